What follows belongs to an exercise in optimizing a design on an open flow for small area, a short achievable clock period and few clock cycles per item; a production flow would make more cautious choices.
Where RTL was checked, it was by simulation tests only, not by an equivalence proof against the original.
Runs are listed by start time; runs that overlapped did not see each other's results, and the first one shown may already differ from the original design.
Some runs may be left out. An edit can pass the tests and still lose a function that they never use.
Function not checked in runs 1 and 2: the RTL went through the layout flow alone.

==> design/flow/design.v <==
module g2c1_pie_tx (
    input  wire         clk,
    input  wire         rst,           
    input  wire         start,
    output wire         ready,
    input  wire [2:0]   msg_type,      
    input  wire [127:0] fields,        
    input  wire [31:0]  tari,          
    input  wire [31:0]  blf,           
    input  wire         trunc,
    output wire         pulse_valid,
    input  wire         pulse_ready,
    output wire [31:0]  pulse_dur,     
    output wire         pulse_last,
    output reg          done,
    output reg  [2:0]   err,
    output reg  [2:0]   tx_type,
    output reg  [5:0]   tx_len,
    output reg  [31:0]  tx_bits,       
    output reg  [5:0]   pulse_cnt
);
    localparam [2:0] E_NONE = 3'd0, E_OVERFLOW = 3'd1, E_NOTFOUND = 3'd2, E_PARAM = 3'd4;
    localparam [2:0] T_QUERY = 3'd0, T_QADJ = 3'd1, T_QREP = 3'd2, T_ACK = 3'd3, T_NAK = 3'd4;
    localparam [31:0] TARI_MIN = 32'd409600;    
    localparam [31:0] TARI_MAX = 32'd1638400;   
    localparam [31:0] DELIM    = 32'd819200;    
    localparam [2:0] S_IDLE = 3'd0, S_CRC = 3'd1, S_CHECK = 3'd2, S_DIV = 3'd3,
                     S_DIVCHK = 3'd4, S_EMIT = 3'd5, S_DONE = 3'd6;
    wire [15:0] f0 = fields[15:0];
    wire [15:0] f1 = fields[31:16];
    wire [15:0] f2 = fields[47:32];
    wire [15:0] f3 = fields[63:48];
    wire [15:0] f4 = fields[79:64];
    wire [15:0] f5 = fields[95:80];
    wire [15:0] f6 = fields[111:96];
    reg [2:0]  a_err;
    reg [21:0] a_bits;    
    reg [5:0]  a_len;     
    reg [1:0]  m_pat;
    reg [2:0]  updn_pat;
    always @(*) begin
        a_err  = E_NONE;
        a_bits = 22'd0;
        a_len  = 6'd0;
        m_pat  = 2'b00;
        updn_pat = 3'b000;
        case (f1)
            16'd1: m_pat = 2'b00;
            16'd2: m_pat = 2'b01;
            16'd4: m_pat = 2'b10;
            16'd8: m_pat = 2'b11;
            default: m_pat = 2'b00;
        endcase
        case (f1)
            16'd0: updn_pat = 3'b000;
            16'd1: updn_pat = 3'b110;
            16'd2: updn_pat = 3'b011;
            default: updn_pat = 3'b000;
        endcase
        case (msg_type)
            T_QUERY: begin
                a_len  = 6'd17;
                a_bits = {4'b1000, f0[0], m_pat, f2[0], f3[1:0], f4[1:0], f5[0], f6[3:0], 5'd0};
                if (f0 >= 16'd2)
                    a_err = E_NOTFOUND;
                else if (f1 != 16'd1 && f1 != 16'd2 && f1 != 16'd4 && f1 != 16'd8)
                    a_err = E_NOTFOUND;
                else if (f2 >= 16'd2)
                    a_err = E_NOTFOUND;
                else if (f3 >= 16'd4)
                    a_err = E_NOTFOUND;
                else if (f4 >= 16'd4)
                    a_err = E_OVERFLOW;
                else if (f5 >= 16'd2)
                    a_err = E_NOTFOUND;
                else if (f6 >= 16'd16)
                    a_err = E_OVERFLOW;
            end
            T_QADJ: begin
                a_len  = 6'd9;
                a_bits = {4'b1001, f0[1:0], updn_pat, 13'd0};
                if (f0 >= 16'd4)
                    a_err = E_OVERFLOW;
                else if (f1 >= 16'd3)
                    a_err = E_NOTFOUND;
            end
            T_QREP: begin
                a_len  = 6'd4;
                a_bits = {2'b00, f0[1:0], 18'd0};
                if (f0 >= 16'd4)
                    a_err = E_OVERFLOW;
            end
            T_ACK: begin
                a_len  = 6'd18;
                a_bits = {2'b01, f0, 4'd0};
            end
            T_NAK: begin
                a_len  = 6'd8;
                a_bits = {8'b11000000, 14'd0};
            end
            default: a_err = E_NOTFOUND;
        endcase
    end
    reg [2:0]  state;
    reg [2:0]  r_type;
    reg        r_dr;         
    reg [31:0] r_tari;
    reg [31:0] r_blf;
    reg        r_trunc;
    reg [21:0] r_bits;       
    reg [5:0]  r_len;        
    reg [21:0] crc_sh;       
    reg [4:0]  crc;
    reg [5:0]  cnt;          
    reg [5:0]  r_pcnt;       
    reg [38:0] div_num;      
    reg [33:0] div_den;      
    reg [34:0] div_rem;      
    reg [38:0] div_q;        
    assign ready = (state == S_IDLE);
    wire        is_query = (r_type == T_QUERY);
    wire [31:0] pw       = {1'b0, r_tari[31:1]};
    wire [33:0] tari3    = {2'b00, r_tari} + {1'b0, r_tari, 1'b0};
    wire [31:0] h1       = tari3[32:1];              
    wire [31:0] rt_high  = tari3[31:0] - pw;         
    wire [31:0] trc      = div_q[31:0];
    wire [31:0] tr_high  = trc - pw;
    wire       crc_fb   = crc[4] ^ crc_sh[21];
    wire [4:0] crc_next = {crc[3:0], 1'b0} ^ (crc_fb ? 5'b01001 : 5'b00000);
    wire [34:0] div_trial = {div_rem[33:0], div_num[38]};
    wire [35:0] div_diff  = {1'b0, div_trial} - {2'b00, div_den};
    wire        div_ge    = ~div_diff[35];
    wire tari_ok = (r_tari >= TARI_MIN) && (r_tari <= TARI_MAX);
    wire [5:0] hdr_len = is_query ? 6'd7 : 6'd5;
    wire [5:0] data_idx = cnt - hdr_len;
    wire [4:0] bit_idx  = data_idx[5:1];
    wire [21:0] bits_shifted = r_bits << bit_idx;
    wire       cur_bit  = bits_shifted[21];
    reg [31:0] pulse_raw;
    always @(*) begin
        if (cnt < hdr_len) begin
            case (cnt)
                6'd0: pulse_raw = DELIM;
                6'd3: pulse_raw = rt_high;
                6'd5: pulse_raw = tr_high;
                default: pulse_raw = pw;
            endcase
        end else if (data_idx[0] == 1'b0) begin
            pulse_raw = cur_bit ? h1 : pw;
        end else begin
            pulse_raw = pw;
        end
    end
    assign pulse_valid = (state == S_EMIT);
    assign pulse_dur   = r_trunc ? {pulse_raw[31:16], 16'd0} : pulse_raw;
    assign pulse_last  = (cnt == r_pcnt - 6'd1);
    always @(posedge clk) begin
        if (rst) begin
            state     <= S_IDLE;
            done      <= 1'b0;
            err       <= E_NONE;
            tx_type   <= 3'd0;
            tx_len    <= 6'd0;
            tx_bits   <= 32'd0;
            pulse_cnt <= 6'd0;
            cnt       <= 6'd0;
        end else begin
            done <= 1'b0;
            case (state)
                S_IDLE: begin
                    if (start) begin
                        r_type  <= msg_type;
                        r_dr    <= f0[0];
                        r_tari  <= tari;
                        r_blf   <= blf;
                        r_trunc <= trunc;
                        r_bits  <= a_bits;
                        r_len   <= a_len;
                        crc_sh  <= a_bits;
                        crc     <= 5'b01001;
                        cnt     <= 6'd0;
                        if (a_err != E_NONE) begin
                            err   <= a_err;
                            state <= S_DONE;
                        end else if (msg_type == T_QUERY) begin
                            state <= S_CRC;
                        end else begin
                            state <= S_CHECK;
                        end
                    end
                end
                S_CRC: begin
                    crc    <= crc_next;
                    crc_sh <= crc_sh << 1;
                    cnt    <= cnt + 6'd1;
                    if (cnt == 6'd16) begin
                        state <= S_CHECK;
                    end
                end
                S_CHECK: begin
                    cnt <= 6'd0;
                    if (is_query) begin
                        r_bits <= {r_bits[21:5], crc};
                        r_len  <= 6'd22;
                    end
                    r_pcnt <= hdr_len + {r_len[4:0], 1'b0} + (is_query ? 6'd10 : 6'd0);
                    if (!tari_ok || (is_query && r_blf == 32'd0)) begin
                        err   <= E_PARAM;
                        state <= S_DONE;
                    end else if (is_query) begin
                        div_num <= r_dr ? (39'd1 << 38) : (39'd1 << 35);
                        div_den <= r_dr ? ({2'b00, r_blf} + {1'b0, r_blf, 1'b0}) : {2'b00, r_blf};
                        div_rem <= 35'd0;
                        div_q   <= 39'd0;
                        state   <= S_DIV;
                    end else begin
                        err   <= E_NONE;
                        state <= S_EMIT;
                    end
                end
                S_DIV: begin
                    div_rem <= div_ge ? div_diff[34:0] : div_trial;
                    div_q   <= {div_q[37:0], div_ge};
                    div_num <= {div_num[37:0], 1'b0};
                    cnt     <= cnt + 6'd1;
                    if (cnt == 6'd38) begin
                        state <= S_DIVCHK;
                    end
                end
                S_DIVCHK: begin
                    cnt <= 6'd0;
                    if (div_q[38:32] != 7'd0 || trc <= pw) begin
                        err   <= E_PARAM;
                        state <= S_DONE;
                    end else begin
                        err   <= E_NONE;
                        state <= S_EMIT;
                    end
                end
                S_EMIT: begin
                    if (pulse_ready) begin
                        cnt <= cnt + 6'd1;
                        if (pulse_last) begin
                            state <= S_DONE;
                        end
                    end
                end
                S_DONE: begin
                    done  <= 1'b1;
                    state <= S_IDLE;
                    if (err == E_NONE) begin
                        tx_type   <= r_type;
                        tx_len    <= r_len;
                        tx_bits   <= {r_bits, 10'd0};
                        pulse_cnt <= r_pcnt;
                    end else begin
                        tx_type   <= 3'd0;
                        tx_len    <= 6'd0;
                        tx_bits   <= 32'd0;
                        pulse_cnt <= 6'd0;
                    end
                end
                default: state <= S_IDLE;
            endcase
        end
    end
endmodule
==> design/flow/run.sh <==
#!/bin/bash
# synth_recipe.tcl (not shown) runs the flow's synth.tcl, then flattens the netlist and writes it again
# the make line also repeats each setting of config.mk as NAME=value (left out here)
make -C /OpenROAD-flow-scripts/flow DESIGN_CONFIG=/design/flow/config.mk WORK_HOME=/design/flow/orfs CLKGATE_MAP_FILE= SYNTH_SCRIPT=/design/flow/synth_recipe.tcl finish
==> design/flow/config.mk <==
export PLATFORM = sky130hd
export DESIGN_NAME = g2c1_pie_tx
export DESIGN_NICKNAME = g2c1_pie_tx
export VERILOG_FILES = /design/flow/design.v
export SDC_FILE = /design/flow/constraint.sdc
export NUM_CORES = 4
export LEC_CHECK = 0
export CAP_MARGIN = 20
export CORE_MARGIN = 2
export CORE_UTILIZATION = 40
export PLACE_DENSITY = 0.6
export SLEW_MARGIN = 20
==> design/flow/constraint.sdc <==
create_clock -name core_clock -period 9.0 [get_ports {clk}]
set_input_delay 1.8000 -clock core_clock [delete_from_list [all_inputs] [get_ports {clk}]]
set_output_delay 1.8000 -clock core_clock [all_outputs]
set_load 0.01 [all_outputs]
==> results of run 1 <==
==> worst max-delay path by stage <==
| stage | start | endpoint |
|---|---|---|
| global route | r_tari[2] | pulse_dur[28] |
| finish | r_tari[2] | pulse_dur[31] |
| global placement | r_tari[1] | pulse_dur[30] |
| detailed placement | r_tari[1] | pulse_dur[30] |
| floorplan | rst | crc[0] |
| CTS | r_tari[1] | pulse_dur[30] |
==> cells in the final DEF (no fill, tap or decap), types with 63 or more instances in the layout <==
cell and n:
edfxtp_1 235, nand3_1 69, ha_1 209, o21ai_0 152
nor2_1 211, clkdlybuf4s50_1 257, a21o_1 76, inv_1 162
a21oi_1 192, and3_1 63, nand2_1 165, xnor2_1 77
==> cell usage after synthesis (8+ instances only) <==
master,instances,area share [%]
edfxtp_1,235,32
nor2_1,211,3.6
ha_1,209,12
a21oi_1,193,4.4
nand2_1,165,2.8
inv_1,162,2.7
o21ai_0,152,3.4
clkbuf_1,88,1.5
xnor2_1,77,3.0
a21o_1,76,2.6
nand3_1,69,1.6
and3_1,63,1.8
nor3_1,55,1.2
a22oi_1,53,1.8
dfxtp_1,49,4.4
xor2_1,47,1.9
a211oi_1,42,1.4
o21a_1,33,1.1
nand2b_1,31,0.88
nor4_1,30,0.85
mux2i_1,28,1.3
nand4_1,25,0.71
nor2b_1,22,0.62
o211ai_1,22,0.75
or3_1,22,0.62
a221oi_1,21,0.83
a31oi_1,21,0.59
o21bai_1,16,0.54
o22ai_1,14,0.40
o31ai_1,14,0.47
nor3b_1,13,0.44
a21boi_0,11,0.37
buf_4,11,0.37
a211o_1,10,0.40
and2_1,10,0.28
mux2_2,9,0.46
o311ai_0,9,0.36
o31a_1,9,0.36
a2111oi_0,8,0.32
and4_1,8,0.32
buf_1,8,0.14
or2_2,8,0.23
==> kinds of logic after synthesis <==
kind of cell             synth area share (%)
AND/OR/NAND/NOR                          16.9
AO/OA/AOI/OAI                            22.3
flip-flops                               36.3
buffers and inverters                    4.99
adder cells (fa/ha/maj)                  12.4
XOR/XNOR                                 5.01
multiplexers                             2.03
other                                  0.0169
==> stage by stage <==
| stage | setup WS [ns] | utilization, % | instance area [µm²] | hold slack, ns | cells |
|---|---|---|---|---|---|
| after detailed placement | 1.24 | 46.3 | 25400 | 0.455 | 3337 |
| after CTS | 0.576 | 48.6 | 26700 | 0.472 | 3404 |
| after global routing | 0.135 | 48.7 | 26700 | 0.483 | 3405 |
| final | 0.471 | 48.7 | 26700 | 0.472 | 3405 |
| after global placement | 1.25 | 46.3 | 25400 | 0.442 | 3337 |
| after floorplan | 0.420 | - | 22200 | 0.427 | 2464 |
==> metal layers <==
layer  wire length, µm  vias to the layer above
met5                13                        -
met4              1760                        2
met3              3670                       99
met2             31900                      560
met1             29200                     9356
li1                  -                     9569
==> layout make-up <==
class                   count  area [µm²]  share of cell area, %
multi-input cells        1905       13100                   49.1
flip-flops and latches    284        8040                   30.1
repair buffers            283        2770                   10.3
clock buffers              46         991                   3.71
well taps                 704         881                   3.30
inverters                 162         608                   2.28
clock inverters            21         319                   1.19
==> worst reg2reg max path, delay by kind of cell, from the launching register on <==
family / cells / cell delay [ns]
and+or+nand+nor: 4 / 1.81
buffers and inverters: 2 / 0.99
DFF: 1 / 0.56
AOI/OAI and AO/OA: 2 / 0.31
adders and majority gates: 1 / 0.16
==> registers in the layout, indices dropped and copies added, names as in the netlist, 6 cells and up <==
register / flops
r_bits: 22
div_den: 34
div_q: 39
crc_sh: 18
r_blf: 32
cnt: 6
div_rem: 34
r_tari: 32
tx_bits: 22
pulse_cnt: 6
==> summary.txt, run 1 <==
crit-path max cell delay 0.58 ns; Die Footprint 0.0573 mm²; worst path cell trace inv_1 -> ha_1 -> o21ai_0 -> o21ai_0 -> nand3_1 -> a21oi_1 -> o211ai_1 -> a31oi_1 -> xor2_1 -> ha_1 -> and3_1 -> and2_1 -> a221o_1 -> o31ai_1 -> o21ai_0 -> xor3_1 -> a221o_1 -> clkdlybuf4s50_1; CP most frequent cell o21ai_0; Die Wd 239 µm; Hold EP r_pcnt[1]; DR pass1 iterations 5; post-CTS resize count 0; first-pass GRT wire length 104 mm; fin. max-slew vios 0; post-synthesis cell area 0.0222 mm²; worst-case reg-to-reg path depth 9; H-tree depth 2; FF-to-FF Start r_tari[2]; Port Buffers 258; via count 19600; GR Util met2 39.2%; Setup Fix Bufs, Post-CTS 0; ANT cells 0; status no timing/DRC/antenna violations; hold buffer count at cts 0; CP endpoint kind output port; post-route ant nets 0; global routing's busiest layer met2; fraction of layout cells with a size suffix above 1 4.89%; Num CTS Buffers 37; Clock Skews 0.0189 ns; yosys warns 1; Final min period 8.53 ns; vias in the first global route 19200; Critical Path RT 7.20 ns; flop-to-flop setup slack 4.71 ns; Slew @ Worst Pin 1.04 ns; sequential share of the synthesized area 36.3%; FF+latch count, synth 284; Hold Fails Final Rpt 0; worst-path fanout max 8; CP Launch Type flip-flop; Synth Instances 2454; met3 global-route usage 3.72%; reg2reg end div_rem[16]; DIE HEIGHT 239 µm; EDFF count, synth 235; worst min path class reg -> reg; CP top delay family compound AO/OA/AOI/OAI gates; Setup CP Type reg -> out; initial antenna violation count 1; syn_area_per_cell 9.03 µm²; Clock Tree Buf Depth 3; Filler Cells Inserted 5167; Routed WL 66.6 mm; clk latency of the worst-skew pair 0.57 ns; Cell variety after synth 83; CP arrival 6.73 ns; routability cong. 0.906; Total GRT Usage 22.9%; Main synth FF type edfxtp_1; CP Depth 18; Setup Viol. Count Final 0; largest net degree at the start of global routing 78; Async SR Flop Fraction 0%; M1 GR Usage 29.4%; vias per cell 5.75; Starting Density 40.4%; Placement Rows 86; max_cap viols 0; Slew HR 30.5%; TritonCTS clock tree done; DRT iter0 DRCs 1427; Layout area overhead 20.6%; Clock Pin Slew Worst Setup and Hold Paths 0.06 ns; # DRC 0; RSZ-0062 raised after global routing false; Hold Crit Start r_len[0]; NumNets Final 3089; CP bufs+invs 2; Slowest-stage cell, CP edfxtp_1; number of I/O pins 286; HPWL Detailed 50.3 mm; f_max 117 MHz; total gr overflow 0; Final Cycle Share 94.8%; Min-Delay Path Depth 0; Clock Sinks 284; Setup TNS 0 ns; wire per inst 19.6 µm; core area 0.0549 mm²; CTS root buf clkbuf_16
Power of run 1 is not shown: the default activity estimate is doubtful for this run.
==> run 2: changes to the inputs <==
==> design/flow/design.v (replaced) <==
module g2c1_pie_tx (
    input  wire         clk,
    input  wire         rst,           
    input  wire         start,
    output wire         ready,
    input  wire [2:0]   msg_type,      
    input  wire [127:0] fields,        
    input  wire [31:0]  tari,          
    input  wire [31:0]  blf,           
    input  wire         trunc,
    output wire         pulse_valid,
    input  wire         pulse_ready,
    output wire [31:0]  pulse_dur,     
    output wire         pulse_last,
    output reg          done,
    output reg  [2:0]   err,
    output wire [2:0]   tx_type,
    output wire [5:0]   tx_len,
    output wire [31:0]  tx_bits,       
    output wire [5:0]   pulse_cnt
);
    localparam [2:0] E_NONE = 3'd0, E_OVERFLOW = 3'd1, E_NOTFOUND = 3'd2, E_PARAM = 3'd4;
    localparam [2:0] T_QUERY = 3'd0, T_QADJ = 3'd1, T_QREP = 3'd2, T_ACK = 3'd3, T_NAK = 3'd4;
    wire [15:0] f0 = fields[15:0];
    wire [15:0] f1 = fields[31:16];
    wire [15:0] f2 = fields[47:32];
    wire [15:0] f3 = fields[63:48];
    wire [15:0] f4 = fields[79:64];
    wire [15:0] f5 = fields[95:80];
    wire [15:0] f6 = fields[111:96];
    wire f0_lt2  = (f0[15:1] == 15'd0);
    wire f0_lt4  = (f0[15:2] == 14'd0);
    wire f1_hi0  = (f1[15:4] == 12'd0);
    wire f1_m    = f1_hi0 && (f1[3:0] == 4'd1 || f1[3:0] == 4'd2 || f1[3:0] == 4'd4 || f1[3:0] == 4'd8);
    wire f1_lt3  = f1_hi0 && (f1[3:2] == 2'd0) && (f1[1:0] != 2'd3);
    wire f2_lt2  = (f2[15:1] == 15'd0);
    wire f3_lt4  = (f3[15:2] == 14'd0);
    wire f4_lt4  = (f4[15:2] == 14'd0);
    wire f5_lt2  = (f5[15:1] == 15'd0);
    wire f6_lt16 = (f6[15:4] == 12'd0);
    wire [1:0] m_pat    = {f1[3] | f1[2], f1[3] | f1[1]};
    wire [2:0] updn_pat = {f1[0], f1[0] | f1[1], f1[1]};
    wire [16:0] q_data = {4'b1000, f0[0], m_pat, f2[0], f3[1:0], f4[1:0], f5[0], f6[3:0]};
    reg  [4:0]  q_crc;
    integer k;
    always @(*) begin
        q_crc = 5'b01001;
        for (k = 16; k >= 0; k = k - 1)
            q_crc = {q_crc[3:0], 1'b0} ^ ((q_crc[4] ^ q_data[k]) ? 5'b01001 : 5'b00000);
    end
    reg [2:0]  a_err;
    reg [21:0] a_bits;    
    always @(*) begin
        a_err  = E_NONE;
        a_bits = 22'd0;
        case (msg_type)
            T_QUERY: begin
                a_bits = {q_data, q_crc};
                if (!f0_lt2 || !f1_m || !f2_lt2 || !f3_lt4)
                    a_err = E_NOTFOUND;
                else if (!f4_lt4)
                    a_err = E_OVERFLOW;
                else if (!f5_lt2)
                    a_err = E_NOTFOUND;
                else if (!f6_lt16)
                    a_err = E_OVERFLOW;
            end
            T_QADJ: begin
                a_bits = {4'b1001, f0[1:0], updn_pat, 13'd0};
                if (!f0_lt4)
                    a_err = E_OVERFLOW;
                else if (!f1_lt3)
                    a_err = E_NOTFOUND;
            end
            T_QREP: begin
                a_bits = {2'b00, f0[1:0], 18'd0};
                if (!f0_lt4)
                    a_err = E_OVERFLOW;
            end
            T_ACK:   a_bits = {2'b01, f0, 4'd0};
            T_NAK:   a_bits = {8'b11000000, 14'd0};
            default: a_err = E_NOTFOUND;
        endcase
    end
    wire tari_bad = (tari < 32'd409600) || (tari > 32'd1638400);
    wire is_q     = (msg_type == T_QUERY);
    wire dr_in    = f0[0];
    wire blf_bad  = (blf[31:20] != 12'd0) || (dr_in ? (blf[19:0] < 20'd22) : (blf[19:0] < 20'd9));
    wire blf_fast = dr_in ? (blf[19:0] <= 20'd111847) : (blf[19:0] <= 20'd41942);
    reg        act;          
    reg        chk;          
    reg        pv;           
    reg        pl;           
    reg [31:0] pd;           
    reg [5:0]  cn;           
    reg [2:0]  r_type;
    reg [21:0] r_bits;
    reg        r_trunc;
    reg [20:0] r_t;          
    reg        r_dr;
    reg        ph;           
    reg [19:0] d_den;        
    reg [19:0] d_rem;
    reg [32:0] d_q;          
    assign ready       = ~act;
    assign pulse_valid = pv;
    assign pulse_dur   = pd;
    assign pulse_last  = pl;
    wire ok = (err == E_NONE);
    assign tx_type = r_type;
    assign tx_bits = ok ? {r_bits, 10'd0} : 32'd0;
    reg [5:0] len_t, pcnt_t;
    always @(*) begin
        case (r_type)
            T_QUERY: begin len_t = 6'd22; pcnt_t = 6'd51; end
            T_QADJ:  begin len_t = 6'd9;  pcnt_t = 6'd23; end
            T_QREP:  begin len_t = 6'd4;  pcnt_t = 6'd13; end
            T_ACK:   begin len_t = 6'd18; pcnt_t = 6'd41; end
            default: begin len_t = 6'd8;  pcnt_t = 6'd21; end
        endcase
    end
    assign tx_len    = ok ? len_t : 6'd0;
    assign pulse_cnt = ok ? pcnt_t : 6'd0;
    wire r_q = (r_type == T_QUERY);
    wire        d_done  = d_q[32];
    wire [20:0] d_trial = {d_rem, r_dr & ph};
    wire [21:0] d_diff  = {1'b0, d_trial} - {2'b00, d_den};
    wire        d_ge    = ~d_diff[21];
    wire [19:0] pw    = r_t[20:1];
    wire        c_rt  = (cn == 6'd3);
    wire        c_tr  = (cn == 6'd5) | chk;
    wire [4:0]  bidx  = cn[5:1] - 5'd3;
    wire        c_h1  = cn[0] & (cn >= 6'd7) & r_bits[5'd21 - bidx];
    wire [31:0] ax    = c_tr ? d_q[31:0] : c_rt ? {11'd0, r_t, 1'b0} : c_h1 ? {11'd0, r_t} : 32'd0;
    wire [31:0] ay    = c_tr ? ~{12'd0, pw} : {12'd0, pw};
    wire        acin  = c_tr ? ~chk : (c_rt & r_t[0]);
    wire [32:0] asum  = {1'b0, ax} + {1'b0, ay} + {32'd0, acin};
    wire [31:0] nval  = {asum[31:16], asum[15:0] & {16{~r_trunc}}};
    reg [5:0] last_idx;
    always @(*) begin
        case (r_type)
            T_QUERY: last_idx = 6'd50;
            T_QADJ:  last_idx = 6'd24;
            T_QREP:  last_idx = 6'd14;
            T_ACK:   last_idx = 6'd42;
            default: last_idx = 6'd22;
        endcase
    end
    wire accept = start & ~act;
    wire xfer   = pv & pulse_ready;
    wire need   = act & ~chk & (~pv | (xfer & ~pl));
    wire can    = (cn != 6'd5) | d_done;
    wire [5:0] cn_inc = (cn == 6'd4 && !r_q) ? 6'd7 : cn + 6'd1;
    wire [2:0] acc_err = (a_err != E_NONE) ? a_err :
                         tari_bad ? E_PARAM :
                         (is_q && blf_bad) ? E_PARAM : E_NONE;
    always @(posedge clk) begin
        d_rem <= d_ge ? d_diff[19:0] : d_trial[19:0];
        ph    <= ~ph;
        if (!d_done)
            d_q <= {d_q[31:0], d_ge};
        if (rst) begin
            act  <= 1'b0;
            chk  <= 1'b0;
            pv   <= 1'b0;
            done <= 1'b0;
        end else begin
            done <= 1'b0;
            if (accept) begin
                r_type  <= (acc_err != E_NONE) ? 3'd0 : msg_type;
                r_bits  <= a_bits;
                r_trunc <= trunc;
                r_t     <= tari[20:0];
                r_dr    <= dr_in;
                d_den   <= blf[19:0];
                d_rem   <= dr_in ? 20'd21 : 20'd8;
                ph      <= 1'b0;
                d_q     <= is_q ? 33'd1 : {1'b1, 32'd0};
                err     <= acc_err;
                cn      <= 6'd1;
                pd      <= {12'd0, 5'b11001 & {4'b1111, ~trunc}, 15'd0};
                pl      <= 1'b0;
                if (acc_err != E_NONE) begin
                    done <= 1'b1;
                end else if (is_q && !blf_fast) begin
                    act <= 1'b1;
                    chk <= 1'b1;
                end else begin
                    act <= 1'b1;
                    pv  <= 1'b1;
                end
            end else if (chk) begin
                if (d_done) begin
                    chk <= 1'b0;
                    if (!asum[32]) begin
                        err  <= E_PARAM;
                        act  <= 1'b0;
                        done <= 1'b1;
                    end else begin
                        pv <= 1'b1;
                    end
                end
            end else if (act) begin
                if (xfer && pl) begin
                    pv   <= 1'b0;
                    act  <= 1'b0;
                    done <= 1'b1;
                end else if (need) begin
                    if (can) begin
                        pd <= nval;
                        pv <= 1'b1;
                        pl <= (cn == last_idx);
                        cn <= cn_inc;
                    end else begin
                        pv <= 1'b0;
                    end
                end
            end
        end
    end
endmodule
==> run 2 against run 1 <==
Compared with the run above: critical endpoint is now pd[22]; clock skew fell by 0.0091 ns; register-to-register slack worse by 1.8 ns; sequential share of layout area grew 1.5 points; still clean; core utilization increased by 5.4 points; sequential cell count is 116 lower; critical path depth up 1; maximum frequency up 41%; synthesized area is 52% lower; global-route usage shrank 1.4 points; routed wire length is 54% lower.
==> summary.txt, run 2 <==
Hold Fails Final Rpt 0 (unchanged); H-tree depth 4 (was 2); via count 9314 (was 19600); Clock Pin Slew Worst Setup and Hold Paths 0.07 ns (was 0.06 ns); Total GRT Usage 21.5% (was 22.9%); sequential share of the synthesized area 41.8% (was 36.3%); Synth Instances 1137 (was 2454); commonest non-fill, non-tap cell in the layout clkdlybuf4s50_1 (unchanged); Clock Tree Buf Depth 2 (was 3); core area 0.0261 mm² (was 0.0549 mm²); FF+latch count, synth 168 (was 284); Critical Path RT 9.30 ns (was 7.20 ns); post-CTS resize count 0 (unchanged); wire per inst 17.6 µm (was 19.6 µm); yosys warns 1 (unchanged); Post-synth top cells nor2_1, edfxtp_1, nand2_1, a21oi_1, xnor2_1 (was edfxtp_1, nor2_1, ha_1, a21oi_1, nand2_1); syn_area_per_cell 9.39 µm² (was 9.03 µm²); most frequent cell after synthesis nor2_1 (was edfxtp_1); CTS root buf clkbuf_16 (unchanged); final instance count without filler cells 1718 (was 3405); vias per cell 5.42 (was 5.75); number of I/O pins 286 (unchanged); DRT iter0 DRCs 567 (was 1427); largest net degree at the start of global routing 65 (was 78); clk latency of the worst-skew pair 0.44 ns (was 0.57 ns); fin. max-slew vios 0 (unchanged); Num CTS Buffers 17 (was 37); Clock Sinks 168 (was 284); largest area contributor in the netlist edfxtp_1 (unchanged); NumNets Final 1618 (was 3089); Die Wd 167 µm (was 239 µm); Top reg by flops d_q (was div_q); post-route ant nets 0 (unchanged); Final Cycle Share 67.3% (was 94.8%); Clock Skews 0.00980 ns (was 0.0189 ns); CP Launch Type flip-flop (unchanged); ANT cells 0 (unchanged); # DRC 0 (unchanged); Starting Density 40.9% (was 40.4%); post-synthesis cell area 0.0107 mm² (was 0.0222 mm²); HPWL Detailed 23.5 mm (was 50.3 mm); Final min period 6.06 ns (was 8.53 ns); Die Footprint 0.0280 mm² (was 0.0573 mm²); worst-path fanout max 21 (was 8); initial antenna violation count 0 (was 1); Setup Fix Bufs, Post-CTS 0 (unchanged); top cell type's share of synthesized area 30.9% (was 31.9%); TritonCTS clock tree done (unchanged); Routed WL 30.3 mm (was 66.6 mm); RSZ-0062 raised after global routing false (unchanged); dpl cells 1686 (was 3337); vias in the first global route 9114 (was 19200); Setup Viol. Count Final 0 (unchanged); Setup CP Type reg -> reg (was reg -> out); first-pass GRT wire length 47.8 mm (was 104 mm); Main synth FF type edfxtp_1 (unchanged); Layout area overhead 32.3% (was 20.6%); Async SR Flop Fraction 0% (unchanged); Port Buffers 258 (unchanged); DR pass1 iterations 19 (was 5); total gr overflow 0 (unchanged); max reg flops 33 (was 39); crit-path max cell delay 0.77 ns (was 0.58 ns); most frequent cells in the layout clkdlybuf4s50_1, nor2_1, edfxtp_1 (was clkdlybuf4s50_1, edfxtp_1, nor2_1); DIE HEIGHT 167 µm (was 239 µm); Slew @ Worst Pin 1.10 ns (was 1.04 ns); top post-synthesis cells by area edfxtp_1, dfxtp_1, nor2_1, ha_1, xnor2_1 (was edfxtp_1, ha_1, dfxtp_1, a21oi_1, nor2_1); Largest regs d_q (33), pd (32), r_bits (22) (was div_q (39), div_den (34), div_rem (34)); CP endpoint kind flip-flop (was output port); Cell variety after synth 77 (was 83); CP most frequent cell fa_1 (was o21ai_0); Setup TNS 0 ns (unchanged); Slowest-stage cell, CP edfxtp_1 (unchanged); worst path cell trace inv_2 -> ha_1 -> inv_1 -> o41ai_1 -> a32oi_1 -> a211oi_2 -> buf_4 -> and3_1 -> a21oi_1 -> fa_1 -> fa_1 -> nor2b_1 -> o31a_1 -> o2111ai_1 -> or3_4 -> a31oi_4 -> nand2_1 -> or4_1 -> nand3_1 (was inv_1 -> ha_1 -> o21ai_0 -> o21ai_0 -> nand3_1 -> a21oi_1 -> o211ai_1 -> a31oi_1 -> xor2_1 -> ha_1 -> and3_1 -> and2_1 -> a221o_1 -> o31ai_1 -> o21ai_0 -> xor3_1 -> a221o_1 -> clkdlybuf4s50_1); Slew HR 26.6% (was 30.5%); hold buffer count at cts 0 (unchanged); fraction of layout cells with a size suffix above 1 5.06% (was 4.89%); max_cap viols 0 (unchanged); fin util 54.1% (was 48.7%); routability cong. 0.828 (was 0.906); CP arrival 6.36 ns (was 6.73 ns); f_max 165 MHz (was 117 MHz); Hold WS 0.417 ns (was 0.472 ns); status no timing/DRC/antenna violations (unchanged); worst min path class reg -> reg (unchanged); Placement Rows 59 (was 86); EDFF count, synth 110 (was 235)
[run 2: worst paths after layout]
| check | startpoint | endpoint | cells after the start | slack, ns |
|---|---|---|---|---|
| worst max-delay path | cn[1] | pd[22] | 19 | 2.94 |
| worst min-delay path | ph | ph | 1 | 0.42 |
| worst max register to register | cn[1] | pd[22] | 19 | 2.94 |
| worst min register to register | ph | ph | 1 | 0.42 |
[run 2: final cells by class]
| cell class | count | area, µm² |
|---|---|---|
| Fill cell | 2434 | 12000 |
| Clock buffer | 17 | 425 |
| Tap cell | 335 | 419 |
| Multi-Input combinational cell | 874 | 5830 |
| Inverter | 43 | 164 |
| Sequential cell | 168 | 4470 |
| Timing Repair Buffer | 266 | 2640 |
| Clock inverter | 15 | 181 |
[run 2: through the flow]
step           instance area, µm²  setup WS, ns
6_report                    14100          2.94
5_1_grt                     14100          2.39
4_1_cts                     14100          2.97
3_5_place_dp                13500          3.00
3_3_place_gp                13500          3.04
2_1_floorplan               10700          3.68
[run 2: cells by family after synthesis]
group / synth area share, %
and+or+nand+nor: 19.6
buffers and inverters: 4.28
DFF: 41.8
other: 0.0351
muxes: 5.59
adders and majority gates: 5.83
xor gates and xnor gates: 6.64
AOI/OAI and AO/OA: 16.2
[run 2: layer usage]
metal  vias to the layer above  routed length (µm)  GRT usage, %
li1                       4613                   -             -
met1                      4410               12800          26.2
met2                       263               15700          39.4
met3                        28                1360          3.57
met4                         0                 457          5.67
met5                         -                   0             0
[run 2: worst max-delay path, delay by kind of cell (launching register included)]
family	cells	cell delay [ns]
adders and majority gates	3	1.40
AOI/OAI and AO/OA	7	1.59
DFF	1	0.77
buffers and inverters	3	0.56
and+or+nand+nor	6	1.58
Power of run 2 is not shown: the default activity estimate is doubtful for this run.
==> run 3: changes to the inputs <==
--- a/design/flow/design.v
+++ b/design/flow/design.v
@@ -21,6 +21,25 @@
 );
     localparam [2:0] E_NONE = 3'd0, E_OVERFLOW = 3'd1, E_NOTFOUND = 3'd2, E_PARAM = 3'd4;
     localparam [2:0] T_QUERY = 3'd0, T_QADJ = 3'd1, T_QREP = 3'd2, T_ACK = 3'd3, T_NAK = 3'd4;
+    function automatic [32:0] padd32(input [31:0] a, input [31:0] b, input cin);
+        reg [31:0] g, p, gg, pp;
+        integer l, i, j;
+        begin
+            g = a & b;
+            p = a ^ b;
+            gg = g;
+            pp = p;
+            gg[0] = g[0] | (p[0] & cin);
+            for (l = 0; l < 5; l = l + 1)
+                for (i = 0; i < 32; i = i + 1)
+                    if ((i >> l) & 1) begin
+                        j = ((i >> l) << l) - 1;
+                        gg[i] = gg[i] | (pp[i] & gg[j]);
+                        pp[i] = pp[i] & pp[j];
+                    end
+            padd32 = {gg[31], p ^ {gg[30:0], cin}};
+        end
+    endfunction
     wire [15:0] f0 = fields[15:0];
     wire [15:0] f1 = fields[31:16];
     wire [15:0] f2 = fields[47:32];
@@ -93,6 +112,10 @@
     reg        pl;           
     reg [31:0] pd;           
     reg [5:0]  cn;           
+    reg        k_rt;         
+    reg        k_tr;         
+    reg        k_h1;         
+    reg        ok;           
     reg [2:0]  r_type;
     reg [21:0] r_bits;
     reg        r_trunc;
@@ -102,21 +125,22 @@
     reg [19:0] d_den;        
     reg [19:0] d_rem;
     reg [32:0] d_q;          
+    reg        d_dly;        
+    reg        a_cy;         
     assign ready       = ~act;
     assign pulse_valid = pv;
     assign pulse_dur   = pd;
     assign pulse_last  = pl;
-    wire ok = (err == E_NONE);
     assign tx_type = r_type;
     assign tx_bits = ok ? {r_bits, 10'd0} : 32'd0;
-    reg [5:0] len_t, pcnt_t;
+    reg [5:0] len_t, pcnt_t, last_idx;
     always @(*) begin
         case (r_type)
-            T_QUERY: begin len_t = 6'd22; pcnt_t = 6'd51; end
-            T_QADJ:  begin len_t = 6'd9;  pcnt_t = 6'd23; end
-            T_QREP:  begin len_t = 6'd4;  pcnt_t = 6'd13; end
-            T_ACK:   begin len_t = 6'd18; pcnt_t = 6'd41; end
-            default: begin len_t = 6'd8;  pcnt_t = 6'd21; end
+            T_QUERY: begin len_t = 6'd22; pcnt_t = 6'd51; last_idx = 6'd50; end
+            T_QADJ:  begin len_t = 6'd9;  pcnt_t = 6'd23; last_idx = 6'd24; end
+            T_QREP:  begin len_t = 6'd4;  pcnt_t = 6'd13; last_idx = 6'd14; end
+            T_ACK:   begin len_t = 6'd18; pcnt_t = 6'd41; last_idx = 6'd42; end
+            default: begin len_t = 6'd8;  pcnt_t = 6'd21; last_idx = 6'd22; end
         endcase
     end
     assign tx_len    = ok ? len_t : 6'd0;
@@ -124,32 +148,27 @@
     wire r_q = (r_type == T_QUERY);
     wire        d_done  = d_q[32];
     wire [20:0] d_trial = {d_rem, r_dr & ph};
-    wire [21:0] d_diff  = {1'b0, d_trial} - {2'b00, d_den};
-    wire        d_ge    = ~d_diff[21];
+    wire [32:0] d_sum   = padd32({11'd0, d_trial}, ~{12'd0, d_den}, 1'b1);
+    wire        d_ge    = d_sum[32];
+    wire [20:0] d_diff  = d_sum[20:0];
     wire [19:0] pw    = r_t[20:1];
-    wire        c_rt  = (cn == 6'd3);
-    wire        c_tr  = (cn == 6'd5) | chk;
-    wire [4:0]  bidx  = cn[5:1] - 5'd3;
-    wire        c_h1  = cn[0] & (cn >= 6'd7) & r_bits[5'd21 - bidx];
-    wire [31:0] ax    = c_tr ? d_q[31:0] : c_rt ? {11'd0, r_t, 1'b0} : c_h1 ? {11'd0, r_t} : 32'd0;
-    wire [31:0] ay    = c_tr ? ~{12'd0, pw} : {12'd0, pw};
-    wire        acin  = c_tr ? ~chk : (c_rt & r_t[0]);
-    wire [32:0] asum  = {1'b0, ax} + {1'b0, ay} + {32'd0, acin};
+    wire [31:0] ax    = ({32{k_tr}} & d_q[31:0]) | ({32{k_rt}} & {11'd0, r_t, 1'b0}) |
+                        ({32{k_h1}} & {11'd0, r_t});
+    wire [31:0] ay    = {32{k_tr}} ^ {12'd0, pw};
+    wire        acin  = (k_tr & ~chk) | (k_rt & r_t[0]);
+    wire [32:0] asum  = padd32(ax, ay, acin);
     wire [31:0] nval  = {asum[31:16], asum[15:0] & {16{~r_trunc}}};
-    reg [5:0] last_idx;
-    always @(*) begin
-        case (r_type)
-            T_QUERY: last_idx = 6'd50;
-            T_QADJ:  last_idx = 6'd24;
-            T_QREP:  last_idx = 6'd14;
-            T_ACK:   last_idx = 6'd42;
-            default: last_idx = 6'd22;
-        endcase
-    end
-    wire accept = start & ~act;
+    wire [24:0] bv;
+    genvar gi;
+    generate
+        for (gi = 0; gi < 22; gi = gi + 1) begin : g_bv
+            assign bv[gi + 3] = r_bits[21 - gi];
+        end
+    endgenerate
+    assign bv[2:0] = 3'd0;
     wire xfer   = pv & pulse_ready;
     wire need   = act & ~chk & (~pv | (xfer & ~pl));
-    wire can    = (cn != 6'd5) | d_done;
+    wire can    = ~k_tr | d_done;
     wire [5:0] cn_inc = (cn == 6'd4 && !r_q) ? 6'd7 : cn + 6'd1;
     wire [2:0] acc_err = (a_err != E_NONE) ? a_err :
                          tari_bad ? E_PARAM :
@@ -159,6 +178,8 @@
         ph    <= ~ph;
         if (!d_done)
             d_q <= {d_q[31:0], d_ge};
+        d_dly <= d_done;
+        a_cy  <= asum[32];
         if (rst) begin
             act  <= 1'b0;
             chk  <= 1'b0;
@@ -166,7 +187,7 @@
             done <= 1'b0;
         end else begin
             done <= 1'b0;
-            if (accept) begin
+            if (!act) begin
                 r_type  <= (acc_err != E_NONE) ? 3'd0 : msg_type;
                 r_bits  <= a_bits;
                 r_trunc <= trunc;
@@ -176,24 +197,33 @@
                 d_rem   <= dr_in ? 20'd21 : 20'd8;
                 ph      <= 1'b0;
                 d_q     <= is_q ? 33'd1 : {1'b1, 32'd0};
+                d_dly   <= 1'b0;
                 err     <= acc_err;
+                ok      <= (acc_err == E_NONE);
                 cn      <= 6'd1;
+                k_rt    <= 1'b0;
+                k_h1    <= 1'b0;
+                k_tr    <= is_q & ~blf_fast;
                 pd      <= {12'd0, 5'b11001 & {4'b1111, ~trunc}, 15'd0};
                 pl      <= 1'b0;
-                if (acc_err != E_NONE) begin
-                    done <= 1'b1;
-                end else if (is_q && !blf_fast) begin
-                    act <= 1'b1;
-                    chk <= 1'b1;
-                end else begin
-                    act <= 1'b1;
-                    pv  <= 1'b1;
+                if (start) begin
+                    if (acc_err != E_NONE) begin
+                        done <= 1'b1;
+                    end else if (is_q && !blf_fast) begin
+                        act  <= 1'b1;
+                        chk  <= 1'b1;
+                    end else begin
+                        act <= 1'b1;
+                        pv  <= 1'b1;
+                    end
                 end
             end else if (chk) begin
-                if (d_done) begin
-                    chk <= 1'b0;
-                    if (!asum[32]) begin
+                if (d_dly) begin
+                    chk  <= 1'b0;
+                    k_tr <= 1'b0;
+                    if (!a_cy) begin
                         err  <= E_PARAM;
+                        ok   <= 1'b0;
                         act  <= 1'b0;
                         done <= 1'b1;
                     end else begin
@@ -207,10 +237,13 @@
                     done <= 1'b1;
                 end else if (need) begin
                     if (can) begin
-                        pd <= nval;
-                        pv <= 1'b1;
-                        pl <= (cn == last_idx);
-                        cn <= cn_inc;
+                        pd   <= nval;
+                        pv   <= 1'b1;
+                        pl   <= (cn == last_idx);
+                        cn   <= cn_inc;
+                        k_rt <= (cn_inc == 6'd3);
+                        k_tr <= (cn_inc == 6'd5);
+                        k_h1 <= cn_inc[0] & (cn_inc >= 6'd7) & bv[cn_inc[5:1]];
                     end else begin
                         pv <= 1'b0;
                     end
--- a/design/flow/config.mk
+++ b/design/flow/config.mk
@@ -9,4 +9,5 @@
 export CORE_MARGIN = 2
 export CORE_UTILIZATION = 40
 export PLACE_DENSITY = 0.6
+export SETUP_SLACK_MARGIN = 5
 export SLEW_MARGIN = 20
==> run 3 against run 2 <==
Compared with the run above: still clean; register-to-register slack better by 2.3 ns; design area down 0.39%; critical path depth is 10 lower; synthesized area is 2.4% lower.
==> summary.txt, run 3 <==
status no timing/DRC/antenna violations (unchanged); complex-gate fraction of the synthesized area 13.8% (was 16.2%); commonest non-fill, non-tap cell in the layout clkdlybuf4s50_1 (unchanged); crit-path max cell delay 0.50 ns (was 0.77 ns); hold buffer count at cts 0 (unchanged); largest area contributor in the netlist edfxtp_1 (unchanged); largest net degree at the start of global routing 64 (was 65); post-route ant nets 0 (unchanged); yosys warns 1 (unchanged); post-synthesis mux area share 5.61% (was 5.59%); max_cap viols 0 (unchanged); Main synth FF type edfxtp_1 (unchanged); Setup Viol. Count Final 0 (unchanged); Final min period 3.90 ns (was 6.06 ns); largest family of logic cells by synthesized area simple AND/OR/NAND/NOR gates (unchanged); Num CTS Buffers 17 (unchanged); most frequent cells in the layout clkdlybuf4s50_1, nor2_1, edfxtp_1 (unchanged); Critical Path RT 9.31 ns (was 9.30 ns); Clock Tree Buf Depth 2 (unchanged); met3 global-route usage 3.17% (was 3.57%); Placement Rows 59 (unchanged); adder-cell share of the synthesized area 7.04% (was 5.83%); EDFF count, synth 114 (was 110); fraction of layout cells with a size suffix above 1 7.07% (was 5.06%); core area 0.0258 mm² (was 0.0261 mm²); Clock Pin Slew Worst Setup and Hold Paths 0.07 ns (about the same); FF+latch count, synth 174 (was 168); Final Cycle Share 43.4% (was 67.3%); CP bufs+invs 1 (was 3); total gr overflow 0 (unchanged); RSZ-0062 raised after global routing false (unchanged); top cell type's share of synthesized area 32.9% (was 30.9%); Top reg by flops d_q (unchanged); top post-synthesis cells by area edfxtp_1, dfxtp_1, mux2i_1, ha_1, nor2_1 (was edfxtp_1, dfxtp_1, nor2_1, ha_1, xnor2_1); CP arrival 4.21 ns (was 6.36 ns); clk latency of the worst-skew pair 0.43 ns (was 0.44 ns); Clock Sinks 174 (was 168); # DRC 0 (unchanged); Clock Skews 0.0119 ns (was 0.00980 ns); Port Buffers 258 (unchanged); global routing's busiest layer met2 (unchanged); f_max 256 MHz (was 165 MHz); Post-synth top cells nor2_1, edfxtp_1, inv_1, dfxtp_1, mux2i_1 (was nor2_1, edfxtp_1, nand2_1, a21oi_1, xnor2_1); Starting Density 40.3% (was 40.9%); Die Wd 165 µm (was 167 µm); Setup TNS 0 ns (unchanged); Slew HR 33.6% (was 26.6%); CTS root buf clkbuf_16 (unchanged); Hold Fails Final Rpt 0 (unchanged); NumNets Final 1540 (was 1618); Cell variety after synth 82 (was 77); fin. max-slew vios 0 (unchanged); most frequent cell after synthesis nor2_1 (unchanged); Synth Instances 1039 (was 1137); vias per cell 5.24 (was 5.42); TritonCTS clock tree done (unchanged); flop-to-flop setup slack 5.22 ns (was 2.94 ns); CP endpoint kind flip-flop (unchanged); Simple-Gate Fraction of Synth Area 17.6% (was 19.6%); worst-path fanout max 3 (was 21); post-synthesis cell area 0.0104 mm² (was 0.0107 mm²); GR Util met2 36.5% (was 39.4%); fin util 54.5% (was 54.1%); Async SR Flop Fraction 0% (unchanged); DIE HEIGHT 165 µm (was 167 µm); worst path cell trace clkdlybuf4s50_1 -> or4_1 -> nor2_2 -> o311a_1 -> a31oi_4 -> o2111ai_2 -> nor3b_2 -> a41oi_1 -> mux2_1 (was inv_2 -> ha_1 -> inv_1 -> o41ai_1 -> a32oi_1 -> a211oi_2 -> buf_4 -> and3_1 -> a21oi_1 -> fa_1 -> fa_1 -> nor2b_1 -> o31a_1 -> o2111ai_1 -> or3_4 -> a31oi_4 -> nand2_1 -> or4_1 -> nand3_1); Largest regs d_q (33), pd (32), r_bits (22) (unchanged); Slowest-stage cell, CP or4_1 (was edfxtp_1); M1 GR Usage 24.6% (was 26.2%); number of I/O pins 286 (unchanged); HPWL Detailed 20.9 mm (was 23.5 mm); DRT iter0 DRCs 591 (was 567); Layout area overhead 35.1% (was 32.3%); worst min path class reg -> reg (unchanged); syn_area_per_cell 10.0 µm² (was 9.39 µm²); Slew @ Worst Pin 0.996 ns (was 1.10 ns); initial antenna violation count 0 (unchanged); CP Launch Type input port (was flip-flop); vias in the first global route 8532 (was 9114); ANT cells 0 (unchanged); wire per inst 16.8 µm (was 17.6 µm); CP top delay family compound AO/OA/AOI/OAI gates (unchanged); XOR/XNOR Fraction of Synth Area 6.30% (was 6.64%); first-pass GRT wire length 43.0 mm (was 47.8 mm); max reg flops 33 (unchanged); DR pass1 iterations 6 (was 19); Die Footprint 0.0274 mm² (was 0.0280 mm²); H-tree depth 4 (unchanged); Routed WL 27.5 mm (was 30.3 mm); via count 8578 (was 9314); sequential share of the synthesized area 44.4% (was 41.8%); routability cong. 0.856 (was 0.828); Setup CP Type in -> reg (was reg -> reg); Total GRT Usage 20.1% (was 21.5%)
==> run 3: cell types whose count changed after synthesis, sizes merged, moves of 7 or more <==
cell | previous run | this run
xnor2 | 59 | 36
buf | 21 | 29
inv | 43 | 64
xor2 | 22 | 39
nor2 | 166 | 135
a222oi | 0 | 20
a21oi | 61 | 45
a221oi | 19 | 0
o21ai | 50 | 33
fa | 3 | 11
clkbuf | 41 | 34
nand2 | 66 | 42
mux2i | 42 | 55
==> run 3: repair_timing <==
item                                    in CTS  in global routing
resized for setup                           12                 14
setup buffers                                8                  9
pin swaps                                    3                  5
cloned                                       0                  0
endpoints found under the setup margin      68                 19
==> run 3: worst paths after layout <==
check | cells after the start | start | to
worst min register to register | 1 | ph | ph
worst min-delay path | 1 | ph | ph
worst max register to register | 11 | k_h1 | pd[31]
worst max-delay path | 9 | blf[11] | pv
==> run 3: logic make-up after synthesis <==
logic type	Yosys count
other cells	1
simple gates	360
xor+xnor	75
fa+ha+maj	52
buf+inv	127
mux	57
compound gates	193
flops	174
==> run 3: worst register-to-register path: cells and delay by family (launching register included) <==
family,cells,cell delay [ns]
adders and majority gates,1,0.29
and+or+nand+nor,2,0.41
DFF,1,0.62
buffers and inverters,1,0.09
AOI/OAI and AO/OA,6,1.97
muxes,1,0.24
==> run 3: per-stage QoR <==
stage                     hold WS, ns  instance area [µm²]  instances  setup WS [ns]
after floorplan                 0.393                10500       1049           5.03
after global placement          0.403                13200       1586           4.27
after detailed placement        0.411                13200       1586           4.26
after CTS                       0.422                13900       1626           4.97
after global routing            0.436                14100       1636           5.01
final                           0.415                14100       1636           5.10
==> run 3: area by class of cell <==
class                           count  area [µm²]
Fill cell                        2352       11800
Multi-Input combinational cell    748        5390
Sequential cell                   174        4630
Timing Repair Buffer              283        2800
Clock buffer                       17         425
Tap cell                          335         419
Inverter                           64         248
Clock inverter                     15         166
==> run 3: routing by layer <==
layer	wire [µm]	share of wire [%]	up-vias
met2	14100	51	263
met4	529	1.9	0
met3	1250	4.5	28
met5	0	0	-
met1	11600	42	4002
li1	-	-	4285
Testbench counts for the RTL of run 3, summed over its fixed seeds: cycles 47,400, items 1,280.
Power of run 3 is not shown: the default activity estimate is doubtful for this run.
==> run 4: changes to the inputs <==
--- a/design/flow/design.v
+++ b/design/flow/design.v
@@ -105,6 +105,17 @@
     wire is_q     = (msg_type == T_QUERY);
     wire dr_in    = f0[0];
     wire blf_bad  = (blf[31:20] != 12'd0) || (dr_in ? (blf[19:0] < 20'd22) : (blf[19:0] < 20'd9));
+    wire [19:0] bd = blf[19:0];
+    wire sk12 = dr_in ? (bd > 20'd87381) : (bd > 20'd32768);
+    wire sk10 = dr_in ? (bd > 20'd21845) : (bd > 20'd8192);
+    wire sk8  = dr_in ? (bd > 20'd5461)  : (bd > 20'd2048);
+    wire sk4  = dr_in ? (bd > 20'd341)   : (bd > 20'd128);
+    wire [19:0] rem0 = sk12 ? (dr_in ? 20'd87381 : 20'd32768) :
+                       sk10 ? (dr_in ? 20'd21845 : 20'd8192) :
+                       sk8  ? (dr_in ? 20'd5461  : 20'd2048) :
+                       sk4  ? (dr_in ? 20'd341   : 20'd128) :
+                              (dr_in ? 20'd21    : 20'd8);
+    wire [12:0] q0   = sk12 ? 13'h1000 : sk10 ? 13'h0400 : sk8 ? 13'h0100 : sk4 ? 13'h0010 : 13'h0001;
     wire blf_fast = dr_in ? (blf[19:0] <= 20'd111847) : (blf[19:0] <= 20'd41942);
     reg        act;          
     reg        chk;          
@@ -180,6 +191,43 @@
             d_q <= {d_q[31:0], d_ge};
         d_dly <= d_done;
         a_cy  <= asum[32];
+        if (!act) begin
+            r_type  <= (acc_err != E_NONE) ? 3'd0 : msg_type;
+            r_bits  <= a_bits;
+            r_trunc <= trunc;
+            r_t     <= tari[20:0];
+            r_dr    <= dr_in;
+            d_den   <= blf[19:0];
+            d_rem   <= rem0;
+            ph      <= 1'b0;
+            d_q     <= is_q ? {20'd0, q0} : {1'b1, 32'd0};
+            d_dly   <= 1'b0;
+            err     <= acc_err;
+            ok      <= (acc_err == E_NONE);
+            cn      <= 6'd1;
+            k_rt    <= 1'b0;
+            k_h1    <= 1'b0;
+            k_tr    <= is_q & ~blf_fast;
+            pd      <= {12'd0, 5'b11001 & {4'b1111, ~trunc}, 15'd0};
+            pl      <= 1'b0;
+        end else if (chk) begin
+            if (d_dly) begin
+                k_tr <= 1'b0;
+                if (!a_cy) begin
+                    err <= E_PARAM;
+                    ok  <= 1'b0;
+                end
+            end
+        end else if (need && can) begin
+            pd   <= nval;
+            pl   <= (cn == last_idx);
+            cn   <= cn_inc;
+            k_rt <= (cn_inc == 6'd3);
+            k_tr <= (cn_inc == 6'd5);
+            k_h1 <= cn_inc[0] & (cn_inc >= 6'd7) & bv[cn_inc[5:1]];
+        end
+    end
+    always @(posedge clk) begin
         if (rst) begin
             act  <= 1'b0;
             chk  <= 1'b0;
@@ -188,30 +236,12 @@
         end else begin
             done <= 1'b0;
             if (!act) begin
-                r_type  <= (acc_err != E_NONE) ? 3'd0 : msg_type;
-                r_bits  <= a_bits;
-                r_trunc <= trunc;
-                r_t     <= tari[20:0];
-                r_dr    <= dr_in;
-                d_den   <= blf[19:0];
-                d_rem   <= dr_in ? 20'd21 : 20'd8;
-                ph      <= 1'b0;
-                d_q     <= is_q ? 33'd1 : {1'b1, 32'd0};
-                d_dly   <= 1'b0;
-                err     <= acc_err;
-                ok      <= (acc_err == E_NONE);
-                cn      <= 6'd1;
-                k_rt    <= 1'b0;
-                k_h1    <= 1'b0;
-                k_tr    <= is_q & ~blf_fast;
-                pd      <= {12'd0, 5'b11001 & {4'b1111, ~trunc}, 15'd0};
-                pl      <= 1'b0;
                 if (start) begin
                     if (acc_err != E_NONE) begin
                         done <= 1'b1;
                     end else if (is_q && !blf_fast) begin
-                        act  <= 1'b1;
-                        chk  <= 1'b1;
+                        act <= 1'b1;
+                        chk <= 1'b1;
                     end else begin
                         act <= 1'b1;
                         pv  <= 1'b1;
@@ -219,35 +249,20 @@
                 end
             end else if (chk) begin
                 if (d_dly) begin
-                    chk  <= 1'b0;
-                    k_tr <= 1'b0;
+                    chk <= 1'b0;
                     if (!a_cy) begin
-                        err  <= E_PARAM;
-                        ok   <= 1'b0;
                         act  <= 1'b0;
                         done <= 1'b1;
                     end else begin
                         pv <= 1'b1;
                     end
                 end
-            end else if (act) begin
-                if (xfer && pl) begin
-                    pv   <= 1'b0;
-                    act  <= 1'b0;
-                    done <= 1'b1;
-                end else if (need) begin
-                    if (can) begin
-                        pd   <= nval;
-                        pv   <= 1'b1;
-                        pl   <= (cn == last_idx);
-                        cn   <= cn_inc;
-                        k_rt <= (cn_inc == 6'd3);
-                        k_tr <= (cn_inc == 6'd5);
-                        k_h1 <= cn_inc[0] & (cn_inc >= 6'd7) & bv[cn_inc[5:1]];
-                    end else begin
-                        pv <= 1'b0;
-                    end
-                end
+            end else if (xfer && pl) begin
+                pv   <= 1'b0;
+                act  <= 1'b0;
+                done <= 1'b1;
+            end else if (need) begin
+                pv <= can;
             end
         end
     end
==> design/flow/flow/run.sh (new file) <==
#!/bin/bash
# The standard layout, with the smallest buffer on every input and output port
# (buffer_ports otherwise picks a 10 um2 delay buffer for each of them).
set -euo pipefail
export BUFFER_PORTS_ARGS="-buffer_cell sky130_fd_sc_hd__buf_1"
bash standard.sh finish > standard_flow.log 2>&1
==> design/flow/standard.sh (new file) <==
#!/bin/bash
# synth_recipe.tcl (not shown) runs the flow's synth.tcl, then flattens the netlist and writes it again
# the make line also repeats each setting of config.mk as NAME=value (left out here)
make -C /OpenROAD-flow-scripts/flow DESIGN_CONFIG=/design/flow/config.mk WORK_HOME=/design/flow/orfs CLKGATE_MAP_FILE= SYNTH_SCRIPT=/design/flow/synth_recipe.tcl "${@:-finish}"
removed: design/flow/run.sh
==> run 4 against run 3 <==
Compared with the run above: cell count increased by 4.0%; core utilization is 6.6 points lower; worst setup slack got worse by 0.015 ns; still clean on timing, DRC and antenna; maximum frequency down 0.38%; worst hold slack worse by 0.0056 ns; clock-buffer cell count stayed put; first-iteration DRC count up 7.8%; sequential cell count is the same; clock skew about the same; critical path depth grew 1; sequential share of layout area increased by 3.6 points.
==> summary.txt, run 4 <==
status no timing/DRC/antenna violations (unchanged); RSZ-0062 raised after global routing true (was false); Setup Fix Bufs, Post-CTS 0 (was 8); Simple-Gate Fraction of Synth Area 19.5% (was 17.6%); EDFF count, synth 106 (was 114); most frequent cell after synthesis edfxtp_1 (was nor2_1); dpl cells 1664 (was 1586); NumNets Final 1600 (was 1540); Async SR Flop Fraction 0% (unchanged); largest net degree at the start of global routing 66 (was 64); Setup Viol. Count Final 0 (unchanged); max reg flops 33 (unchanged); worst min path class reg -> reg (unchanged); TritonCTS clock tree done (unchanged); CTS root buf clkbuf_16 (unchanged); Slowest-stage cell, CP nor4_1 (was or4_1); DP Area 0.0118 mm² (was 0.0132 mm²); commonest non-fill, non-tap cell in the layout buf_1 (was clkdlybuf4s50_1); Critical Path RT 9.37 ns (was 9.31 ns); Die Footprint 0.0279 mm² (was 0.0274 mm²); fin. max-slew vios 0 (unchanged); Synth Instances 1117 (was 1039); worst-path fanout max 5 (was 3); CP top delay family simple AND/OR/NAND/NOR gates (was compound AO/OA/AOI/OAI gates); Slew HR 27.5% (was 33.6%); post-synthesis cell area 0.0106 mm² (was 0.0104 mm²); Clock Skews 0.0123 ns (was 0.0119 ns); Main synth FF type edfxtp_1 (unchanged); Post-synth top cells edfxtp_1, nor2_1, nand2_1, dfxtp_1, inv_1 (was nor2_1, edfxtp_1, inv_1, dfxtp_1, mux2i_1); final instance count without filler cells 1701 (was 1636); Cell variety after synth 82 (unchanged); Hold Fails Final Rpt 0 (unchanged); CP Launch Type input port (unchanged); total gr overflow 0 (unchanged); Slew @ Worst Pin 1.09 ns (was 0.996 ns); FF+latch count, synth 174 (unchanged); clk latency of the worst-skew pair 0.44 ns (was 0.43 ns); routability cong. 0.922 (was 0.856); H-tree depth 4 (unchanged); XOR/XNOR Fraction of Synth Area 6.35% (was 6.30%); DIE HEIGHT 167 µm (was 165 µm); Placement Rows 59 (unchanged); register area 0.00455 mm² (was 0.00463 mm²); CP endpoint kind flip-flop (unchanged); Final Cycle Share 43.5% (was 43.4%); most frequent cells in the layout buf_1, edfxtp_1, nand2_1 (was clkdlybuf4s50_1, nor2_1, edfxtp_1); syn_area_per_cell 9.51 µm² (was 10.0 µm²); combined area of the multi-input logic cells 0.00558 mm² (was 0.00539 mm²); Starting Density 40.8% (was 40.3%); Clock Sinks 174 (unchanged); initial antenna violation count 4 (was 0); Num CTS Buffers 17 (unchanged); fraction of layout cells with a size suffix above 1 4.92% (was 7.07%); Largest regs d_q (33), pd (32), r_bits (22) (unchanged); Total GRT Usage 21.8% (was 20.1%); post-synthesis mux area share 1.17% (was 5.61%); adder-cell share of the synthesized area 6.90% (was 7.04%); Port Buffers 258 (unchanged); Layout Cell Area excl Fill 0.0125 mm² (was 0.0141 mm²); CP bufs+invs 2 (was 1); core area 0.0261 mm² (was 0.0258 mm²); top cell type's share of synthesized area 30.0% (was 32.9%); top post-synthesis cells by area edfxtp_1, dfxtp_1, ha_1, xor2_1, and2_1 (was edfxtp_1, dfxtp_1, mux2i_1, ha_1, nor2_1); complex-gate fraction of the synthesized area 17.9% (was 13.8%); vias per cell 5.47 (was 5.24); Clock Tree Buf Depth 2 (unchanged); Final min period 3.92 ns (was 3.90 ns); yosys warns 1 (unchanged); Hold WS 0.410 ns (was 0.415 ns); flop-to-flop setup slack 5.24 ns (was 5.22 ns); sequential share of the synthesized area 42.8% (was 44.4%); DRT iter0 DRCs 637 (was 591); Setup TNS 0 ns (unchanged); wire per inst 18.1 µm (was 16.8 µm); # DRC 0 (unchanged); CP arrival 4.29 ns (was 4.21 ns); max_cap viols 0 (unchanged); Clock Pin Slew Worst Setup and Hold Paths 0.07 ns (about the same); largest area contributor in the netlist edfxtp_1 (unchanged); CP most frequent cell nor4b_1; post-route ant nets 0 (unchanged); Die Wd 167 µm (was 165 µm); DR pass1 iterations 7 (was 6); crit-path max cell delay 0.69 ns (was 0.50 ns); Layout area overhead 17.4% (was 35.1%); number of I/O pins 286 (unchanged); largest family of logic cells by synthesized area simple AND/OR/NAND/NOR gates (unchanged); via count 9298 (was 8578); Setup CP Type in -> reg (unchanged); f_max 255 MHz (was 256 MHz); Filler Cells Inserted 2514 (was 2352); Top reg by flops d_q (unchanged); first-pass GRT wire length 48.1 mm (was 43.0 mm); worst path cell trace buf_1 -> nor4_1 -> nand4_1 -> o41ai_1 -> a21oi_1 -> nor4b_1 -> buf_4 -> nand2_1 -> nor4b_1 -> o31a_1 (was clkdlybuf4s50_1 -> or4_1 -> nor2_2 -> o311a_1 -> a31oi_4 -> o2111ai_2 -> nor3b_2 -> a41oi_1 -> mux2_1); vias in the first global route 8952 (was 8532); HPWL Detailed 23.5 mm (was 20.9 mm); Routed WL 30.8 mm (was 27.5 mm)
## run 4: changes by cell type after synthesis, sizes merged, moves of 10 or more
| cell | before | now |
|---|---|---|
| mux2i | 55 | 9 |
| a21oi | 45 | 55 |
| nand3 | 20 | 39 |
| o21ai | 33 | 59 |
| and2 | 29 | 56 |
| nor2 | 135 | 86 |
| nand2 | 42 | 85 |
## run 4: cell type report
type,instances,area share (%)
sequential,174,36.5
clock inverter,15,1.49
timing repair buffer,268,8.40
clock buffer,17,3.41
antenna,5,0.100
multi-input combinational,819,44.7
tap,335,3.36
inverter,68,2.06
## run 4: repair_timing
action                     4_1_cts  5_1_grt
gates resized for setup          3        3
hold buffers                     0        0
setup endpoints to repair        4        4
## run 4: logic make-up (layout without fill, tap and decap cells)
logic type | count (synthesis) | count (layout)
fa+ha+maj | 52 | 52
xor+xnor | 77 | 77
buf+inv | 134 | 368
simple gates | 400 | 400
flops | 174 | 174
compound gates | 267 | 267
other cells | 1 | 16
mux | 12 | 12
## run 4: path summary, 6_finish.rpt
| path | start | cells after the start | to |
|---|---|---|---|
| max | tari[6] | 10 | pv |
| max reg2reg | k_rt | 12 | pd[31] |
| min | ph | 1 | ph |
| min reg2reg | ph | 1 | ph |
## run 4: per-stage QoR
stage | setup slack (ns) | util (%)
3_5_place_dp | 4.47 | 45.3
3_3_place_gp | 4.42 | 45.3
6_report | 5.08 | 47.9
5_1_grt | 4.93 | 47.8
2_1_floorplan | 5.24 | -
4_1_cts | 5.09 | 47.8
## run 4: per-layer routing
layer | GRT usage (%) | wire, µm
met2 | 38.9 | 15800
met3 | 3.40 | 1570
met4 | 7.91 | 701
met5 | 0 | 0
met1 | 26.6 | 12700
Testbench counts for the RTL of run 4, summed over its fixed seeds: cycles 45,032, items 1,280.
Power of run 4 is not shown: the default activity estimate is doubtful for this run.
==> run 5: changes to the inputs <==
==> design/flow/flow/run.sh (replaced) <==
#!/bin/bash
# The standard layout, with the smallest buffer on every input and output port
# (buffer_ports otherwise picks a 10 um2 delay buffer for each of them), and
# timing repair aimed at 5.5 ns of setup slack.
set -euo pipefail
export BUFFER_PORTS_ARGS="-buffer_cell sky130_fd_sc_hd__buf_1"
bash standard.sh SETUP_SLACK_MARGIN=5.5 finish > standard_flow.log 2>&1
==> run 5 against run 4 <==
Compared with the run above: still clean; core utilization up 2.5 points; register-to-register slack better by 0.33 ns; routed wire length increased by 3.2%; critical endpoint is now d_q[10].
==> summary.txt, run 5 <==
status no timing/DRC/antenna violations (unchanged); FF-to-FF Start k_tr (was k_rt); Hold EP ph (unchanged); Filler Cells Inserted 2502 (was 2514); worst-path fanout max 3 (was 5); fraction of layout cells with a size suffix above 1 10.7% (was 4.92%); Hold Fails Final Rpt 0 (unchanged); post-synthesis cell area 0.0106 mm² (unchanged); top post-synthesis cells by area edfxtp_1, dfxtp_1, ha_1, xor2_1, and2_1 (unchanged); worst-case reg-to-reg path depth 13 (was 12); Final Cycle Share 38.7% (was 43.5%); reg2reg end pd[29] (was pd[31]); Cell variety after synth 82 (unchanged); fin. max-slew vios 0 (unchanged); CTS root buf clkbuf_16 (unchanged); RSZ-0062 raised after global routing true (unchanged); DP Worst Slack 4.41 ns (was 4.47 ns); # DRC 0 (unchanged); HPWL Detailed 23.5 mm (about the same); largest area contributor in the netlist edfxtp_1 (unchanged); initial antenna violation count 5 (was 4); Slew @ Worst Pin 0.917 ns (was 1.09 ns); Hold WS 0.409 ns (was 0.410 ns); post-route ant nets 0 (unchanged); Main synth FF type edfxtp_1 (unchanged); routability cong. 0.933 (was 0.922); yosys warns 1 (unchanged); Clock Skews 0.0148 ns (was 0.0123 ns); syn_area_per_cell 9.51 µm² (unchanged); met3 WL 1.80 mm (was 1.57 mm); Placement Rows 59 (unchanged); DRT iter0 DRCs 823 (was 637); CP endpoint kind flip-flop (unchanged); DR top layer met4 (unchanged); H-tree depth 4 (unchanged); total gr overflow 0 (unchanged); vias in the first global route 8998 (was 8952); most frequent cell after synthesis edfxtp_1 (unchanged); final setup margin 5.51 ns (was 5.08 ns); largest net degree at the start of global routing 56 (was 66); Clock Pin Slew Worst Setup and Hold Paths 0.07 ns (about the same); Layout area overhead 23.5% (was 17.4%); Total GRT Usage 22.0% (was 21.8%); DR pass1 iterations 7 (unchanged); routed wl met2 15.9 mm (was 15.8 mm); Metal-1 WL 13.0 mm (was 12.7 mm); CP Launch Type input port (unchanged); Largest regs d_q (33), pd (32), r_bits (22) (unchanged); via count 9492 (was 9298); Die Footprint 0.0279 mm² (unchanged); flop-to-flop setup slack 5.57 ns (was 5.24 ns); Starting Density 40.8% (unchanged); Die Wd 167 µm (unchanged); worst min path class reg -> reg (unchanged); FF+latch count, synth 174 (unchanged); max_cap viols 0 (unchanged); Post-synth top cells edfxtp_1, nor2_1, nand2_1, dfxtp_1, inv_1 (unchanged); clk latency of the worst-skew pair 0.43 ns (was 0.44 ns); Final min period 3.49 ns (was 3.92 ns); f_max 287 MHz (was 255 MHz); DIE HEIGHT 167 µm (unchanged); most frequent cells in the layout buf_1, edfxtp_1, nand2_1 (unchanged); Top reg by flops d_q (unchanged); top cell type's share of synthesized area 30.0% (unchanged); NumNets Final 1627 (was 1600); Async SR Flop Fraction 0% (unchanged); wire per inst 18.4 µm (was 18.1 µm); max reg flops 33 (unchanged); sequential share of the synthesized area 42.8% (unchanged); Synth Instances 1117 (unchanged); Clock Sinks 174 (unchanged); core area 0.0261 mm² (unchanged); Setup Viol. Count Final 0 (unchanged); Clock Tree Buf Depth 2 (unchanged); EDFF count, synth 106 (unchanged); Port Buffers 258 (unchanged); Setup CP Type in -> reg (unchanged); Min-Delay Path Depth 1 (unchanged); Routed WL 31.8 mm (was 30.8 mm); TritonCTS clock tree done (unchanged); vias per cell 5.49 (was 5.47); commonest non-fill, non-tap cell in the layout buf_1 (unchanged); number of I/O pins 286 (unchanged); Setup TNS 0 ns (unchanged); Slew HR 38.1% (was 27.5%); CP arrival 3.76 ns (was 4.29 ns); first-pass GRT wire length 48.4 mm (was 48.1 mm); Critical Path RT 9.27 ns (was 9.37 ns); Num CTS Buffers 17 (unchanged); Hold Crit Start ph (unchanged)
## run 5: cell counts after synthesis
No cell type changed its count.
## run 5: cells by family (layout without fill, tap and decap cells)
| logic type | Yosys count | after routing | synth area share, % |
|---|---|---|---|
| buf+inv | 134 | 395 | 5.37 |
| fa+ha+maj | 52 | 52 | 6.90 |
| xor+xnor | 77 | 77 | 6.35 |
| other cells | 1 | 16 | 0.0353 |
| mux | 12 | 12 | 1.17 |
| simple gates | 400 | 400 | 19.5 |
| flops | 174 | 174 | 42.8 |
| compound gates | 267 | 267 | 17.9 |
## run 5: how the worst max path moves through the flow
stage	start	end	slack (ns)	cells past startpoint
after floorplan	blf[1]	d_q[12]	5.39	7
after global placement	blf[16]	pv	4.44	9
after detailed placement	blf[16]	pv	4.41	9
after CTS	fields[82]	pv	5.45	9
after global routing	k_tr	pd[31]	5.44	13
final	blf[3]	d_q[10]	5.51	10
## run 5: area by class of cell
| type | instances | area, µm² | share of cell area, % |
|---|---|---|---|
| antenna | 5 | 12.5 | 0.0953 |
| tap | 335 | 419 | 3.19 |
| sequential | 174 | 4540 | 34.6 |
| clock inverter | 12 | 121 | 0.925 |
| clock buffer | 20 | 468 | 3.57 |
| timing repair buffer | 295 | 1410 | 10.7 |
| multi-input combinational | 819 | 5880 | 44.8 |
| inverter | 68 | 269 | 2.05 |
## run 5: what timing repair did
action | CTS | global route
gates cloned | 0 | 4
gates resized for setup | 51 | 40
setup buffers | 12 | 12
setup endpoints to repair | 37 | 44
pin swaps | 16 | 28
hold buffers | 0 | 0
## run 5: critical path: stages
cell and delay [ns]:
buf_8 0.10, or4_4 0.54, nor3b_4 0.20, nand3_2 0.15, o31ai_4 0.22, a21oi_2 0.11, a2111oi_4 0.27, buf_4 0.19
nand2_1 0.05, o21ai_1 0.12
## run 5: routing by layer
layer	vias to the layer above	track usage, %
met5	-	0
met4	0	9.86
met3	55	2.99
met2	357	38.0
met1	4447	27.4
li1	4633	-
## run 5: through the flow
step	util (%)	instance area, µm²	std cells
2_1_floorplan	-	10700	1127
3_3_place_gp	45.4	11800	1663
3_5_place_dp	45.4	11800	1663
4_1_cts	48.8	12700	1707
5_1_grt	50.4	13100	1728
6_report	50.4	13100	1728
Power of run 5 is not shown: the default activity estimate is doubtful for this run.
==> run 6: changes to the inputs <==
==> design/flow/flow/run.sh (replaced) <==
#!/bin/bash
# The standard layout, with the smallest buffer on every input and output port
# (buffer_ports otherwise picks a 10 um2 delay buffer for each of them), and
# timing repair aimed at 5.3 ns of setup slack.
set -euo pipefail
export BUFFER_PORTS_ARGS="-buffer_cell sky130_fd_sc_hd__buf_1"
bash standard.sh SETUP_SLACK_MARGIN=5.3 finish > standard_flow.log 2>&1
==> run 6 against run 5 <==
Compared with the run above: critical path depth shrank 2; cell count shrank 1.6%; clock skew shrank 0.0034 ns; worst hold slack gained 0.00059 ns.
==> summary.txt, run 6 <==
RSZ-0062 raised after global routing true (unchanged); combined area of the multi-input logic cells 0.00571 mm² (was 0.00588 mm²); HPWL Detailed 23.4 mm (was 23.5 mm); CP arrival 3.81 ns (was 3.76 ns); Setup CP Type in -> reg (unchanged); post-route ant nets 0 (unchanged); CP Launch Type input port (unchanged); worst min path class reg -> reg (unchanged); fraction of layout cells with a size suffix above 1 6.45% (was 10.7%); Post-synth top cells edfxtp_1, nor2_1, nand2_1, dfxtp_1, inv_1 (unchanged); # DRC 0 (unchanged); Die Footprint 0.0279 mm² (unchanged); Main synth FF type edfxtp_1 (unchanged); DP Area 0.0118 mm² (about the same); top cell type's share of synthesized area 30.0% (unchanged); Setup Viol. Count Final 0 (unchanged); FF+latch count, synth 174 (unchanged); worst path cell trace buf_1 -> or4_4 -> nor3_2 -> o31ai_2 -> o2111a_1 -> a2111oi_4 -> buf_4 -> o21ai_0 (was buf_8 -> or4_4 -> nor3b_4 -> nand3_2 -> o31ai_4 -> a21oi_2 -> a2111oi_4 -> buf_4 -> nand2_1 -> o21ai_1); Die Wd 167 µm (unchanged); Layout Cell Area excl Fill 0.0126 mm² (was 0.0131 mm²); register area 0.00455 mm² (was 0.00454 mm²); CP bufs+invs 2 (unchanged); core area 0.0261 mm² (unchanged); Setup TNS 0 ns (unchanged); post-synthesis mux area share 1.17% (unchanged); Starting Density 40.8% (unchanged); syn_area_per_cell 9.51 µm² (unchanged); Hold Crit Start ph (unchanged); worst-path fanout max 6 (was 3); Final min period 3.64 ns (was 3.49 ns); Crit. Startpoint blf[1] (was blf[3]); Top reg by flops d_q (unchanged); sequential share of the synthesized area 42.8% (unchanged); Synth Instances 1117 (unchanged); largest net degree at the start of global routing 58 (was 56); yosys warns 1 (unchanged); Cell variety after synth 82 (unchanged); DIE HEIGHT 167 µm (unchanged); Largest regs d_q (33), pd (32), r_bits (22) (unchanged); Total GRT Usage 21.8% (was 22.0%); EDFF count, synth 106 (unchanged); Clock Pin Slew Worst Setup and Hold Paths 0.07 ns (about the same); status no timing/DRC/antenna violations (unchanged); XOR/XNOR Fraction of Synth Area 6.35% (unchanged); post-synthesis cell area 0.0106 mm² (unchanged); max_cap viols 0 (unchanged); complex-gate fraction of the synthesized area 17.9% (unchanged); CP top delay family simple AND/OR/NAND/NOR gates (unchanged); f_max 275 MHz (was 287 MHz); Placement Rows 59 (unchanged); largest area contributor in the netlist edfxtp_1 (unchanged); most frequent cell after synthesis edfxtp_1 (unchanged); TritonCTS clock tree done (unchanged); max reg flops 33 (unchanged); top post-synthesis cells by area edfxtp_1, dfxtp_1, ha_1, xor2_1, and2_1 (unchanged); wire per inst 18.1 µm (was 18.4 µm); Slowest-stage cell, CP or4_4 (unchanged); commonest non-fill, non-tap cell in the layout buf_1 (unchanged); crit-path max cell delay 0.59 ns (was 0.54 ns); dpl cells 1664 (was 1663); Async SR Flop Fraction 0% (unchanged); Simple-Gate Fraction of Synth Area 19.5% (unchanged); clk latency of the worst-skew pair 0.44 ns (was 0.43 ns); Num CTS Buffers 17 (unchanged); initial antenna violation count 3 (was 5); Filler Cells Inserted 2481 (was 2502); most frequent cells in the layout buf_1, edfxtp_1, nand2_1 (unchanged); vias per cell 5.49 (about the same); adder-cell share of the synthesized area 6.90% (unchanged); total gr overflow 0 (unchanged); Clock Tree Buf Depth 2 (unchanged); Final Cycle Share 40.4% (was 38.7%); CP endpoint kind flip-flop (unchanged); H-tree depth 4 (unchanged); vias in the first global route 8964 (was 8998); Layout area overhead 19.1% (was 23.5%); Slew HR 33.6% (was 38.1%); largest family of logic cells by synthesized area simple AND/OR/NAND/NOR gates (unchanged); final instance count without filler cells 1701 (was 1728); via count 9339 (was 9492); Critical Path RT 9.17 ns (was 9.27 ns); first-pass GRT wire length 48.1 mm (was 48.4 mm); fin. max-slew vios 0 (unchanged); Hold Fails Final Rpt 0 (unchanged); NumNets Final 1603 (was 1627); Port Buffers 258 (unchanged); Routed WL 30.7 mm (was 31.8 mm); CTS root buf clkbuf_16 (unchanged); FF-to-FF Start k_tr (unchanged); routability cong. 0.938 (was 0.933); Slew @ Worst Pin 0.996 ns (was 0.917 ns); number of I/O pins 286 (unchanged); DRT iter0 DRCs 645 (was 823); Clock Sinks 174 (unchanged); Clock Skews 0.0115 ns (was 0.0148 ns); DR pass1 iterations 6 (was 7); hold buffer count at cts 0 (unchanged)
## run 6: area by class of cell
| type | count | area share, % |
|---|---|---|
| Antenna cell | 2 | 0.0396 |
| Clock buffer | 17 | 3.36 |
| Clock inverter | 15 | 1.47 |
| Inverter | 68 | 2.12 |
| Multi-Input combinational cell | 819 | 45.1 |
| Sequential cell | 174 | 36.0 |
| Tap cell | 335 | 3.31 |
| Timing Repair Buffer | 271 | 8.61 |
## run 6: per-stage QoR
step	util (%)	setup WS [ns]	hold WS [ns]
floorplan	-	5.35	0.386
global placement	45.3	4.42	0.396
detailed placement	45.3	4.46	0.399
CTS	48.1	5.25	0.411
global route	48.5	5.23	0.448
finish	48.5	5.36	0.410
## run 6: worst register-to-register path: stages, from the launching register on
cell,delay [ns]
edfxtp_1,0.37
buf_12,0.25
a22oi_1,0.20
fa_1,0.48
fa_1,0.43
nand2b_1,0.20
a21o_1,0.22
a21oi_1,0.28
a32o_2,0.31
nor3_4,0.08
o21ai_4,0.24
nor3_1,0.10
a221o_1,0.29
## run 6: per-layer routing
metal	GRT usage, %	routed length, µm	share of wire [%]
met1	26.4	12700	41
met2	38.2	15300	50
met3	3.21	1470	4.8
met4	9.82	1260	4.1
met5	0	13	0.042
## run 6: final timing paths
path | to | slack, ns | cells past startpoint
min | ph | 0.41 | 1
min reg2reg | ph | 0.41 | 1
max reg2reg | pd[29] | 5.44 | 12
max | d_q[12] | 5.36 | 8
## run 6: logic make-up (layout without fill, tap and decap cells)
| group | after synthesis | in the layout |
|---|---|---|
| and+or+nand+nor | 400 | 400 |
| AOI/OAI and AO/OA | 267 | 267 |
| DFF | 174 | 174 |
| buffers and inverters | 134 | 371 |
| xor gates and xnor gates | 77 | 77 |
| adders and majority gates | 52 | 52 |
| muxes | 12 | 12 |
| other | 1 | 13 |
## run 6: timing repair
| item | 4_1_cts | 5_1_grt |
|---|---|---|
| gates resized for setup | 21 | 20 |
| pin swaps | 2 | 3 |
| setup buffers | 2 | 1 |
| setup endpoints to repair | 31 | 24 |
Power of run 6 is not shown: the default activity estimate is doubtful for this run.
==> run 7: changes to the inputs <==
==> design/flow/flow/run.sh (replaced) <==
#!/bin/bash
# The standard layout, with the smallest buffer on every input and output port
# (buffer_ports otherwise picks a 10 um2 delay buffer for each of them), and
# timing repair aimed at 5.5 ns of setup slack.
set -euo pipefail
export BUFFER_PORTS_ARGS="-buffer_cell sky130_fd_sc_hd__buf_1"
bash standard.sh SETUP_SLACK_MARGIN=5.5 finish > standard_flow.log 2>&1
--- a/design/flow/config.mk
+++ b/design/flow/config.mk
@@ -8,6 +8,7 @@
 export CAP_MARGIN = 20
 export CORE_MARGIN = 2
 export CORE_UTILIZATION = 40
+export CTS_BUF_LIST = sky130_fd_sc_hd__clkbuf_8
 export PLACE_DENSITY = 0.6
 export SETUP_SLACK_MARGIN = 5
 export SLEW_MARGIN = 20
==> run 7 against run 6 <==
Compared with the run above: clock-buffer cell count rose by 1; core utilization is 1.0 points higher; non-clock buffer count grew 20; still clean on timing, DRC and antenna; clock skew increased by 0.010 ns; critical endpoint is now d_q[10].
==> summary.txt, run 7 <==
Largest regs d_q (33), pd (32), r_bits (22) (unchanged); complex-gate fraction of the synthesized area 17.9% (unchanged); max reg flops 33 (unchanged); EDFF count, synth 106 (unchanged); Slew HR 34.8% (was 33.6%); XOR/XNOR Fraction of Synth Area 6.35% (unchanged); HPWL Detailed 23.5 mm (was 23.4 mm); Top reg by flops d_q (unchanged); vias per cell 5.51 (was 5.49); Clock Pin Slew Worst Setup and Hold Paths 0.09 ns (was 0.07 ns); worst-path fanout max 3 (was 6); worst path cell trace buf_12 -> or4_4 -> buf_6 -> nor3_4 -> o31ai_4 -> o2111a_2 -> a2111oi_4 -> buf_4 -> nand2_2 -> o21ai_1 (was buf_1 -> or4_4 -> nor3_2 -> o31ai_2 -> o2111a_1 -> a2111oi_4 -> buf_4 -> o21ai_0); Placement Rows 59 (unchanged); Die Wd 167 µm (unchanged); Setup Viol. Count Final 0 (unchanged); Total GRT Usage 22.0% (was 21.8%); most frequent cell after synthesis edfxtp_1 (unchanged); Clock Skews 0.0216 ns (was 0.0115 ns); Clock Sinks 174 (unchanged); Clock Tree Buf Depth 2 (unchanged); post-synthesis cell area 0.0106 mm² (unchanged); Cell variety after synth 82 (unchanged); via count 9487 (was 9339); most frequent cells in the layout buf_1, edfxtp_1, nand2_1 (unchanged); CP bufs+invs 3 (was 2); largest net degree at the start of global routing 56 (was 58); FF+latch count, synth 174 (unchanged); clk latency of the worst-skew pair 0.48 ns (was 0.44 ns); CP top delay family simple AND/OR/NAND/NOR gates (unchanged); Post-synth top cells edfxtp_1, nor2_1, nand2_1, dfxtp_1, inv_1 (unchanged); CP Launch Type input port (unchanged); # DRC 0 (unchanged); Final Cycle Share 39.6% (was 40.4%); H-tree depth 4 (unchanged); Num CTS Buffers 17 (unchanged); Routed WL 31.7 mm (was 30.7 mm); max_cap viols 0 (unchanged); number of I/O pins 286 (unchanged); Main synth FF type edfxtp_1 (unchanged); crit-path max cell delay 0.55 ns (was 0.59 ns); Hold Fails Final Rpt 0 (unchanged); Starting Density 40.8% (unchanged); largest area contributor in the netlist edfxtp_1 (unchanged); Die Footprint 0.0279 mm² (unchanged); total gr overflow 0 (unchanged); sequential share of the synthesized area 42.8% (unchanged); status no timing/DRC/antenna violations (unchanged); top post-synthesis cells by area edfxtp_1, dfxtp_1, ha_1, xor2_1, and2_1 (unchanged); Filler Cells Inserted 2531 (was 2481); fin. max-slew vios 0 (unchanged); Critical Path RT 9.32 ns (was 9.17 ns); DR pass1 iterations 5 (was 6); Synth Instances 1117 (unchanged); syn_area_per_cell 9.51 µm² (unchanged); commonest non-fill, non-tap cell in the layout buf_1 (unchanged); routability cong. 0.933 (was 0.938); Slowest-stage cell, CP or4_4 (unchanged); Port Buffers 258 (unchanged); Slew @ Worst Pin 0.966 ns (was 0.996 ns); Layout area overhead 21.6% (was 19.1%); initial antenna violation count 4 (was 3); TritonCTS clock tree done (unchanged); yosys warns 1 (unchanged); RSZ-0062 raised after global routing true (unchanged); first-pass GRT wire length 48.2 mm (was 48.1 mm); Async SR Flop Fraction 0% (unchanged); post-synthesis mux area share 1.17% (unchanged); NumNets Final 1623 (was 1603); vias in the first global route 8936 (was 8964); Simple-Gate Fraction of Synth Area 19.5% (unchanged); DIE HEIGHT 167 µm (unchanged); Final min period 3.56 ns (was 3.64 ns); top cell type's share of synthesized area 30.0% (unchanged); worst min path class reg -> reg (unchanged); adder-cell share of the synthesized area 6.90% (unchanged); CP arrival 3.89 ns (was 3.81 ns); core area 0.0261 mm² (unchanged); Setup CP Type in -> reg (unchanged); CTS root buf clkbuf_8 (was clkbuf_16); fraction of layout cells with a size suffix above 1 10.5% (was 6.45%); f_max 281 MHz (was 275 MHz); wire per inst 18.4 µm (was 18.1 µm); CP endpoint kind flip-flop (unchanged); post-route ant nets 0 (unchanged); largest family of logic cells by synthesized area simple AND/OR/NAND/NOR gates (unchanged); DRT iter0 DRCs 789 (was 645); Setup TNS 0 ns (unchanged)
==> run 7: layer usage <==
metal / track usage, % / wire, µm
met1: 27.3 / 12900
met2: 38.4 / 15800
met3: 3.30 / 1920
met4: 8.77 / 1040
met5: 0 / 0
==> run 7: layout make-up <==
class	count	area (µm²)	area share (%)
antenna	4	10.0	0.0775
clock inverter	14	155	1.20
clock buffer	18	248	1.92
multi-input combinational	819	5880	45.5
timing repair buffer	291	1380	10.7
sequential	174	4540	35.2
tap	335	419	3.25
inverter	68	282	2.18
==> run 7: worst paths after layout <==
check / start / to / slack, ns / cells past startpoint
worst max-delay path: blf[5] / d_q[10] / 5.44 / 10
worst min-delay path: ph / ph / 0.41 / 1
worst max register to register: k_tr / pd[31] / 5.59 / 12
worst min register to register: ph / ph / 0.41 / 1
==> run 7: logic make-up after synthesis <==
group	after synthesis
muxes	12
other	1
xor gates and xnor gates	77
AOI/OAI and AO/OA	267
buffers and inverters	134
adders and majority gates	52
DFF	174
and+or+nand+nor	400
==> run 7: repair_timing <==
item                       in CTS  in global routing
setup buffers                   4                 18
hold buffers                    0                  0
gates resized for setup        38                 70
setup endpoints to repair      39                 45
cloned                          0                  2
pin swaps                       6                 31
==> run 7: worst reg2reg max path, cell delays in order (launching register included) <==
cell      delay [ns]
edfxtp_1        0.45
buf_12          0.19
a222oi_1        0.33
inv_1           0.12
ha_4            0.28
a21o_1          0.20
o21bai_1        0.16
a221o_1         0.39
and2_4          0.18
nor3_4          0.28
o21ai_4         0.13
o41a_1          0.35
a221o_1         0.25
==> run 7: per-stage QoR <==
| step | hold WS (ns) | cells | setup slack [ns] | util (%) | instance area, µm² |
|---|---|---|---|---|---|
| after CTS | 0.418 | 1699 | 5.39 | 47.8 | 12400 |
| after global placement | 0.396 | 1663 | 4.44 | 45.4 | 11800 |
| after detailed placement | 0.405 | 1663 | 4.41 | 45.4 | 11800 |
| after global routing | 0.430 | 1723 | 5.37 | 49.5 | 12900 |
| final | 0.415 | 1723 | 5.44 | 49.5 | 12900 |
| after floorplan | 0.386 | 1127 | 5.39 | - | 10700 |
Power of run 7 is not shown: the default activity estimate is doubtful for this run.
==> run 8: changes to the inputs <==
==> design/flow/flow/run.sh (replaced) <==
#!/bin/bash
# The standard layout, with the smallest buffer on every input and output port
# (buffer_ports otherwise picks a 10 um2 delay buffer for each of them), and
# timing repair aimed at 5.7 ns of setup slack.
set -euo pipefail
export BUFFER_PORTS_ARGS="-buffer_cell sky130_fd_sc_hd__buf_1"
bash standard.sh SETUP_SLACK_MARGIN=5.7 finish > standard_flow.log 2>&1
==> run 8 against run 7 <==
Compared with the run above: die area unchanged; clock-buffer cell count unchanged; first-iteration DRC count increased by 1.0%.
==> summary.txt, run 8 <==
status no timing/DRC/antenna violations (unchanged); post-synthesis cell area 0.0106 mm² (unchanged); DIE HEIGHT 167 µm (unchanged); DR pass1 iterations 9 (was 5); Layout area overhead 26.8% (was 21.6%); clk latency of the worst-skew pair 0.48 ns (about the same); most frequent cells in the layout buf_1, edfxtp_1, nand2_1 (unchanged); Die Wd 167 µm (unchanged); dpl cells 1664 (was 1663); DR top layer met4 (unchanged); DP Area 0.0119 mm² (was 0.0118 mm²); commonest non-fill, non-tap cell in the layout buf_1 (unchanged); flop-to-flop setup slack 5.54 ns (was 5.59 ns); H-tree depth 4 (unchanged); Top reg by flops d_q (unchanged); yosys warns 1 (unchanged); Filler Cells Inserted 2405 (was 2531); Total GRT Usage 22.3% (was 22.0%); Metal-1 WL 13.4 mm (was 12.9 mm); Clock Sinks 174 (unchanged); Async SR Flop Fraction 0% (unchanged); syn_area_per_cell 9.51 µm² (unchanged); worst-case reg-to-reg path depth 13 (was 12); first-pass GRT wire length 49.1 mm (was 48.2 mm); Main synth FF type edfxtp_1 (unchanged); post-route ant nets 0 (unchanged); total gr overflow 0 (unchanged); Port Buffers 258 (unchanged); f_max 289 MHz (was 281 MHz); via count 9666 (was 9487); # DRC 0 (unchanged); number of I/O pins 286 (unchanged); fin. max-slew vios 0 (unchanged); met3 WL 1.82 mm (was 1.92 mm); largest area contributor in the netlist edfxtp_1 (unchanged); Hold Fails Final Rpt 0 (unchanged); initial antenna violation count 2 (was 4); Final Cycle Share 38.4% (was 39.6%); Num CTS Buffers 17 (unchanged); HPWL Detailed 23.4 mm (was 23.5 mm); DRT iter0 DRCs 797 (was 789); routed wl met2 16.5 mm (was 15.8 mm); Starting Density 40.8% (unchanged); most frequent cell after synthesis edfxtp_1 (unchanged); worst min path class reg -> reg (unchanged); Clock Pin Slew Worst Setup and Hold Paths 0.09 ns (about the same); max reg flops 33 (unchanged); Clock Tree Buf Depth 2 (unchanged); Die Footprint 0.0279 mm² (unchanged); RSZ-0062 raised after global routing true (unchanged); FF+latch count, synth 174 (unchanged); Slew @ Worst Pin 0.963 ns (was 0.966 ns); CP endpoint kind flip-flop (unchanged); Slew HR 34.9% (was 34.8%); Final min period 3.46 ns (was 3.56 ns); CP arrival 3.81 ns (was 3.89 ns); wire per inst 18.7 µm (was 18.4 µm); Crit. Startpoint k_tr (was blf[5]); top cell type's share of synthesized area 30.0% (unchanged); Layout Cell Area excl Fill 0.0135 mm² (was 0.0129 mm²); crit path to pd[31] (was d_q[10]); fraction of layout cells with a size suffix above 1 15.6% (was 10.5%); max_cap viols 0 (unchanged); Critical Path RT 9.35 ns (was 9.32 ns); NumNets Final 1653 (was 1623); Synth Instances 1117 (unchanged); CP Launch Type flip-flop (was input port); Largest regs d_q (33), pd (32), r_bits (22) (unchanged); reg2reg end pd[31] (unchanged); Setup TNS 0 ns (unchanged); final instance count without filler cells 1751 (was 1723); largest net degree at the start of global routing 54 (was 56); vias per cell 5.52 (was 5.51); top post-synthesis cells by area edfxtp_1, dfxtp_1, ha_1, xor2_1, and2_1 (unchanged); Clock Skews 0.0209 ns (was 0.0216 ns); Placement Rows 59 (unchanged); Post-synth top cells edfxtp_1, nor2_1, nand2_1, dfxtp_1, inv_1 (unchanged); core area 0.0261 mm² (unchanged); vias in the first global route 9193 (was 8936); Setup Viol. Count Final 0 (unchanged); FF-to-FF Start k_tr (unchanged); routability cong. 0.915 (was 0.933); worst-path fanout max 8 (was 3); Setup CP Type reg -> reg (was in -> reg); TritonCTS clock tree done (unchanged); EDFF count, synth 106 (unchanged); Cell variety after synth 82 (unchanged); hold buffer count at cts 0 (unchanged); CTS root buf clkbuf_8 (unchanged); Routed WL 32.8 mm (was 31.7 mm); sequential share of the synthesized area 42.8% (unchanged)
==> run 8: repair_timing <==
action,CTS,global route
setup endpoints to repair,74,65
setup buffers,27,23
gates cloned,1,2
gates resized for setup,88,82
pin swaps,38,39
==> run 8: area by class of cell <==
| type | instances | area, µm² | share of cell area (%) |
|---|---|---|---|
| Clock buffer | 18 | 248 | 1.84 |
| Timing Repair Buffer | 320 | 1670 | 12.4 |
| Tap cell | 335 | 419 | 3.11 |
| Antenna cell | 2 | 5.00 | 0.0371 |
| Clock inverter | 14 | 180 | 1.34 |
| Sequential cell | 174 | 4540 | 33.7 |
| Inverter | 68 | 269 | 2.00 |
| Multi-Input combinational cell | 820 | 6140 | 45.5 |
==> run 8: worst max-delay path: stages (launching register included) <==
cell and delay, ns:
edfxtp_1 0.46, buf_12 0.18, buf_8 0.13, a222oi_1 0.35
inv_1 0.09, ha_1 0.35, o21a_1 0.18, o211ai_1 0.24
a21oi_2 0.09, a32o_2 0.33, nor3_4 0.22, o21ai_4 0.12
o41a_1 0.34, a221o_1 0.25
==> run 8: logic make-up (layout without fill, tap and decap cells) <==
kind of cell,Yosys count,after routing,share of synthesized area (%)
simple gates,400,400,19.5
compound gates,267,268,17.9
flops,174,174,42.8
buf+inv,134,420,5.37
xor+xnor,77,77,6.35
fa+ha+maj,52,52,6.90
mux,12,12,1.17
other cells,1,13,0.0353
==> run 8: how the worst min path moves through the flow <==
stage          startpoint  endpoint  slack, ns  depth (start not counted)
2_1_floorplan          ph        ph       0.39                          1
4_1_cts                ph        ph       0.42                          1
3_3_place_gp           ph        ph       0.40                          1
5_1_grt                ph        ph       0.43                          1
3_5_place_dp           ph        ph       0.40                          1
6_report               ph        ph       0.41                          1
==> run 8: metal layers <==
layer | up-vias | GRT usage [%]
met5 | - | 0
met4 | 0 | 9.67
met3 | 53 | 3.35
met2 | 367 | 38.6
met1 | 4569 | 27.7
li1 | 4677 | -
==> run 8: metrics by stage <==
stage | util, % | setup slack, ns | hold slack [ns]
3_3_place_gp | 45.8 | 4.38 | 0.396
4_1_cts | 49.7 | 5.53 | 0.415
5_1_grt | 51.7 | 5.40 | 0.432
2_1_floorplan | - | 5.43 | 0.386
3_5_place_dp | 45.8 | 4.37 | 0.401
6_report | 51.7 | 5.54 | 0.410
Power of run 8 is not shown: the default activity estimate is doubtful for this run.
==> run 9: changes to the inputs <==
--- a/design/flow/design.v
+++ b/design/flow/design.v
@@ -137,6 +137,7 @@
     reg [19:0] d_rem;
     reg [32:0] d_q;          
     reg        d_dly;        
+    reg        d_ok;         
     reg        a_cy;         
     assign ready       = ~act;
     assign pulse_valid = pv;
@@ -180,28 +181,21 @@
     wire xfer   = pv & pulse_ready;
     wire need   = act & ~chk & (~pv | (xfer & ~pl));
     wire can    = ~k_tr | d_done;
+    wire d_busy    = act & r_q & (cn <= 6'd5);
+    wire d_match   = d_ok & (blf[19:0] == d_den) & (dr_in == r_dr);
+    wire d_restart = ~d_busy & ~d_match;
     wire [5:0] cn_inc = (cn == 6'd4 && !r_q) ? 6'd7 : cn + 6'd1;
     wire [2:0] acc_err = (a_err != E_NONE) ? a_err :
                          tari_bad ? E_PARAM :
                          (is_q && blf_bad) ? E_PARAM : E_NONE;
     always @(posedge clk) begin
-        d_rem <= d_ge ? d_diff[19:0] : d_trial[19:0];
-        ph    <= ~ph;
-        if (!d_done)
-            d_q <= {d_q[31:0], d_ge};
-        d_dly <= d_done;
+        d_dly <= d_done & chk;
         a_cy  <= asum[32];
         if (!act) begin
             r_type  <= (acc_err != E_NONE) ? 3'd0 : msg_type;
             r_bits  <= a_bits;
             r_trunc <= trunc;
             r_t     <= tari[20:0];
-            r_dr    <= dr_in;
-            d_den   <= blf[19:0];
-            d_rem   <= rem0;
-            ph      <= 1'b0;
-            d_q     <= is_q ? {20'd0, q0} : {1'b1, 32'd0};
-            d_dly   <= 1'b0;
             err     <= acc_err;
             ok      <= (acc_err == E_NONE);
             cn      <= 6'd1;
@@ -225,6 +219,25 @@
             k_rt <= (cn_inc == 6'd3);
             k_tr <= (cn_inc == 6'd5);
             k_h1 <= cn_inc[0] & (cn_inc >= 6'd7) & bv[cn_inc[5:1]];
+        end
+    end
+    always @(posedge clk) begin
+        if (rst) begin
+            d_ok <= 1'b0;
+        end else if (d_restart) begin
+            d_ok <= 1'b1;
+        end
+        if (d_restart) begin
+            r_dr  <= dr_in;
+            d_den <= blf[19:0];
+            d_rem <= rem0;
+            ph    <= 1'b0;
+            d_q   <= {20'd0, q0};
+        end else begin
+            d_rem <= d_ge ? d_diff[19:0] : d_trial[19:0];
+            ph    <= ~ph;
+            if (!d_done)
+                d_q <= {d_q[31:0], d_ge};
         end
     end
     always @(posedge clk) begin
==> design/flow/flow/run.sh (replaced) <==
#!/bin/bash
# The standard layout, with the smallest buffer on every input and output port
# (buffer_ports otherwise picks a 10 um2 delay buffer for each of them), and
# timing repair aimed at 5.5 ns of setup slack.
set -euo pipefail
export BUFFER_PORTS_ARGS="-buffer_cell sky130_fd_sc_hd__buf_1"
bash standard.sh SETUP_SLACK_MARGIN=5.5 finish > standard_flow.log 2>&1
==> run 9 against run 8 <==
Compared with the run above: global-route usage up 0.60 points; register-to-register slack worse by 0.04 ns; sequential cell count grew 1; largest cell class unchanged; core utilization shrank 0.13 points; synthesized area rose by 3.9%; clock skew is 0.0056 ns lower; clock-buffer cell count is the same; design area is 3.5% higher; synthesized cell count grew 6.4%; still clean.
==> summary.txt, run 9 <==
status no timing/DRC/antenna violations (unchanged); fraction of layout cells with a size suffix above 1 15.9% (was 15.6%); vias in the first global route 9348 (was 9193); Critical Path RT 9.38 ns (was 9.35 ns); Die Wd 170 µm (was 167 µm); initial antenna violation count 4 (was 2); number of I/O pins 286 (unchanged); Metal-1 WL 14.9 mm (was 13.4 mm); worst-path fanout max 4 (was 8); Synth Instances 1188 (was 1117); RSZ-0062 raised after global routing true (unchanged); Main synth FF type dfxtp_1 (was edfxtp_1); # DRC 0 (unchanged); TritonCTS clock tree done (unchanged); CP arrival 4.06 ns (was 3.81 ns); Final Cycle Share 40.9% (was 38.4%); met3 WL 1.89 mm (was 1.82 mm); total gr overflow 0 (unchanged); sequential share of the synthesized area 39.6% (was 42.8%); Setup Viol. Count Final 0 (unchanged); core area 0.0270 mm² (was 0.0261 mm²); yosys warns 1 (unchanged); FF+latch count, synth 175 (was 174); crit path to d_rem[7] (was pd[31]); largest net degree at the start of global routing 54 (unchanged); NumNets Final 1736 (was 1653); flop-to-flop setup slack 5.50 ns (was 5.54 ns); HPWL Detailed 25.3 mm (was 23.4 mm); Die Footprint 0.0289 mm² (was 0.0279 mm²); Slew @ Worst Pin 0.847 ns (was 0.963 ns); fin. max-slew vios 0 (unchanged); Final min period 3.68 ns (was 3.46 ns); top post-synthesis cells by area edfxtp_1, dfxtp_1, ha_1, xnor2_1, nor2_1 (was edfxtp_1, dfxtp_1, ha_1, xor2_1, and2_1); first-pass GRT wire length 51.5 mm (was 49.1 mm); routed wl met2 17.4 mm (was 16.5 mm); Hold Fails Final Rpt 0 (unchanged); syn_area_per_cell 9.29 µm² (was 9.51 µm²); routability cong. 0.970 (was 0.915); Cell variety after synth 84 (was 82); DR top layer met4 (unchanged); CP endpoint kind flip-flop (unchanged); commonest non-fill, non-tap cell in the layout buf_1 (unchanged); DR pass1 iterations 8 (was 9); hold buffer count at cts 0 (unchanged); H-tree depth 4 (unchanged); reg2reg end pd[27] (was pd[31]); Starting Density 40.8% (about the same); FF-to-FF Start k_tr (unchanged); via count 10300 (was 9666); Clock Tree Buf Depth 2 (unchanged); Num CTS Buffers 17 (unchanged); most frequent cells in the layout buf_1, nor2_1, dfxtp_1 (was buf_1, edfxtp_1, nand2_1); Port Buffers 258 (unchanged); CTS root buf clkbuf_8 (unchanged); EDFF count, synth 87 (was 106); Routed WL 35.0 mm (was 32.8 mm); Total GRT Usage 22.9% (was 22.3%); post-route ant nets 0 (unchanged); DIE HEIGHT 170 µm (was 167 µm); worst min path class reg -> reg (unchanged); Setup TNS 0 ns (unchanged); max reg flops 33 (unchanged); Crit. Startpoint blf[19] (was k_tr); post-synthesis cell area 0.0110 mm² (was 0.0106 mm²); Placement Rows 60 (was 59); Layout area overhead 26.3% (was 26.8%); largest area contributor in the netlist edfxtp_1 (unchanged); Setup CP Type in -> reg (was reg -> reg); Top reg by flops d_q (unchanged); CP Launch Type input port (was flip-flop); most frequent cell after synthesis nor2_1 (was edfxtp_1); top cell type's share of synthesized area 23.7% (was 30.0%); Post-synth top cells nor2_1, dfxtp_1, edfxtp_1, nand2_1, inv_1 (was edfxtp_1, nor2_1, nand2_1, dfxtp_1, inv_1); Slew HR 42.9% (was 34.9%); Async SR Flop Fraction 0% (unchanged); vias per cell 5.59 (was 5.52); Largest regs d_q (33), pd (32), r_bits (22) (unchanged); max_cap viols 0 (unchanged); clk latency of the worst-skew pair 0.47 ns (was 0.48 ns); Clock Pin Slew Worst Setup and Hold Paths 0.09 ns (about the same); worst-case reg-to-reg path depth 15 (was 13); DRT iter0 DRCs 796 (was 797); Clock Skews 0.0153 ns (was 0.0209 ns); Clock Sinks 175 (was 174); wire per inst 19.1 µm (was 18.7 µm); f_max 272 MHz (was 289 MHz)
[run 9: changes by cell type after synthesis, moves of 6 or more]
| cell | delta |
|---|---|
| xnor2_1 | +24 |
| and2_1 | -21 |
| dfxtp_1 | +20 |
| edfxtp_1 | -19 |
| nor2_1 | +19 |
| mux2i_1 | +18 |
| nand3_1 | -11 |
| o21ai_0 | +11 |
| a21o_1 | +9 |
| o21ai_1 | +9 |
| nor4_1 | -7 |
| or2_2 | +7 |
| o311ai_0 | -6 |
[run 9: layout make-up]
cell class | count | area, µm²
tap | 341 | 427
fill | 2530 | 13100
timing repair buffer | 332 | 1830
inverter | 71 | 272
antenna | 3 | 7.51
clock buffer | 18 | 248
sequential | 175 | 4370
multi-input combinational | 885 | 6630
clock inverter | 14 | 151
[run 9: kinds of logic (layout without fill, tap and decap cells)]
logic type               count (synthesis)  after routing  share of synthesized area (%)
adder cells (fa/ha/maj)                 54             54                           6.87
AO/OA/AOI/OAI                          294            294                           18.3
buffers and inverters                  138            435                           5.54
multiplexers                            32             32                           2.96
AND/OR/NAND/NOR                        392            392                           18.6
other                                    1             14                         0.0340
flip-flops                             175            175                           39.6
XOR/XNOR                               102            102                           8.09
[run 9: repair_timing]
action / CTS / global route
pin swaps: 22 / 42
gates cloned: 3 / 4
setup buffers: 34 / 22
gates resized for setup: 81 / 77
setup endpoints to repair: 101 / 55
[run 9: worst max-delay path: stages]
cell and delay (ns):
buf_8 0.10, or4_4 0.56, or4_4 0.47, buf_4 0.16
buf_6 0.12, or3_4 0.38, o31ai_4 0.08, nand3_2 0.18
o32ai_2 0.22
[run 9: through the flow]
stage | hold slack, ns | utilization [%] | instance area [µm²] | worst slack (ns) | instances
2_1_floorplan | 0.393 | - | 11200 | 5.10 | 1198
3_3_place_gp | 0.402 | 45.4 | 12300 | 4.18 | 1741
3_5_place_dp | 0.405 | 45.4 | 12300 | 4.14 | 1741
4_1_cts | 0.418 | 49.4 | 13300 | 5.32 | 1810
5_1_grt | 0.445 | 51.6 | 13900 | 5.26 | 1839
6_report | 0.417 | 51.6 | 13900 | 5.32 | 1839
[run 9: metal layers]
| layer | vias to the layer above | global-route usage (%) |
|---|---|---|
| li1 | 4924 | - |
| met1 | 4883 | 29.4 |
| met2 | 414 | 39.5 |
| met3 | 52 | 3.19 |
| met4 | 0 | 7.95 |
| met5 | - | 0 |
[run 9: how the worst min path moves through the flow]
| stage | slack [ns] | end | start | cells after the start |
|---|---|---|---|---|
| floorplan | 0.39 | ph | ph | 1 |
| global placement | 0.40 | ph | ph | 1 |
| detailed placement | 0.41 | ph | ph | 1 |
| CTS | 0.42 | ph | ph | 1 |
| global route | 0.45 | ph | ph | 1 |
| finish | 0.42 | ph | ph | 1 |
Testbench counts for the RTL of run 9, summed over its fixed seeds: cycles 40,781, items 1,280.
Power of run 9 is not shown: the default activity estimate is doubtful for this run.
==> run 10: changes to the inputs <==
--- a/design/flow/design.v
+++ b/design/flow/design.v
@@ -105,16 +105,16 @@
     wire is_q     = (msg_type == T_QUERY);
     wire dr_in    = f0[0];
     wire blf_bad  = (blf[31:20] != 12'd0) || (dr_in ? (blf[19:0] < 20'd22) : (blf[19:0] < 20'd9));
-    wire [19:0] bd = blf[19:0];
-    wire sk12 = dr_in ? (bd > 20'd87381) : (bd > 20'd32768);
-    wire sk10 = dr_in ? (bd > 20'd21845) : (bd > 20'd8192);
-    wire sk8  = dr_in ? (bd > 20'd5461)  : (bd > 20'd2048);
-    wire sk4  = dr_in ? (bd > 20'd341)   : (bd > 20'd128);
-    wire [19:0] rem0 = sk12 ? (dr_in ? 20'd87381 : 20'd32768) :
-                       sk10 ? (dr_in ? 20'd21845 : 20'd8192) :
-                       sk8  ? (dr_in ? 20'd5461  : 20'd2048) :
-                       sk4  ? (dr_in ? 20'd341   : 20'd128) :
-                              (dr_in ? 20'd21    : 20'd8);
+    wire [19:0] bd = d_den;
+    wire sk12 = r_dr ? (bd > 20'd87381) : (bd > 20'd32768);
+    wire sk10 = r_dr ? (bd > 20'd21845) : (bd > 20'd8192);
+    wire sk8  = r_dr ? (bd > 20'd5461)  : (bd > 20'd2048);
+    wire sk4  = r_dr ? (bd > 20'd341)   : (bd > 20'd128);
+    wire [19:0] rem0 = sk12 ? (r_dr ? 20'd87381 : 20'd32768) :
+                       sk10 ? (r_dr ? 20'd21845 : 20'd8192) :
+                       sk8  ? (r_dr ? 20'd5461  : 20'd2048) :
+                       sk4  ? (r_dr ? 20'd341   : 20'd128) :
+                              (r_dr ? 20'd21    : 20'd8);
     wire [12:0] q0   = sk12 ? 13'h1000 : sk10 ? 13'h0400 : sk8 ? 13'h0100 : sk4 ? 13'h0010 : 13'h0001;
     wire blf_fast = dr_in ? (blf[19:0] <= 20'd111847) : (blf[19:0] <= 20'd41942);
     reg        act;          
@@ -137,7 +137,7 @@
     reg [19:0] d_rem;
     reg [32:0] d_q;          
     reg        d_dly;        
-    reg        d_ok;         
+    reg        d_new;        
     reg        a_cy;         
     assign ready       = ~act;
     assign pulse_valid = pv;
@@ -182,14 +182,12 @@
     wire need   = act & ~chk & (~pv | (xfer & ~pl));
     wire can    = ~k_tr | d_done;
     wire d_busy    = act & r_q & (cn <= 6'd5);
-    wire d_match   = d_ok & (blf[19:0] == d_den) & (dr_in == r_dr);
-    wire d_restart = ~d_busy & ~d_match;
     wire [5:0] cn_inc = (cn == 6'd4 && !r_q) ? 6'd7 : cn + 6'd1;
     wire [2:0] acc_err = (a_err != E_NONE) ? a_err :
                          tari_bad ? E_PARAM :
                          (is_q && blf_bad) ? E_PARAM : E_NONE;
     always @(posedge clk) begin
-        d_dly <= d_done & chk;
+        d_dly <= d_done & chk & ~d_new;
         a_cy  <= asum[32];
         if (!act) begin
             r_type  <= (acc_err != E_NONE) ? 3'd0 : msg_type;
@@ -222,14 +220,12 @@
         end
     end
     always @(posedge clk) begin
-        if (rst) begin
-            d_ok <= 1'b0;
-        end else if (d_restart) begin
-            d_ok <= 1'b1;
-        end
-        if (d_restart) begin
+        if (!d_busy) begin
             r_dr  <= dr_in;
             d_den <= blf[19:0];
+        end
+        d_new <= rst | (~d_busy & ((blf[19:0] != d_den) | (dr_in != r_dr)));
+        if (d_new) begin
             d_rem <= rem0;
             ph    <= 1'b0;
             d_q   <= {20'd0, q0};
==> run 10 against run 9 <==
Compared with the run above: routed wire length shrank 7.3%; die area about the same; critical path type is now reg -> reg; worst hold slack better by 0.021 ns; synthesized area rose by 0.10%; sequential share of layout area grew 1.7 points; highest routed layer unchanged; non-clock buffer count shrank 26; sequential cell count unchanged; still clean; worst setup slack gained 0.18 ns; clock-buffer cell count fell by 1.
==> summary.txt, run 10 <==
commonest non-fill, non-tap cell in the layout buf_1 (unchanged); Main synth FF type dfxtp_1 (unchanged); fin. max-slew vios 0 (unchanged); worst min path class reg -> reg (unchanged); via count 9977 (was 10300); RSZ-0062 raised after global routing true (unchanged); core area 0.0270 mm² (unchanged); Setup CP Type reg -> reg (was in -> reg); Placement Rows 60 (unchanged); Clock Sinks 175 (unchanged); combined area of the multi-input logic cells 0.00636 mm² (was 0.00663 mm²); Min-Delay Path Depth 1 (unchanged); Clock Pin Slew Worst Setup and Hold Paths 0.10 ns (was 0.09 ns); syn_area_per_cell 9.23 µm² (was 9.29 µm²); Die Footprint 0.0290 mm² (was 0.0289 mm²); NumNets Final 1716 (was 1736); DP Area 0.0122 mm² (was 0.0123 mm²); largest area contributor in the netlist edfxtp_1 (unchanged); FF-to-FF Start k_tr (unchanged); Largest regs d_q (33), pd (32), r_bits (22) (unchanged); Clock Skews 0.0170 ns (was 0.0153 ns); Top reg by flops d_q (unchanged); flop-to-flop setup slack 5.50 ns (about the same); FF+latch count, synth 175 (unchanged); Metal-1 WL 13.8 mm (was 14.9 mm); Die Wd 170 µm (about the same); EDFF count, synth 87 (unchanged); register area 0.00437 mm² (unchanged); Cell variety after synth 80 (was 84); worst-case reg-to-reg path depth 12 (was 15); clk latency of the worst-skew pair 0.47 ns (about the same); CP endpoint kind flip-flop (unchanged); largest net degree at the start of global routing 58 (was 54); Num CTS Buffers 17 (unchanged); Setup Viol. Count Final 0 (unchanged); Post-synth top cells nand2_1, nor2_1, dfxtp_1, edfxtp_1, inv_1 (was nor2_1, dfxtp_1, edfxtp_1, nand2_1, inv_1); number of I/O pins 286 (unchanged); f_max 286 MHz (was 272 MHz); DIE HEIGHT 170 µm (about the same); initial antenna violation count 3 (was 4); met3 WL 1.40 mm (was 1.89 mm); TritonCTS clock tree done (unchanged); first-pass GRT wire length 50.0 mm (was 51.5 mm); H-tree depth 4 (unchanged); DRT iter0 DRCs 833 (was 796); Final min period 3.50 ns (was 3.68 ns); worst-path fanout max 13 (was 4); vias in the first global route 9426 (was 9348); wire per inst 17.9 µm (was 19.1 µm); Slew @ Worst Pin 0.759 ns (was 0.847 ns); Port Buffers 258 (unchanged); max_cap viols 0 (unchanged); Routed WL 32.5 mm (was 35.0 mm); Hold Fails Final Rpt 0 (unchanged); yosys warns 1 (unchanged); top cell type's share of synthesized area 23.6% (was 23.7%); Setup TNS 0 ns (unchanged); Critical Path RT 9.39 ns (was 9.38 ns); sequential share of the synthesized area 39.6% (about the same); post-synthesis cell area 0.0111 mm² (was 0.0110 mm²); # DRC 0 (unchanged); Final Cycle Share 38.9% (was 40.9%); Hold EP ph (unchanged); Filler Cells Inserted 2619 (was 2530); Hold Crit Start ph (unchanged); Async SR Flop Fraction 0% (unchanged); DR top layer met4 (unchanged); HPWL Detailed 24.6 mm (was 25.3 mm); fraction of layout cells with a size suffix above 1 8.75% (was 15.9%); Starting Density 40.9% (was 40.8%); status no timing/DRC/antenna violations (unchanged); Layout area overhead 19.6% (was 26.3%); CP arrival 3.89 ns (was 4.06 ns); DR pass1 iterations 6 (was 8); CTS root buf clkbuf_8 (unchanged); total gr overflow 0 (unchanged); most frequent cells in the layout buf_1, nand2_1, nor2_1 (was buf_1, nor2_1, dfxtp_1); top post-synthesis cells by area edfxtp_1, dfxtp_1, ha_1, xnor2_1, xor2_1 (was edfxtp_1, dfxtp_1, ha_1, xnor2_1, nor2_1); Slew HR 49.2% (was 42.9%); routed wl met2 16.3 mm (was 17.4 mm); post-route ant nets 0 (unchanged); reg2reg end pd[16] (was pd[27]); routability cong. 0.975 (was 0.970); Total GRT Usage 22.2% (was 22.9%); max reg flops 33 (unchanged); Synth Instances 1197 (was 1188); Layout Cell Area excl Fill 0.0132 mm² (was 0.0139 mm²); vias per cell 5.48 (was 5.59); Clock Tree Buf Depth 2 (unchanged); CP Launch Type flip-flop (was input port)
-- run 10: cell types whose count changed in the layout (fill, tap and decap cells not counted), moves of 12 or more --
cell | previous run | this run
nor3_1 | 21 | 34
nor4_1 | 24 | 38
buf_1 | 234 | 257
buf_4 | 53 | 41
buf_2 | 16 | 1
-- run 10: layout make-up --
cell class                 count  area share [%]
multi-input combinational    898            48.1
sequential                   175            33.1
timing repair buffer         306            10.7
tap                          341            3.23
inverter                      64            1.82
clock buffer                  17            1.77
clock inverter                15            1.21
antenna                        4          0.0757
-- run 10: repair_timing --
action | 4_1_cts | 5_1_grt
hold buffers | 0 | 0
cloned | 2 | 1
pin swaps | 9 | 20
gates resized for setup | 20 | 31
setup endpoints to repair | 49 | 34
hold endpoints to repair | 0 | 0
setup buffers | 18 | 17
-- run 10: stage by stage --
step	hold slack [ns]	setup WS, ns	utilization (%)	std cells
after CTS	0.442	5.43	47.8	1798
after floorplan	0.398	5.52	-	1207
after global routing	0.463	5.38	48.9	1819
after detailed placement	0.422	4.82	45.3	1746
final	0.438	5.50	48.9	1820
after global placement	0.414	4.85	45.3	1746
-- run 10: cell families (layout without fill, tap and decap cells) --
group | count (synthesis) | in the layout | share of synthesized area, %
simple gates | 419 | 419 | 19.4
compound gates | 275 | 275 | 17.2
flops | 175 | 175 | 39.6
buf+inv | 134 | 402 | 5.10
xor+xnor | 104 | 104 | 8.37
fa+ha+maj | 54 | 54 | 6.86
mux | 35 | 35 | 3.45
other cells | 1 | 15 | 0.0339
-- run 10: layer usage --
layer  vias up  track usage (%)
li1       4910                -
met1      4706             27.2
met2       307             38.9
met3        54             2.98
met4         0             9.48
met5         -                0
-- run 10: worst max-delay path by stage --
| stage | startpoint | slack [ns] | depth (start not counted) | endpoint |
|---|---|---|---|---|
| 6_report | k_tr | 5.50 | 12 | pd[16] |
| 4_1_cts | k_tr | 5.43 | 14 | pd[17] |
| 3_5_place_dp | fields[1] | 4.82 | 8 | pv |
| 3_3_place_gp | fields[87] | 4.85 | 8 | pv |
| 2_1_floorplan | k_tr | 5.52 | 13 | pd[16] |
| 5_1_grt | k_tr | 5.38 | 13 | pd[16] |
-- run 10: critical path, cell delays in order (launching register included) --
cell and delay, ns:
edfxtp_1 0.49, buf_12 0.20, a222oi_1 0.37, inv_1 0.16
ha_4 0.28, a21o_1 0.20, a2111oi_4 0.50, a21oi_2 0.13
a21oi_2 0.18, nor2_1 0.08, a41oi_2 0.22, fa_2 0.50
o21ai_2 0.12
Testbench counts for the RTL of run 10, summed over its fixed seeds: cycles 40,864, items 1,280.
Power of run 10 is not shown: the default activity estimate is doubtful for this run.
==> run 11: changes to the inputs <==
--- a/design/flow/design.v
+++ b/design/flow/design.v
@@ -105,17 +105,9 @@
     wire is_q     = (msg_type == T_QUERY);
     wire dr_in    = f0[0];
     wire blf_bad  = (blf[31:20] != 12'd0) || (dr_in ? (blf[19:0] < 20'd22) : (blf[19:0] < 20'd9));
-    wire [19:0] bd = d_den;
-    wire sk12 = r_dr ? (bd > 20'd87381) : (bd > 20'd32768);
-    wire sk10 = r_dr ? (bd > 20'd21845) : (bd > 20'd8192);
-    wire sk8  = r_dr ? (bd > 20'd5461)  : (bd > 20'd2048);
-    wire sk4  = r_dr ? (bd > 20'd341)   : (bd > 20'd128);
-    wire [19:0] rem0 = sk12 ? (r_dr ? 20'd87381 : 20'd32768) :
-                       sk10 ? (r_dr ? 20'd21845 : 20'd8192) :
-                       sk8  ? (r_dr ? 20'd5461  : 20'd2048) :
-                       sk4  ? (r_dr ? 20'd341   : 20'd128) :
-                              (r_dr ? 20'd21    : 20'd8);
-    wire [12:0] q0   = sk12 ? 13'h1000 : sk10 ? 13'h0400 : sk8 ? 13'h0100 : sk4 ? 13'h0010 : 13'h0001;
+    wire sk8 = r_dr ? (d_den > 20'd5461) : (d_den > 20'd2048);
+    wire [19:0] rem0 = sk8 ? (r_dr ? 20'd5461 : 20'd2048) : (r_dr ? 20'd21 : 20'd8);
+    wire [12:0] q0   = sk8 ? 13'h0100 : 13'h0001;
     wire blf_fast = dr_in ? (blf[19:0] <= 20'd111847) : (blf[19:0] <= 20'd41942);
     reg        act;          
     reg        chk;          
==> run 11 against run 10 <==
Compared with the run above: critical path depth decreased by 3; synthesized cell count decreased by 6.3%; first-iteration DRC count decreased by 27%; register-to-register slack about the same; cell count decreased by 4.6%; routed wire length decreased by 6.1%; critical endpoint is now chk; highest routed layer unchanged.
==> summary.txt, run 11 <==
register area 0.00438 mm² (was 0.00437 mm²); total gr overflow 0 (unchanged); post-route ant nets 0 (unchanged); Clock Tree Buf Depth 2 (unchanged); HPWL Detailed 22.5 mm (was 24.6 mm); post-synthesis cell area 0.0106 mm² (was 0.0111 mm²); via count 9399 (was 9977); Async SR Flop Fraction 0% (unchanged); Setup Viol. Count Final 0 (unchanged); f_max 279 MHz (was 286 MHz); Slew HR 44.6% (was 49.2%); clk latency of the worst-skew pair 0.47 ns (about the same); max reg flops 33 (unchanged); Routed WL 30.5 mm (was 32.5 mm); wire per inst 17.6 µm (was 17.9 µm); CP top delay family simple AND/OR/NAND/NOR gates (was compound AO/OA/AOI/OAI gates); Total GRT Usage 21.0% (was 22.2%); Post-synth top cells dfxtp_1, edfxtp_1, nor2_1, nand2_1, inv_1 (was nand2_1, nor2_1, dfxtp_1, edfxtp_1, inv_1); RSZ-0062 raised after global routing true (unchanged); Setup CP Type in -> reg (was reg -> reg); final setup margin 5.42 ns (was 5.50 ns); sequential share of the synthesized area 41.1% (was 39.6%); Filler Cells Inserted 2476 (was 2619); DIE HEIGHT 167 µm (was 170 µm); largest net degree at the start of global routing 58 (unchanged); Setup TNS 0 ns (unchanged); Main synth FF type dfxtp_1 (unchanged); CP bufs+invs 1 (was 2); vias in the first global route 8971 (was 9426); Cell variety after synth 76 (was 80); vias per cell 5.41 (was 5.48); syn_area_per_cell 9.50 µm² (was 9.23 µm²); CP endpoint kind flip-flop (unchanged); Top reg by flops d_q (unchanged); Layout area overhead 23.2% (was 19.6%); TritonCTS clock tree done (unchanged); H-tree depth 4 (unchanged); yosys warns 1 (unchanged); FF+latch count, synth 175 (unchanged); number of I/O pins 286 (unchanged); core area 0.0261 mm² (was 0.0270 mm²); Hold Crit Start pd[29] (was ph); Hold WS 0.446 ns (was 0.438 ns); fraction of layout cells with a size suffix above 1 12.1% (was 8.75%); ANT cells 0 (was 4); fin. max-slew vios 0 (unchanged); FF-to-FF Start k_tr (unchanged); initial antenna violation count 0 (was 3); # DRC 0 (unchanged); status no timing/DRC/antenna violations (unchanged); top post-synthesis cells by area edfxtp_1, dfxtp_1, ha_1, xnor2_1, mux2i_1 (was edfxtp_1, dfxtp_1, ha_1, xnor2_1, xor2_1); Clock Sinks 175 (unchanged); CP arrival 3.96 ns (was 3.89 ns); Clock Skews 0.0190 ns (was 0.0170 ns); Synth Instances 1121 (was 1197); Layout Cell Area excl Fill 0.0131 mm² (was 0.0132 mm²); worst-case reg-to-reg path depth 13 (was 12); Die Wd 167 µm (was 170 µm); worst min path class reg -> reg (unchanged); flop-to-flop setup slack 5.51 ns (was 5.50 ns); Min-Delay Path Depth 2 (was 1); Clock Pin Slew Worst Setup and Hold Paths 0.10 ns (about the same); commonest non-fill, non-tap cell in the layout buf_1 (unchanged); worst path cell trace buf_6 -> nor4_4 -> nand4_1 -> a211o_1 -> a31oi_4 -> and3_4 -> nand2_4 -> or4_4 -> a221oi_2 (was buf_12 -> a222oi_1 -> inv_1 -> ha_4 -> a21o_1 -> a2111oi_4 -> a21oi_2 -> a21oi_2 -> nor2_1 -> a41oi_2 -> fa_2 -> o21ai_2); top cell type's share of synthesized area 24.5% (was 23.6%); EDFF count, synth 87 (unchanged); Slowest-stage cell, CP or4_4 (was a2111oi_4); Hold EP pd[29] (was ph); Hold Fails Final Rpt 0 (unchanged); Largest regs d_q (33), pd (32), r_bits (22) (unchanged); CTS root buf clkbuf_8 (unchanged); reg2reg end pd[30] (was pd[16]); CP Launch Type input port (was flip-flop); DP Area 0.0119 mm² (was 0.0122 mm²); Final min period 3.58 ns (was 3.50 ns); Final Cycle Share 39.8% (was 38.9%); max_cap viols 0 (unchanged); Critical Path RT 9.38 ns (was 9.39 ns); Port Buffers 258 (unchanged); Starting Density 40.9% (about the same); first-pass GRT wire length 47.0 mm (was 50.0 mm); most frequent cells in the layout buf_1, dfxtp_1, edfxtp_1 (was buf_1, nand2_1, nor2_1); Num CTS Buffers 17 (unchanged); DR pass1 iterations 7 (was 6); Placement Rows 59 (was 60); largest area contributor in the netlist edfxtp_1 (unchanged); combined area of the multi-input logic cells 0.00623 mm² (was 0.00636 mm²); Slew @ Worst Pin 0.822 ns (was 0.759 ns); most frequent cell after synthesis dfxtp_1; crit-path max cell delay 0.48 ns (was 0.50 ns); DRT iter0 DRCs 605 (was 833); routability cong. 0.894 (was 0.975); Die Footprint 0.0279 mm² (was 0.0290 mm²); DP Worst Slack 4.59 ns (was 4.82 ns); NumNets Final 1644 (was 1716); worst-path fanout max 2 (was 13)
## run 11: cell types whose count changed in the layout (fill, tap and decap cells not counted), moves of 10 or more
cell     delta
nand2_1    -24
buf_1      -10
nor3_1     -13
mux2i_1    +15
o21ai_1    -20
nand3_1    -13
o21ai_0    +10
## run 11: routing by layer
metal,GRT usage [%],part of all wire (%),wire [µm],vias to the layer above
met5,0,0,0,-
met4,4.57,0.83,253,0
met3,3.36,4.9,1510,16
met2,38.5,52,15900,301
met1,25.9,42,12800,4470
li1,-,-,-,4612
## run 11: per-stage QoR
stage	instances	utilization, %
global route	1737	50.3
floorplan	1131	-
detailed placement	1668	45.8
global placement	1668	45.8
CTS	1716	48.6
finish	1737	50.3
## run 11: cell type report
class / count / area share [%]
multi-input combinational: 823 / 47.5
tap: 335 / 3.20
sequential: 175 / 33.4
timing repair buffer: 306 / 11.3
clock buffer: 17 / 1.78
inverter: 67 / 1.92
clock inverter: 14 / 0.944
## run 11: repair_timing
action / 4_1_cts / 5_1_grt
gates cloned: 1 / 2
gates resized for setup: 45 / 49
endpoints found under the setup margin: 51 / 52
hold buffers: 0 / 0
setup buffers: 16 / 19
pin swaps: 13 / 24
## run 11: cells by family after synthesis
group / synth area share [%]
compound gates: 15.7
xor+xnor: 7.98
fa+ha+maj: 7.12
buf+inv: 5.23
flops: 41.1
mux: 4.78
other cells: 0.0352
simple gates: 18.1
## run 11: how the worst max path moves through the flow
stage / start / to / slack, ns / cells after the start
2_1_floorplan: fields[9] / chk / 5.29 / 8
5_1_grt: tari[5] / chk / 5.34 / 9
6_report: tari[5] / chk / 5.42 / 9
3_3_place_gp: tari[2] / chk / 4.59 / 9
3_5_place_dp: tari[2] / chk / 4.59 / 9
4_1_cts: r_type[1] / tx_len[4] / 5.44 / 4
## run 11: tightest hold or removal path: cells and delay by family (launching register included)
kind	cells	cell delay (ns)
compound gates	1	0.05
flops	1	0.32
simple gates	1	0.05
Testbench counts for the RTL of run 11, summed over its fixed seeds: cycles 41,008, items 1,280.
Power of run 11 is not shown: the default activity estimate is doubtful for this run.
==> run 12: changes to the inputs <==
--- a/design/flow/design.v
+++ b/design/flow/design.v
@@ -118,8 +118,7 @@
     reg        k_rt;         
     reg        k_tr;         
     reg        k_h1;         
-    reg        ok;           
-    reg [2:0]  r_type;
+    reg [2:0]  r_type;       
     reg [21:0] r_bits;
     reg        r_trunc;
     reg [20:0] r_t;          
@@ -135,7 +134,8 @@
     assign pulse_valid = pv;
     assign pulse_dur   = pd;
     assign pulse_last  = pl;
-    assign tx_type = r_type;
+    wire ok = ~(r_type[2] & r_type[1]);
+    assign tx_type = ok ? r_type : 3'd0;
     assign tx_bits = ok ? {r_bits, 10'd0} : 32'd0;
     reg [5:0] len_t, pcnt_t, last_idx;
     always @(*) begin
@@ -144,11 +144,12 @@
             T_QADJ:  begin len_t = 6'd9;  pcnt_t = 6'd23; last_idx = 6'd24; end
             T_QREP:  begin len_t = 6'd4;  pcnt_t = 6'd13; last_idx = 6'd14; end
             T_ACK:   begin len_t = 6'd18; pcnt_t = 6'd41; last_idx = 6'd42; end
-            default: begin len_t = 6'd8;  pcnt_t = 6'd21; last_idx = 6'd22; end
+            T_NAK:   begin len_t = 6'd8;  pcnt_t = 6'd21; last_idx = 6'd22; end
+            default: begin len_t = 6'd0;  pcnt_t = 6'd0;  last_idx = 6'd22; end
         endcase
     end
-    assign tx_len    = ok ? len_t : 6'd0;
-    assign pulse_cnt = ok ? pcnt_t : 6'd0;
+    assign tx_len    = len_t;
+    assign pulse_cnt = pcnt_t;
     wire r_q = (r_type == T_QUERY);
     wire        d_done  = d_q[32];
     wire [20:0] d_trial = {d_rem, r_dr & ph};
@@ -182,12 +183,11 @@
         d_dly <= d_done & chk & ~d_new;
         a_cy  <= asum[32];
         if (!act) begin
-            r_type  <= (acc_err != E_NONE) ? 3'd0 : msg_type;
+            r_type  <= (acc_err != E_NONE) ? 3'd7 : msg_type;
             r_bits  <= a_bits;
             r_trunc <= trunc;
             r_t     <= tari[20:0];
             err     <= acc_err;
-            ok      <= (acc_err == E_NONE);
             cn      <= 6'd1;
             k_rt    <= 1'b0;
             k_h1    <= 1'b0;
@@ -198,8 +198,8 @@
             if (d_dly) begin
                 k_tr <= 1'b0;
                 if (!a_cy) begin
-                    err <= E_PARAM;
-                    ok  <= 1'b0;
+                    err    <= E_PARAM;
+                    r_type <= 3'd7;
                 end
             end
         end else if (need && can) begin
==> run 12 against run 11 <==
Compared with the run above: worst setup slack gained 0.14 ns; still clean; core utilization fell by 2.7 points; first-iteration DRC count is 2.3% lower; critical path type is now reg -> out; via count grew 0.15%; cell count decreased by 0.23%; global-route usage is 0.35 points higher.
==> summary.txt, run 12 <==
Placement Rows 59 (unchanged); HPWL Detailed 23.2 mm (was 22.5 mm); CTS root buf clkbuf_8 (unchanged); max reg flops 33 (unchanged); top cell type's share of synthesized area 24.2% (was 24.5%); Post-synth top cells nor2_1, dfxtp_1, edfxtp_1, nand2_1, xnor2_1 (was dfxtp_1, edfxtp_1, nor2_1, nand2_1, inv_1); Slowest-stage cell, CP edfxtp_1 (was or4_4); Routed WL 30.6 mm (was 30.5 mm); TritonCTS clock tree done (unchanged); CP Launch Type flip-flop (was input port); clk latency of the worst-skew pair 0.48 ns (was 0.47 ns); via count 9413 (was 9399); reg2reg end pd[28] (was pd[30]); Die Wd 167 µm (about the same); post-synthesis cell area 0.0107 mm² (was 0.0106 mm²); number of I/O pins 286 (unchanged); post-route ant nets 0 (unchanged); Total GRT Usage 21.3% (was 21.0%); Clock Sinks 174 (was 175); Min-Delay Path Depth 1 (was 2); Setup TNS 0 ns (unchanged); commonest non-fill, non-tap cell in the layout buf_1 (unchanged); most frequent cell after synthesis nor2_1 (was dfxtp_1); vias per cell 5.43 (was 5.41); worst path cell trace or2_4 -> a21oi_4 -> a21oi_1 -> clkbuf_2 (was buf_6 -> nor4_4 -> nand4_1 -> a211o_1 -> a31oi_4 -> and3_4 -> nand2_4 -> or4_4 -> a221oi_2); Hold Crit Start ph (was pd[29]); first-pass GRT wire length 47.2 mm (was 47.0 mm); Critical Path RT 7.20 ns (was 9.38 ns); worst min path class reg -> reg (unchanged); f_max 290 MHz (was 279 MHz); Setup CP Type reg -> out (was in -> reg); NumNets Final 1635 (was 1644); Main synth FF type dfxtp_1 (unchanged); routability cong. 0.904 (was 0.894); Hold EP ph (was pd[29]); CP top delay family flip-flops (was simple AND/OR/NAND/NOR gates); worst-case reg-to-reg path depth 12 (was 13); EDFF count, synth 86 (was 87); Top reg by flops d_q (unchanged); Die Footprint 0.0280 mm² (was 0.0279 mm²); wire per inst 17.6 µm (about the same); Async SR Flop Fraction 0% (unchanged); fraction of layout cells with a size suffix above 1 6.38% (was 12.1%); sequential share of the synthesized area 40.8% (was 41.1%); syn_area_per_cell 9.39 µm² (was 9.50 µm²); crit-path max cell delay 0.51 ns (was 0.48 ns); Hold Fails Final Rpt 0 (unchanged); worst-path fanout max 5 (was 2); DIE HEIGHT 167 µm (about the same); Clock Pin Slew Worst Setup and Hold Paths 0.09 ns (was 0.10 ns); Clock Skews 0.0245 ns (was 0.0190 ns); Setup Viol. Count Final 0 (unchanged); largest area contributor in the netlist edfxtp_1 (unchanged); yosys warns 1 (unchanged); # DRC 0 (unchanged); CP arrival 1.64 ns (was 3.96 ns); hold buffer count at cts 0 (unchanged); status no timing/DRC/antenna violations (unchanged); initial antenna violation count 2 (was 0); Port Buffers 258 (unchanged); FF+latch count, synth 174 (was 175); fin. max-slew vios 0 (unchanged); Num CTS Buffers 17 (unchanged); DR pass1 iterations 17 (was 7); flop-to-flop setup slack 5.61 ns (was 5.51 ns); Cell variety after synth 76 (unchanged); max_cap viols 0 (unchanged); DRT iter0 DRCs 591 (was 605); core area 0.0261 mm² (about the same); H-tree depth 4 (unchanged); total gr overflow 0 (unchanged); RSZ-0062 raised after global routing true (unchanged); FF-to-FF Start k_tr (unchanged); Slew HR 31.9% (was 44.6%); Final Cycle Share 38.3% (was 39.8%); Largest regs d_q (33), pd (32), r_bits (22) (unchanged); CP bufs+invs 1 (unchanged); top post-synthesis cells by area edfxtp_1, dfxtp_1, xnor2_1, ha_1, nor2_1 (was edfxtp_1, dfxtp_1, ha_1, xnor2_1, mux2i_1); Synth Instances 1135 (was 1121); Starting Density 40.8% (was 40.9%); largest net degree at the start of global routing 53 (was 58); Layout area overhead 16.7% (was 23.2%); Clock Tree Buf Depth 2 (unchanged); vias in the first global route 8955 (was 8971); Final min period 3.44 ns (was 3.58 ns); most frequent cells in the layout buf_1, nor2_1, dfxtp_1, edfxtp_1, nand2_1 (was buf_1, dfxtp_1, edfxtp_1); CP endpoint kind output port (was flip-flop); Slew @ Worst Pin 1.01 ns (was 0.822 ns)
==> run 12: changes by cell type after synthesis, moves of 6 or more <==
cell and delta:
nand2b_1 -6, nor2_1 +17, nand3_1 +7, nor4_1 +6, nor2b_1 +7, nand2_1 +7
==> run 12: through the flow <==
step	hold slack [ns]	setup slack (ns)	instance area (µm²)	instances	util, %
floorplan	0.398	5.52	10700	1145	-
global placement	0.415	4.97	11900	1687	45.4
detailed placement	0.430	4.94	11900	1687	45.4
CTS	0.449	5.51	12300	1725	47.2
global route	0.469	5.50	12400	1732	47.6
finish	0.446	5.56	12400	1733	47.6
==> run 12: area by class of cell <==
type	instances	area, µm²
clock inverters	14	113
multi-input cells	848	5920
diodes	3	7.51
well taps	335	419
flip-flops and latches	174	4350
fillers	2555	13700
inverters	63	236
clock buffers	18	248
repair buffers	278	1150
==> run 12: worst max path at each step <==
stage	startpoint	to	slack [ns]	depth (start not counted)
floorplan	fields[7]	r_type[2]	5.52	7
CTS	fields[10]	r_type[2]	5.51	8
global placement	msg_type[1]	r_type[2]	4.97	6
finish	r_type[1]	pulse_cnt[2]	5.56	4
global route	r_type[1]	pulse_cnt[2]	5.50	4
detailed placement	msg_type[1]	r_type[2]	4.94	6
==> run 12: cells by family (layout without fill, tap and decap cells) <==
group | after synthesis | after routing | synth area share, %
DFF | 174 | 174 | 40.8
AOI/OAI and AO/OA | 244 | 245 | 16.0
and+or+nand+nor | 397 | 397 | 19.0
muxes | 39 | 39 | 3.67
other | 1 | 14 | 0.0352
adders and majority gates | 53 | 53 | 7.00
xor gates and xnor gates | 103 | 103 | 8.46
buffers and inverters | 124 | 373 | 5.07
==> run 12: layer usage <==
| layer | part of all wire [%] | vias to the layer above | global-route usage, % | wire length (µm) |
|---|---|---|---|---|
| li1 | - | 4620 | - | - |
| met1 | 42 | 4394 | 26.7 | 12800 |
| met3 | 5.7 | 44 | 3.26 | 1740 |
| met2 | 50 | 355 | 36.8 | 15200 |
| met4 | 2.5 | 0 | 8.73 | 777 |
| met5 | 0 | - | 0 | 0 |
==> run 12: repair_timing <==
| action | CTS | global route |
|---|---|---|
| setup buffers | 6 | 3 |
| resized for setup | 16 | 12 |
| gates cloned | 0 | 2 |
| setup endpoints to repair | 47 | 25 |
| pin swaps | 1 | 3 |
Testbench counts for the RTL of run 12, summed over its fixed seeds: cycles 41,008, items 1,280.
Power of run 12 is not shown: the default activity estimate is doubtful for this run.
==> run 13: changes to the inputs <==
--- a/design/flow/design.v
+++ b/design/flow/design.v
@@ -113,7 +113,9 @@
     reg        chk;          
     reg        pv;           
     reg        pl;           
-    reg [31:0] pd;           
+    reg [21:0] pd;           
+    reg        p_tr;         
+    reg        p_b;          
     reg [5:0]  cn;           
     reg        k_rt;         
     reg        k_tr;         
@@ -132,7 +134,13 @@
     reg        a_cy;         
     assign ready       = ~act;
     assign pulse_valid = pv;
-    assign pulse_dur   = pd;
+    reg [9:0] tr_hi;
+    integer m;
+    always @(*) begin
+        for (m = 0; m < 10; m = m + 1)
+            tr_hi[m] = p_tr & (d_q[22 + m] ^ (p_b & ~|(d_q[31:22] << (10 - m))));
+    end
+    assign pulse_dur   = {tr_hi, pd};
     assign pulse_last  = pl;
     wire ok = ~(r_type[2] & r_type[1]);
     assign tx_type = ok ? r_type : 3'd0;
@@ -157,12 +165,12 @@
     wire        d_ge    = d_sum[32];
     wire [20:0] d_diff  = d_sum[20:0];
     wire [19:0] pw    = r_t[20:1];
-    wire [31:0] ax    = ({32{k_tr}} & d_q[31:0]) | ({32{k_rt}} & {11'd0, r_t, 1'b0}) |
-                        ({32{k_h1}} & {11'd0, r_t});
-    wire [31:0] ay    = {32{k_tr}} ^ {12'd0, pw};
+    wire [21:0] ax    = ({22{k_tr}} & d_q[21:0]) | ({22{k_rt}} & {r_t, 1'b0}) | ({22{k_h1}} & {1'b0, r_t});
+    wire [21:0] ay    = {22{k_tr}} ^ {2'd0, pw};
     wire        acin  = (k_tr & ~chk) | (k_rt & r_t[0]);
-    wire [32:0] asum  = padd32(ax, ay, acin);
-    wire [31:0] nval  = {asum[31:16], asum[15:0] & {16{~r_trunc}}};
+    wire [32:0] asum  = padd32({10'd0, ax}, {10'd0, ay}, acin);
+    wire        c22   = asum[22];
+    wire [21:0] nval  = {asum[21:16], asum[15:0] & {16{~r_trunc}}};
     wire [24:0] bv;
     genvar gi;
     generate
@@ -174,14 +182,14 @@
     wire xfer   = pv & pulse_ready;
     wire need   = act & ~chk & (~pv | (xfer & ~pl));
     wire can    = ~k_tr | d_done;
-    wire d_busy    = act & r_q & (cn <= 6'd5);
+    wire d_busy    = act & r_q & (cn <= 6'd6);
     wire [5:0] cn_inc = (cn == 6'd4 && !r_q) ? 6'd7 : cn + 6'd1;
     wire [2:0] acc_err = (a_err != E_NONE) ? a_err :
                          tari_bad ? E_PARAM :
                          (is_q && blf_bad) ? E_PARAM : E_NONE;
     always @(posedge clk) begin
         d_dly <= d_done & chk & ~d_new;
-        a_cy  <= asum[32];
+        a_cy  <= (|d_q[31:22]) | c22;
         if (!act) begin
             r_type  <= (acc_err != E_NONE) ? 3'd7 : msg_type;
             r_bits  <= a_bits;
@@ -192,7 +200,8 @@
             k_rt    <= 1'b0;
             k_h1    <= 1'b0;
             k_tr    <= is_q & ~blf_fast;
-            pd      <= {12'd0, 5'b11001 & {4'b1111, ~trunc}, 15'd0};
+            pd      <= {2'd0, 5'b11001 & {4'b1111, ~trunc}, 15'd0};
+            p_tr    <= 1'b0;
             pl      <= 1'b0;
         end else if (chk) begin
             if (d_dly) begin
@@ -204,6 +213,8 @@
             end
         end else if (need && can) begin
             pd   <= nval;
+            p_tr <= k_tr;
+            p_b  <= ~c22;
             pl   <= (cn == last_idx);
             cn   <= cn_inc;
             k_rt <= (cn_inc == 6'd3);
==> run 13 against run 12 <==
Compared with the run above: still clean on timing, DRC and antenna; clock skew down 0.0069 ns; non-clock buffer count up 15; sequential cell count down 8; clock-buffer cell count down 1; maximum frequency down 14%; synthesized cell count down 3.1%; routed wire length about the same; worst hold slack worse by 0.0082 ns; sequential share of layout area down 1.5 points; critical path depth up 2; synthesized area down 4.3%; via count down 1.3%; critical path type unchanged; largest cell class unchanged; highest routed layer unchanged.
==> summary.txt, run 13 <==
most frequent cell after synthesis nor2_1 (unchanged); Largest regs d_q (33), pd (22), r_bits (22) (was d_q (33), pd (32), r_bits (22)); top cell type's share of synthesized area 25.6% (was 24.2%); largest net degree at the start of global routing 56 (was 53); clk latency of the worst-skew pair 0.46 ns (was 0.48 ns); status no timing/DRC/antenna violations (unchanged); fin. max-slew vios 0 (unchanged); first-pass GRT wire length 46.5 mm (was 47.2 mm); max reg flops 33 (unchanged); worst-path fanout max 4 (was 5); Clock Tree Buf Depth 2 (unchanged); largest area contributor in the netlist edfxtp_1 (unchanged); yosys warns 1 (unchanged); vias per cell 5.45 (was 5.43); Setup CP Type reg -> out (unchanged); post-route ant nets 0 (unchanged); Critical Path RT 7.20 ns (about the same); post-synthesis cell area 0.0102 mm² (was 0.0107 mm²); top post-synthesis cells by area edfxtp_1, dfxtp_1, ha_1, xnor2_1, nor2_1 (was edfxtp_1, dfxtp_1, xnor2_1, ha_1, nor2_1); syn_area_per_cell 9.28 µm² (was 9.39 µm²); Total GRT Usage 22.4% (was 21.3%); routability cong. 0.914 (was 0.904); max_cap viols 0 (unchanged); NumNets Final 1616 (was 1635); number of I/O pins 286 (unchanged); Async SR Flop Fraction 0% (unchanged); Clock Skews 0.0176 ns (was 0.0245 ns); # DRC 0 (unchanged); Die Wd 164 µm (was 167 µm); initial antenna violation count 2 (unchanged); Slowest-stage cell, CP or4_4 (was edfxtp_1); wire per inst 17.9 µm (was 17.6 µm); combined area of the multi-input logic cells 0.00587 mm² (was 0.00592 mm²); vias in the first global route 8904 (was 8955); CTS root buf clkbuf_8 (unchanged); FF+latch count, synth 166 (was 174); Setup Viol. Count Final 0 (unchanged); Port Buffers 258 (unchanged); register area 0.00421 mm² (was 0.00435 mm²); core area 0.0251 mm² (was 0.0261 mm²); DR pass1 iterations 7 (was 17); most frequent cells in the layout buf_1, nor2_1, edfxtp_1 (was buf_1, nor2_1, dfxtp_1, edfxtp_1, nand2_1); Cell variety after synth 68 (was 76); Clock Pin Slew Worst Setup and Hold Paths 0.10 ns (was 0.09 ns); via count 9293 (was 9413); worst min path class reg -> reg (unchanged); Post-synth top cells nor2_1, edfxtp_1, dfxtp_1, inv_1, nand2_1 (was nor2_1, dfxtp_1, edfxtp_1, nand2_1, xnor2_1); worst path cell trace or4_4 -> nor2_4 -> nand3_4 -> or3_4 -> a21boi_2 -> buf_2 (was or2_4 -> a21oi_4 -> a21oi_1 -> clkbuf_2); CP top delay family simple AND/OR/NAND/NOR gates (was flip-flops); CP Launch Type flip-flop (unchanged); DRT iter0 DRCs 628 (was 591); EDFF count, synth 87 (was 86); CP endpoint kind output port (unchanged); Num CTS Buffers 17 (unchanged); CP bufs+invs 1 (unchanged); f_max 249 MHz (was 290 MHz); RSZ-0062 raised after global routing true (unchanged); Final min period 4.02 ns (was 3.44 ns); HPWL Detailed 22.7 mm (was 23.2 mm); Die Footprint 0.0268 mm² (was 0.0280 mm²); H-tree depth 4 (unchanged); DIE HEIGHT 164 µm (was 167 µm); Placement Rows 58 (was 59); Filler Cells Inserted 2434 (was 2555); Slew @ Worst Pin 1.06 ns (was 1.01 ns); commonest non-fill, non-tap cell in the layout buf_1 (unchanged); Layout area overhead 23.1% (was 16.7%); Clock Sinks 166 (was 174); crit-path max cell delay 0.54 ns (was 0.51 ns); total gr overflow 0 (unchanged); Synth Instances 1100 (was 1135); Routed WL 30.5 mm (was 30.6 mm); Starting Density 40.6% (was 40.8%); Top reg by flops d_q (unchanged); TritonCTS clock tree done (unchanged); Final Cycle Share 44.7% (was 38.3%); hold buffer count at cts 0 (unchanged); Main synth FF type edfxtp_1 (was dfxtp_1); Setup TNS 0 ns (unchanged); fraction of layout cells with a size suffix above 1 10.8% (was 6.38%); Slew HR 28.4% (was 31.9%); Hold Fails Final Rpt 0 (unchanged); sequential share of the synthesized area 41.1% (was 40.8%); CP arrival 2.22 ns (was 1.64 ns)
[run 13: changes by cell type after synthesis, sizes merged, moves of 6 or more]
cell and change:
xnor2 -6, inv +9, mux2i -12, dfxtp -9
o21ai -6, xor2 +7, nor2 +6
[run 13: cells by family (layout without fill, tap and decap cells)]
logic type,count (synthesis),count (layout),synth area share [%]
AOI/OAI and AO/OA,234,235,15.7
and+or+nand+nor,380,380,18.5
buffers and inverters,132,396,5.37
muxes,29,29,2.88
other,1,12,0.0367
adders and majority gates,54,54,7.43
DFF,166,166,41.1
xor gates and xnor gates,104,104,8.93
[run 13: what timing repair did]
item,CTS,global route
pin swaps,15,17
endpoints found under the setup margin,88,74
setup buffers,15,7
cloned,2,1
hold endpoints to repair,0,0
resized for setup,49,47
[run 13: metal layers]
metal / GRT usage (%) / vias to the layer above / share of wire [%]
met3: 3.36 / 51 / 4.9
met2: 39.4 / 334 / 51
met5: 0 / - / 0
met4: 10.0 / 0 / 3.5
met1: 27.2 / 4413 / 41
li1: - / 4495 / -
[run 13: path summary, 6_finish.rpt]
path         startpoint             to  depth (start not counted)  slack [ns]
max             d_q[25]  pulse_dur[30]                          6        4.98
min                  ph             ph                          1        0.44
max reg2reg        k_tr            p_b                         13        5.69
min reg2reg          ph             ph                          1        0.44
[run 13: worst reg2reg max path, cell delays in order, from the launching register on]
cell and delay (ns):
edfxtp_1 0.45, buf_12 0.18, xnor2_1 0.14, fa_1 0.42
fa_2 0.38, nor2b_1 0.13, o21a_1 0.14, o21ai_1 0.08
a31o_2 0.28, o21ai_4 0.22, a211oi_2 0.13, o31ai_2 0.27
and2_4 0.21, nor2_1 0.04
[run 13: layout make-up]
type	instances	area share (%)
Clock buffer	17	1.86
Timing Repair Buffer	293	10.6
Sequential cell	166	33.5
Clock inverter	15	1.80
Inverter	71	2.15
Tap cell	330	3.29
Multi-Input combinational cell	813	46.7
Antenna cell	1	0.0199
[run 13: stage by stage]
stage	hold slack [ns]	instances	util (%)	worst slack (ns)	area [µm²]
floorplan	0.398	1110	-	4.87	10300
global placement	0.415	1648	45.7	4.34	11500
detailed placement	0.422	1648	45.8	4.27	11500
CTS	0.439	1697	49.0	4.92	12300
global route	0.467	1706	50.0	4.90	12600
finish	0.438	1706	50.0	4.98	12600
Testbench counts for the RTL of run 13, summed over its fixed seeds: cycles 41,008, items 1,280.
Power of run 13 is not shown: the default activity estimate is doubtful for this run.
==> run 14: changes to the inputs <==
--- a/design/flow/design.v
+++ b/design/flow/design.v
@@ -115,7 +115,6 @@
     reg        pl;           
     reg [21:0] pd;           
     reg        p_tr;         
-    reg        p_b;          
     reg [5:0]  cn;           
     reg        k_rt;         
     reg        k_tr;         
@@ -131,16 +130,11 @@
     reg [32:0] d_q;          
     reg        d_dly;        
     reg        d_new;        
+    reg        d_stale;      
     reg        a_cy;         
     assign ready       = ~act;
     assign pulse_valid = pv;
-    reg [9:0] tr_hi;
-    integer m;
-    always @(*) begin
-        for (m = 0; m < 10; m = m + 1)
-            tr_hi[m] = p_tr & (d_q[22 + m] ^ (p_b & ~|(d_q[31:22] << (10 - m))));
-    end
-    assign pulse_dur   = {tr_hi, pd};
+    assign pulse_dur   = {{10{p_tr}} & d_q[31:22], pd};
     assign pulse_last  = pl;
     wire ok = ~(r_type[2] & r_type[1]);
     assign tx_type = ok ? r_type : 3'd0;
@@ -170,6 +164,12 @@
     wire        acin  = (k_tr & ~chk) | (k_rt & r_t[0]);
     wire [32:0] asum  = padd32({10'd0, ax}, {10'd0, ay}, acin);
     wire        c22   = asum[22];
+    reg  [9:0]  tr_hi;
+    integer m;
+    always @(*) begin
+        for (m = 0; m < 10; m = m + 1)
+            tr_hi[m] = d_q[22 + m] ^ (~c22 & ~|(d_q[31:22] << (10 - m)));
+    end
     wire [21:0] nval  = {asum[21:16], asum[15:0] & {16{~r_trunc}}};
     wire [24:0] bv;
     genvar gi;
@@ -183,6 +183,7 @@
     wire need   = act & ~chk & (~pv | (xfer & ~pl));
     wire can    = ~k_tr | d_done;
     wire d_busy    = act & r_q & (cn <= 6'd6);
+    wire tr_load   = act & ~chk & need & can & k_tr;
     wire [5:0] cn_inc = (cn == 6'd4 && !r_q) ? 6'd7 : cn + 6'd1;
     wire [2:0] acc_err = (a_err != E_NONE) ? a_err :
                          tari_bad ? E_PARAM :
@@ -214,7 +215,6 @@
         end else if (need && can) begin
             pd   <= nval;
             p_tr <= k_tr;
-            p_b  <= ~c22;
             pl   <= (cn == last_idx);
             cn   <= cn_inc;
             k_rt <= (cn_inc == 6'd3);
@@ -228,10 +228,14 @@
             d_den <= blf[19:0];
         end
         d_new <= rst | (~d_busy & ((blf[19:0] != d_den) | (dr_in != r_dr)));
-        if (d_new) begin
-            d_rem <= rem0;
-            ph    <= 1'b0;
-            d_q   <= {20'd0, q0};
+        if (d_new | (d_stale & ~d_busy)) begin
+            d_rem   <= rem0;
+            ph      <= 1'b0;
+            d_q     <= {20'd0, q0};
+            d_stale <= 1'b0;
+        end else if (tr_load) begin
+            d_q[31:22] <= tr_hi;
+            d_stale    <= 1'b1;
         end else begin
             d_rem <= d_ge ? d_diff[19:0] : d_trial[19:0];
             ph    <= ~ph;
==> run 14 against run 13 <==
Compared with the run above: synthesized cell count rose by 0.73%; still clean on timing, DRC and antenna; worst setup slack better by 0.45 ns; critical path type is now reg -> reg; critical path depth increased by 7; core utilization down 0.58 points; clock skew is 0.0030 ns higher; largest cell class unchanged; via count increased by 3.2%.
==> summary.txt, run 14 <==
largest area contributor in the netlist edfxtp_1 (unchanged); DRT iter0 DRCs 653 (was 628); FF+latch count, synth 166 (unchanged); CP bufs+invs 2 (was 1); Top reg by flops d_q (unchanged); post-synthesis cell area 0.0106 mm² (was 0.0102 mm²); vias in the first global route 8921 (was 8904); max reg flops 33 (unchanged); fraction of layout cells with a size suffix above 1 9.95% (was 10.8%); combined area of the multi-input logic cells 0.00604 mm² (was 0.00587 mm²); NumNets Final 1628 (was 1616); Die Wd 167 µm (was 164 µm); wire per inst 17.9 µm (about the same); Layout area overhead 21.6% (was 23.1%); Starting Density 40.7% (was 40.6%); CP most frequent cell fa_2; Setup TNS 0 ns (unchanged); hold buffer count at cts 0 (unchanged); Post-synth top cells edfxtp_1, nor2_1, nand2_1, dfxtp_1, inv_1 (was nor2_1, edfxtp_1, dfxtp_1, inv_1, nand2_1); syn_area_per_cell 9.57 µm² (was 9.28 µm²); CTS root buf clkbuf_8 (unchanged); commonest non-fill, non-tap cell in the layout buf_1 (unchanged); top post-synthesis cells by area edfxtp_1, dfxtp_1, ha_1, xnor2_1, xor2_1 (was edfxtp_1, dfxtp_1, ha_1, xnor2_1, nor2_1); final instance count without filler cells 1725 (was 1706); CP Launch Type flip-flop (unchanged); # DRC 0 (unchanged); Slew HR 34.1% (was 28.4%); DIE HEIGHT 167 µm (was 164 µm); Port Buffers 258 (unchanged); Setup CP Type reg -> reg (was reg -> out); CP top delay family compound AO/OA/AOI/OAI gates (was simple AND/OR/NAND/NOR gates); Main synth FF type edfxtp_1 (unchanged); Total GRT Usage 21.0% (was 22.4%); Synth Instances 1108 (was 1100); Async SR Flop Fraction 0% (unchanged); Cell variety after synth 77 (was 68); EDFF count, synth 106 (was 87); Slew @ Worst Pin 0.979 ns (was 1.06 ns); Num CTS Buffers 17 (unchanged); routability cong. 0.888 (was 0.914); total gr overflow 0 (unchanged); CP arrival 3.95 ns (was 2.22 ns); first-pass GRT wire length 46.8 mm (was 46.5 mm); crit-path max cell delay 0.56 ns (was 0.54 ns); final setup margin 5.43 ns (was 4.98 ns); Routed WL 30.9 mm (was 30.5 mm); Final min period 3.57 ns (was 4.02 ns); Slowest-stage cell, CP edfxtp_1 (was or4_4); H-tree depth 4 (unchanged); max_cap viols 0 (unchanged); most frequent cells in the layout buf_1, edfxtp_1, nor2_1 (was buf_1, nor2_1, edfxtp_1); dpl cells 1660 (was 1648); number of I/O pins 286 (unchanged); HPWL Detailed 22.6 mm (was 22.7 mm); f_max 280 MHz (was 249 MHz); Filler Cells Inserted 2460 (was 2434); Placement Rows 59 (was 58); worst min path class reg -> reg (unchanged); clk latency of the worst-skew pair 0.48 ns (was 0.46 ns); fin. max-slew vios 0 (unchanged); top cell type's share of synthesized area 30.0% (was 25.6%); CP endpoint kind flip-flop (was output port); sequential share of the synthesized area 41.4% (was 41.1%); largest net degree at the start of global routing 52 (was 56); Critical Path RT 9.38 ns (was 7.20 ns); Clock Sinks 166 (unchanged); worst path cell trace buf_12 -> xnor2_4 -> fa_2 -> fa_2 -> nand2b_4 -> a21o_1 -> a211oi_4 -> o21bai_2 -> a31oi_4 -> buf_4 -> nor2_4 -> or3_1 -> and3_1 (was or4_4 -> nor2_4 -> nand3_4 -> or3_4 -> a21boi_2 -> buf_2); Final Cycle Share 39.7% (was 44.7%); Clock Pin Slew Worst Setup and Hold Paths 0.10 ns (about the same); most frequent cell after synthesis edfxtp_1 (was nor2_1); Hold Fails Final Rpt 0 (unchanged); DP Worst Slack 4.79 ns (was 4.27 ns); Clock Tree Buf Depth 2 (unchanged); status no timing/DRC/antenna violations (unchanged); yosys warns 1 (unchanged); TritonCTS clock tree done (unchanged); Setup Viol. Count Final 0 (unchanged); register area 0.00438 mm² (was 0.00421 mm²); Die Footprint 0.0278 mm² (was 0.0268 mm²); Largest regs d_q (33), pd (22), r_bits (22) (unchanged); via count 9593 (was 9293); DR pass1 iterations 6 (was 7); post-route ant nets 0 (unchanged); Clock Skews 0.0206 ns (was 0.0176 ns); initial antenna violation count 3 (was 2); worst-path fanout max 6 (was 4); vias per cell 5.56 (was 5.45); core area 0.0261 mm² (was 0.0251 mm²); RSZ-0062 raised after global routing true (unchanged)
[run 14: cell count changes in the layout (fill, tap and decap cells not counted), sizes merged, moves of 7 or more]
cell	before	now
a21oi	52	44
and2	42	50
dfxtp	79	60
edfxtp	87	106
inv	77	62
nor2	110	88
xnor2	59	52
[run 14: per-layer routing]
layer	global-route usage, %	up-vias	wire [µm]
li1	-	4605	-
met1	26.9	4579	13100
met2	35.3	363	15100
met3	3.47	46	1720
met4	8.92	0	966
met5	0	-	0
[run 14: cell families (layout without fill, tap and decap cells)]
| family | Yosys count | count (layout) | share of synthesized area [%] |
|---|---|---|---|
| AO/OA/AOI/OAI | 237 | 238 | 15.6 |
| adder cells (fa/ha/maj) | 54 | 54 | 7.15 |
| other | 1 | 14 | 0.0354 |
| XOR/XNOR | 100 | 100 | 8.33 |
| flip-flops | 166 | 166 | 41.4 |
| multiplexers | 31 | 31 | 3.01 |
| buffers and inverters | 121 | 389 | 4.84 |
| AND/OR/NAND/NOR | 398 | 398 | 19.6 |
[run 14: final timing paths]
check | startpoint | to | slack, ns | depth (start not counted)
min | pd[10] | pd[10] | 0.46 | 2
max reg2reg | k_tr | d_q[26] | 5.43 | 13
min reg2reg | pd[10] | pd[10] | 0.46 | 2
max | k_tr | d_q[26] | 5.43 | 13
[run 14: cell type report]
class                   instances  area share [%]
clock inverters                15            1.68
multi-input cells             832            46.9
diodes                          3          0.0582
clock buffers                  17            1.81
repair buffers                300            10.7
flip-flops and latches        166            34.0
well taps                     335            3.25
inverters                      57            1.66
[run 14: through the flow]
step	hold slack, ns	instance area, µm²	util, %
6_report	0.459	12900	49.5
5_1_grt	0.486	12900	49.5
4_1_cts	0.466	12500	48.1
3_5_place_dp	0.442	11900	45.7
3_3_place_gp	0.435	11900	45.7
2_1_floorplan	0.435	10700	-
[run 14: worst min-delay path: cells and delay by family (launching register included)]
family	cells	cell delay, ns
and+or+nand+nor	1	0.04
DFF	1	0.34
AOI/OAI and AO/OA	1	0.05
[run 14: what timing repair did]
item,in CTS,in global routing
setup buffers,9,17
gates cloned,1,3
pin swaps,5,22
gates resized for setup,17,41
setup endpoints to repair,70,44
Testbench counts for the RTL of run 14, summed over its fixed seeds: cycles 41,008, items 1,280.
Power of run 14 is not shown: the default activity estimate is doubtful for this run.
==> run 15: changes to the inputs <==
==> design/flow/design.v: back to that of run 12 <==
--- a/design/flow/config.mk
+++ b/design/flow/config.mk
@@ -7,8 +7,8 @@
 export LEC_CHECK = 0
 export CAP_MARGIN = 20
 export CORE_MARGIN = 2
-export CORE_UTILIZATION = 40
+export CORE_UTILIZATION = 55
 export CTS_BUF_LIST = sky130_fd_sc_hd__clkbuf_8
-export PLACE_DENSITY = 0.6
+export PLACE_DENSITY = 0.75
 export SETUP_SLACK_MARGIN = 5
 export SLEW_MARGIN = 20
==> run 15 against run 14 <==
Compared with the run above: still clean on timing, DRC and antenna; clock-buffer cell count up 4; core utilization rose by 16 points; synthesized cell count up 2.4%; worst hold slack worse by 0.016 ns; synthesized area rose by 0.57%; register-to-register slack improved by 0.25 ns; maximum frequency increased by 3.5%; clock skew decreased by 0.0011 ns; sequential share of layout area is 1.1 points higher; non-clock buffer count shrank 23.
==> summary.txt, run 15 <==
status no timing/DRC/antenna violations (unchanged); Main synth FF type dfxtp_1 (was edfxtp_1); max_cap viols 0 (unchanged); Die Wd 143 µm (was 167 µm); Starting Density 56.6% (was 40.7%); max reg flops 33 (unchanged); TritonCTS clock tree done (unchanged); number of I/O pins 286 (unchanged); top post-synthesis cells by area edfxtp_1, dfxtp_1, xnor2_1, ha_1, nor2_1 (was edfxtp_1, dfxtp_1, ha_1, xnor2_1, xor2_1); Final min period 3.45 ns (was 3.57 ns); RSZ-0062 raised after global routing true (unchanged); Routed WL 29.9 mm (was 30.9 mm); vias per cell 5.80 (was 5.56); Setup Viol. Count Final 0 (unchanged); Filler Cells Inserted 1568 (was 2460); hold buffer count at cts 0 (unchanged); Total GRT Usage 28.4% (was 21.0%); Setup CP Type reg -> out (was reg -> reg); Async SR Flop Fraction 0% (unchanged); f_max 290 MHz (was 280 MHz); yosys warns 1 (unchanged); flop-to-flop setup slack 5.68 ns (was 5.43 ns); CP Depth 4 (was 13); CP bufs+invs 1 (was 2); Clock Sinks 174 (was 166); Crit. Startpoint r_type[1] (was k_tr); worst min path class reg -> reg (unchanged); reg2reg end pd[31] (was d_q[26]); Slew HR 38.9% (was 34.1%); initial antenna violation count 4 (was 3); Die Footprint 0.0205 mm² (was 0.0278 mm²); via count 9618 (was 9593); post-route ant nets 0 (unchanged); worst-path fanout max 5 (was 6); DIE HEIGHT 143 µm (was 167 µm); Hold Fails Final Rpt 0 (unchanged); Setup TNS 0 ns (unchanged); crit-path max cell delay 0.52 ns (was 0.56 ns); EDFF count, synth 86 (was 106); Clock Pin Slew Worst Setup and Hold Paths 0.09 ns (was 0.10 ns); commonest non-fill, non-tap cell in the layout buf_1 (unchanged); CTS root buf clkbuf_8 (unchanged); most frequent cells in the layout buf_1, nor2_1, dfxtp_1 (was buf_1, edfxtp_1, nor2_1); Final Cycle Share 38.3% (was 39.7%); most frequent cell after synthesis nor2_1 (was edfxtp_1); Port Buffers 258 (unchanged); Hold WS 0.443 ns (was 0.459 ns); total gr overflow 0 (unchanged); clk latency of the worst-skew pair 0.47 ns (was 0.48 ns); worst-case reg-to-reg path depth 12 (was 13); worst path cell trace or2_4 -> a21oi_4 -> a21oi_1 -> clkbuf_2 (was buf_12 -> xnor2_4 -> fa_2 -> fa_2 -> nand2b_4 -> a21o_1 -> a211oi_4 -> o21bai_2 -> a31oi_4 -> buf_4 -> nor2_4 -> or3_1 -> and3_1); core area 0.0188 mm² (was 0.0261 mm²); DR pass1 iterations 9 (was 6); CP Launch Type flip-flop (unchanged); CP arrival 1.65 ns (was 3.95 ns); Synth Instances 1135 (was 1108); HPWL Detailed 22.7 mm (was 22.6 mm); DRT iter0 DRCs 686 (was 653); largest area contributor in the netlist edfxtp_1 (unchanged); syn_area_per_cell 9.39 µm² (was 9.57 µm²); Placement Rows 50 (was 59); wire per inst 18.0 µm (was 17.9 µm); largest net degree at the start of global routing 54 (was 52); Clock Tree Buf Depth 2 (unchanged); Slowest-stage cell, CP edfxtp_1 (unchanged); fin. max-slew vios 0 (unchanged); Slew @ Worst Pin 0.907 ns (was 0.979 ns); first-pass GRT wire length 45.0 mm (was 46.8 mm); vias in the first global route 8865 (was 8921); post-synthesis cell area 0.0107 mm² (was 0.0106 mm²); Cell variety after synth 76 (was 77); fraction of layout cells with a size suffix above 1 6.31% (was 9.95%); crit path to pulse_cnt[2] (was d_q[26]); routability cong. 0.945 (was 0.888); Top reg by flops d_q (unchanged); Layout area overhead 16.2% (was 21.6%); CP top delay family flip-flops (was compound AO/OA/AOI/OAI gates); Post-synth top cells nor2_1, dfxtp_1, edfxtp_1, nand2_1, xnor2_1 (was edfxtp_1, nor2_1, nand2_1, dfxtp_1, inv_1); Min-Delay Path Depth 1 (was 2); Largest regs d_q (33), pd (32), r_bits (22) (was d_q (33), pd (22), r_bits (22)); Clock Skews 0.0195 ns (was 0.0206 ns); FF+latch count, synth 174 (was 166); H-tree depth 4 (unchanged); # DRC 0 (unchanged); sequential share of the synthesized area 40.8% (was 41.4%); Num CTS Buffers 17 (unchanged); CP endpoint kind output port (was flip-flop); NumNets Final 1634 (was 1628); top cell type's share of synthesized area 24.2% (was 30.0%); Critical Path RT 7.20 ns (was 9.38 ns); FF-to-FF Start k_tr (unchanged)
==> run 15: cell count changes after synthesis, sizes merged, moves of 6 or more <==
cell	previous run	this run
nor2	88	104
mux2	7	1
or3	13	7
o21ai	53	62
and2	50	39
dfxtp	60	88
mux2i	24	38
inv	56	62
edfxtp	106	86
xnor2	52	65
a21oi	44	51
xor2	48	38
==> run 15: cell type report <==
cell class                      count  area (µm²)  share of cell area (%)
Sequential cell                   174        4350                    35.1
Multi-Input combinational cell    848        5910                    47.7
Clock buffer                       21         289                    2.33
Timing Repair Buffer              277        1160                    9.33
Tap cell                          260         325                    2.63
Clock inverter                     11         116                   0.939
Antenna cell                        5        12.5                   0.101
Inverter                           63         236                    1.91
==> run 15: cell families (layout without fill, tap and decap cells) <==
kind of cell,Yosys count,after routing,share of synthesized area [%]
adder cells (fa/ha/maj),53,53,7.00
multiplexers,39,39,3.67
buffers and inverters,124,372,5.07
AO/OA/AOI/OAI,244,245,16.0
flip-flops,174,174,40.8
AND/OR/NAND/NOR,397,397,19.0
other,1,16,0.0352
XOR/XNOR,103,103,8.46
==> run 15: how the worst min path moves through the flow <==
stage	startpoint	end	slack, ns
after floorplan	ph	ph	0.40
after global placement	ph	ph	0.42
final	ph	ph	0.44
after global routing	ph	ph	0.47
after CTS	ph	ph	0.44
after detailed placement	ph	ph	0.42
==> run 15: routing by layer <==
metal | track usage [%] | vias to the layer above | share of wire (%)
li1 | - | 4626 | -
met1 | 35.1 | 4523 | 41
met2 | 48.6 | 413 | 50
met3 | 4.66 | 56 | 6.4
met4 | 12.8 | 0 | 3.1
met5 | 0 | - | 0
==> run 15: repair_timing <==
| item | 4_1_cts | 5_1_grt |
|---|---|---|
| gates cloned | 0 | 2 |
| setup buffers | 5 | 2 |
| setup endpoints to repair | 53 | 35 |
| pin swaps | 1 | 3 |
| gates resized for setup | 15 | 13 |
==> run 15: worst reg2reg max path, stage by stage, from the launching register on <==
cell and delay [ns]:
edfxtp_1 0.44, buf_12 0.19, a222oi_1 0.41, inv_1 0.09, ha_1 0.30, nor2b_1 0.15
o2111ai_2 0.22, nand3_2 0.15, a41o_1 0.30, a211o_2 0.45, a211oi_2 0.26, xnor2_1 0.18
o21ai_1 0.08
==> run 15: stage by stage <==
step | area [µm²] | std cells | setup slack (ns) | util (%)
after global placement | 11800 | 1613 | 4.65 | 62.5
after global routing | 12400 | 1657 | 5.49 | 65.8
final | 12400 | 1659 | 5.55 | 65.8
after detailed placement | 11800 | 1613 | 4.66 | 62.5
after CTS | 12300 | 1650 | 5.49 | 65.2
after floorplan | 10700 | 1145 | 5.52 | -
Testbench counts for the RTL of run 15, summed over its fixed seeds: cycles 41,008, items 1,280.
Power of run 15 is not shown: the default activity estimate is doubtful for this run.
==> run 16: changes to the inputs <==
==> design/flow/flow/run.sh (replaced) <==
#!/bin/bash
# The standard layout, with the smallest buffer on every input and output port
# (buffer_ports otherwise picks a 10 um2 delay buffer for each of them), and
# timing repair aimed at 5.7 ns of setup slack.
set -euo pipefail
export BUFFER_PORTS_ARGS="-buffer_cell sky130_fd_sc_hd__buf_1"
bash standard.sh SETUP_SLACK_MARGIN=5.7 finish > standard_flow.log 2>&1
--- a/design/flow/config.mk
+++ b/design/flow/config.mk
@@ -7,8 +7,8 @@
 export LEC_CHECK = 0
 export CAP_MARGIN = 20
 export CORE_MARGIN = 2
-export CORE_UTILIZATION = 55
+export CORE_UTILIZATION = 40
 export CTS_BUF_LIST = sky130_fd_sc_hd__clkbuf_8
-export PLACE_DENSITY = 0.75
+export PLACE_DENSITY = 0.6
 export SETUP_SLACK_MARGIN = 5
 export SLEW_MARGIN = 20
==> run 16 against run 15 <==
Compared with the run above: still clean on timing, DRC and antenna; via count grew 2.1%; routed wire length is 6.7% higher; maximum frequency is 0.59% lower; first-iteration DRC count increased by 6.7%; clock skew is essentially flat; non-clock buffer count up 45; register-to-register slack got worse by 0.08 ns; worst hold slack improved by 0.0023 ns; largest cell class unchanged.
==> summary.txt, run 16 <==
routability cong. 0.898 (was 0.945); M1 GR Usage 26.7% (was 35.1%); Num CTS Buffers 17 (unchanged); combined area of the multi-input logic cells 0.00636 mm² (was 0.00591 mm²); Die Wd 167 µm (was 143 µm); max reg flops 33 (unchanged); CP bufs+invs 2 (was 1); TritonCTS clock tree done (unchanged); NumNets Final 1682 (was 1634); crit-path max cell delay 0.50 ns (was 0.52 ns); status no timing/DRC/antenna violations (unchanged); fin. max-slew vios 0 (unchanged); most frequent cell after synthesis nor2_1 (unchanged); DR pass1 iterations 19 (was 9); Total GRT Usage 21.3% (was 28.4%); Async SR Flop Fraction 0% (unchanged); CP arrival 1.67 ns (was 1.65 ns); post-synthesis cell area 0.0107 mm² (unchanged); worst path cell trace buf_4 -> nand2_1 -> a21oi_4 -> a21oi_1 -> clkbuf_2 (was or2_4 -> a21oi_4 -> a21oi_1 -> clkbuf_2); Die Footprint 0.0280 mm² (was 0.0205 mm²); EDFF count, synth 86 (unchanged); H-tree depth 4 (unchanged); global routing's busiest layer met2 (unchanged); Clock Sinks 174 (unchanged); CTS root buf clkbuf_8 (unchanged); Post-synth top cells nor2_1, dfxtp_1, edfxtp_1, nand2_1, xnor2_1 (unchanged); Hold WS 0.446 ns (was 0.443 ns); final setup margin 5.53 ns (was 5.55 ns); Filler Cells Inserted 2446 (was 1568); FF+latch count, synth 174 (unchanged); commonest non-fill, non-tap cell in the layout buf_1 (unchanged); Port Buffers 258 (unchanged); Routed WL 31.9 mm (was 29.9 mm); CP top delay family flip-flops (unchanged); met3 global-route usage 3.38% (was 4.66%); first-pass GRT wire length 47.4 mm (was 45.0 mm); register area 0.00435 mm² (about the same); hold buffer count at cts 0 (unchanged); Clock Pin Slew Worst Setup and Hold Paths 0.10 ns (was 0.09 ns); syn_area_per_cell 9.39 µm² (unchanged); Placement Rows 59 (was 50); Starting Density 40.8% (was 56.6%); post-route ant nets 0 (unchanged); Top reg by flops d_q (unchanged); Setup TNS 0 ns (unchanged); Slew @ Worst Pin 0.952 ns (was 0.907 ns); Final min period 3.47 ns (was 3.45 ns); largest net degree at the start of global routing 53 (was 54); Clock Skews 0.0198 ns (was 0.0195 ns); clk latency of the worst-skew pair 0.47 ns (about the same); Critical Path RT 7.20 ns (about the same); Setup CP Type reg -> out (unchanged); vias in the first global route 8916 (was 8865); f_max 288 MHz (was 290 MHz); RSZ-0062 raised after global routing true (unchanged); top post-synthesis cells by area edfxtp_1, dfxtp_1, xnor2_1, ha_1, nor2_1 (unchanged); vias per cell 5.51 (was 5.80); HPWL Detailed 23.0 mm (was 22.7 mm); Layout area overhead 26.8% (was 16.2%); Synth Instances 1135 (unchanged); Final Cycle Share 38.5% (was 38.3%); yosys warns 1 (unchanged); fraction of layout cells with a size suffix above 1 17.0% (was 6.31%); number of I/O pins 286 (unchanged); most frequent cells in the layout buf_1, nor2_1, dfxtp_1, edfxtp_1, nand2_1 (was buf_1, nor2_1, dfxtp_1); Setup Viol. Count Final 0 (unchanged); Hold Fails Final Rpt 0 (unchanged); max_cap viols 0 (unchanged); initial antenna violation count 2 (was 4); sequential share of the synthesized area 40.8% (unchanged); GR Util met2 37.0% (was 48.6%); DP Worst Slack 4.93 ns (was 4.66 ns); Largest regs d_q (33), pd (32), r_bits (22) (unchanged); DRT iter0 DRCs 732 (was 686); top cell type's share of synthesized area 24.2% (unchanged); # DRC 0 (unchanged); via count 9816 (was 9618); core area 0.0261 mm² (was 0.0188 mm²); Clock Tree Buf Depth 2 (unchanged); Slew HR 35.9% (was 38.9%); DIE HEIGHT 167 µm (was 143 µm); total gr overflow 0 (unchanged); CP endpoint kind output port (unchanged); Slowest-stage cell, CP edfxtp_1 (unchanged); worst min path class reg -> reg (unchanged); worst-path fanout max 9 (was 5); CP Launch Type flip-flop (unchanged); Cell variety after synth 76 (unchanged); Main synth FF type dfxtp_1 (unchanged); largest area contributor in the netlist edfxtp_1 (unchanged); wire per inst 17.9 µm (was 18.0 µm)
==> run 16: cell counts after synthesis <==
Identical to the previous run, type by type.
==> run 16: final timing paths <==
kind | cells after the start | from | slack [ns] | end
setup reg to reg | 12 | k_tr | 5.60 | pd[31]
setup / recovery | 5 | r_type[0] | 5.53 | pulse_cnt[2]
hold / removal | 1 | ph | 0.45 | ph
hold reg to reg | 1 | ph | 0.45 | ph
==> run 16: layout make-up <==
class	count	area share, %
repair buffers	322	13.0
clock inverters	15	1.11
clock buffers	17	1.73
well taps	335	3.10
inverters	63	1.75
diodes	3	0.0556
flip-flops and latches	174	32.2
multi-input cells	851	47.1
==> run 16: metrics by stage <==
stage	instance area [µm²]	utilization, %	cells
finish	13500	51.7	1780
global route	13500	51.7	1779
CTS	12700	48.4	1741
detailed placement	11900	45.5	1687
global placement	11900	45.5	1687
floorplan	10700	-	1145
==> run 16: cells by family after synthesis <==
kind of cell | count (synthesis) | synth area share [%]
DFF | 174 | 40.8
muxes | 39 | 3.67
buffers and inverters | 124 | 5.07
AOI/OAI and AO/OA | 244 | 16.0
and+or+nand+nor | 397 | 19.0
xor gates and xnor gates | 103 | 8.46
adders and majority gates | 53 | 7.00
other | 1 | 0.0352
==> run 16: routing by layer <==
layer	part of all wire (%)	wire length [µm]
met4	2.8	903
met5	0	0
met2	50	16100
met1	41	13200
met3	5.7	1830
==> run 16: repair_timing <==
item | 4_1_cts | 5_1_grt
setup endpoints to repair | 66 | 65
setup buffers | 20 | 30
gates resized for setup | 51 | 148
pin swaps | 19 | 53
gates cloned | 2 | 6
Power of run 16 is not shown: the default activity estimate is doubtful for this run.
==> run 17: changes to the inputs <==
==> design/flow/flow/run.sh (replaced) <==
#!/bin/bash
# The standard layout, with the smallest buffer on every input and output port
# (buffer_ports otherwise picks a 10 um2 delay buffer for each of them), and
# timing repair aimed at 5.6 ns of setup slack.
set -euo pipefail
export BUFFER_PORTS_ARGS="-buffer_cell sky130_fd_sc_hd__buf_1"
bash standard.sh SETUP_SLACK_MARGIN=5.6 finish > standard_flow.log 2>&1
==> run 17 against run 16 <==
Compared with the run above: maximum frequency is 1.3% higher; synthesized cell count stayed put; highest routed layer unchanged; sequential share of layout area is 1.7 points higher; clock skew is 0.0016 ns higher; core utilization is 2.6 points lower.
==> summary.txt, run 17 <==
vias in the first global route 8974 (was 8916); via count 9477 (was 9816); Routed WL 31.4 mm (was 31.9 mm); yosys warns 1 (unchanged); RSZ-0062 raised after global routing true (unchanged); post-synthesis cell area 0.0107 mm² (unchanged); total gr overflow 0 (unchanged); NumNets Final 1642 (was 1682); Hold Fails Final Rpt 0 (unchanged); Async SR Flop Fraction 0% (unchanged); Slew @ Worst Pin 0.968 ns (was 0.952 ns); Clock Pin Slew Worst Setup and Hold Paths 0.10 ns (about the same); Slew HR 34.8% (was 35.9%); TritonCTS clock tree done (unchanged); FF+latch count, synth 174 (unchanged); Die Footprint 0.0280 mm² (unchanged); clk latency of the worst-skew pair 0.48 ns (was 0.47 ns); CP arrival 1.62 ns (was 1.67 ns); Filler Cells Inserted 2535 (was 2446); status no timing/DRC/antenna violations (unchanged); initial antenna violation count 2 (unchanged); Clock Skews 0.0213 ns (was 0.0198 ns); # DRC 0 (unchanged); worst min path class reg -> reg (unchanged); post-route ant nets 0 (unchanged); fin. max-slew vios 0 (unchanged); first-pass GRT wire length 47.4 mm (about the same); Setup Viol. Count Final 0 (unchanged); fin util 49.1% (was 51.7%); H-tree depth 4 (unchanged); CP Launch Type flip-flop (unchanged); Placement Rows 59 (unchanged); largest area contributor in the netlist edfxtp_1 (unchanged); Die Wd 167 µm (unchanged); Cell variety after synth 76 (unchanged); most frequent cell after synthesis nor2_1 (unchanged); DIE HEIGHT 167 µm (unchanged); largest net degree at the start of global routing 53 (unchanged); Top reg by flops d_q (unchanged); fraction of layout cells with a size suffix above 1 11.0% (was 17.0%); Final min period 3.42 ns (was 3.47 ns); Port Buffers 258 (unchanged); CTS root buf clkbuf_8 (unchanged); core area 0.0261 mm² (unchanged); Largest regs d_q (33), pd (32), r_bits (22) (unchanged); DR pass1 iterations 16 (was 19); Total GRT Usage 21.5% (was 21.3%); Clock Tree Buf Depth 2 (unchanged); top cell type's share of synthesized area 24.2% (unchanged); Layout Cell Area excl Fill 0.0128 mm² (was 0.0135 mm²); worst-path fanout max 5 (was 9); Setup TNS 0 ns (unchanged); vias per cell 5.45 (was 5.51); Starting Density 40.8% (unchanged); number of I/O pins 286 (unchanged); CP endpoint kind output port (unchanged); most frequent cells in the layout buf_1, nor2_1, dfxtp_1, edfxtp_1, nand2_1 (unchanged); Post-synth top cells nor2_1, dfxtp_1, edfxtp_1, nand2_1, xnor2_1 (unchanged); commonest non-fill, non-tap cell in the layout buf_1 (unchanged); Setup CP Type reg -> out (unchanged); sequential share of the synthesized area 40.8% (unchanged); wire per inst 18.0 µm (was 17.9 µm); Layout area overhead 20.3% (was 26.8%); top post-synthesis cells by area edfxtp_1, dfxtp_1, xnor2_1, ha_1, nor2_1 (unchanged); EDFF count, synth 86 (unchanged); Num CTS Buffers 17 (unchanged); Hold WS 0.452 ns (was 0.446 ns); DRT iter0 DRCs 691 (was 732); max reg flops 33 (unchanged); Main synth FF type dfxtp_1 (unchanged); HPWL Detailed 23.4 mm (was 23.0 mm); max_cap viols 0 (unchanged); Synth Instances 1135 (unchanged); f_max 292 MHz (was 288 MHz); Critical Path RT 7.20 ns (about the same); syn_area_per_cell 9.39 µm² (unchanged); Clock Sinks 174 (unchanged); Final Cycle Share 38.0% (was 38.5%); routability cong. 0.902 (was 0.898); DP Area 0.0119 mm² (about the same)
==> run 17: area by class of cell <==
type | instances | area [µm²] | area share, %
Antenna cell | 2 | 5.00 | 0.0390
Tap cell | 335 | 419 | 3.27
Clock inverter | 15 | 178 | 1.39
Sequential cell | 174 | 4350 | 33.9
Clock buffer | 17 | 234 | 1.82
Timing Repair Buffer | 285 | 1290 | 10.1
Inverter | 63 | 236 | 1.84
Multi-Input combinational cell | 848 | 6100 | 47.6
==> run 17: critical path, stage by stage, from the launching register on <==
cell and delay [ns]:
edfxtp_1 0.51, or2_4 0.30, a21oi_4 0.16, a21oi_1 0.05, buf_2 0.14
==> run 17: final timing paths <==
path	from	end	slack, ns	cells past startpoint
max reg2reg	k_tr	pd[22]	5.68	12
max	r_type[1]	pulse_cnt[2]	5.58	4
min	pd[31]	pd[31]	0.45	2
min reg2reg	pd[31]	pd[31]	0.45	2
==> run 17: kinds of logic (layout without fill, tap and decap cells) <==
| group | after synthesis | count (layout) | synth area share [%] |
|---|---|---|---|
| AOI/OAI and AO/OA | 244 | 245 | 16.0 |
| xor gates and xnor gates | 103 | 103 | 8.46 |
| adders and majority gates | 53 | 53 | 7.00 |
| buffers and inverters | 124 | 380 | 5.07 |
| DFF | 174 | 174 | 40.8 |
| muxes | 39 | 39 | 3.67 |
| other | 1 | 13 | 0.0352 |
| and+or+nand+nor | 397 | 397 | 19.0 |
==> run 17: through the flow <==
| stage | setup slack [ns] | cells |
|---|---|---|
| 2_1_floorplan | 5.57 | 1145 |
| 3_3_place_gp | 4.80 | 1686 |
| 3_5_place_dp | 4.83 | 1686 |
| 4_1_cts | 5.55 | 1729 |
| 5_1_grt | 5.50 | 1739 |
| 6_report | 5.58 | 1739 |
==> run 17: repair_timing <==
item	in CTS	in global routing
pin swaps	6	25
gates resized for setup	32	69
setup buffers	9	7
endpoints found under the hold margin	0	0
gates cloned	2	1
hold buffers	0	0
endpoints found under the setup margin	60	72
==> run 17: routing by layer <==
metal	routed length, µm	GRT usage [%]	up-vias
met5	0	0	-
met4	725	7.67	0
met3	1710	3.38	33
met2	15800	37.9	344
met1	13100	26.6	4458
li1	-	-	4642
Power of run 17 is not shown: the default activity estimate is doubtful for this run.
==> run 18: changes to the inputs <==
==> design/flow/flow/run.sh (replaced) <==
#!/bin/bash
# The standard layout, with the smallest buffer on every input and output port
# (buffer_ports otherwise picks a 10 um2 delay buffer for each of them), and
# timing repair aimed at 5.4 ns of setup slack.
set -euo pipefail
export BUFFER_PORTS_ARGS="-buffer_cell sky130_fd_sc_hd__buf_1"
bash standard.sh SETUP_SLACK_MARGIN=5.4 finish > standard_flow.log 2>&1
==> run 18 against run 17 <==
Compared with the run above: cell count fell by 0.52%; worst setup slack lost 0.11 ns; routed wire length down 4.1%; non-clock buffer count shrank 9; maximum frequency down 3.1%; sequential cell count stayed put; clock skew decreased by 0.0019 ns; largest cell class unchanged; critical path type is now in -> reg.
==> summary.txt, run 18 <==
Hold Fails Final Rpt 0 (unchanged); vias per cell 5.41 (was 5.45); Cell variety after synth 76 (unchanged); top cell type's share of synthesized area 24.2% (unchanged); CP Launch Type input port (was flip-flop); max_cap viols 0 (unchanged); Slew HR 32.0% (was 34.8%); Post-synth top cells nor2_1, dfxtp_1, edfxtp_1, nand2_1, xnor2_1 (unchanged); Layout area overhead 16.0% (was 20.3%); Clock Skews 0.0195 ns (was 0.0213 ns); routability cong. 0.904 (was 0.902); Die Footprint 0.0280 mm² (unchanged); worst min path class reg -> reg (unchanged); worst-path fanout max 5 (unchanged); worst path cell trace buf_1 -> nor4_1 -> nand4_1 -> a21oi_1 -> o21bai_1 -> a22oi_1 -> nand3_1 -> or3_1 (was or2_4 -> a21oi_4 -> a21oi_1 -> buf_2); FF-to-FF Start k_tr (unchanged); Setup TNS 0 ns (unchanged); DRT iter0 DRCs 586 (was 691); CP endpoint kind flip-flop (was output port); HPWL Detailed 23.2 mm (was 23.4 mm); most frequent cell after synthesis nor2_1 (unchanged); Hold EP ph (was pd[31]); Top reg by flops d_q (unchanged); post-route ant nets 0 (unchanged); initial antenna violation count 2 (unchanged); fin. max-slew vios 0 (unchanged); # DRC 0 (unchanged); largest area contributor in the netlist edfxtp_1 (unchanged); flop-to-flop setup slack 5.49 ns (was 5.68 ns); DIE HEIGHT 167 µm (unchanged); dpl cells 1687 (was 1686); final instance count without filler cells 1730 (was 1739); Filler Cells Inserted 2561 (was 2535); wire per inst 17.4 µm (was 18.0 µm); f_max 283 MHz (was 292 MHz); CP bufs+invs 1 (unchanged); worst-case reg-to-reg path depth 11 (was 12); top post-synthesis cells by area edfxtp_1, dfxtp_1, xnor2_1, ha_1, nor2_1 (unchanged); number of I/O pins 286 (unchanged); Setup CP Type in -> reg (was reg -> out); NumNets Final 1632 (was 1642); crit-path max cell delay 0.35 ns (was 0.51 ns); first-pass GRT wire length 47.1 mm (was 47.4 mm); Synth Instances 1135 (unchanged); Final min period 3.53 ns (was 3.42 ns); via count 9364 (was 9477); Min-Delay Path Depth 1 (was 2); fraction of layout cells with a size suffix above 1 5.68% (was 11.0%); vias in the first global route 8952 (was 8974); Async SR Flop Fraction 0% (unchanged); CP arrival 3.74 ns (was 1.62 ns); CTS root buf clkbuf_8 (unchanged); largest net degree at the start of global routing 53 (unchanged); reg2reg end pd[16] (was pd[22]); CP top delay family simple AND/OR/NAND/NOR gates (was flip-flops); hold buffer count at cts 0 (unchanged); FF+latch count, synth 174 (unchanged); Clock Pin Slew Worst Setup and Hold Paths 0.09 ns (was 0.10 ns); yosys warns 1 (unchanged); Routed WL 30.1 mm (was 31.4 mm); Clock Tree Buf Depth 2 (unchanged); syn_area_per_cell 9.39 µm² (unchanged); Die Wd 167 µm (unchanged); status no timing/DRC/antenna violations (unchanged); commonest non-fill, non-tap cell in the layout buf_1 (unchanged); Slew @ Worst Pin 1.01 ns (was 0.968 ns); max reg flops 33 (unchanged); Main synth FF type dfxtp_1 (unchanged); Clock Sinks 174 (unchanged); most frequent cells in the layout buf_1, nor2_1, dfxtp_1, edfxtp_1, nand2_1 (unchanged); Final Cycle Share 39.3% (was 38.0%); Critical Path RT 9.21 ns (was 7.20 ns); H-tree depth 4 (unchanged); core area 0.0261 mm² (unchanged); Port Buffers 258 (unchanged); RSZ-0062 raised after global routing true (unchanged); Setup Viol. Count Final 0 (unchanged); Placement Rows 59 (unchanged); DR pass1 iterations 17 (was 16); Total GRT Usage 21.3% (was 21.5%); EDFF count, synth 86 (unchanged); sequential share of the synthesized area 40.8% (unchanged); Largest regs d_q (33), pd (32), r_bits (22) (unchanged); post-synthesis cell area 0.0107 mm² (unchanged); Num CTS Buffers 17 (unchanged); Hold Crit Start ph (was pd[31]); Starting Density 40.8% (unchanged); total gr overflow 0 (unchanged); TritonCTS clock tree done (unchanged); Slowest-stage cell, CP or3_1 (was edfxtp_1); clk latency of the worst-skew pair 0.47 ns (was 0.48 ns)
==> run 18: cell counts after synthesis <==
No cell type changed its count.
==> run 18: timing repair <==
action | CTS | global route
setup buffers | 6 | 2
setup endpoints to repair | 44 | 45
cloned | 0 | 0
resized for setup | 6 | 12
pin swaps | 1 | 2
==> run 18: how the worst max path moves through the flow <==
stage | startpoint | end | slack (ns) | cells after the start
2_1_floorplan | fields[7] | r_type[2] | 5.52 | 7
3_3_place_gp | msg_type[1] | r_type[2] | 4.97 | 6
3_5_place_dp | msg_type[1] | r_type[2] | 4.94 | 6
4_1_cts | msg_type[1] | r_type[2] | 5.45 | 6
5_1_grt | fields[10] | r_type[2] | 5.37 | 8
6_report | fields[10] | r_type[2] | 5.47 | 8
==> run 18: logic make-up after synthesis <==
logic type                 after synthesis  share of synthesized area, %
AOI/OAI and AO/OA                      244                          16.0
DFF                                    174                          40.8
buffers and inverters                  124                          5.07
muxes                                   39                          3.67
xor gates and xnor gates               103                          8.46
other                                    1                        0.0352
adders and majority gates               53                          7.00
and+or+nand+nor                        397                          19.0
==> run 18: layer usage <==
metal	vias to the layer above	track usage, %	share of wire [%]
met4	0	8.73	2.7
li1	4608	-	-
met2	360	36.9	49
met5	-	0	0
met1	4348	26.6	43
met3	48	3.24	5.5
==> run 18: cell type report <==
type                            count  area, µm²  area share, %
Multi-Input combinational cell    847       5870           47.5
Sequential cell                   174       4350           35.2
Timing Repair Buffer              276       1120           9.04
Tap cell                          335        419           3.39
Clock buffer                       18        248           2.00
Inverter                           63        236           1.91
Clock inverter                     14        113          0.911
Antenna cell                        3       7.51         0.0607
==> run 18: stage by stage <==
stage | util (%) | instance area (µm²) | hold slack (ns) | setup slack, ns
6_report | 47.3 | 12400 | 0.447 | 5.47
5_1_grt | 47.3 | 12400 | 0.469 | 5.37
4_1_cts | 47.0 | 12300 | 0.449 | 5.45
3_5_place_dp | 45.4 | 11900 | 0.430 | 4.94
3_3_place_gp | 45.4 | 11900 | 0.415 | 4.97
2_1_floorplan | - | 10700 | 0.398 | 5.52
Power of run 18 is not shown: the default activity estimate is doubtful for this run.
==> run 19: changes to the inputs <==
==> design/flow/flow/run.sh (replaced) <==
#!/bin/bash
# The standard layout, with the smallest buffer on every input and output port
# (buffer_ports otherwise picks a 10 um2 delay buffer for each of them), and
# timing repair aimed at 5.5 ns of setup slack.
set -euo pipefail
export BUFFER_PORTS_ARGS="-buffer_cell sky130_fd_sc_hd__buf_1"
bash standard.sh SETUP_SLACK_MARGIN=5.5 finish > standard_flow.log 2>&1
--- a/design/flow/config.mk
+++ b/design/flow/config.mk
@@ -7,8 +7,8 @@
 export LEC_CHECK = 0
 export CAP_MARGIN = 20
 export CORE_MARGIN = 2
-export CORE_UTILIZATION = 40
+export CORE_UTILIZATION = 45
 export CTS_BUF_LIST = sky130_fd_sc_hd__clkbuf_8
-export PLACE_DENSITY = 0.6
+export PLACE_DENSITY = 0.7
 export SETUP_SLACK_MARGIN = 5
 export SLEW_MARGIN = 20
==> run 19 against run 18 <==
Compared with the run above: still clean on timing, DRC and antenna; via count grew 2.3%; worst hold slack lost 0.0090 ns; global-route usage grew 2.5 points; clock skew grew 0.0016 ns; worst setup slack gained 0.074 ns; design area grew 1.6%; core utilization grew 6.5 points.
==> summary.txt, run 19 <==
DIE HEIGHT 158 µm (was 167 µm); Die Footprint 0.0249 mm² (was 0.0280 mm²); Final min period 3.46 ns (was 3.53 ns); CP arrival 1.66 ns (was 3.74 ns); dpl cells 1672 (was 1687); Slew @ Worst Pin 0.905 ns (was 1.01 ns); top cell type's share of synthesized area 24.2% (unchanged); Clock Pin Slew Worst Setup and Hold Paths 0.09 ns (about the same); Port Buffers 258 (unchanged); commonest non-fill, non-tap cell in the layout buf_1 (unchanged); clk latency of the worst-skew pair 0.48 ns (was 0.47 ns); Clock Skews 0.0211 ns (was 0.0195 ns); initial antenna violation count 3 (was 2); Critical Path RT 7.20 ns (was 9.21 ns); TritonCTS clock tree done (unchanged); Setup TNS 0 ns (unchanged); wire per inst 17.6 µm (was 17.4 µm); max_cap viols 0 (unchanged); yosys warns 1 (unchanged); syn_area_per_cell 9.39 µm² (unchanged); Synth Instances 1135 (unchanged); core area 0.0233 mm² (was 0.0261 mm²); Slew HR 39.0% (was 32.0%); first-pass GRT wire length 46.3 mm (was 47.1 mm); # DRC 0 (unchanged); Starting Density 45.7% (was 40.8%); Clock Tree Buf Depth 2 (unchanged); DR pass1 iterations 8 (was 17); Clock Sinks 174 (unchanged); NumNets Final 1640 (was 1632); largest area contributor in the netlist edfxtp_1 (unchanged); EDFF count, synth 86 (unchanged); largest net degree at the start of global routing 53 (unchanged); DRT iter0 DRCs 762 (was 586); via count 9576 (was 9364); sequential share of the synthesized area 40.8% (unchanged); post-synthesis cell area 0.0107 mm² (unchanged); worst-path fanout max 5 (unchanged); Placement Rows 56 (was 59); status no timing/DRC/antenna violations (unchanged); vias in the first global route 9144 (was 8952); top post-synthesis cells by area edfxtp_1, dfxtp_1, xnor2_1, ha_1, nor2_1 (unchanged); Largest regs d_q (33), pd (32), r_bits (22) (unchanged); vias per cell 5.55 (was 5.41); CP endpoint kind output port (was flip-flop); HPWL Detailed 22.8 mm (was 23.2 mm); most frequent cell after synthesis nor2_1 (unchanged); worst min path class reg -> reg (unchanged); Final Cycle Share 38.4% (was 39.3%); Setup Viol. Count Final 0 (unchanged); final instance count without filler cells 1724 (was 1730); fraction of layout cells with a size suffix above 1 7.00% (was 5.68%); CP Launch Type flip-flop (was input port); Hold WS 0.438 ns (was 0.447 ns); Total GRT Usage 23.8% (was 21.3%); Setup CP Type reg -> out (was in -> reg); RSZ-0062 raised after global routing true (unchanged); FF+latch count, synth 174 (unchanged); Top reg by flops d_q (unchanged); routability cong. 0.957 (was 0.904); most frequent cells in the layout buf_1, nor2_1, dfxtp_1 (was buf_1, nor2_1, dfxtp_1, edfxtp_1, nand2_1); Num CTS Buffers 17 (unchanged); Hold Fails Final Rpt 0 (unchanged); Routed WL 30.4 mm (was 30.1 mm); max reg flops 33 (unchanged); Post-synth top cells nor2_1, dfxtp_1, edfxtp_1, nand2_1, xnor2_1 (unchanged); fin. max-slew vios 0 (unchanged); number of I/O pins 286 (unchanged); post-route ant nets 0 (unchanged); total gr overflow 0 (unchanged); Layout area overhead 17.8% (was 16.0%); f_max 289 MHz (was 283 MHz); CTS root buf clkbuf_8 (unchanged); Async SR Flop Fraction 0% (unchanged); Cell variety after synth 76 (unchanged); Main synth FF type dfxtp_1 (unchanged); Die Wd 158 µm (was 167 µm); H-tree depth 4 (unchanged); flop-to-flop setup slack 5.67 ns (was 5.49 ns)
[run 19: cell count changes in the layout (fill, tap and decap cells not counted), sizes merged]
cell      delta
inv          -6
clkinvlp     +2
buf          +6
bufinv       +3
clkinv       +2
diode        +2
a31oi        +1
[run 19: cell families (layout without fill, tap and decap cells)]
family	after synthesis	after routing	synth area share, %
xor+xnor	103	103	8.46
compound gates	244	245	16.0
buf+inv	124	378	5.07
flops	174	174	40.8
fa+ha+maj	53	53	7.00
other cells	1	16	0.0352
mux	39	39	3.67
simple gates	397	397	19.0
[run 19: final timing paths]
path | startpoint | cells past startpoint | to
max reg2reg | k_tr | 12 | pd[25]
min reg2reg | ph | 1 | ph
min | ph | 1 | ph
max | r_type[1] | 5 | tx_len[0]
[run 19: stage by stage]
stage	instance area (µm²)	worst slack, ns	util (%)
global placement	11800	4.97	50.8
floorplan	10700	5.52	-
detailed placement	11800	4.94	50.8
finish	12600	5.54	53.8
global route	12600	5.41	53.8
CTS	12400	5.51	53.1
[run 19: cell type report]
type | instances | area (µm²)
well taps | 319 | 399
repair buffers | 283 | 1190
multi-input cells | 848 | 5940
clock buffers | 17 | 234
inverters | 63 | 236
fillers | 2127 | 10800
diodes | 5 | 12.5
flip-flops and latches | 174 | 4350
clock inverters | 15 | 196
[run 19: worst max-delay path, stage by stage, from the launching register on]
cell and delay (ns):
edfxtp_1 0.48, buf_6 0.17, buf_4 0.14, nor2_1 0.11
and2_1 0.16, clkbuf_2 0.13
[run 19: layer usage]
layer / track usage, % / up-vias / wire length (µm)
met1: 28.8 / 4476 / 12400
li1: - / 4648 / -
met2: 41.8 / 379 / 15100
met4: 11.0 / 0 / 1180
met5: 0 / - / 0
met3: 3.45 / 73 / 1760
[run 19: what timing repair did]
item	4_1_cts	5_1_grt
endpoints found under the setup margin	47	54
setup buffers	9	4
pin swaps	2	5
hold endpoints to repair	0	0
resized for setup	12	22
gates cloned	0	2
hold buffers	0	0
Power of run 19 is not shown: the default activity estimate is doubtful for this run.

port drivers added, routing unchanged:
How much do the figures lean on ideal ports? The routed layouts below were timed once more, with nothing changed but the port constraints. Step 1: set_driving_cell puts a clkbuf_16 on clk and a buf_2 on each other input, an assumption about the parent block. Step 2 moves the port delays by t, midway between the first and last clock arrival at a register: inputs arrive t later, outputs are due t later. That takes back most of the time a late clock gives input paths. Three values: ideal ports, drivers, drivers and shift; two values: the first two.
| run | shift t [ns] | slack for setup (ns) | worst hold slack (ns) | clock arrival spread, ns | worst data-port slew with drivers (ns) |
|---|---|---|---|---|---|
| run 1 | 0.617 | 0.471 / 0.410 / 1.026 | 0.472 / 0.472 / 0.472 | 0.022 / 0.023 | 0.10 |
| run 2 | 0.484 | 2.939 / 2.939 / 2.939 | 0.417 / 0.417 / 0.417 | 0.011 / 0.011 | 0.08 |
| run 3 | 0.468 | 5.097 / 5.122 / 4.655 | 0.415 / 0.415 / 0.415 | 0.017 / 0.017 | 0.07 |
| run 4 | 0.477 | 5.082 / 5.106 / 4.629 | 0.410 / 0.410 / 0.410 | 0.013 / 0.012 | 0.09 |
| run 5 | 0.468 | 5.514 / 5.517 / 5.049 | 0.409 / 0.409 / 0.409 | 0.016 / 0.016 | 0.10 |
| run 6 | 0.480 | 5.361 / 5.336 / 4.907 | 0.410 / 0.410 / 0.410 | 0.015 / 0.015 | 0.10 |
| run 7 | 0.512 | 5.439 / 5.430 / 4.918 | 0.415 / 0.415 / 0.415 | 0.023 / 0.022 | 0.11 |
| run 8 | 0.512 | 5.541 / 5.537 / 5.079 | 0.410 / 0.410 / 0.410 | 0.021 / 0.021 | 0.14 |
| run 9 | 0.511 | 5.322 / 5.325 / 4.814 | 0.417 / 0.417 / 0.417 | 0.016 / 0.016 | 0.12 |
| run 10 | 0.504 | 5.503 / 5.503 / 5.093 | 0.438 / 0.438 / 0.438 | 0.018 / 0.018 | 0.11 |
| run 11 | 0.501 | 5.417 / 5.423 / 4.922 | 0.446 / 0.446 / 0.446 | 0.021 / 0.020 | 0.07 |
| run 12 | 0.512 | 5.555 / 5.509 / 5.108 | 0.446 / 0.446 / 0.446 | 0.025 / 0.025 | 0.10 |
| run 13 | 0.497 | 4.980 / 4.936 / 4.552 | 0.438 / 0.438 / 0.438 | 0.025 / 0.025 | 0.10 |
| run 14 | 0.512 | 5.431 / 5.431 / 5.041 | 0.459 / 0.459 / 0.459 | 0.021 / 0.021 | 0.08 |
| run 15 | 0.500 | 5.552 / 5.514 / 5.064 | 0.443 / 0.443 / 0.443 | 0.020 / 0.020 | 0.17 |
| run 16 | 0.503 | 5.532 / 5.488 / 5.242 | 0.446 / 0.446 / 0.446 | 0.022 / 0.022 | 0.10 |
| run 17 | 0.512 | 5.577 / 5.532 / 5.140 | 0.452 / 0.452 / 0.452 | 0.023 / 0.023 | 0.09 |
| run 18 | 0.509 | 5.466 / 5.470 / 4.980 | 0.447 / 0.447 / 0.447 | 0.021 / 0.020 | 0.10 |
| run 19 | 0.510 | 5.540 / 5.496 / 5.088 | 0.438 / 0.438 / 0.438 | 0.022 / 0.022 | 0.09 |
After both steps setup and hold are still met in every run listed. The setup slack of run 7, which loses most, moves by -0.009 ns with the drivers and by -0.521 ns with both steps.
